This design comes from an exercise in tuning for a short achievable clock period and few clock cycles per item on the open sky130 flow, not from production work.
The RTL was checked by simulation tests, not by an equivalence proof against the original design.
Runs are listed by start time; runs that overlapped did not see each other's results, and the first one shown may already differ from the original design.
Not every run is shown, and edits may drop behaviour that the tests do not exercise.

==> flow/design.v <==
module upxl_cpm (
  input  wire [31:0] color,
  input  wire [7:0]  order,
  input  wire        nelem4,
  output reg  [31:0] bytes_out    
);
  wire [31:0] samples = {color[31:24], color[7:0], color[15:8], color[23:16]};
  reg  [1:0]  pos;
  integer k;
  always @(*) begin
    bytes_out = 32'h0;
    for (k = 0; k < 4; k = k + 1) begin
      pos = order[2*k +: 2];
      if ((k < 3 || nelem4) && (nelem4 || pos != 2'd3))
        bytes_out[8*pos +: 8] = samples[8*k +: 8];
    end
  end
endmodule
module upxl_crc32 (
  input  wire [31:0] crc_in,
  input  wire [7:0]  data,
  output reg  [31:0] crc_out
);
  integer i;
  always @(*) begin
    crc_out = crc_in ^ {24'h0, data};
    for (i = 0; i < 8; i = i + 1)
      crc_out = crc_out[0] ? ((crc_out >> 1) ^ 32'hEDB88320) : (crc_out >> 1);
  end
endmodule
module upxl_encoder (
  input  wire        clk,
  input  wire        rst,
  input  wire        cmd_valid,
  output wire        cmd_ready,
  input  wire [1:0]  cmd_kind,
  input  wire [7:0]  cmd_chan,
  input  wire [7:0]  cmd_order,
  input  wire        cmd_nelem4,
  input  wire [7:0]  cmd_bright,
  input  wire [31:0] cmd_freq,
  input  wire [15:0] cmd_npix,
  input  wire        pix_valid,
  output wire        pix_ready,
  input  wire [31:0] pix_color,
  output reg         out_valid,
  input  wire        out_ready,
  output reg  [31:0] out_data,
  output reg  [2:0]  out_nbytes,
  output reg         out_last,
  output reg         done,
  output reg  [2:0]  done_flags,
  output reg  [11:0] done_len
);
  localparam [1:0] K_WS2812 = 2'd0, K_APA_DATA = 2'd1, K_APA_CLOCK = 2'd2;
  localparam [7:0] RT_WS2812 = 8'h01, RT_APA_DATA = 8'h03, RT_APA_CLOCK = 8'h04;
  localparam [18:0] BUDGET = 19'd2048;
  localparam [2:0] S_IDLE = 3'd0, S_CHECK = 3'd1, S_HDR = 3'd2, S_BASE = 3'd3,
                   S_PIX = 3'd4, S_CRC = 3'd5, S_WAIT = 3'd6;
  reg [2:0]  state;
  reg [3:0]  cnt;           
  reg [1:0]  sub;           
  reg [15:0] pix_left;      
  reg [1:0]  kind;
  reg [7:0]  chan;
  reg [7:0]  order;
  reg        nelem4;
  reg [7:0]  bright;
  reg [31:0] freq;
  reg [15:0] npix;
  reg [31:0] crc;
  reg [23:0] px_rest;       
  reg [31:0] asm_data;
  reg [1:0]  asm_cnt;
  wire [2:0]  elems     = nelem4 ? 3'd4 : 3'd3;
  wire [18:0] ws_space  = nelem4 ? {1'b0, npix, 2'b00} : ({3'b0, npix} + {2'b0, npix, 1'b0});
  wire [18:0] apa_space = {1'b0, npix, 2'b00} + 19'd8;
  wire        e_kind    = (kind == 2'd3);
  wire        e_ovf     = (kind == K_WS2812   && ws_space  > BUDGET) ||
                          (kind == K_APA_DATA && apa_space > BUDGET);
  wire        e_order   = (kind == K_APA_DATA) && !nelem4;
  wire [3:0]  base_len  = (kind == K_APA_DATA) ? 4'd8 : 4'd4;
  wire        has_pix   = (kind != K_APA_CLOCK) && (npix != 16'd0);
  wire [11:0] frame_len = 12'd10 + {8'd0, base_len} +
                          ((kind == K_APA_CLOCK) ? 12'd0 :
                           (kind == K_APA_DATA)  ? apa_space[11:0] - 12'd8 :
                                                   ws_space[11:0]);
  wire [31:0] cpm_bytes;
  upxl_cpm u_cpm (
    .color     (pix_color),
    .order     (order),
    .nelem4    (nelem4),
    .bytes_out (cpm_bytes)
  );
  wire [31:0] px_bytes = (kind == K_APA_DATA) ? {bright, cpm_bytes[23:0]} : cpm_bytes;
  reg  [7:0] hdr_byte;
  always @(*) begin
    case (cnt[2:0])
      3'd0: hdr_byte = 8'h55;
      3'd1: hdr_byte = 8'h50;
      3'd2: hdr_byte = 8'h58;
      3'd3: hdr_byte = 8'h4C;
      3'd4: hdr_byte = chan;
      default: hdr_byte = (kind == K_WS2812)   ? RT_WS2812 :
                          (kind == K_APA_DATA) ? RT_APA_DATA : RT_APA_CLOCK;
    endcase
  end
  reg  [7:0] base_byte;
  always @(*) begin
    if (kind == K_WS2812) begin
      case (cnt[1:0])
        2'd0: base_byte = {5'd0, elems};
        2'd1: base_byte = order;
        2'd2: base_byte = npix[7:0];
        default: base_byte = npix[15:8];
      endcase
    end else begin
      case (cnt[2:0])
        3'd0: base_byte = freq[7:0];
        3'd1: base_byte = freq[15:8];
        3'd2: base_byte = freq[23:16];
        3'd3: base_byte = freq[31:24];
        3'd4: base_byte = order;
        3'd5: base_byte = 8'h00;
        3'd6: base_byte = npix[7:0];
        default: base_byte = npix[15:8];
      endcase
    end
  end
  wire [31:0] crc_fin = ~crc;
  reg  [7:0]  pix_byte;
  always @(*) begin
    case (sub)
      2'd0: pix_byte = px_bytes[7:0];
      2'd1: pix_byte = px_rest[7:0];
      2'd2: pix_byte = px_rest[15:8];
      default: pix_byte = px_rest[23:16];
    endcase
  end
  reg  [7:0] cur_byte;
  reg        byte_avail;
  always @(*) begin
    cur_byte   = 8'h00;
    byte_avail = 1'b0;
    case (state)
      S_HDR:  begin cur_byte = hdr_byte;  byte_avail = 1'b1; end
      S_BASE: begin cur_byte = base_byte; byte_avail = 1'b1; end
      S_PIX:  begin cur_byte = pix_byte;  byte_avail = (sub != 2'd0) || pix_valid; end
      S_CRC:  begin cur_byte = crc_fin[8*cnt[1:0] +: 8]; byte_avail = 1'b1; end
      default: ;
    endcase
  end
  wire last_byte  = (state == S_CRC) && (cnt[1:0] == 2'd3);
  wire out_free   = !out_valid || out_ready;
  wire word_full  = (asm_cnt == 2'd3) || last_byte;
  wire byte_take  = byte_avail && (!word_full || out_free);
  wire last_sub   = nelem4 ? (sub == 2'd3) : (sub == 2'd2);
  assign cmd_ready = (state == S_IDLE);
  assign pix_ready = (state == S_PIX) && (sub == 2'd0) && (!word_full || out_free);
  wire [31:0] crc_step;
  upxl_crc32 u_crc (
    .crc_in  (crc),
    .data    (cur_byte),
    .crc_out (crc_step)
  );
  always @(posedge clk) begin
    if (rst) begin
      state      <= S_IDLE;
      done       <= 1'b0;
      done_flags <= 3'd0;
      done_len   <= 12'd0;
      out_valid  <= 1'b0;
      asm_cnt    <= 2'd0;
      cnt        <= 4'd0;
      sub        <= 2'd0;
    end else begin
      done <= 1'b0;
      if (out_valid && out_ready)
        out_valid <= 1'b0;
      case (state)
        S_IDLE: begin
          if (cmd_valid) begin
            kind   <= cmd_kind;
            chan   <= cmd_chan;
            order  <= cmd_order;
            nelem4 <= cmd_nelem4;
            bright <= cmd_bright;
            freq   <= cmd_freq;
            npix   <= cmd_npix;
            state  <= S_CHECK;
          end
        end
        S_CHECK: begin
          if (e_kind || e_ovf || e_order) begin
            done       <= 1'b1;
            done_flags <= e_kind ? 3'b100 : {1'b0, e_order, e_ovf};
            done_len   <= 12'd0;
            state      <= S_IDLE;
          end else begin
            crc      <= 32'hFFFFFFFF;
            cnt      <= 4'd0;
            sub      <= 2'd0;
            pix_left <= npix;
            asm_cnt  <= 2'd0;
            state    <= S_HDR;
          end
        end
        S_WAIT: begin
          if (!out_valid || out_ready) begin
            done       <= 1'b1;
            done_flags <= 3'd0;
            done_len   <= frame_len;
            state      <= S_IDLE;
          end
        end
        default: begin
          if (byte_take) begin
            asm_data[8*asm_cnt +: 8] <= cur_byte;
            asm_cnt <= asm_cnt + 2'd1;
            if (word_full) begin
              out_valid  <= 1'b1;
              out_data   <= asm_data;
              out_data[8*asm_cnt +: 8] <= cur_byte;
              out_nbytes <= {1'b0, asm_cnt} + 3'd1;
              out_last   <= last_byte;
              asm_cnt    <= 2'd0;
            end
            if (state != S_CRC)
              crc <= crc_step;
            case (state)
              S_HDR: begin
                cnt <= cnt + 4'd1;
                if (cnt == 4'd5) begin
                  cnt   <= 4'd0;
                  state <= S_BASE;
                end
              end
              S_BASE: begin
                cnt <= cnt + 4'd1;
                if (cnt == base_len - 4'd1) begin
                  cnt   <= 4'd0;
                  state <= has_pix ? S_PIX : S_CRC;
                end
              end
              S_PIX: begin
                if (sub == 2'd0)
                  px_rest <= px_bytes[31:8];
                sub <= sub + 2'd1;
                if (last_sub) begin
                  sub      <= 2'd0;
                  pix_left <= pix_left - 16'd1;
                  if (pix_left == 16'd1)
                    state <= S_CRC;
                end
              end
              default: begin  
                cnt <= cnt + 4'd1;
                if (last_byte)
                  state <= S_WAIT;
              end
            endcase
          end
        end
      endcase
    end
  end
endmodule
==> flow/run.sh <==
#!/bin/bash
# synth_recipe.tcl (not shown) runs the flow's synth.tcl, then flattens the netlist and writes it again
# the make line also repeats each setting of config.mk as NAME=value (left out here)
make -C /OpenROAD-flow-scripts/flow DESIGN_CONFIG=/design/flow/config.mk WORK_HOME=/design/flow/orfs CLKGATE_MAP_FILE= SYNTH_SCRIPT=/design/flow/synth_recipe.tcl finish
==> flow/config.mk <==
export PLATFORM = sky130hd
export DESIGN_NAME = upxl_encoder
export DESIGN_NICKNAME = upxl_encoder
export VERILOG_FILES = /design/flow/design.v
export SDC_FILE = /design/flow/constraint.sdc
export NUM_CORES = 4
export LEC_CHECK = 0
export CAP_MARGIN = 20
export CORE_MARGIN = 2
export CORE_UTILIZATION = 40
export PLACE_DENSITY = 0.6
export SLEW_MARGIN = 20
==> flow/constraint.sdc <==
create_clock -name core_clock -period 5.0 [get_ports {clk}]
set_input_delay 1.0000 -clock core_clock [delete_from_list [all_inputs] [get_ports {clk}]]
set_output_delay 1.0000 -clock core_clock [all_outputs]
set_load 0.01 [all_outputs]
==> results of run 1 <==
[state kept, by name (all words and copies together) (netlist names), named ones only]
signal	cells
out_nbytes	3
out_data	32
freq	32
state	2
sub	2
crc	32
kind	2
asm_data	32
done_len	12
bright	8
asm_cnt	2
nelem4	1
out_valid	1
pix_left	16
done	1
out_last	1
npix	16
chan	8
cnt	4
order	8
px_rest	24
done_flags	3
[stage by stage]
stage	hold slack, ns	setup slack (ns)
2_1_floorplan	0.482	0.656
3_5_place_dp	0.466	0.431
4_1_cts	0.475	0.393
6_report	0.472	0.383
3_3_place_gp	0.456	0.443
5_1_grt	0.508	0.183
[Yosys cell counts, types with 16 or more instances]
master,count
edfxtp_1,215
nand2_1,149
inv_1,88
o21ai_0,72
nor2_1,70
ha_1,63
xnor2_1,62
clkbuf_1,46
a21oi_1,44
o22ai_1,42
a22oi_1,39
nor3_1,35
dfxtp_1,28
a31oi_1,23
nand3_1,22
xor2_1,22
a22o_1,21
a211oi_1,20
a221oi_1,20
nor2b_1,16
[routing by layer]
metal | vias up | part of all wire, % | routed length, um | track usage [%]
li1 | 5643 | - | - | -
met1 | 5887 | 45 | 20900 | 34.4
met2 | 528 | 46 | 21300 | 38.7
met3 | 84 | 7.6 | 3550 | 3.37
met4 | 0 | 2.3 | 1100 | 6.76
met5 | - | 0 | 0 | 0
[final timing paths]
| check | startpoint | endpoint | slack [ns] |
|---|---|---|---|
| worst max-delay path | cnt[0]$_SDFFE_PP0P_ | crc[19]$_SDFFCE_PP1P_ | 0.38 |
| worst min-delay path | done_flags[0]$_SDFFE_PP0P_ | done_flags[0]$_SDFFE_PP0P_ | 0.47 |
| worst max register to register | cnt[0]$_SDFFE_PP0P_ | crc[19]$_SDFFCE_PP1P_ | 0.38 |
| worst min register to register | done_flags[0]$_SDFFE_PP0P_ | done_flags[0]$_SDFFE_PP0P_ | 0.47 |
[worst register-to-register path: stages (launching register included)]
cell	delay [ns]
dfxtp_1	0.50
inv_1	0.11
ha_1	0.38
buf_4	0.29
a222oi_1	0.55
a21oi_1	0.14
a211oi_1	0.32
a2111oi_0	0.17
buf_4	0.19
a211oi_2	0.55
xnor2_2	0.26
buf_4	0.23
xnor3_2	0.30
xnor3_1	0.29
nand2_1	0.05
[logic make-up (layout without fill, tap and decap cells)]
group | Yosys count | in the layout | synth area share (%)
fa+ha+maj | 65 | 65 | 5.62
mux | 26 | 26 | 2.27
buf+inv | 161 | 368 | 4.21
simple gates | 389 | 389 | 12.9
flops | 243 | 243 | 47.6
compound gates | 397 | 397 | 19.5
xor+xnor | 104 | 104 | 7.83
[cell type report]
type                       count  area, um2
inverter                      91        342
fill                        3356      18300
clock buffer                  34        744
timing repair buffer         223       2100
tap                          468        586
sequential                   243       7020
clock inverter                20        175
multi-input combinational    981       7120
==> out/metrics.csv, run 1 <==
stage,metric,value,unit
status,status,finished clean,
finish,drive_gt1_share,9.11,%
clock_tree,cts_setup_buffers,0,
critical_path,worst-path-buf-inv,4,
critical_path,reg2reg_depth,14,
placed_design,dpl_cell_area,17200,um2
drt,drc,0,
finish,syn2layout_area_growth,22.8,%
drt,num_vias,12100,
synth,synth_seq_cells,243,
finish,final_area,18100,um2
synth,ys_warn_count,3,
clock_tree,cts_resized,0,
clock_tree,ctsHoldBuffers,0,
synth,netlist_area,14700,um2
critical_path,crit_slowest_cell,a222oi_1,
drt,routed_wl,46900,um
synth,synthTopCellsByArea,"edfxtp_1 (44%), ha_1 (5.4%), dfxtp_1 (3.8%), nand2_1 (3.8%), xnor2_1 (3.7%)",
finish,nets,1746,
clock_tree,clock_path_buffers,3,
clock_tree,clkLatencyLatePin,0.58,ns
synth,yosysSeqAreaShare,47.6,%
finish,final_cells,2060,
critical_path,slowest_delay,0.55,ns
grt,grt_pass1_wl,71500,um
worst_hold_path,holdPathStages,2,
timing,fmax,217,MHz
synth,synth_cells,1385,
timing,maxSlewHeadroom,22.8,%
finish,final_cell_mix,"edfxtp_1 (215), clkdlybuf4s50_1 (166), nand2_1 (149), inv_1 (88), o21ai_0 (72)",
floorplan,die_h,196,um
critical_path,cp_common_cell,buf_4,
clock_tree,root_buffer,clkbuf_16,
timing,tns,0,ns
finish,layout_commonest_cell,edfxtp_1,
critical_path,crit_type,reg -> reg,
grt,grt.total_usage,24.2,%
timing,finalSetupViolCount,0,
clock_tree,clk_pin_slew,0.06,ns
clock_tree,htreeDepth,1,
timing,rsz0062_at_grt,no,
clock_tree,cts_tree,done,
floorplan,initial_core_util,40.4,%
synth,synth_top_area_share,43.8,%
timing,fin_crit,4.62,ns
floorplan,num_rows,70,
placed_design,gp_congestion,0.963,
drt,firstDrtPassIters,6,
drt,drt-vias-per-instance,5.89,
worst_hold_path,hp-class,reg -> reg,
critical_path,crit_path_start_kind,flip-flop,
timing,finalHoldViolations,0,
critical_path,cp_top_family,compound AO/OA/AOI/OAI gates,
critical_path,path_cells,inv_1 > ha_1 > buf_4 > a222oi_1 > a21oi_1 > a211oi_1 > a2111oi_0 > buf_4 > a211oi_2 > xnor2_2 > buf_4 > xnor3_2 > xnor3_1 > nand2_1,
synth,synth.distinct_cells,92,
floorplan,core_area,36400,um2
run,maxCapViolations,0,
critical_path,crit_path_end_kind,flip-flop,
finish,antennaDiodeCount,0,
timing,finClkSkew,0.0187,ns
critical_path,required,5.30,ns
placed_design,place_hpwl,34600,um
placed_design,place_inst,2006,
grt,grt_remaining_overflow,0,
grt,grt_max_degree,42,
floorplan,die_area,38400,um2
drt,drtIter0Drc,1210,
synth,syn_area_per_cell,10.6,um2
timing,post-route-period-util,92.3,%
finish,utilization,49.6,%
timing,drv_slew,0,
drt,wl_per_cell,22.8,um
floorplan,die_x,196,um
floorplan,ios,167,
timing,worstMarginPinSlew,1.15,ns
clock_tree,numCtsBuffers,29,
drt,ant_nets,0,
synth,synthFlopType,edfxtp_1,
grt,first_global_vias,11900,
clock_tree,cts.sinks,243,
synth,async_reset_ff_share,0,%
critical_path,critPathArrivalTime,4.92,ns
placed_design,portBuffers,166,
grt,grt_antenna_before_repair,0,
critical_path,crit_path_max_fanout,15,
critical_path,cp.depth,14,
synth,synth_edf_count,215,
synth,yosysTopAreaCell,edfxtp_1,
Testbench counts, summed over its fixed seeds: cycles 181,174, bytes 180,206.
Power of run 1 is not shown: the default activity estimate is doubtful for this run.
==> run 2: changes to the inputs <==
==> flow/design.v (replaced) <==
module upxl_cpm_sel (
  input  wire [1:0]  kind,
  input  wire [7:0]  order,
  input  wire        nelem4,
  output reg  [15:0] sel,
  output wire        bsel
);
  integer q, k;
  reg taken;
  always @(*) begin
    sel = 16'h0;
    for (q = 0; q < 4; q = q + 1) begin
      taken = 1'b0;
      for (k = 3; k >= 0; k = k - 1) begin
        if ((k < 3 || nelem4) && (q < 3 || nelem4) &&
            order[2*k +: 2] == q && !taken) begin
          sel[4*q + k] = 1'b1;
          taken = 1'b1;
        end
      end
    end
    if (kind == 2'd1)
      sel[15:12] = 4'h0;
  end
  assign bsel = (kind == 2'd1);
endmodule
module upxl_cpm (
  input  wire [31:0] color,
  input  wire [15:0] sel,
  input  wire        bsel,
  input  wire [7:0]  bright,
  output reg  [31:0] bytes_out
);
  wire [31:0] samples = {color[31:24], color[7:0], color[15:8], color[23:16]};
  integer q, k;
  always @(*) begin
    bytes_out = 32'h0;
    for (q = 0; q < 4; q = q + 1)
      for (k = 0; k < 4; k = k + 1)
        bytes_out[8*q +: 8] = bytes_out[8*q +: 8] | ({8{sel[4*q + k]}} & samples[8*k +: 8]);
    bytes_out[31:24] = bytes_out[31:24] | ({8{bsel}} & bright);
  end
endmodule
module upxl_crc32 (
  input  wire [31:0] x,
  output wire [31:0] y
);
  assign y[0] = ((((x[0] ^ x[1]) ^ (x[2] ^ x[3])) ^ ((x[4] ^ x[6]) ^ (x[7] ^ x[8]))) ^ (((x[16] ^ x[20]) ^ (x[22] ^ x[23])) ^ x[26]));
  assign y[1] = ((((x[1] ^ x[2]) ^ (x[3] ^ x[4])) ^ ((x[5] ^ x[7]) ^ (x[8] ^ x[9]))) ^ (((x[17] ^ x[21]) ^ (x[23] ^ x[24])) ^ x[27]));
  assign y[2] = ((((x[0] ^ x[2]) ^ (x[3] ^ x[4])) ^ ((x[5] ^ x[6]) ^ (x[8] ^ x[9]))) ^ (((x[10] ^ x[18]) ^ (x[22] ^ x[24])) ^ (x[25] ^ x[28])));
  assign y[3] = ((((x[1] ^ x[3]) ^ (x[4] ^ x[5])) ^ ((x[6] ^ x[7]) ^ (x[9] ^ x[10]))) ^ (((x[11] ^ x[19]) ^ (x[23] ^ x[25])) ^ (x[26] ^ x[29])));
  assign y[4] = ((((x[2] ^ x[4]) ^ (x[5] ^ x[6])) ^ ((x[7] ^ x[8]) ^ (x[10] ^ x[11]))) ^ (((x[12] ^ x[20]) ^ (x[24] ^ x[26])) ^ (x[27] ^ x[30])));
  assign y[5] = ((((x[0] ^ x[3]) ^ (x[5] ^ x[6])) ^ ((x[7] ^ x[8]) ^ (x[9] ^ x[11]))) ^ (((x[12] ^ x[13]) ^ (x[21] ^ x[25])) ^ ((x[27] ^ x[28]) ^ x[31])));
  assign y[6] = ((((x[0] ^ x[2]) ^ (x[3] ^ x[9])) ^ ((x[10] ^ x[12]) ^ (x[13] ^ x[14]))) ^ (((x[16] ^ x[20]) ^ (x[23] ^ x[28])) ^ x[29]));
  assign y[7] = ((((x[1] ^ x[3]) ^ (x[4] ^ x[10])) ^ ((x[11] ^ x[13]) ^ (x[14] ^ x[15]))) ^ (((x[17] ^ x[21]) ^ (x[24] ^ x[29])) ^ x[30]));
  assign y[8] = ((((x[0] ^ x[2]) ^ (x[4] ^ x[5])) ^ ((x[11] ^ x[12]) ^ (x[14] ^ x[15]))) ^ (((x[16] ^ x[18]) ^ (x[22] ^ x[25])) ^ (x[30] ^ x[31])));
  assign y[9] = ((((x[0] ^ x[2]) ^ (x[4] ^ x[5])) ^ ((x[7] ^ x[8]) ^ (x[12] ^ x[13]))) ^ (((x[15] ^ x[17]) ^ (x[19] ^ x[20])) ^ (x[22] ^ x[31])));
  assign y[10] = ((((x[0] ^ x[2]) ^ (x[4] ^ x[5])) ^ ((x[7] ^ x[9]) ^ (x[13] ^ x[14]))) ^ ((x[18] ^ x[21]) ^ (x[22] ^ x[26])));
  assign y[11] = ((((x[1] ^ x[3]) ^ (x[5] ^ x[6])) ^ ((x[8] ^ x[10]) ^ (x[14] ^ x[15]))) ^ ((x[19] ^ x[22]) ^ (x[23] ^ x[27])));
  assign y[12] = ((((x[2] ^ x[4]) ^ (x[6] ^ x[7])) ^ ((x[9] ^ x[11]) ^ (x[15] ^ x[16]))) ^ ((x[20] ^ x[23]) ^ (x[24] ^ x[28])));
  assign y[13] = ((((x[0] ^ x[3]) ^ (x[5] ^ x[7])) ^ ((x[8] ^ x[10]) ^ (x[12] ^ x[16]))) ^ (((x[17] ^ x[21]) ^ (x[24] ^ x[25])) ^ x[29]));
  assign y[14] = ((((x[0] ^ x[1]) ^ (x[4] ^ x[6])) ^ ((x[8] ^ x[9]) ^ (x[11] ^ x[13]))) ^ (((x[17] ^ x[18]) ^ (x[22] ^ x[25])) ^ (x[26] ^ x[30])));
  assign y[15] = ((((x[1] ^ x[2]) ^ (x[5] ^ x[7])) ^ ((x[9] ^ x[10]) ^ (x[12] ^ x[14]))) ^ (((x[18] ^ x[19]) ^ (x[23] ^ x[26])) ^ (x[27] ^ x[31])));
  assign y[16] = ((((x[1] ^ x[4]) ^ (x[7] ^ x[10])) ^ ((x[11] ^ x[13]) ^ (x[15] ^ x[16]))) ^ (((x[19] ^ x[22]) ^ (x[23] ^ x[24])) ^ ((x[26] ^ x[27]) ^ x[28])));
  assign y[17] = ((((x[2] ^ x[5]) ^ (x[8] ^ x[11])) ^ ((x[12] ^ x[14]) ^ (x[16] ^ x[17]))) ^ (((x[20] ^ x[23]) ^ (x[24] ^ x[25])) ^ ((x[27] ^ x[28]) ^ x[29])));
  assign y[18] = ((((x[0] ^ x[3]) ^ (x[6] ^ x[9])) ^ ((x[12] ^ x[13]) ^ (x[15] ^ x[17]))) ^ (((x[18] ^ x[21]) ^ (x[24] ^ x[25])) ^ ((x[26] ^ x[28]) ^ (x[29] ^ x[30]))));
  assign y[19] = (((((x[0] ^ x[1]) ^ (x[4] ^ x[7])) ^ ((x[10] ^ x[13]) ^ (x[14] ^ x[16]))) ^ (((x[18] ^ x[19]) ^ (x[22] ^ x[25])) ^ ((x[26] ^ x[27]) ^ (x[29] ^ x[30])))) ^ x[31]);
  assign y[20] = (((((x[0] ^ x[3]) ^ (x[4] ^ x[5])) ^ ((x[6] ^ x[7]) ^ (x[11] ^ x[14]))) ^ (((x[15] ^ x[16]) ^ (x[17] ^ x[19])) ^ ((x[22] ^ x[27]) ^ (x[28] ^ x[30])))) ^ x[31]);
  assign y[21] = ((((x[0] ^ x[2]) ^ (x[3] ^ x[5])) ^ ((x[12] ^ x[15]) ^ (x[17] ^ x[18]))) ^ (((x[22] ^ x[26]) ^ (x[28] ^ x[29])) ^ x[31]));
  assign y[22] = ((((x[2] ^ x[7]) ^ (x[8] ^ x[13])) ^ ((x[18] ^ x[19]) ^ (x[20] ^ x[22]))) ^ ((x[26] ^ x[27]) ^ (x[29] ^ x[30])));
  assign y[23] = ((((x[0] ^ x[3]) ^ (x[8] ^ x[9])) ^ ((x[14] ^ x[19]) ^ (x[20] ^ x[21]))) ^ (((x[23] ^ x[27]) ^ (x[28] ^ x[30])) ^ x[31]));
  assign y[24] = ((((x[2] ^ x[3]) ^ (x[6] ^ x[7])) ^ ((x[8] ^ x[9]) ^ (x[10] ^ x[15]))) ^ (((x[16] ^ x[21]) ^ (x[23] ^ x[24])) ^ ((x[26] ^ x[28]) ^ (x[29] ^ x[31]))));
  assign y[25] = ((((x[1] ^ x[2]) ^ (x[6] ^ x[9])) ^ ((x[10] ^ x[11]) ^ (x[17] ^ x[20]))) ^ (((x[23] ^ x[24]) ^ (x[25] ^ x[26])) ^ ((x[27] ^ x[29]) ^ x[30])));
  assign y[26] = ((((x[2] ^ x[3]) ^ (x[7] ^ x[10])) ^ ((x[11] ^ x[12]) ^ (x[18] ^ x[21]))) ^ (((x[24] ^ x[25]) ^ (x[26] ^ x[27])) ^ ((x[28] ^ x[30]) ^ x[31])));
  assign y[27] = (((((x[0] ^ x[1]) ^ (x[2] ^ x[6])) ^ ((x[7] ^ x[11]) ^ (x[12] ^ x[13]))) ^ (((x[16] ^ x[19]) ^ (x[20] ^ x[23])) ^ ((x[25] ^ x[27]) ^ (x[28] ^ x[29])))) ^ x[31]);
  assign y[28] = ((((x[0] ^ x[4]) ^ (x[6] ^ x[12])) ^ ((x[13] ^ x[14]) ^ (x[16] ^ x[17]))) ^ (((x[21] ^ x[22]) ^ (x[23] ^ x[24])) ^ ((x[28] ^ x[29]) ^ x[30])));
  assign y[29] = ((((x[0] ^ x[1]) ^ (x[5] ^ x[7])) ^ ((x[13] ^ x[14]) ^ (x[15] ^ x[17]))) ^ (((x[18] ^ x[22]) ^ (x[23] ^ x[24])) ^ ((x[25] ^ x[29]) ^ (x[30] ^ x[31]))));
  assign y[30] = ((((x[3] ^ x[4]) ^ (x[7] ^ x[14])) ^ ((x[15] ^ x[18]) ^ (x[19] ^ x[20]))) ^ (((x[22] ^ x[24]) ^ (x[25] ^ x[30])) ^ x[31]));
  assign y[31] = ((((x[0] ^ x[1]) ^ (x[2] ^ x[3])) ^ ((x[5] ^ x[6]) ^ (x[7] ^ x[15]))) ^ (((x[19] ^ x[21]) ^ (x[22] ^ x[25])) ^ x[31]));
endmodule
module upxl_crc32_init (
  input  wire [1:0]  p,
  output reg  [31:0] m_init
);
  always @(*) begin
    case (p)
      2'd0: m_init = 32'hDEBB20E3;
      2'd1: m_init = 32'h00BE26ED;
      2'd2: m_init = 32'hBE26ED00;
      2'd3: m_init = 32'h2DFD1072;
    endcase
  end
endmodule
module upxl_encoder (
  input  wire        clk,
  input  wire        rst,
  input  wire        cmd_valid,
  output wire        cmd_ready,
  input  wire [1:0]  cmd_kind,
  input  wire [7:0]  cmd_chan,
  input  wire [7:0]  cmd_order,
  input  wire        cmd_nelem4,
  input  wire [7:0]  cmd_bright,
  input  wire [31:0] cmd_freq,
  input  wire [15:0] cmd_npix,
  input  wire        pix_valid,
  output wire        pix_ready,
  input  wire [31:0] pix_color,
  output reg         out_valid,
  input  wire        out_ready,
  output reg  [31:0] out_data,
  output reg  [2:0]  out_nbytes,
  output reg         out_last,
  output reg         done,
  output reg  [2:0]  done_flags,
  output reg  [11:0] done_len
);
  localparam QD  = 8;     
  localparam PD  = 32;    
  localparam OD  = 8;     
  reg        cmd_ready_r;
  reg        v_valid;
  reg [1:0]  v_kind;
  reg [7:0]  v_chan, v_order, v_bright;
  reg        v_nelem4;
  reg [31:0] v_freq;
  reg [15:0] v_npix;
  assign cmd_ready = cmd_ready_r;
  wire        v_ovf0  = (v_kind == 2'd0) && (v_nelem4 ? (v_npix > 16'd512) : (v_npix > 16'd682));
  wire        v_ovf1  = (v_kind == 2'd1) && (v_npix > 16'd510);
  wire        v_eord  = (v_kind == 2'd1) && !v_nelem4;
  wire [2:0]  v_flags = (v_kind == 2'd3) ? 3'b100 : {1'b0, v_eord, v_ovf0 | v_ovf1};
  wire        v_ok    = (v_flags == 3'b000);
  wire [11:0] v_n12   = v_npix[11:0];
  wire [11:0] v_len   = (v_kind == 2'd2) ? 12'd14 :
                        (v_kind == 2'd1) ? 12'd18 + {v_n12[9:0], 2'b00} :
                        v_nelem4 ? 12'd14 + {v_n12[9:0], 2'b00} :
                                   12'd14 + v_n12 + {v_n12[10:0], 1'b0};
  wire        v_frame = v_valid && v_ok;
  wire        v_haspx = v_frame && (v_kind != 2'd2) && (v_npix != 16'd0);
  reg [QD-1:0]    dq_isf;
  reg [3*QD-1:0]  dq_flags;
  reg [12*QD-1:0] dq_len;
  reg [2:0]       dq_wr, dq_rd;
  reg [3:0]       dq_cnt;
  localparam GW = 2 + 8 + 8 + 1 + 8 + 32 + 10 + 2;
  reg [GW*QD-1:0] gq;
  reg [2:0]       gq_wr, gq_rd;
  reg [3:0]       gq_cnt;
  wire [GW-1:0]   gq_in = {v_kind, v_chan, v_order, v_nelem4, v_bright, v_freq,
                           v_npix[9:0], 2'd0 - v_len[1:0]};
  wire [GW-1:0]   gq_head = gq[gq_rd*GW +: GW];
  reg         pix_ready_r;
  reg         pin_v;
  reg [31:0]  pin_d;
  reg [15:0]  owed;           
  reg [32*PD-1:0] pf;         
  reg [PD:0]  pf_vld;         
  reg [1:0]   pf_pop;         
  assign pix_ready = pix_ready_r;
  wire pix_take = pix_valid && pix_ready_r;
  localparam [2:0] G_IDLE = 3'd0, G_W1 = 3'd1, G_W2 = 3'd2, G_BODY = 3'd3, G_FIN = 3'd4;
  reg [2:0]  gst;
  reg [1:0]  f_kind;
  reg [7:0]  f_chan, f_order, f_bright;
  reg        f_e4;
  reg [31:0] f_freq;
  reg [9:0]  f_npix;
  reg [1:0]  f_p;
  reg [15:0] f_sel;
  reg        f_bsel;
  reg [23:0] acc;
  reg [1:0]  accn;
  reg [9:0]  rem;
  reg        g_v, g_first, g_lastb, g_fin;
  reg [31:0] g_d;
  reg [1:0]  g_p;
  reg [31:0] g_prev;
  reg        s1_v, s1_first, s1_lastb, s1_fin;
  reg [31:0] s1_d, s1_mw;
  reg [1:0]  s1_p;
  reg        s2_v, s2_lastb, s2_fin;
  reg [31:0] s2_d;
  reg [1:0]  s2_p;
  reg [31:0] crc;
  reg [36*OD-1:0] oq;
  reg [2:0]  oq_wr, oq_rd;
  reg [3:0]  oq_cnt;
  reg [3:0]  credit_used;     
  reg [3:0]  fr_out;          
  wire gen_ok = (credit_used < OD);
  wire [15:0] h_sel;
  wire        h_bsel;
  upxl_cpm_sel u_sel (
    .kind   (gq_head[GW-1 -: 2]),
    .order  (gq_head[GW-11 -: 8]),
    .nelem4 (gq_head[GW-19]),
    .sel    (h_sel),
    .bsel   (h_bsel)
  );
  wire [31:0] px0, px1;
  upxl_cpm u_cpm0 (.color(pf[31:0]),  .sel(f_sel), .bsel(f_bsel), .bright(f_bright), .bytes_out(px0));
  upxl_cpm u_cpm1 (.color(pf[63:32]), .sel(f_sel), .bsel(f_bsel), .bright(f_bright), .bytes_out(px1));
  wire [7:0] s0 = px0[7:0];
  wire [7:0] s1 = px0[15:8];
  wire [7:0] s2 = px0[23:16];
  wire [7:0] s3 = f_e4 ? px0[31:24] : px1[7:0];
  wire [7:0] s4 = px1[15:8];
  wire [7:0] s5 = px1[23:16];
  reg [31:0] wlane;         
  reg [15:0] nacc;          
  always @(*) begin
    case (accn)
      2'd0: begin wlane = {s3, s2, s1, s0};                 nacc = {s5, s4}; end
      2'd1: begin wlane = {s2, s1, s0, acc[7:0]};           nacc = {s4, s3}; end
      2'd2: begin wlane = {s1, s0, acc[15:0]};              nacc = {s3, s2}; end
      default: begin wlane = {s0, acc[23:0]};               nacc = {s2, s1}; end
    endcase
  end
  wire rem0 = (rem == 10'd0);
  wire rem1 = (rem == 10'd1);
  wire av1  = pf_vld[0];
  wire av2  = pf_vld[1];
  wire [1:0] k_body = rem0 ? 2'd0 :
                      (!f_e4 && accn == 2'd0 && !rem1 && av2) ? 2'd2 :
                      av1 ? 2'd1 : 2'd0;
  wire [3:0] tot = {2'b0, accn} + (f_e4 ? {k_body, 2'b00} : ({2'b0, k_body} + {1'b0, k_body, 1'b0}));
  wire       rem_after0 = (rem == {8'd0, k_body});
  integer i;
  always @(posedge clk) begin
    v_kind   <= cmd_kind;
    v_chan   <= cmd_chan;
    v_order  <= cmd_order;
    v_nelem4 <= cmd_nelem4;
    v_bright <= cmd_bright;
    v_freq   <= cmd_freq;
    v_npix   <= cmd_npix;
    pin_d    <= pix_color;
    if (rst) begin
      cmd_ready_r <= 1'b1;
      v_valid     <= 1'b0;
      dq_wr <= 3'd0; dq_rd <= 3'd0; dq_cnt <= 4'd0;
      gq_wr <= 3'd0; gq_rd <= 3'd0; gq_cnt <= 4'd0;
      pix_ready_r <= 1'b0;
      pin_v  <= 1'b0;
      owed   <= 16'd0;
      pf_vld <= {(PD+1){1'b0}};
      gst    <= G_IDLE;
      g_v    <= 1'b0;
      s1_v   <= 1'b0;
      s2_v   <= 1'b0;
      oq_wr <= 3'd0; oq_rd <= 3'd0; oq_cnt <= 4'd0;
      credit_used <= 4'd0;
      fr_out <= 4'd0;
      out_valid <= 1'b0;
      done   <= 1'b0;
    end else begin : run
      reg        dq_pop, gq_pop, emit, oq_pop;
      reg [1:0]  kpop;
      v_valid     <= cmd_valid && cmd_ready_r;
      cmd_ready_r <= ({1'b0, dq_cnt} + {4'd0, v_valid} + 5'd2) <= QD;
      if (v_valid) begin
        dq_isf[dq_wr]          <= v_ok;
        dq_flags[dq_wr*3 +: 3] <= v_flags;
        dq_len[dq_wr*12 +: 12] <= v_len;
        dq_wr <= dq_wr + 3'd1;
      end
      if (v_frame) begin
        gq[gq_wr*GW +: GW] <= gq_in;
        gq_wr <= gq_wr + 3'd1;
      end
      dq_pop = 1'b0;
      done   <= 1'b0;
      if (dq_cnt != 4'd0) begin
        if (!dq_isf[dq_rd]) begin
          dq_pop = 1'b1;
          done       <= 1'b1;
          done_flags <= dq_flags[dq_rd*3 +: 3];
          done_len   <= 12'd0;
        end else if (fr_out != 4'd0) begin
          dq_pop = 1'b1;
          done       <= 1'b1;
          done_flags <= 3'd0;
          done_len   <= dq_len[dq_rd*12 +: 12];
        end
      end
      if (dq_pop) dq_rd <= dq_rd + 3'd1;
      dq_cnt <= dq_cnt + {3'd0, v_valid} - {3'd0, dq_pop};
      fr_out <= fr_out + {3'd0, out_valid && out_ready && out_last}
                       - {3'd0, dq_pop && dq_isf[dq_rd]};
      pin_v <= pix_take;
      owed  <= owed - {15'd0, pix_take} + (v_haspx ? v_npix : 16'd0);
      pix_ready_r <= (pf_vld[PD-3] == 1'b0) &&
                     (v_haspx || (owed > 16'd1) || (owed == 16'd1 && !pix_take));
      emit   = 1'b0;
      gq_pop = 1'b0;
      kpop   = 2'd0;
      g_first <= 1'b0;
      g_lastb <= 1'b0;
      g_fin   <= 1'b0;
      if (gen_ok) begin
        case (gst)
          G_IDLE: if (gq_cnt != 4'd0) begin
            gq_pop = 1'b1;
            {f_kind, f_chan, f_order, f_e4, f_bright, f_freq, f_npix, f_p} <= gq_head;
            f_sel  <= h_sel;
            f_bsel <= h_bsel;
            emit = 1'b1;
            g_d     <= 32'h4C585055;           
            g_first <= 1'b1;
            g_p     <= gq_head[1:0];
            gst     <= G_W1;
          end
          G_W1: begin
            emit = 1'b1;
            case (f_kind)
              2'd0: g_d <= {f_order, 5'd0, f_e4 ? 3'd4 : 3'd3, 8'h01, f_chan};
              2'd1: g_d <= {f_freq[15:0], 8'h03, f_chan};
              default: g_d <= {f_freq[15:0], 8'h04, f_chan};
            endcase
            accn <= 2'd2;
            if (f_kind == 2'd0) begin
              acc[15:0] <= {6'd0, f_npix};
              rem <= f_npix;
              gst <= G_BODY;
            end else if (f_kind == 2'd1) begin
              gst <= G_W2;
            end else begin
              acc[15:0] <= f_freq[31:16];
              rem <= 10'd0;
              gst <= G_BODY;
            end
          end
          G_W2: begin
            emit = 1'b1;
            g_d <= {8'h00, f_order, f_freq[31:16]};
            acc[15:0] <= {6'd0, f_npix};
            rem <= f_npix;
            gst <= G_BODY;
          end
          G_BODY: begin
            g_d  <= wlane;
            kpop = k_body;
            rem  <= rem - {8'd0, k_body};
            if (rem0) begin
              emit = 1'b1;
              g_lastb <= 1'b1;
              gst <= G_FIN;
            end else if (tot >= 4'd4) begin
              emit = 1'b1;
              acc[15:0] <= nacc;
              accn <= tot[1:0];
              if (rem_after0 && tot == 4'd4) begin
                g_lastb <= 1'b1;
                gst <= G_FIN;
              end
            end else if (k_body != 2'd0) begin
              if (rem_after0) begin
                emit = 1'b1;
                g_lastb <= 1'b1;
                gst <= G_FIN;
              end else begin
                acc  <= wlane[23:0];
                accn <= tot[1:0];
              end
            end
          end
          default: begin  
            emit = 1'b1;
            g_fin <= 1'b1;
            gst <= G_IDLE;
          end
        endcase
      end
      g_v <= emit;
      if (gq_pop) gq_rd <= gq_rd + 3'd1;
      gq_cnt <= gq_cnt + {3'd0, v_frame} - {3'd0, gq_pop};
      for (i = 0; i < PD; i = i + 1) begin
        if (i + kpop < PD && pf_vld[i + kpop])
          pf[32*i +: 32] <= pf[32*(i + kpop) +: 32];
        else
          pf[32*i +: 32] <= pin_d;
      end
      case (kpop)
        2'd0: pf_vld <= pin_v ? {pf_vld[PD-1:0], 1'b1} : pf_vld;
        2'd1: pf_vld <= pin_v ? pf_vld : {1'b0, pf_vld[PD:1]};
        default: pf_vld <= pin_v ? {1'b0, pf_vld[PD:1]} : {2'b0, pf_vld[PD:2]};
      endcase
      s1_v     <= g_v;
      s1_first <= g_first;
      s1_lastb <= g_lastb;
      s1_fin   <= g_fin;
      s1_d     <= g_d;
      s1_p     <= g_p;
      s1_mw    <= mw_word ^ (g_first ? mw_init : 32'h0);
      if (g_v) g_prev <= g_d;
      s2_v     <= s1_v;
      s2_lastb <= s1_lastb;
      s2_fin   <= s1_fin;
      s2_d     <= s1_d;
      s2_p     <= s1_p;
      if (s1_v && !s1_fin)
        crc <= (s1_first ? 32'h0 : m_crc) ^ s1_mw;
      if (s2_v) begin
        oq[oq_wr*36 +: 36] <= {s2_fin, s2_nb, s2_word};
        oq_wr <= oq_wr + 3'd1;
      end
      oq_pop = (!out_valid || out_ready) && (oq_cnt != 4'd0);
      if (!out_valid || out_ready) begin
        out_valid <= (oq_cnt != 4'd0);
        {out_last, out_nbytes, out_data} <= oq[oq_rd*36 +: 36];
      end
      if (oq_pop) oq_rd <= oq_rd + 3'd1;
      oq_cnt <= oq_cnt + {3'd0, s2_v} - {3'd0, oq_pop};
      credit_used <= credit_used + {3'd0, emit} - {3'd0, oq_pop};
    end
  end
  wire [31:0] g_prev0 = g_first ? 32'h0 : g_prev;
  reg  [31:0] cw;
  always @(*) begin
    case (g_p)
      2'd0: cw = g_d;
      2'd1: cw = {g_d[23:0], g_prev0[31:24]};
      2'd2: cw = {g_d[15:0], g_prev0[31:16]};
      default: cw = {g_d[7:0], g_prev0[31:8]};
    endcase
  end
  wire [31:0] mw_word, mw_init, m_crc;
  upxl_crc32      u_mw   (.x(cw),  .y(mw_word));
  upxl_crc32_init u_init (.p(g_p), .m_init(mw_init));
  upxl_crc32      u_mc   (.x(crc), .y(m_crc));
  wire [31:0] crc_v = ~crc;
  reg  [31:0] s2_word;
  reg  [2:0]  s2_nb;
  always @(*) begin
    s2_word = s2_d;
    s2_nb   = 3'd4;
    if (s2_fin) begin
      case (s2_p)
        2'd0: begin s2_word = crc_v;                 s2_nb = 3'd4; end
        2'd1: begin s2_word = {8'h0, crc_v[31:8]};   s2_nb = 3'd3; end
        2'd2: begin s2_word = {16'h0, crc_v[31:16]}; s2_nb = 3'd2; end
        default: begin s2_word = {24'h0, crc_v[31:24]}; s2_nb = 3'd1; end
      endcase
    end else if (s2_lastb) begin
      case (s2_p)
        2'd0: s2_word = s2_d;
        2'd1: s2_word = {crc_v[7:0], s2_d[23:0]};
        2'd2: s2_word = {crc_v[15:0], s2_d[15:0]};
        default: s2_word = {crc_v[23:0], s2_d[7:0]};
      endcase
    end
  end
endmodule
==> run 2 against run 1 <==
Effect of this change:
- still clean
- sequential cell count up 2342
- worst setup slack worse by 0.061 ns
- global-route usage shrank 0.31 points
- via count grew to 9.0 times the previous value
- final cell count rose to 8.8 times the previous value
- sequential share of layout area increased by 7.5 points
==> out/metrics.csv, run 2 <==
stage,metric,value,unit
status,status,finished clean,
synth,synthTopCellsByArea,"edfxtp_1 (49%), mux2i_1 (6.6%), nand2_1 (6.1%), o21ai_0 (4.3%), mux4_2 (3.9%)",
finish,utilization,45.1,%
clock_tree,root_buffer,clkbuf_16,
synth,synth_comb_area_leader,multiplexers,
clock_tree,ctsHoldBuffers,0,
timing,finClkSkew,0.0773,ns
synth,synth_edf_count,2379,
placed_design,gp_congestion,1.01,
synth,yosys.area_share.simple,11.4,%
grt,grt_busiest_layer,met2,
synth,synth_fa_ha_area_share,1.32,%
finish,regMostFlops,pf,
clock_tree,clkLatencyLatePin,0.96,ns
clock_tree,cts.sinks,2585,
grt,first_global_vias,106000,
synth,synth_compound_area_share,14.0,%
finish,seq_area,75600,um2
grt,grt_antenna_before_repair,24,
worst_hold_path,hp-class,reg -> reg,
placed_design,place_hpwl,298000,um
grt,grt_max_degree,199,
drt,num_vias,110000,
synth,syn_area_per_cell,10.9,um2
synth,synth.distinct_cells,93,
finish,drive_gt1_share,13.0,%
synth,synthFlopType,edfxtp_1,
synth,yosysSeqAreaShare,51.9,%
finish,multiInputGateArea,65100,um2
grt,grt_pass1_wl,688000,um
synth,ys_warn_count,4,
synth,yosys-top-cells-count,"edfxtp_1 (2379), nand2_1 (2363), o21ai_0 (1237)",
synth,yosysMostFrequentCell,edfxtp_1,
synth,synth_top_area_share,49.1,%
synth,synth_seq_cells,2585,
floorplan,num_rows,221,
drt,wl_per_cell,25.2,um
timing,fin_crit,4.68,ns
timing,rsz0062_at_grt,yes,
critical_path,crit_path_max_fanout,7,
timing,worstMarginPinSlew,1.12,ns
clock_tree,clock_path_buffers,4,
drt,drtIter0Drc,13200,
drt,routed_wl,459000,um
finish,largest_reg_flops,1024,
clock_tree,htreeDepth,5,
critical_path,reg2reg_slack,0.32,ns
placed_design,portBuffers,166,
clock_tree,numCtsBuffers,300,
finish,nets,13400,
grt,use_met2,37.6,%
synth,muxShareOfSynthArea,14.2,%
timing,maxSlewHeadroom,24.6,%
grt,grtUsageMet3,4.46,%
timing,post-route-period-util,93.6,%
drt,firstDrtPassIters,10,
timing,fmax,214,MHz
grt,grt_remaining_overflow,0,
synth,synthXorXnorAreaFrac,3.42,%
timing,finalHoldViolations,0,
finish,layout_commonest_cell,edfxtp_1,
critical_path,path_cells,inv_1 > ha_1 > a21o_1 > a21o_1 > a21o_1 > a211oi_1 > o311a_1 > o21a_1 > and2_1 > buf_4 > nand2_1 > ha_1 > inv_1 > ha_1 > o21a_1 > o21a_1 > o21ai_1 > o31ai_1 > a21oi_1 > a21oi_1 > a31o_2 > mux2_2,
critical_path,slowest_delay,0.36,ns
finish,top_regs,"pf: 1024 flops, gq: 568 flops, oq: 288 flops",
synth,netlist_area,146000,um2
critical_path,crit_type,reg -> reg,
floorplan,initial_core_util,40.2,%
synth,synth_cells,13300,
finish,final_cell_mix,"edfxtp_1 (2379), nand2_1 (2356), o21ai_0 (1235), mux2i_1 (957), nand3_1 (637)",
run,maxCapViolations,0,
floorplan,die_h,607,um
floorplan,core_area,362000,um2
grt,met1_usage,32.9,%
synth,async_reset_ff_share,0,%
timing,finalSetupViolCount,0,
clock_tree,cts_tree,done,
floorplan,die_area,369000,um2
finish,syn2layout_area_growth,12.1,%
critical_path,crit_path_start_kind,flip-flop,
floorplan,die_x,607,um
critical_path,required,5.83,ns
critical_path,crit_slowest_cell,dfxtp_1,
drt,ant_nets,0,
critical_path,critPathArrivalTime,5.51,ns
synth,yosysTopAreaCell,edfxtp_1,
clock_tree,clk_pin_slew,0.06,ns
critical_path,crit_path_end_kind,flip-flop,
finish,fillers,33700,
floorplan,ios,167,
drt,drt-vias-per-instance,6.02,
drt,drc,0,
grt,grt.total_usage,23.9,%
timing,drv_slew,0,
==> run 2: changes by cell type in the layout (fill, tap and decap cells not counted), moves of 285 or more <==
cell and delta:
nand2_1 +2207, edfxtp_1 +2164, o21ai_0 +1163, mux2i_1 +945, nand3_1 +615, a22o_1 +523, nor2_1 +462, mux2_2 +457
xnor2_1 +346, buf_4 +312, a21oi_1 +285
==> run 2: logic make-up after synthesis <==
logic type / after synthesis
other: 1
adders and majority gates: 148
muxes: 1680
AOI/OAI and AO/OA: 3075
buffers and inverters: 1312
DFF: 2585
and+or+nand+nor: 3959
xor gates and xnor gates: 567
==> run 2: timing repair <==
action                                  4_1_cts  5_1_grt
setup buffers                                 0        0
endpoints found under the setup margin        0        5
resized for setup                             0        6
==> run 2: stage by stage <==
step	setup TNS, ns	instances	hold slack, ns	area (um2)	setup slack, ns
2_1_floorplan	-5414.28	13300	0.400	146000	-6.24
3_3_place_gp	0	17600	0.404	154000	0.216
3_5_place_dp	0	17600	0.405	154000	0.227
4_1_cts	0	18200	0.394	163000	0.223
5_1_grt	-0.0159	18200	0.423	163000	-0.0159
6_report	0	18200	0.417	163000	0.322
==> run 2: worst max-delay path: cells and delay by family, from the launching register on <==
family / cells / cell delay (ns)
adders and majority gates: 3 / 0.79
AOI/OAI and AO/OA: 13 / 2.55
and+or+nand+nor: 2 / 0.30
muxes: 1 / 0.26
buffers and inverters: 3 / 0.31
DFF: 1 / 0.36
==> run 2: worst paths after layout <==
path	endpoint	cells after the start	start
setup / recovery	owed[15]$_SDFF_PP0_	22	v_npix[2]$_DFF_P_
hold / removal	s2_d[28]$_DFFE_PN_	0	s1_d[28]$_DFFE_PN_
setup reg to reg	owed[15]$_SDFF_PP0_	22	v_npix[2]$_DFF_P_
hold reg to reg	s2_d[28]$_DFFE_PN_	0	s1_d[28]$_DFFE_PN_
==> run 2: cell type report <==
type,count,share of cell area [%]
multi-input cells,9432,39.9
repair buffers,615,3.71
clock buffers,394,4.98
inverters,213,0.492
diodes,20,0.0307
well taps,4794,3.67
clock inverters,153,0.915
flip-flops and latches,2585,46.3
==> run 2: layer usage <==
layer	wire, um	share of wire [%]	vias to the layer above
li1	-	-	49400
met1	193000	42	54500
met2	209000	46	4841
met3	38300	8.3	927
met4	17900	3.9	12
met5	83	0.018	-
Testbench counts for the RTL of run 2, summed over its fixed seeds: cycles 49,745, bytes 180,206.
Power of run 2 is not shown: the default activity estimate is doubtful for this run.
==> run 3: changes to the inputs <==
==> flow/design.v (replaced) <==
module upxl_cpm_sel (
  input  wire [1:0]  kind,
  input  wire [7:0]  order,
  input  wire        nelem4,
  output reg  [15:0] sel,
  output wire        bsel
);
  integer q, k;
  reg taken;
  always @(*) begin
    sel = 16'h0;
    for (q = 0; q < 4; q = q + 1) begin
      taken = 1'b0;
      for (k = 3; k >= 0; k = k - 1) begin
        if ((k < 3 || nelem4) && (q < 3 || nelem4) &&
            order[2*k +: 2] == q && !taken) begin
          sel[4*q + k] = 1'b1;
          taken = 1'b1;
        end
      end
    end
    if (kind == 2'd1)
      sel[15:12] = 4'h0;
  end
  assign bsel = (kind == 2'd1);
endmodule
module upxl_cpm (
  input  wire [31:0] color,
  input  wire [15:0] sel,
  input  wire        bsel,
  input  wire [7:0]  bright,
  output reg  [31:0] bytes_out
);
  wire [31:0] samples = {color[31:24], color[7:0], color[15:8], color[23:16]};
  integer q, k;
  always @(*) begin
    bytes_out = 32'h0;
    for (q = 0; q < 4; q = q + 1)
      for (k = 0; k < 4; k = k + 1)
        bytes_out[8*q +: 8] = bytes_out[8*q +: 8] | ({8{sel[4*q + k]}} & samples[8*k +: 8]);
    bytes_out[31:24] = bytes_out[31:24] | ({8{bsel}} & bright);
  end
endmodule
module upxl_crc32 (
  input  wire [31:0] x,
  output wire [31:0] y
);
  assign y[0] = ((((x[0] ^ x[1]) ^ (x[2] ^ x[3])) ^ ((x[4] ^ x[6]) ^ (x[7] ^ x[8]))) ^ (((x[16] ^ x[20]) ^ (x[22] ^ x[23])) ^ x[26]));
  assign y[1] = ((((x[1] ^ x[2]) ^ (x[3] ^ x[4])) ^ ((x[5] ^ x[7]) ^ (x[8] ^ x[9]))) ^ (((x[17] ^ x[21]) ^ (x[23] ^ x[24])) ^ x[27]));
  assign y[2] = ((((x[0] ^ x[2]) ^ (x[3] ^ x[4])) ^ ((x[5] ^ x[6]) ^ (x[8] ^ x[9]))) ^ (((x[10] ^ x[18]) ^ (x[22] ^ x[24])) ^ (x[25] ^ x[28])));
  assign y[3] = ((((x[1] ^ x[3]) ^ (x[4] ^ x[5])) ^ ((x[6] ^ x[7]) ^ (x[9] ^ x[10]))) ^ (((x[11] ^ x[19]) ^ (x[23] ^ x[25])) ^ (x[26] ^ x[29])));
  assign y[4] = ((((x[2] ^ x[4]) ^ (x[5] ^ x[6])) ^ ((x[7] ^ x[8]) ^ (x[10] ^ x[11]))) ^ (((x[12] ^ x[20]) ^ (x[24] ^ x[26])) ^ (x[27] ^ x[30])));
  assign y[5] = ((((x[0] ^ x[3]) ^ (x[5] ^ x[6])) ^ ((x[7] ^ x[8]) ^ (x[9] ^ x[11]))) ^ (((x[12] ^ x[13]) ^ (x[21] ^ x[25])) ^ ((x[27] ^ x[28]) ^ x[31])));
  assign y[6] = ((((x[0] ^ x[2]) ^ (x[3] ^ x[9])) ^ ((x[10] ^ x[12]) ^ (x[13] ^ x[14]))) ^ (((x[16] ^ x[20]) ^ (x[23] ^ x[28])) ^ x[29]));
  assign y[7] = ((((x[1] ^ x[3]) ^ (x[4] ^ x[10])) ^ ((x[11] ^ x[13]) ^ (x[14] ^ x[15]))) ^ (((x[17] ^ x[21]) ^ (x[24] ^ x[29])) ^ x[30]));
  assign y[8] = ((((x[0] ^ x[2]) ^ (x[4] ^ x[5])) ^ ((x[11] ^ x[12]) ^ (x[14] ^ x[15]))) ^ (((x[16] ^ x[18]) ^ (x[22] ^ x[25])) ^ (x[30] ^ x[31])));
  assign y[9] = ((((x[0] ^ x[2]) ^ (x[4] ^ x[5])) ^ ((x[7] ^ x[8]) ^ (x[12] ^ x[13]))) ^ (((x[15] ^ x[17]) ^ (x[19] ^ x[20])) ^ (x[22] ^ x[31])));
  assign y[10] = ((((x[0] ^ x[2]) ^ (x[4] ^ x[5])) ^ ((x[7] ^ x[9]) ^ (x[13] ^ x[14]))) ^ ((x[18] ^ x[21]) ^ (x[22] ^ x[26])));
  assign y[11] = ((((x[1] ^ x[3]) ^ (x[5] ^ x[6])) ^ ((x[8] ^ x[10]) ^ (x[14] ^ x[15]))) ^ ((x[19] ^ x[22]) ^ (x[23] ^ x[27])));
  assign y[12] = ((((x[2] ^ x[4]) ^ (x[6] ^ x[7])) ^ ((x[9] ^ x[11]) ^ (x[15] ^ x[16]))) ^ ((x[20] ^ x[23]) ^ (x[24] ^ x[28])));
  assign y[13] = ((((x[0] ^ x[3]) ^ (x[5] ^ x[7])) ^ ((x[8] ^ x[10]) ^ (x[12] ^ x[16]))) ^ (((x[17] ^ x[21]) ^ (x[24] ^ x[25])) ^ x[29]));
  assign y[14] = ((((x[0] ^ x[1]) ^ (x[4] ^ x[6])) ^ ((x[8] ^ x[9]) ^ (x[11] ^ x[13]))) ^ (((x[17] ^ x[18]) ^ (x[22] ^ x[25])) ^ (x[26] ^ x[30])));
  assign y[15] = ((((x[1] ^ x[2]) ^ (x[5] ^ x[7])) ^ ((x[9] ^ x[10]) ^ (x[12] ^ x[14]))) ^ (((x[18] ^ x[19]) ^ (x[23] ^ x[26])) ^ (x[27] ^ x[31])));
  assign y[16] = ((((x[1] ^ x[4]) ^ (x[7] ^ x[10])) ^ ((x[11] ^ x[13]) ^ (x[15] ^ x[16]))) ^ (((x[19] ^ x[22]) ^ (x[23] ^ x[24])) ^ ((x[26] ^ x[27]) ^ x[28])));
  assign y[17] = ((((x[2] ^ x[5]) ^ (x[8] ^ x[11])) ^ ((x[12] ^ x[14]) ^ (x[16] ^ x[17]))) ^ (((x[20] ^ x[23]) ^ (x[24] ^ x[25])) ^ ((x[27] ^ x[28]) ^ x[29])));
  assign y[18] = ((((x[0] ^ x[3]) ^ (x[6] ^ x[9])) ^ ((x[12] ^ x[13]) ^ (x[15] ^ x[17]))) ^ (((x[18] ^ x[21]) ^ (x[24] ^ x[25])) ^ ((x[26] ^ x[28]) ^ (x[29] ^ x[30]))));
  assign y[19] = (((((x[0] ^ x[1]) ^ (x[4] ^ x[7])) ^ ((x[10] ^ x[13]) ^ (x[14] ^ x[16]))) ^ (((x[18] ^ x[19]) ^ (x[22] ^ x[25])) ^ ((x[26] ^ x[27]) ^ (x[29] ^ x[30])))) ^ x[31]);
  assign y[20] = (((((x[0] ^ x[3]) ^ (x[4] ^ x[5])) ^ ((x[6] ^ x[7]) ^ (x[11] ^ x[14]))) ^ (((x[15] ^ x[16]) ^ (x[17] ^ x[19])) ^ ((x[22] ^ x[27]) ^ (x[28] ^ x[30])))) ^ x[31]);
  assign y[21] = ((((x[0] ^ x[2]) ^ (x[3] ^ x[5])) ^ ((x[12] ^ x[15]) ^ (x[17] ^ x[18]))) ^ (((x[22] ^ x[26]) ^ (x[28] ^ x[29])) ^ x[31]));
  assign y[22] = ((((x[2] ^ x[7]) ^ (x[8] ^ x[13])) ^ ((x[18] ^ x[19]) ^ (x[20] ^ x[22]))) ^ ((x[26] ^ x[27]) ^ (x[29] ^ x[30])));
  assign y[23] = ((((x[0] ^ x[3]) ^ (x[8] ^ x[9])) ^ ((x[14] ^ x[19]) ^ (x[20] ^ x[21]))) ^ (((x[23] ^ x[27]) ^ (x[28] ^ x[30])) ^ x[31]));
  assign y[24] = ((((x[2] ^ x[3]) ^ (x[6] ^ x[7])) ^ ((x[8] ^ x[9]) ^ (x[10] ^ x[15]))) ^ (((x[16] ^ x[21]) ^ (x[23] ^ x[24])) ^ ((x[26] ^ x[28]) ^ (x[29] ^ x[31]))));
  assign y[25] = ((((x[1] ^ x[2]) ^ (x[6] ^ x[9])) ^ ((x[10] ^ x[11]) ^ (x[17] ^ x[20]))) ^ (((x[23] ^ x[24]) ^ (x[25] ^ x[26])) ^ ((x[27] ^ x[29]) ^ x[30])));
  assign y[26] = ((((x[2] ^ x[3]) ^ (x[7] ^ x[10])) ^ ((x[11] ^ x[12]) ^ (x[18] ^ x[21]))) ^ (((x[24] ^ x[25]) ^ (x[26] ^ x[27])) ^ ((x[28] ^ x[30]) ^ x[31])));
  assign y[27] = (((((x[0] ^ x[1]) ^ (x[2] ^ x[6])) ^ ((x[7] ^ x[11]) ^ (x[12] ^ x[13]))) ^ (((x[16] ^ x[19]) ^ (x[20] ^ x[23])) ^ ((x[25] ^ x[27]) ^ (x[28] ^ x[29])))) ^ x[31]);
  assign y[28] = ((((x[0] ^ x[4]) ^ (x[6] ^ x[12])) ^ ((x[13] ^ x[14]) ^ (x[16] ^ x[17]))) ^ (((x[21] ^ x[22]) ^ (x[23] ^ x[24])) ^ ((x[28] ^ x[29]) ^ x[30])));
  assign y[29] = ((((x[0] ^ x[1]) ^ (x[5] ^ x[7])) ^ ((x[13] ^ x[14]) ^ (x[15] ^ x[17]))) ^ (((x[18] ^ x[22]) ^ (x[23] ^ x[24])) ^ ((x[25] ^ x[29]) ^ (x[30] ^ x[31]))));
  assign y[30] = ((((x[3] ^ x[4]) ^ (x[7] ^ x[14])) ^ ((x[15] ^ x[18]) ^ (x[19] ^ x[20]))) ^ (((x[22] ^ x[24]) ^ (x[25] ^ x[30])) ^ x[31]));
  assign y[31] = ((((x[0] ^ x[1]) ^ (x[2] ^ x[3])) ^ ((x[5] ^ x[6]) ^ (x[7] ^ x[15]))) ^ (((x[19] ^ x[21]) ^ (x[22] ^ x[25])) ^ x[31]));
endmodule
module upxl_crc32_init (
  input  wire [1:0]  p,
  output reg  [31:0] m_init
);
  always @(*) begin
    case (p)
      2'd0: m_init = 32'hDEBB20E3;
      2'd1: m_init = 32'h00BE26ED;
      2'd2: m_init = 32'hBE26ED00;
      2'd3: m_init = 32'h2DFD1072;
    endcase
  end
endmodule
module upxl_encoder (
  input  wire        clk,
  input  wire        rst,
  input  wire        cmd_valid,
  output wire        cmd_ready,
  input  wire [1:0]  cmd_kind,
  input  wire [7:0]  cmd_chan,
  input  wire [7:0]  cmd_order,
  input  wire        cmd_nelem4,
  input  wire [7:0]  cmd_bright,
  input  wire [31:0] cmd_freq,
  input  wire [15:0] cmd_npix,
  input  wire        pix_valid,
  output wire        pix_ready,
  input  wire [31:0] pix_color,
  output reg         out_valid,
  input  wire        out_ready,
  output reg  [31:0] out_data,
  output reg  [2:0]  out_nbytes,
  output reg         out_last,
  output reg         done,
  output reg  [2:0]  done_flags,
  output reg  [11:0] done_len
);
  localparam DQ = 8;      
  localparam GQ = 4;      
  localparam PQ = 4;      
  localparam RQ = 16;     
  localparam OD = 8;      
  localparam GW = 2 + 8 + 8 + 1 + 8 + 32 + 10 + 2 + 16 + 1;
  integer i;
  function gtc16(input [15:0] x, input [15:0] c);
    integer j;
    reg eq;
    begin
      gtc16 = 1'b0;
      eq = 1'b1;
      for (j = 15; j >= 0; j = j - 1) begin
        if (eq && x[j] && !c[j]) gtc16 = 1'b1;
        eq = eq && (x[j] == c[j]);
      end
    end
  endfunction
  function [11:0] add12(input [11:0] a, input [11:0] b);
    reg [11:0] g, p, gg, pp;
    integer j, d;
    begin
      g = a & b;
      p = a ^ b;
      gg = g;
      pp = p;
      for (d = 1; d < 12; d = d * 2)
        for (j = 11; j >= d; j = j - 1) begin
          gg[j] = gg[j] | (pp[j] & gg[j-d]);
          pp[j] = pp[j] & pp[j-d];
        end
      add12 = p ^ {gg[10:0], 1'b0};
    end
  endfunction
  function [9:0] dec10(input [9:0] x);
    integer j;
    begin
      for (j = 0; j < 10; j = j + 1)
        dec10[j] = x[j] ^ ~(|(x & ((10'd1 << j) - 10'd1)));
    end
  endfunction
  function [DQ-1:0] rot_dq(input [DQ-1:0] x); rot_dq = {x[DQ-2:0], x[DQ-1]}; endfunction
  function [GQ-1:0] rot_gq(input [GQ-1:0] x); rot_gq = {x[GQ-2:0], x[GQ-1]}; endfunction
  function [PQ-1:0] rot_pq(input [PQ-1:0] x); rot_pq = {x[PQ-2:0], x[PQ-1]}; endfunction
  function [RQ-1:0] rot_rq(input [RQ-1:0] x); rot_rq = {x[RQ-2:0], x[RQ-1]}; endfunction
  function [OD-1:0] rot_od(input [OD-1:0] x); rot_od = {x[OD-2:0], x[OD-1]}; endfunction
  reg        cmd_ready_r;
  assign cmd_ready = cmd_ready_r;
  reg        v_valid;
  reg [1:0]  v_kind;
  reg [7:0]  v_chan, v_order, v_bright;
  reg        v_nelem4;
  reg [31:0] v_freq;
  reg [15:0] v_npix;
  wire        v_ovf0  = (v_kind == 2'd0) && (v_nelem4 ? gtc16(v_npix, 16'd512) : gtc16(v_npix, 16'd682));
  wire        v_ovf1  = (v_kind == 2'd1) && gtc16(v_npix, 16'd510);
  wire        v_eord  = (v_kind == 2'd1) && !v_nelem4;
  wire [2:0]  v_flags = (v_kind == 2'd3) ? 3'b100 : {1'b0, v_eord, v_ovf0 | v_ovf1};
  wire        v_e4    = v_nelem4 || v_kind != 2'd0;
  wire [15:0] v_sel;
  wire        v_bsel;
  upxl_cpm_sel u_sel (
    .kind   (v_kind),
    .order  (v_order),
    .nelem4 (v_nelem4),
    .sel    (v_sel),
    .bsel   (v_bsel)
  );
  reg          w_valid, w_ok, w_haspx;
  reg [2:0]    w_flags;
  reg [1:0]    w_kind;
  reg          w_e4;
  reg [9:0]    w_npix;
  reg [11:0]   w_n3;           
  reg [GW-1:0] w_gq;
  reg          x_valid, x_ok;
  reg [2:0]    x_flags;
  reg [11:0]   x_len;
  wire [11:0]  w_nplus = add12({2'b0, w_npix}, (w_kind == 2'd1) ? 12'd4 : 12'd3);
  wire [11:0]  w_len   = (w_kind == 2'd2) ? 12'd14 :
                         w_e4 ? {w_nplus[9:0], 2'b10} :
                                add12(w_n3, 12'd14);
  reg [DQ-1:0]    dq_isf;
  reg [3*DQ-1:0]  dq_flags;
  reg [12*DQ-1:0] dq_len;
  reg [DQ-1:0]    dq_wr, dq_rd;
  reg [DQ:0]      dq_n;                  
  reg             dq_h_isf;
  reg [2:0]       dq_h_flags;
  reg [11:0]      dq_h_len;
  always @(*) begin
    dq_h_isf = 1'b0; dq_h_flags = 3'd0; dq_h_len = 12'd0;
    for (i = 0; i < DQ; i = i + 1) begin
      dq_h_isf   = dq_h_isf   | (dq_rd[i] & dq_isf[i]);
      dq_h_flags = dq_h_flags | ({3{dq_rd[i]}} & dq_flags[3*i +: 3]);
      dq_h_len   = dq_h_len   | ({12{dq_rd[i]}} & dq_len[12*i +: 12]);
    end
  end
  reg [GW*GQ-1:0] gq;
  reg [GQ-1:0]    gq_wr, gq_rd;
  reg [GQ:0]      gq_n;
  reg [GW-1:0]    gq_head;
  always @(*) begin
    gq_head = {GW{1'b0}};
    for (i = 0; i < GQ; i = i + 1)
      gq_head = gq_head | ({GW{gq_rd[i]}} & gq[GW*i +: GW]);
  end
  reg [10*PQ-1:0] pq;
  reg [PQ-1:0]    pq_wr, pq_rd;
  reg [PQ:0]      pq_n;
  reg [9:0]       pq_head;
  always @(*) begin
    pq_head = 10'd0;
    for (i = 0; i < PQ; i = i + 1)
      pq_head = pq_head | ({10{pq_rd[i]}} & pq[10*i +: 10]);
  end
  reg         pix_ready_r;
  assign pix_ready = pix_ready_r;
  wire        pix_take = pix_valid && pix_ready_r;
  reg  [9:0]  cur;             
  reg  [2:0]  cur_is;          
  reg         pin_v;
  reg  [31:0] pin_d;
  reg  [32*RQ-1:0] rq;
  reg  [RQ-1:0] rq_wr, rq_rd;
  reg  [RQ:0]   rq_n;
  reg  [31:0]   h0, h1;
  reg  [1:0]    hv;            
  wire [RQ-1:0] rq_rd1 = rot_rq(rq_rd);
  reg  [31:0]   ra, rb;        
  always @(*) begin
    ra = 32'd0; rb = 32'd0;
    for (i = 0; i < RQ; i = i + 1) begin
      ra = ra | ({32{rq_rd[i]}}  & rq[32*i +: 32]);
      rb = rb | ({32{rq_rd1[i]}} & rq[32*i +: 32]);
    end
  end
  reg        gs_idle, gs_w1, gs_w2, gs_body, gs_fin;    
  reg [1:0]  f_kind;
  reg [7:0]  f_chan, f_order, f_bright;
  reg        f_e4;
  reg [31:0] f_freq;
  reg [9:0]  f_npix;
  reg [15:0] f_sel;
  reg        f_bsel;
  reg [3:0]  f_poh;           
  reg [31:0] f_minit;         
  reg [23:0] acc;
  reg [1:0]  accn;
  reg [9:0]  rem;
  reg [2:0]  rem_is;          
  reg        gen_ok;          
  reg        g_v, g_first, g_lastb, g_fin;
  reg [31:0] g_d;
  reg [31:0] g_prev;          
  reg [3:0]  g_poh;
  reg        s1_v, s1_first, s1_lastb, s1_fin;
  reg [31:0] s1_d, s1_mw, s1_minit;
  reg [3:0]  s1_poh;
  reg        s2_v, s2_lastb, s2_fin;
  reg [31:0] s2_d;
  reg [3:0]  s2_poh;
  reg [31:0] crc;
  reg [36*OD-1:0] oq;
  reg [OD-1:0] oq_wr, oq_rd;
  reg [OD:0]   oq_n;
  reg [OD:0]   cu_n;           
  reg [3:0]    fr_n;           
  reg [35:0]   oq_head;
  always @(*) begin
    oq_head = 36'd0;
    for (i = 0; i < OD; i = i + 1)
      oq_head = oq_head | ({36{oq_rd[i]}} & oq[36*i +: 36]);
  end
  wire [3:0]  h_poh = 4'b0001 << gq_head[18:17];
  wire [31:0] h_minit;
  upxl_crc32_init u_init (.p(gq_head[18:17]), .m_init(h_minit));
  wire [31:0] px0, px1;
  upxl_cpm u_cpm0 (.color(h0), .sel(f_sel), .bsel(f_bsel), .bright(f_bright), .bytes_out(px0));
  upxl_cpm u_cpm1 (.color(h1), .sel(f_sel), .bsel(f_bsel), .bright(f_bright), .bytes_out(px1));
  wire [7:0] s0 = px0[7:0];
  wire [7:0] s1 = px0[15:8];
  wire [7:0] s2 = px0[23:16];
  wire [7:0] s3 = f_e4 ? px0[31:24] : px1[7:0];
  wire [7:0] s4 = px1[15:8];
  wire [7:0] s5 = px1[23:16];
  reg [31:0] wlane;         
  reg [15:0] nacc;          
  always @(*) begin
    case (accn)
      2'd0: begin wlane = {s3, s2, s1, s0};         nacc = {s5, s4}; end
      2'd1: begin wlane = {s2, s1, s0, acc[7:0]};   nacc = {s4, s3}; end
      2'd2: begin wlane = {s1, s0, acc[15:0]};      nacc = {s3, s2}; end
      default: begin wlane = {s0, acc[23:0]};       nacc = {s2, s1}; end
    endcase
  end
  wire rem0 = rem_is[0];
  wire rem1 = rem_is[1];
  wire av1  = hv[0];
  wire av2  = hv[1];
  wire b_take2 = !f_e4 && accn == 2'd0 && !rem1 && av2;
  wire b_emit  = rem0 || ((!f_e4 && accn == 2'd0) ? (rem1 ? av1 : av2) : av1);
  wire b_lastb = rem0 || (!f_e4 && rem1 && av1 && !accn[1]);
  wire b_go    = gen_ok && gs_body;
  wire [1:0] kpop = !b_go || rem0 ? 2'd0 : b_take2 ? 2'd2 : av1 ? 2'd1 : 2'd0;
  wire gq_pop = gen_ok && gs_idle && gq_n[0];
  wire emit   = gen_ok && (gs_w1 || gs_w2 || gs_fin || (gs_idle && gq_n[0]) || (gs_body && b_emit));
  wire [1:0] hk   = (kpop == 2'd0) ? hv : (kpop == 2'd1) ? {1'b0, hv[1]} : 2'b00;
  wire [1:0] rtake = hk[1] ? 2'd0 : hk[0] ? {1'b0, rq_n[0]} : (rq_n[1] ? 2'd2 : {1'b0, rq_n[0]});
  always @(posedge clk) begin
    if (cmd_ready_r) begin
      v_kind   <= cmd_kind;
      v_chan   <= cmd_chan;
      v_order  <= cmd_order;
      v_nelem4 <= cmd_nelem4;
      v_bright <= cmd_bright;
      v_freq   <= cmd_freq;
      v_npix   <= cmd_npix;
    end
    w_ok    <= (v_flags == 3'b000);
    w_flags <= v_flags;
    w_haspx <= (v_flags == 3'b000) && !v_kind[1] && (v_npix != 16'd0);
    w_kind  <= v_kind;
    w_e4    <= v_e4;
    w_npix  <= v_npix[9:0];
    w_n3    <= add12({2'b0, v_npix[9:0]}, {1'b0, v_npix[9:0], 1'b0});
    w_gq    <= {v_kind, v_chan, v_order, v_e4, v_bright, v_freq, v_npix[9:0],
                v_e4 ? 2'd2 : v_npix[1:0] - 2'd2, v_sel, v_bsel};
    x_ok    <= w_ok;
    x_flags <= w_flags;
    x_len   <= w_len;
    pin_d   <= pix_color;
    for (i = 0; i < DQ; i = i + 1)
      if (x_valid && dq_wr[i]) begin
        dq_isf[i]          <= x_ok;
        dq_flags[3*i +: 3] <= x_flags;
        dq_len[12*i +: 12] <= x_len;
      end
    for (i = 0; i < GQ; i = i + 1)
      if (w_valid && w_ok && gq_wr[i])
        gq[GW*i +: GW] <= w_gq;
    for (i = 0; i < PQ; i = i + 1)
      if (w_valid && w_haspx && pq_wr[i])
        pq[10*i +: 10] <= w_npix;
    for (i = 0; i < RQ; i = i + 1)
      if (pin_v && rq_wr[i])
        rq[32*i +: 32] <= pin_d;
    for (i = 0; i < OD; i = i + 1)
      if (s2_v && oq_wr[i])
        oq[36*i +: 36] <= {s2_fin, s2_nb, s2_word};
    h0 <= hk[0] ? ((kpop == 2'd0) ? h0 : h1) : ra;
    h1 <= hk[1] ? h1 : hk[0] ? ra : rb;
    if (gs_idle) begin
      {f_kind, f_chan, f_order, f_e4, f_bright, f_freq, f_npix} <= gq_head[GW-1:19];
      f_poh   <= h_poh;
      f_minit <= h_minit;
      f_sel  <= gq_head[16:1];
      f_bsel <= gq_head[0];
    end
    g_first <= gs_idle;
    g_lastb <= gs_body && b_lastb;
    g_fin   <= gs_fin;
    g_poh   <= gs_idle ? h_poh : f_poh;
    if (gs_idle)
      g_d <= 32'h4C585055;           
    else if (gs_w1)
      case (f_kind)
        2'd0: g_d <= {f_order, 5'd0, f_e4 ? 3'd4 : 3'd3, 8'h01, f_chan};
        2'd1: g_d <= {f_freq[15:0], 8'h03, f_chan};
        default: g_d <= {f_freq[15:0], 8'h04, f_chan};
      endcase
    else if (gs_w2)
      g_d <= {8'h00, f_order, f_freq[31:16]};
    else
      g_d <= wlane;
    if (gs_w1 || gs_w2) begin
      accn      <= 2'd2;
      acc[15:0] <= (f_kind == 2'd2) ? f_freq[31:16] : {6'd0, f_npix};
      rem       <= (f_kind == 2'd2) ? 10'd0 : f_npix;
      rem_is    <= (f_kind == 2'd2) ? 3'b001 :
                   {f_npix == 10'd2, f_npix == 10'd1, f_npix == 10'd0};
    end else if (b_go) begin
      case (kpop)
        2'd0: ;
        2'd1: begin
          rem    <= dec10(rem);
          rem_is <= {rem == 10'd3, rem == 10'd2, rem == 10'd1};
        end
        default: begin
          rem    <= {dec10({1'b0, rem[9:1]}), rem[0]};
          rem_is <= {rem == 10'd4, rem == 10'd3, rem == 10'd2};
        end
      endcase
      if (f_e4) begin
        if (av1 && !rem0) acc[15:0] <= nacc;
      end else if (!rem0) begin
        case (accn)
          2'd0: if (av2 && !rem1) begin acc[15:0] <= nacc; accn <= 2'd2; end
                else if (av1)     begin acc <= wlane[23:0]; accn <= 2'd3; end
          2'd1: if (av1) accn <= 2'd0;
          2'd2: if (av1) begin acc[15:0] <= nacc; accn <= 2'd1; end
          default: if (av1) begin acc[15:0] <= nacc; accn <= 2'd2; end
        endcase
      end
    end
    s1_first <= g_first;
    s1_lastb <= g_lastb;
    s1_fin   <= g_fin;
    s1_d     <= g_d;
    s1_poh   <= g_poh;
    s1_mw    <= mw_word;
    s1_minit <= f_minit;
    s2_lastb <= s1_lastb;
    s2_fin   <= s1_fin;
    s2_d     <= s1_d;
    s2_poh   <= s1_poh;
    if (s1_v && !s1_fin)
      crc <= (s1_first ? s1_minit : m_crc) ^ s1_mw;
    if (!out_valid || out_ready)
      {out_last, out_nbytes, out_data} <= oq_head;
    if (rst) begin
      cmd_ready_r <= 1'b1;
      v_valid <= 1'b0;
      w_valid <= 1'b0;
      x_valid <= 1'b0;
      dq_wr <= 1; dq_rd <= 1; dq_n <= 0;
      gq_wr <= 1; gq_rd <= 1; gq_n <= 0;
      pq_wr <= 1; pq_rd <= 1; pq_n <= 0;
      pix_ready_r <= 1'b0;
      cur    <= 10'd0;
      cur_is <= 3'b001;
      pin_v  <= 1'b0;
      rq_wr <= 1; rq_rd <= 1; rq_n <= 0;
      hv     <= 2'b00;
      {gs_fin, gs_body, gs_w2, gs_w1, gs_idle} <= 5'b00001;
      gen_ok <= 1'b1;
      g_v    <= 1'b0;
      g_prev <= 32'd0;
      s1_v   <= 1'b0;
      s2_v   <= 1'b0;
      oq_wr <= 1; oq_rd <= 1; oq_n <= 0;
      cu_n   <= 0;
      fr_n   <= 0;
      out_valid <= 1'b0;
      done   <= 1'b0;
    end else begin : run
      reg       dq_pop, oq_pop, pq_pop, cur_load;
      reg [1:0] s_in;
      v_valid <= cmd_valid && cmd_ready_r;
      w_valid <= v_valid;
      x_valid <= w_valid;
      s_in = {1'b0, v_valid} + {1'b0, w_valid} + {1'b0, cmd_ready_r};
      cmd_ready_r <= !gq_n[GQ - 1 - s_in] && !pq_n[PQ - 1 - s_in] &&
                     !dq_n[DQ - 1 - s_in - x_valid];
      if (x_valid) dq_wr <= rot_dq(dq_wr);
      if (w_valid && w_ok) gq_wr <= rot_gq(gq_wr);
      if (w_valid && w_haspx) pq_wr <= rot_pq(pq_wr);
      dq_pop = 1'b0;
      done   <= 1'b0;
      if (dq_n[0]) begin
        if (!dq_h_isf) begin
          dq_pop = 1'b1;
          done       <= 1'b1;
          done_flags <= dq_h_flags;
          done_len   <= 12'd0;
        end else if (fr_n[0]) begin
          dq_pop = 1'b1;
          done       <= 1'b1;
          done_flags <= 3'd0;
          done_len   <= dq_h_len;
        end
      end
      if (dq_pop) dq_rd <= rot_dq(dq_rd);
      case ({x_valid, dq_pop})
        2'b10: dq_n <= {dq_n[DQ-1:0], 1'b1};
        2'b01: dq_n <= {1'b0, dq_n[DQ:1]};
        default: ;
      endcase
      case ({out_valid && out_ready && out_last, dq_pop && dq_h_isf})
        2'b10: fr_n <= {fr_n[2:0], 1'b1};
        2'b01: fr_n <= {1'b0, fr_n[3:1]};
        default: ;
      endcase
      cur_load = pq_n[0] && (cur_is[0] || (cur_is[1] && pix_take));
      pq_pop   = cur_load;
      if (cur_load) begin
        cur    <= pq_head;
        cur_is <= {pq_head == 10'd2, pq_head == 10'd1, 1'b0};
      end else if (pix_take) begin
        cur    <= dec10(cur);
        cur_is <= {cur == 10'd3, cur == 10'd2, cur == 10'd1};
      end
      pix_ready_r <= !rq_n[RQ-3] &&
                     (cur_load || !(cur_is[0] || (cur_is[1] && pix_take)));
      if (pq_pop) pq_rd <= rot_pq(pq_rd);
      case ({w_valid && w_haspx, pq_pop})
        2'b10: pq_n <= {pq_n[PQ-1:0], 1'b1};
        2'b01: pq_n <= {1'b0, pq_n[PQ:1]};
        default: ;
      endcase
      pin_v <= pix_take;
      if (pin_v) rq_wr <= rot_rq(rq_wr);
      case (rtake)
        2'd1: rq_rd <= rq_rd1;
        2'd2: rq_rd <= rot_rq(rq_rd1);
        default: ;
      endcase
      case ({pin_v, rtake})
        {1'b1, 2'd0}: rq_n <= {rq_n[RQ-1:0], 1'b1};
        {1'b0, 2'd1}: rq_n <= {1'b0, rq_n[RQ:1]};
        {1'b0, 2'd2}: rq_n <= {2'b0, rq_n[RQ:2]};
        {1'b1, 2'd2}: rq_n <= {1'b0, rq_n[RQ:1]};
        default: ;
      endcase
      hv <= {hk[1] | (hk[0] & rq_n[0]) | rq_n[1], hk[0] | rq_n[0]};
      if (gq_pop) gq_rd <= rot_gq(gq_rd);
      case ({w_valid && w_ok, gq_pop})
        2'b10: gq_n <= {gq_n[GQ-1:0], 1'b1};
        2'b01: gq_n <= {1'b0, gq_n[GQ:1]};
        default: ;
      endcase
      if (gen_ok) begin
        if (gs_idle && gq_n[0]) begin gs_idle <= 1'b0; gs_w1 <= 1'b1; end
        if (gs_w1) begin
          gs_w1 <= 1'b0;
          if (f_kind == 2'd1) gs_w2 <= 1'b1; else gs_body <= 1'b1;
        end
        if (gs_w2) begin gs_w2 <= 1'b0; gs_body <= 1'b1; end
        if (gs_body && b_lastb) begin gs_body <= 1'b0; gs_fin <= 1'b1; end
        if (gs_fin) begin gs_fin <= 1'b0; gs_idle <= 1'b1; end
      end
      g_v  <= emit;
      if (g_v) g_prev <= g_fin ? 32'd0 : g_d;
      s1_v <= g_v;
      s2_v <= s1_v;
      oq_pop = (!out_valid || out_ready) && oq_n[0];
      if (!out_valid || out_ready)
        out_valid <= oq_n[0];
      if (s2_v) oq_wr <= rot_od(oq_wr);
      if (oq_pop) oq_rd <= rot_od(oq_rd);
      case ({s2_v, oq_pop})
        2'b10: oq_n <= {oq_n[OD-1:0], 1'b1};
        2'b01: oq_n <= {1'b0, oq_n[OD:1]};
        default: ;
      endcase
      case ({emit, oq_pop})
        2'b10: cu_n <= {cu_n[OD-1:0], 1'b1};
        2'b01: cu_n <= {1'b0, cu_n[OD:1]};
        default: ;
      endcase
      gen_ok <= oq_pop ? !cu_n[OD-1] : !cu_n[OD-2];
    end
  end
  wire [31:0] cw = ({32{g_poh[0]}} & g_d) |
                   ({32{g_poh[1]}} & {g_d[23:0], g_prev[31:24]}) |
                   ({32{g_poh[2]}} & {g_d[15:0], g_prev[31:16]}) |
                   ({32{g_poh[3]}} & {g_d[7:0],  g_prev[31:8]});
  wire [31:0] mw_word, m_crc;
  upxl_crc32 u_mw (.x(cw),  .y(mw_word));
  upxl_crc32 u_mc (.x(crc), .y(m_crc));
  wire [31:0] crc_v = ~crc;
  reg  [31:0] s2_word;
  reg  [2:0]  s2_nb;
  always @(*) begin
    s2_word = s2_d;
    s2_nb   = 3'd4;
    if (s2_fin) begin
      s2_word = ({32{s2_poh[0]}} & crc_v) |
                ({32{s2_poh[1]}} & {8'h0,  crc_v[31:8]}) |
                ({32{s2_poh[2]}} & {16'h0, crc_v[31:16]}) |
                ({32{s2_poh[3]}} & {24'h0, crc_v[31:24]});
      s2_nb = {s2_poh[0], s2_poh[1] | s2_poh[2], s2_poh[1] | s2_poh[3]};
    end else if (s2_lastb) begin
      s2_word = ({32{s2_poh[0]}} & s2_d) |
                ({32{s2_poh[1]}} & {crc_v[7:0],  s2_d[23:0]}) |
                ({32{s2_poh[2]}} & {crc_v[15:0], s2_d[15:0]}) |
                ({32{s2_poh[3]}} & {crc_v[23:0], s2_d[7:0]});
    end
  end
endmodule
--- a/flow/config.mk
+++ b/flow/config.mk
@@ -5,8 +5,12 @@
 export SDC_FILE = /design/flow/constraint.sdc
 export NUM_CORES = 4
 export LEC_CHECK = 0
+export ABC_CLOCK_PERIOD_IN_PS = 2500
 export CAP_MARGIN = 20
 export CORE_MARGIN = 2
 export CORE_UTILIZATION = 40
+export CTS_CLUSTER_SIZE = 30
 export PLACE_DENSITY = 0.6
+export SETUP_SLACK_MARGIN = 2.0
 export SLEW_MARGIN = 20
+export TNS_END_PERCENT = 5
==> run 3 against run 2 <==
Effect of this change:
- final cell count shrank 49%
- count of clock-buffer cells in the layout decreased by 107
- clock skew rose by 0.039 ns
- critical path depth down 10
- synthesized cell count fell by 53%
- sequential share of layout area is 15 points higher
- sequential cell count is 400 lower
- synthesized area decreased by 40%
- critical path type unchanged
- critical endpoint is now rq_n[12]$_SDFFE_PP0P_
- highest routed layer unchanged
==> out/metrics.csv, run 3 <==
stage,metric,value,unit
clock_tree,clkLatencyLatePin,0.92,ns
synth,yosysSeqAreaShare,69.2,%
critical_path,crit_path_start,accn[1]$_SDFFE_PN1P_,
synth,yosys-top-cells-count,"edfxtp_1 (1681), a22oi_1 (800), dfxtp_1 (504)",
timing,fmax,342,MHz
timing,rsz0062_at_grt,yes,
critical_path,path_cells,inv_2 > ha_4 > or3b_4 > a21oi_2 > nand2b_2 > nand2_1 > nand3_2 > inv_1 > ha_4 > mux2_4 > a222oi_1 > a211oi_1,
synth,synthTopCellsByArea,"edfxtp_1 (58%), dfxtp_1 (12%), a22oi_1 (6.9%), xnor2_1 (3.3%), a22o_1 (1.5%)",
clock_tree,cts.sinks,2185,
placed_design,gp_congestion,0.879,
drt,drt-vias-per-instance,5.88,
grt,grt_max_degree,99,
worst_hold_path,hp-class,reg -> reg,
finish,nets,6475,
synth,yosysTopAreaCell,edfxtp_1,
critical_path,crit_slowest_cell,or3b_4,
finish,regMostFlops,rq,
synth,synth.distinct_cells,75,
grt,grt_busiest_layer,met2,
synth,synth_cells,6245,
timing,finClkSkew,0.117,ns
floorplan,num_rows,171,
status,status,finished clean,
critical_path,crit_path_end_kind,flip-flop,
synth,synth_seq_cells,2185,
drt,drc,0,
grt,grt.total_usage,20.7,%
floorplan,die_area,223000,um2
finish,top_regs,"rq: 512 flops, gq: 352 flops, oq: 288 flops",
synth,synthFlopType,edfxtp_1,
floorplan,die_h,472,um
floorplan,initial_core_util,40.3,%
synth,netlist_area,87600,um2
finish,utilization,45.9,%
timing,post-route-period-util,58.6,%
clock_tree,root_buffer,clkbuf_16,
timing,fin_crit,2.93,ns
clock_tree,cts_tree,done,
drt,drtIter0Drc,7028,
grt,grtUsageMet3,3.54,%
finish,final_cell_mix,"edfxtp_1 (1681), a22oi_1 (799), dfxtp_1 (474), nor2_1 (356), xnor2_1 (332)",
clock_tree,htreeDepth,4,
synth,synth_edf_count,1681,
timing,drv_slew,0,
grt,grt_antenna_before_repair,6,
clock_tree,clk_pin_slew,0.06,ns
clock_tree,clock_path_buffers,3,
timing,worstMarginPinSlew,1.13,ns
timing,tns,0,ns
finish,drive_gt1_share,10.7,%
run,maxCapViolations,0,
timing,finalSetupViolCount,0,
critical_path,crit_path_max_fanout,15,
timing,maxSlewHeadroom,24.6,%
placed_design,place_hpwl,145000,um
finish,largest_reg_flops,512,
synth,yosysMostFrequentCell,edfxtp_1,
worst_hold_path,holdPathStages,0,
synth,syn_area_per_cell,14.0,um2
grt,first_global_vias,53900,
placed_design,portBuffers,166,
drt,firstDrtPassIters,11,
synth,async_reset_ff_share,0,%
critical_path,reg2reg_slack,2.07,ns
worst_hold_path,min-delay-start,s1_d[26]$_DFF_P_,
synth,ys_warn_count,4,
critical_path,crit_type,reg -> reg,
critical_path,required,5.73,ns
synth,synth_top_area_share,57.6,%
drt,routed_wl,238000,um
grt,use_met2,32.7,%
floorplan,core_area,217000,um2
critical_path,critPathArrivalTime,3.66,ns
grt,grt_pass1_wl,352000,um
finish,layout_commonest_cell,edfxtp_1,
timing,finalHoldViolations,0,
floorplan,ios,167,
drt,ant_nets,0,
critical_path,slowest_delay,0.42,ns
finish,syn2layout_area_growth,13.8,%
floorplan,die_x,472,um
clock_tree,ctsHoldBuffers,0,
critical_path,crit_path_start_kind,flip-flop,
finish,fillers,18900,
grt,met1_usage,29.2,%
grt,grt_remaining_overflow,0,
drt,wl_per_cell,25.5,um
critical_path,rr_startpoint,accn[1]$_SDFFE_PN1P_,
drt,num_vias,55100,
critical_path,cp_common_cell,ha_4,
clock_tree,numCtsBuffers,217,
critical_path,reg2reg_depth,12,
==> run 3: cell types whose count changed in the layout (fill, tap and decap cells not counted), moves of 107 or more <==
cell,delta
nand2_1,-2047
mux2_2,-453
mux4_2,-253
mux2i_1,-872
edfxtp_1,-698
nor2_1,-175
inv_1,-140
a22oi_1,+657
o21ai_0,-1159
dfxtp_1,+275
buf_4,-271
nand3_1,-512
o221ai_1,-107
a22o_1,-390
==> run 3: metrics by stage <==
step	hold WS [ns]	cell area, um2	instances	worst slack, ns
CTS	0.287	99500	9346	1.90
global placement	0.312	92200	8932	1.31
floorplan	0.310	87900	6245	1.79
global route	0.287	99700	9356	1.91
detailed placement	0.312	92300	8932	1.14
finish	0.283	99700	9356	2.07
==> run 3: logic make-up (layout without fill, tap and decap cells) <==
kind of cell | after synthesis | in the layout | synth area share (%)
DFF | 2185 | 2185 | 69.2
AOI/OAI and AO/OA | 1759 | 1759 | 14.8
and+or+nand+nor | 1117 | 1117 | 5.94
xor gates and xnor gates | 520 | 520 | 5.83
buffers and inverters | 510 | 766 | 2.33
muxes | 102 | 102 | 1.22
adders and majority gates | 52 | 52 | 0.769
other | 0 | 1 | 0
==> run 3: worst max-delay path, delay by kind of cell (launching register included) <==
| family | cells | cell delay (ns) |
|---|---|---|
| multiplexers | 1 | 0.32 |
| flip-flops | 1 | 0.36 |
| AND/OR/NAND/NOR | 4 | 0.80 |
| buffers and inverters | 2 | 0.18 |
| adder cells (fa/ha/maj) | 2 | 0.44 |
| AO/OA/AOI/OAI | 3 | 0.66 |
==> run 3: final timing paths <==
path,end
hold reg to reg,s2_d[26]$_DFF_P_
hold / removal,s2_d[26]$_DFF_P_
setup / recovery,rq_n[12]$_SDFFE_PP0P_
setup reg to reg,rq_n[12]$_SDFFE_PP0P_
==> run 3: area by class of cell <==
cell class	instances	area, um2	area share, %
flip-flops and latches	2185	60600	60.8
inverters	78	293	0.294
clock buffers	287	5900	5.92
well taps	2854	3570	3.58
clock inverters	122	1290	1.29
diodes	1	2.50	0.00251
multi-input cells	3550	25300	25.4
repair buffers	279	2700	2.71
==> run 3: repair_timing <==
item | 4_1_cts | 5_1_grt
pin swaps | 0 | 2
setup buffers | 5 | 8
hold endpoints to repair | 0 | 0
gates cloned | 0 | 0
gates resized for setup | 11 | 4
endpoints found under the setup margin | 57 | 59
==> run 3: metal layers <==
layer | wire length [um] | share of wire [%]
met1 | 102000 | 43
met2 | 110000 | 46
met3 | 19500 | 8.2
met4 | 6850 | 2.9
met5 | 32 | 0.013
Testbench counts for the RTL of run 3, summed over its fixed seeds: cycles 50,028, bytes 180,206.
Power of run 3 is not shown: the default activity estimate is doubtful for this run.
==> run 4: changes to the inputs <==
--- a/flow/design.v
+++ b/flow/design.v
@@ -120,7 +120,7 @@
   localparam PQ = 4;      
   localparam RQ = 16;     
   localparam OD = 8;      
-  localparam GW = 2 + 8 + 8 + 1 + 8 + 32 + 10 + 2 + 16 + 1;
+  localparam GW = 2 + 8 + 8 + 1 + 8 + 32 + 10 + 2;
   integer i;
   function gtc16(input [15:0] x, input [15:0] c);
     integer j;
@@ -157,6 +157,9 @@
         dec10[j] = x[j] ^ ~(|(x & ((10'd1 << j) - 10'd1)));
     end
   endfunction
+  function [16:0] th_upd(input [16:0] n, input inc, input dec);
+    th_upd = inc ? (dec ? n : {n[15:0], 1'b1}) : (dec ? {1'b0, n[16:1]} : n);
+  endfunction
   function [DQ-1:0] rot_dq(input [DQ-1:0] x); rot_dq = {x[DQ-2:0], x[DQ-1]}; endfunction
   function [GQ-1:0] rot_gq(input [GQ-1:0] x); rot_gq = {x[GQ-2:0], x[GQ-1]}; endfunction
   function [PQ-1:0] rot_pq(input [PQ-1:0] x); rot_pq = {x[PQ-2:0], x[PQ-1]}; endfunction
@@ -175,15 +178,6 @@
   wire        v_eord  = (v_kind == 2'd1) && !v_nelem4;
   wire [2:0]  v_flags = (v_kind == 2'd3) ? 3'b100 : {1'b0, v_eord, v_ovf0 | v_ovf1};
   wire        v_e4    = v_nelem4 || v_kind != 2'd0;
-  wire [15:0] v_sel;
-  wire        v_bsel;
-  upxl_cpm_sel u_sel (
-    .kind   (v_kind),
-    .order  (v_order),
-    .nelem4 (v_nelem4),
-    .sel    (v_sel),
-    .bsel   (v_bsel)
-  );
   reg          w_valid, w_ok, w_haspx;
   reg [2:0]    w_flags;
   reg [1:0]    w_kind;
@@ -206,6 +200,9 @@
   reg             dq_h_isf;
   reg [2:0]       dq_h_flags;
   reg [11:0]      dq_h_len;
+  reg             dh_v, dh_isf, dq_pop_d;
+  reg [2:0]       dh_flags;
+  reg [11:0]      dh_len;
   always @(*) begin
     dq_h_isf = 1'b0; dq_h_flags = 3'd0; dq_h_len = 12'd0;
     for (i = 0; i < DQ; i = i + 1) begin
@@ -242,8 +239,10 @@
   reg  [32*RQ-1:0] rq;
   reg  [RQ-1:0] rq_wr, rq_rd;
   reg  [RQ:0]   rq_n;
-  reg  [31:0]   h0, h1;
-  reg  [1:0]    hv;            
+  reg  [127:0]  hw;            
+  reg  [3:0]    hv;            
+  wire [31:0]   h0 = hw[31:0];
+  wire [31:0]   h1 = hw[63:32];
   wire [RQ-1:0] rq_rd1 = rot_rq(rq_rd);
   reg  [31:0]   ra, rb;        
   always @(*) begin
@@ -262,9 +261,8 @@
   reg [15:0] f_sel;
   reg        f_bsel;
   reg [3:0]  f_poh;           
-  reg [31:0] f_minit;         
   reg [23:0] acc;
-  reg [1:0]  accn;
+  reg [3:0]  acch;            
   reg [9:0]  rem;
   reg [2:0]  rem_is;          
   reg        gen_ok;          
@@ -272,17 +270,23 @@
   reg [31:0] g_d;
   reg [31:0] g_prev;          
   reg [3:0]  g_poh;
+  reg        c_v, c_first, c_lastb, c_fin;
+  reg [31:0] c_d, c_cw;
+  reg [3:0]  c_poh;
   reg        s1_v, s1_first, s1_lastb, s1_fin;
-  reg [31:0] s1_d, s1_mw, s1_minit;
+  reg [31:0] s1_d, s1_mw;
   reg [3:0]  s1_poh;
-  reg        s2_v, s2_lastb, s2_fin;
+  reg        s2_v, s2_fin;
   reg [31:0] s2_d;
-  reg [3:0]  s2_poh;
+  reg [3:0]  s2_seld;         
+  reg [15:0] s2_selc;         
+  reg [2:0]  s2_nbr;
   reg [31:0] crc;
   reg [36*OD-1:0] oq;
   reg [OD-1:0] oq_wr, oq_rd;
   reg [OD:0]   oq_n;
   reg [OD:0]   cu_n;           
+  reg          pop_d;          
   reg [3:0]    fr_n;           
   reg [35:0]   oq_head;
   always @(*) begin
@@ -290,9 +294,16 @@
     for (i = 0; i < OD; i = i + 1)
       oq_head = oq_head | ({36{oq_rd[i]}} & oq[36*i +: 36]);
   end
-  wire [3:0]  h_poh = 4'b0001 << gq_head[18:17];
-  wire [31:0] h_minit;
-  upxl_crc32_init u_init (.p(gq_head[18:17]), .m_init(h_minit));
+  wire [3:0]  h_poh = 4'b0001 << gq_head[1:0];
+  wire [15:0] h_sel;
+  wire        h_bsel;
+  upxl_cpm_sel u_sel (
+    .kind   (gq_head[GW-1 -: 2]),
+    .order  (gq_head[GW-11 -: 8]),
+    .nelem4 (gq_head[GW-19]),
+    .sel    (h_sel),
+    .bsel   (h_bsel)
+  );
   wire [31:0] px0, px1;
   upxl_cpm u_cpm0 (.color(h0), .sel(f_sel), .bsel(f_bsel), .bright(f_bright), .bytes_out(px0));
   upxl_cpm u_cpm1 (.color(h1), .sel(f_sel), .bsel(f_bsel), .bright(f_bright), .bytes_out(px1));
@@ -305,36 +316,116 @@
   reg [31:0] wlane;         
   reg [15:0] nacc;          
   always @(*) begin
-    case (accn)
-      2'd0: begin wlane = {s3, s2, s1, s0};         nacc = {s5, s4}; end
-      2'd1: begin wlane = {s2, s1, s0, acc[7:0]};   nacc = {s4, s3}; end
-      2'd2: begin wlane = {s1, s0, acc[15:0]};      nacc = {s3, s2}; end
-      default: begin wlane = {s0, acc[23:0]};       nacc = {s2, s1}; end
-    endcase
+    wlane = ({32{acch[0]}} & {s3, s2, s1, s0}) |
+            ({32{acch[1]}} & {s2, s1, s0, acc[7:0]}) |
+            ({32{acch[2]}} & {s1, s0, acc[15:0]}) |
+            ({32{acch[3]}} & {s0, acc[23:0]});
+    nacc  = ({16{acch[0]}} & {s5, s4}) |
+            ({16{acch[1]}} & {s4, s3}) |
+            ({16{acch[2]}} & {s3, s2}) |
+            ({16{acch[3]}} & {s2, s1});
   end
   wire rem0 = rem_is[0];
   wire rem1 = rem_is[1];
   wire av1  = hv[0];
   wire av2  = hv[1];
-  wire b_take2 = !f_e4 && accn == 2'd0 && !rem1 && av2;
-  wire b_emit  = rem0 || ((!f_e4 && accn == 2'd0) ? (rem1 ? av1 : av2) : av1);
-  wire b_lastb = rem0 || (!f_e4 && rem1 && av1 && !accn[1]);
+  wire b_take2 = !f_e4 && acch[0] && !rem1 && av2;
+  wire b_emit  = rem0 || ((!f_e4 && acch[0]) ? (rem1 ? av1 : av2) : av1);
+  wire b_lastb = rem0 || (!f_e4 && rem1 && av1 && (acch[0] || acch[1]));
   wire b_go    = gen_ok && gs_body;
-  wire [1:0] kpop = !b_go || rem0 ? 2'd0 : b_take2 ? 2'd2 : av1 ? 2'd1 : 2'd0;
+  wire kp2 = b_go && !rem0 && b_take2;
+  wire kp1 = b_go && !rem0 && !b_take2 && av1;
+  wire kp0 = !kp1 && !kp2;
   wire gq_pop = gen_ok && gs_idle && gq_n[0];
   wire emit   = gen_ok && (gs_w1 || gs_w2 || gs_fin || (gs_idle && gq_n[0]) || (gs_body && b_emit));
-  wire [1:0] hk   = (kpop == 2'd0) ? hv : (kpop == 2'd1) ? {1'b0, hv[1]} : 2'b00;
-  wire [1:0] rtake = hk[1] ? 2'd0 : hk[0] ? {1'b0, rq_n[0]} : (rq_n[1] ? 2'd2 : {1'b0, rq_n[0]});
-  always @(posedge clk) begin
-    if (cmd_ready_r) begin
-      v_kind   <= cmd_kind;
-      v_chan   <= cmd_chan;
-      v_order  <= cmd_order;
-      v_nelem4 <= cmd_nelem4;
-      v_bright <= cmd_bright;
-      v_freq   <= cmd_freq;
-      v_npix   <= cmd_npix;
+  wire rt2 = !hv[2] && rq_n[1];
+  wire rt1 = (!hv[2] && rq_n[0] && !rq_n[1]) || (hv[2] && !hv[3] && rq_n[0]);
+  wire rt0 = !rt1 && !rt2;
+  wire [4:0] hco = {hv[3], hv[2] & ~hv[3], hv[1] & ~hv[2], hv[0] & ~hv[1], ~hv[0]};
+  reg [127:0] hw_n;
+  reg [3:0]   hv_n;
+  always @(*) begin : hwin
+    integer j, k;
+    reg sa, sb;
+    reg [31:0] e;
+    for (j = 0; j < 4; j = j + 1) begin
+      e = 32'd0;
+      sa = 1'b0;
+      sb = 1'b0;
+      for (k = 0; k < 3; k = k + 1) begin
+        if (j + k < 4)
+          e = e | ({32{(k == 0 ? kp0 : k == 1 ? kp1 : kp2) & hv[j + k]}} & hw[32*(j + k) +: 32]);
+        if (j + k <= 4)
+          sa = sa | ((k == 0 ? kp0 : k == 1 ? kp1 : kp2) & hco[j + k]);
+        if (j >= 1 && j + k - 1 <= 4)
+          sb = sb | ((k == 0 ? kp0 : k == 1 ? kp1 : kp2) & hco[j + k - 1]);
+      end
+      hw_n[32*j +: 32] = e | ({32{sa}} & ra) | ({32{sb}} & rb);
     end
+    hv_n = 4'd0;
+    for (j = 0; j < 4; j = j + 1) begin
+      hv_n[j] = (kp0 & hv[j]) | (kp1 & (j + 1 < 4 ? hv[j + 1] : 1'b0)) |
+                (kp2 & (j + 2 < 4 ? hv[j + 2] : 1'b0));
+    end
+    hv_n = ({4{rt0}} & hv_n) |
+           ({4{rt1}} & {hv_n[2:0], 1'b1}) |
+           ({4{rt2}} & {hv_n[1:0], 2'b11});
+  end
+  wire [31:0] cw = ({32{g_poh[0]}} & g_d) |
+                   ({32{g_poh[1]}} & {g_d[23:0], g_prev[31:24]}) |
+                   ({32{g_poh[2]}} & {g_d[15:0], g_prev[31:16]}) |
+                   ({32{g_poh[3]}} & {g_d[7:0],  g_prev[31:8]});
+  wire [31:0] mw_word, m_crc;
+  wire [31:0] mi0, mi1, mi2, mi3;
+  wire [31:0] s1_minit = ({32{s1_poh[0]}} & mi0) | ({32{s1_poh[1]}} & mi1) |
+                         ({32{s1_poh[2]}} & mi2) | ({32{s1_poh[3]}} & mi3);
+  upxl_crc32_init u_i0 (.p(2'd0), .m_init(mi0));
+  upxl_crc32_init u_i1 (.p(2'd1), .m_init(mi1));
+  upxl_crc32_init u_i2 (.p(2'd2), .m_init(mi2));
+  upxl_crc32_init u_i3 (.p(2'd3), .m_init(mi3));
+  upxl_crc32 u_mw (.x(c_cw), .y(mw_word));
+  upxl_crc32 u_mc (.x(crc), .y(m_crc));
+  wire [31:0] crc_v = ~crc;
+  reg  [3:0]  s1_seld;
+  reg  [15:0] s1_selc;
+  always @(*) begin : lanesel
+    integer j, b, p;
+    for (j = 0; j < 4; j = j + 1) begin
+      s1_seld[j] = 1'b1;
+      for (b = 0; b < 4; b = b + 1) begin
+        s1_selc[4*j + b] = 1'b0;
+        for (p = 0; p < 4; p = p + 1) begin
+          if (s1_fin && s1_poh[p] && b == j + p)
+            s1_selc[4*j + b] = 1'b1;
+          if (!s1_fin && s1_lastb && s1_poh[p] && p != 0 && b == j - (4 - p))
+            s1_selc[4*j + b] = 1'b1;
+        end
+      end
+      for (p = 1; p < 4; p = p + 1)
+        if (s1_lastb && s1_poh[p] && j >= 4 - p)
+          s1_seld[j] = 1'b0;
+      if (s1_fin)
+        s1_seld[j] = 1'b0;
+    end
+  end
+  reg  [31:0] s2_word;
+  wire [2:0]  s2_nb = s2_nbr;
+  always @(*) begin : lanemux
+    integer j, b;
+    for (j = 0; j < 4; j = j + 1) begin
+      s2_word[8*j +: 8] = {8{s2_seld[j]}} & s2_d[8*j +: 8];
+      for (b = 0; b < 4; b = b + 1)
+        s2_word[8*j +: 8] = s2_word[8*j +: 8] | ({8{s2_selc[4*j + b]}} & crc_v[8*b +: 8]);
+    end
+  end
+  always @(posedge clk) begin
+    v_kind   <= cmd_kind;
+    v_chan   <= cmd_chan;
+    v_order  <= cmd_order;
+    v_nelem4 <= cmd_nelem4;
+    v_bright <= cmd_bright;
+    v_freq   <= cmd_freq;
+    v_npix   <= cmd_npix;
     w_ok    <= (v_flags == 3'b000);
     w_flags <= v_flags;
     w_haspx <= (v_flags == 3'b000) && !v_kind[1] && (v_npix != 16'd0);
@@ -343,11 +434,16 @@
     w_npix  <= v_npix[9:0];
     w_n3    <= add12({2'b0, v_npix[9:0]}, {1'b0, v_npix[9:0], 1'b0});
     w_gq    <= {v_kind, v_chan, v_order, v_e4, v_bright, v_freq, v_npix[9:0],
-                v_e4 ? 2'd2 : v_npix[1:0] - 2'd2, v_sel, v_bsel};
+                v_e4 ? 2'd2 : v_npix[1:0] - 2'd2};
     x_ok    <= w_ok;
     x_flags <= w_flags;
     x_len   <= w_len;
     pin_d   <= pix_color;
+    dh_isf     <= dq_h_isf;
+    dh_flags   <= dq_h_isf ? 3'd0 : dq_h_flags;
+    dh_len     <= dq_h_len;
+    done_flags <= dh_flags;
+    done_len   <= dh_len;
     for (i = 0; i < DQ; i = i + 1)
       if (x_valid && dq_wr[i]) begin
         dq_isf[i]          <= x_ok;
@@ -366,14 +462,12 @@
     for (i = 0; i < OD; i = i + 1)
       if (s2_v && oq_wr[i])
         oq[36*i +: 36] <= {s2_fin, s2_nb, s2_word};
-    h0 <= hk[0] ? ((kpop == 2'd0) ? h0 : h1) : ra;
-    h1 <= hk[1] ? h1 : hk[0] ? ra : rb;
+    hw <= hw_n;
     if (gs_idle) begin
-      {f_kind, f_chan, f_order, f_e4, f_bright, f_freq, f_npix} <= gq_head[GW-1:19];
+      {f_kind, f_chan, f_order, f_e4, f_bright, f_freq, f_npix} <= gq_head[GW-1:2];
       f_poh   <= h_poh;
-      f_minit <= h_minit;
-      f_sel  <= gq_head[16:1];
-      f_bsel <= gq_head[0];
+      f_sel   <= h_sel;
+      f_bsel  <= h_bsel;
     end
     g_first <= gs_idle;
     g_lastb <= gs_body && b_lastb;
@@ -392,48 +486,51 @@
     else
       g_d <= wlane;
     if (gs_w1 || gs_w2) begin
-      accn      <= 2'd2;
+      acch      <= 4'b0100;
       acc[15:0] <= (f_kind == 2'd2) ? f_freq[31:16] : {6'd0, f_npix};
       rem       <= (f_kind == 2'd2) ? 10'd0 : f_npix;
       rem_is    <= (f_kind == 2'd2) ? 3'b001 :
                    {f_npix == 10'd2, f_npix == 10'd1, f_npix == 10'd0};
     end else if (b_go) begin
-      case (kpop)
-        2'd0: ;
-        2'd1: begin
-          rem    <= dec10(rem);
-          rem_is <= {rem == 10'd3, rem == 10'd2, rem == 10'd1};
-        end
-        default: begin
-          rem    <= {dec10({1'b0, rem[9:1]}), rem[0]};
-          rem_is <= {rem == 10'd4, rem == 10'd3, rem == 10'd2};
-        end
-      endcase
+      if (kp1) begin
+        rem    <= dec10(rem);
+        rem_is <= {rem == 10'd3, rem == 10'd2, rem == 10'd1};
+      end
+      if (kp2) begin
+        rem    <= {dec10({1'b0, rem[9:1]}), rem[0]};
+        rem_is <= {rem == 10'd4, rem == 10'd3, rem == 10'd2};
+      end
       if (f_e4) begin
         if (av1 && !rem0) acc[15:0] <= nacc;
       end else if (!rem0) begin
-        case (accn)
-          2'd0: if (av2 && !rem1) begin acc[15:0] <= nacc; accn <= 2'd2; end
-                else if (av1)     begin acc <= wlane[23:0]; accn <= 2'd3; end
-          2'd1: if (av1) accn <= 2'd0;
-          2'd2: if (av1) begin acc[15:0] <= nacc; accn <= 2'd1; end
-          default: if (av1) begin acc[15:0] <= nacc; accn <= 2'd2; end
-        endcase
+        if (acch[0]) begin
+          if (av2 && !rem1) begin acc[15:0] <= nacc; acch <= 4'b0100; end
+          else if (av1)     begin acc <= wlane[23:0]; acch <= 4'b1000; end
+        end
+        if (acch[1] && av1) acch <= 4'b0001;
+        if (acch[2] && av1) begin acc[15:0] <= nacc; acch <= 4'b0010; end
+        if (acch[3] && av1) begin acc[15:0] <= nacc; acch <= 4'b0100; end
       end
     end
-    s1_first <= g_first;
-    s1_lastb <= g_lastb;
-    s1_fin   <= g_fin;
-    s1_d     <= g_d;
-    s1_poh   <= g_poh;
+    c_first <= g_first;
+    c_lastb <= g_lastb;
+    c_fin   <= g_fin;
+    c_d     <= g_d;
+    c_poh   <= g_poh;
+    c_cw    <= cw;
+    s1_first <= c_first;
+    s1_lastb <= c_lastb;
+    s1_fin   <= c_fin;
+    s1_d     <= c_d;
+    s1_poh   <= c_poh;
     s1_mw    <= mw_word;
-    s1_minit <= f_minit;
-    s2_lastb <= s1_lastb;
     s2_fin   <= s1_fin;
     s2_d     <= s1_d;
-    s2_poh   <= s1_poh;
-    if (s1_v && !s1_fin)
-      crc <= (s1_first ? s1_minit : m_crc) ^ s1_mw;
+    s2_seld  <= s1_seld;
+    s2_selc  <= s1_selc;
+    s2_nbr   <= s1_fin ? {s1_poh[0], s1_poh[1] | s1_poh[2], s1_poh[1] | s1_poh[3]} : 3'd4;
+    crc <= ({32{s1_v & ~s1_fin}} & (({32{s1_first}} & s1_minit) ^ ({32{~s1_first}} & m_crc) ^ s1_mw)) |
+           ({32{~s1_v | s1_fin}} & crc);
     if (!out_valid || out_ready)
       {out_last, out_nbytes, out_data} <= oq_head;
     if (rst) begin
@@ -449,56 +546,43 @@
       cur_is <= 3'b001;
       pin_v  <= 1'b0;
       rq_wr <= 1; rq_rd <= 1; rq_n <= 0;
-      hv     <= 2'b00;
+      hv     <= 4'b0000;
       {gs_fin, gs_body, gs_w2, gs_w1, gs_idle} <= 5'b00001;
       gen_ok <= 1'b1;
       g_v    <= 1'b0;
       g_prev <= 32'd0;
+      c_v    <= 1'b0;
       s1_v   <= 1'b0;
       s2_v   <= 1'b0;
+      pop_d  <= 1'b0;
       oq_wr <= 1; oq_rd <= 1; oq_n <= 0;
       cu_n   <= 0;
       fr_n   <= 0;
       out_valid <= 1'b0;
       done   <= 1'b0;
+      dh_v   <= 1'b0;
+      dq_pop_d <= 1'b0;
     end else begin : run
       reg       dq_pop, oq_pop, pq_pop, cur_load;
-      reg [1:0] s_in;
       v_valid <= cmd_valid && cmd_ready_r;
       w_valid <= v_valid;
       x_valid <= w_valid;
-      s_in = {1'b0, v_valid} + {1'b0, w_valid} + {1'b0, cmd_ready_r};
-      cmd_ready_r <= !gq_n[GQ - 1 - s_in] && !pq_n[PQ - 1 - s_in] &&
-                     !dq_n[DQ - 1 - s_in - x_valid];
+      case ({v_valid, w_valid, cmd_ready_r})
+        3'b000:                cmd_ready_r <= !gq_n[GQ-1] && !pq_n[PQ-1] && !dq_n[DQ-1-x_valid];
+        3'b001, 3'b010, 3'b100: cmd_ready_r <= !gq_n[GQ-2] && !pq_n[PQ-2] && !dq_n[DQ-2-x_valid];
+        3'b011, 3'b101, 3'b110: cmd_ready_r <= !gq_n[GQ-3] && !pq_n[PQ-3] && !dq_n[DQ-3-x_valid];
+        default:               cmd_ready_r <= !gq_n[GQ-4] && !pq_n[PQ-4] && !dq_n[DQ-4-x_valid];
+      endcase
       if (x_valid) dq_wr <= rot_dq(dq_wr);
       if (w_valid && w_ok) gq_wr <= rot_gq(gq_wr);
       if (w_valid && w_haspx) pq_wr <= rot_pq(pq_wr);
-      dq_pop = 1'b0;
-      done   <= 1'b0;
-      if (dq_n[0]) begin
-        if (!dq_h_isf) begin
-          dq_pop = 1'b1;
-          done       <= 1'b1;
-          done_flags <= dq_h_flags;
-          done_len   <= 12'd0;
-        end else if (fr_n[0]) begin
-          dq_pop = 1'b1;
-          done       <= 1'b1;
-          done_flags <= 3'd0;
-          done_len   <= dq_h_len;
-        end
-      end
+      dh_v     <= dq_n[0];
+      dq_pop = dh_v && !dq_pop_d && (!dh_isf || fr_n[0]);
+      dq_pop_d <= dq_pop;
+      done       <= dq_pop;
       if (dq_pop) dq_rd <= rot_dq(dq_rd);
-      case ({x_valid, dq_pop})
-        2'b10: dq_n <= {dq_n[DQ-1:0], 1'b1};
-        2'b01: dq_n <= {1'b0, dq_n[DQ:1]};
-        default: ;
-      endcase
-      case ({out_valid && out_ready && out_last, dq_pop && dq_h_isf})
-        2'b10: fr_n <= {fr_n[2:0], 1'b1};
-        2'b01: fr_n <= {1'b0, fr_n[3:1]};
-        default: ;
-      endcase
+      dq_n <= th_upd(dq_n, x_valid, dq_pop);
+      fr_n <= th_upd(fr_n, out_valid && out_ready && out_last, dq_pop && dh_isf);
       cur_load = pq_n[0] && (cur_is[0] || (cur_is[1] && pix_take));
       pq_pop   = cur_load;
       if (cur_load) begin
@@ -511,32 +595,18 @@
       pix_ready_r <= !rq_n[RQ-3] &&
                      (cur_load || !(cur_is[0] || (cur_is[1] && pix_take)));
       if (pq_pop) pq_rd <= rot_pq(pq_rd);
-      case ({w_valid && w_haspx, pq_pop})
-        2'b10: pq_n <= {pq_n[PQ-1:0], 1'b1};
-        2'b01: pq_n <= {1'b0, pq_n[PQ:1]};
-        default: ;
-      endcase
+      pq_n <= th_upd(pq_n, w_valid && w_haspx, pq_pop);
       pin_v <= pix_take;
       if (pin_v) rq_wr <= rot_rq(rq_wr);
-      case (rtake)
-        2'd1: rq_rd <= rq_rd1;
-        2'd2: rq_rd <= rot_rq(rq_rd1);
-        default: ;
-      endcase
-      case ({pin_v, rtake})
-        {1'b1, 2'd0}: rq_n <= {rq_n[RQ-1:0], 1'b1};
-        {1'b0, 2'd1}: rq_n <= {1'b0, rq_n[RQ:1]};
-        {1'b0, 2'd2}: rq_n <= {2'b0, rq_n[RQ:2]};
-        {1'b1, 2'd2}: rq_n <= {1'b0, rq_n[RQ:1]};
-        default: ;
-      endcase
-      hv <= {hk[1] | (hk[0] & rq_n[0]) | rq_n[1], hk[0] | rq_n[0]};
+      if (rt1) rq_rd <= rq_rd1;
+      if (rt2) rq_rd <= rot_rq(rq_rd1);
+      rq_n <= ({(RQ+1){pin_v & rt0}} & {rq_n[RQ-1:0], 1'b1}) |
+              ({(RQ+1){~pin_v & rt1 | pin_v & rt2}} & {1'b0, rq_n[RQ:1]}) |
+              ({(RQ+1){~pin_v & rt2}} & {2'b0, rq_n[RQ:2]}) |
+              ({(RQ+1){~pin_v & rt0 | pin_v & rt1}} & rq_n);
+      hv <= hv_n;
       if (gq_pop) gq_rd <= rot_gq(gq_rd);
-      case ({w_valid && w_ok, gq_pop})
-        2'b10: gq_n <= {gq_n[GQ-1:0], 1'b1};
-        2'b01: gq_n <= {1'b0, gq_n[GQ:1]};
-        default: ;
-      endcase
+      gq_n <= th_upd(gq_n, w_valid && w_ok, gq_pop);
       if (gen_ok) begin
         if (gs_idle && gq_n[0]) begin gs_idle <= 1'b0; gs_w1 <= 1'b1; end
         if (gs_w1) begin
@@ -549,50 +619,18 @@
       end
       g_v  <= emit;
       if (g_v) g_prev <= g_fin ? 32'd0 : g_d;
-      s1_v <= g_v;
+      c_v  <= g_v;
+      s1_v <= c_v;
       s2_v <= s1_v;
       oq_pop = (!out_valid || out_ready) && oq_n[0];
       if (!out_valid || out_ready)
         out_valid <= oq_n[0];
       if (s2_v) oq_wr <= rot_od(oq_wr);
       if (oq_pop) oq_rd <= rot_od(oq_rd);
-      case ({s2_v, oq_pop})
-        2'b10: oq_n <= {oq_n[OD-1:0], 1'b1};
-        2'b01: oq_n <= {1'b0, oq_n[OD:1]};
-        default: ;
-      endcase
-      case ({emit, oq_pop})
-        2'b10: cu_n <= {cu_n[OD-1:0], 1'b1};
-        2'b01: cu_n <= {1'b0, cu_n[OD:1]};
-        default: ;
-      endcase
-      gen_ok <= oq_pop ? !cu_n[OD-1] : !cu_n[OD-2];
-    end
-  end
-  wire [31:0] cw = ({32{g_poh[0]}} & g_d) |
-                   ({32{g_poh[1]}} & {g_d[23:0], g_prev[31:24]}) |
-                   ({32{g_poh[2]}} & {g_d[15:0], g_prev[31:16]}) |
-                   ({32{g_poh[3]}} & {g_d[7:0],  g_prev[31:8]});
-  wire [31:0] mw_word, m_crc;
-  upxl_crc32 u_mw (.x(cw),  .y(mw_word));
-  upxl_crc32 u_mc (.x(crc), .y(m_crc));
-  wire [31:0] crc_v = ~crc;
-  reg  [31:0] s2_word;
-  reg  [2:0]  s2_nb;
-  always @(*) begin
-    s2_word = s2_d;
-    s2_nb   = 3'd4;
-    if (s2_fin) begin
-      s2_word = ({32{s2_poh[0]}} & crc_v) |
-                ({32{s2_poh[1]}} & {8'h0,  crc_v[31:8]}) |
-                ({32{s2_poh[2]}} & {16'h0, crc_v[31:16]}) |
-                ({32{s2_poh[3]}} & {24'h0, crc_v[31:24]});
-      s2_nb = {s2_poh[0], s2_poh[1] | s2_poh[2], s2_poh[1] | s2_poh[3]};
-    end else if (s2_lastb) begin
-      s2_word = ({32{s2_poh[0]}} & s2_d) |
-                ({32{s2_poh[1]}} & {crc_v[7:0],  s2_d[23:0]}) |
-                ({32{s2_poh[2]}} & {crc_v[15:0], s2_d[15:0]}) |
-                ({32{s2_poh[3]}} & {crc_v[23:0], s2_d[7:0]});
+      oq_n <= th_upd(oq_n, s2_v, oq_pop);
+      pop_d <= oq_pop;
+      cu_n  <= th_upd(cu_n, emit, pop_d);
+      gen_ok <= pop_d ? !cu_n[OD-1] : !cu_n[OD-2];
     end
   end
 endmodule
==> flow/flow/run.sh (new file) <==
#!/bin/bash
# Own layout flow: the standard synthesis and ORFS layout, unchanged
# except for two layout settings passed to make:
#  - every input and output port gets a sky130_fd_sc_hd__buf_8 buffer
#    (buffer_ports otherwise picks a slow clkdlybuf4s50_1 delay cell);
#  - MATCH_CELL_FOOTPRINT=0, so timing repair may resize cells to other
#    footprints.
# Each tool's output goes to a log file here; ORFS keeps its own logs in
# orfs/logs/.
set -euo pipefail
cd "$(dirname "$0")/.."
bash standard.sh synth > flow_synth.log 2>&1
sed 's#CLKGATE_MAP_FILE= #CLKGATE_MAP_FILE= MATCH_CELL_FOOTPRINT=0 BUFFER_PORTS_ARGS="-buffer_cell sky130_fd_sc_hd__buf_8" #' \
  standard.sh > flow_layout.sh
grep -q 'BUFFER_PORTS_ARGS' flow_layout.sh
bash flow_layout.sh finish > flow_layout.log 2>&1
test -s out/final.def
==> flow/standard.sh (new file) <==
#!/bin/bash
# synth_recipe.tcl (not shown) runs the flow's synth.tcl, then flattens the netlist and writes it again
# the make line also repeats each setting of config.mk as NAME=value (left out here)
make -C /OpenROAD-flow-scripts/flow DESIGN_CONFIG=/design/flow/config.mk WORK_HOME=/design/flow/orfs CLKGATE_MAP_FILE= SYNTH_SCRIPT=/design/flow/synth_recipe.tcl "${@:-finish}"
==> flow/config.mk (replaced) <==
export PLATFORM = sky130hd
export DESIGN_NAME = upxl_encoder
export DESIGN_NICKNAME = upxl_encoder
export VERILOG_FILES = /design/flow/design.v
export SDC_FILE = /design/flow/constraint.sdc
export NUM_CORES = 4
export LEC_CHECK = 0
export ABC_CLOCK_PERIOD_IN_PS = 2000
export CAP_MARGIN = 20
export CORE_MARGIN = 2
export CORE_UTILIZATION = 60
export CTS_CLUSTER_SIZE = 30
export PLACE_DENSITY = 0.7
export SETUP_SLACK_MARGIN = 2.6
export SLEW_MARGIN = 20
export TNS_END_PERCENT = 20
removed: flow/run.sh
==> run 4 against run 3 <==
Effect of this change:
- hold slack lost 0.051 ns
- non-clock buffer count rose by 76
- synthesized cell count up 2.7%
- via count up 5.4%
- cell area fell by 0.57%
- final cell count down 8.0%
- sequential cell count up 56
- utilization up 23 points
- wire length down 1.4%
- critical path depth decreased by 9
- global-route usage rose by 10 points
- first-iteration DRC count grew 29%
==> out/metrics.csv, run 4 <==
stage,metric,value,unit
status,status,finished clean,
finish,drive_gt1_share,12.7,%
floorplan,num_rows,139,
timing,maxSlewHeadroom,24.4,%
timing,drv_slew,0,
floorplan,core_area,143000,um2
finish,largest_reg_flops,512,
placed_design,portBuffers,166,
timing,rsz0062_at_grt,yes,
timing,fmax,392,MHz
timing,finClkSkew,0.0470,ns
synth,ys_warn_count,4,
grt,grt_pass1_wl,345000,um
worst_hold_path,hp-class,in -> reg,
synth,synthTopCellsByArea,"edfxtp_1 (50%), dfxtp_1 (18%), a22oi_1 (7.5%), xnor2_1 (4.0%), nand2_1 (1.9%)",
finish,final_cell_mix,"edfxtp_1 (1446), a22oi_1 (866), dfxtp_1 (771), nand2_1 (434), xnor2_1 (391)",
drt,num_vias,58100,
grt,grt.total_usage,30.8,%
finish,fillers,9815,
critical_path,cp_common_cell,buf_4,
critical_path,cp_top_family,buffers and inverters,
clock_tree,cts_tree,done,
grt,grt_antenna_before_repair,5,
synth,synthFlopType,edfxtp_1,
critical_path,path_cells,buf_4 > and2_2 > buf_4,
critical_path,crit_type,reg -> reg,
drt,firstDrtPassIters,12,
finish,syn2layout_area_growth,14.5,%
clock_tree,cts.sinks,2241,
drt,ant_nets,0,
drt,drc,0,
synth,yosys-top-cells-count,"edfxtp_1 (1446), a22oi_1 (866), dfxtp_1 (795)",
run,maxCapViolations,0,
floorplan,die_h,384,um
critical_path,crit_path_end_kind,flip-flop,
critical_path,crit_path_max_fanout,23,
drt,drt-vias-per-instance,6.75,
synth,yosysSeqAreaShare,68.6,%
synth,synth_edf_count,1446,
clock_tree,clkLatencyLatePin,0.86,ns
grt,first_global_vias,55000,
grt,grt_remaining_overflow,0,
finish,seq_area,59400,um2
finish,multiInputGateArea,25500,um2
timing,worstMarginPinSlew,1.13,ns
synth,synth.distinct_cells,75,
synth,syn_area_per_cell,13.5,um2
timing,fin_crit,2.55,ns
clock_tree,numCtsBuffers,213,
floorplan,die_area,147000,um2
timing,finalHoldViolations,0,
finish,regMostFlops,rq,
grt,grt_max_degree,124,
clock_tree,root_buffer,clkbuf_16,
critical_path,required,5.50,ns
finish,top_regs,"rq: 512 flops, oq: 288 flops, gq: 284 flops",
drt,routed_wl,235000,um
timing,post-route-period-util,51.1,%
floorplan,die_x,384,um
timing,whs,0.232,ns
critical_path,crit_slowest_cell,and2_2,
critical_path,critPathArrivalTime,3.06,ns
clock_tree,clock_path_buffers,3,
floorplan,ios,167,
critical_path,crit_path_start_kind,flip-flop,
finish,nets,6652,
synth,netlist_area,86500,um2
synth,synth_seq_cells,2241,
critical_path,worst-path-buf-inv,2,
drt,wl_per_cell,27.3,um
synth,yosysMostFrequentCell,edfxtp_1,
placed_design,place_hpwl,141000,um
synth,yosysTopAreaCell,edfxtp_1,
synth,synth_cells,6413,
timing,finalSetupViolCount,0,
clock_tree,htreeDepth,4,
floorplan,initial_core_util,60.4,%
drt,drtIter0Drc,9033,
timing,tns,0,ns
clock_tree,clk_pin_slew,0.06,ns
critical_path,slowest_delay,0.70,ns
placed_design,gp_congestion,0.909,
synth,async_reset_ff_share,0,%
synth,synth_top_area_share,50.2,%
finish,layout_commonest_cell,edfxtp_1,
==> run 4: cell types whose count changed after synthesis, sizes merged, moves of 44 or more <==
cell,change
xor2,-44
clkbuf,+50
a222oi,+84
a21oi,-67
mux2i,-48
nor2,-61
o221ai,+121
dfxtp,+291
a22oi,+46
edfxtp,-235
nand2,+91
==> run 4: timing repair <==
action,4_1_cts,5_1_grt
endpoints found under the setup margin,317,526
gates cloned,5,12
pin swaps,2,18
setup buffers,6,63
gates resized for setup,34,68
hold buffers,0,0
==> run 4: area by class of cell <==
class	count	share of cell area, %
Clock inverter	102	1.19
Inverter	61	0.242
Timing Repair inverter	1	0.00505
Timing Repair Buffer	355	4.39
Sequential cell	2241	59.9
Clock buffer	304	6.14
Tap cell	1903	2.40
Multi-Input combinational cell	3635	25.7
Antenna cell	1	0.00253
==> run 4: metal layers <==
metal	global-route usage (%)	part of all wire (%)	wire length [um]
met5	0	0.011	26
met4	12.5	4.4	10300
met3	5.51	9.8	23100
met1	42.2	39	91600
met2	49.0	47	110000
==> run 4: cell families (layout without fill, tap and decap cells) <==
| group | count (synthesis) | in the layout | synth area share, % |
|---|---|---|---|
| AO/OA/AOI/OAI | 1870 | 1872 | 16.4 |
| buffers and inverters | 542 | 823 | 2.53 |
| AND/OR/NAND/NOR | 1163 | 1165 | 6.09 |
| flip-flops | 2241 | 2241 | 68.6 |
| multiplexers | 51 | 51 | 0.610 |
| XOR/XNOR | 514 | 515 | 5.32 |
| adder cells (fa/ha/maj) | 32 | 32 | 0.480 |
| other | 0 | 1 | 0 |
==> run 4: worst paths after layout <==
kind / end / slack [ns] / cells after the start / startpoint
max: rq[439]$_DFFE_PP_ / 2.45 / 3 / pin_v$_SDFF_PP0_
min: pin_d[14]$_DFF_P_ / 0.23 / 1 / pix_color[14]
max reg2reg: rq[439]$_DFFE_PP_ / 2.45 / 3 / pin_v$_SDFF_PP0_
min reg2reg: s2_d[30]$_DFF_P_ / 0.32 / 0 / s1_d[30]$_DFF_P_
==> run 4: stage by stage <==
stage	utilization, %	instances	setup slack [ns]	instance area, um2
3_5_place_dp	63.1	8107	1.79	90500
5_1_grt	69.2	8602	2.32	99100
2_1_floorplan	-	6413	2.15	86600
4_1_cts	68.4	8524	2.38	98000
6_report	69.2	8603	2.45	99100
3_3_place_gp	63.1	8107	1.86	90500
Testbench counts for the RTL of run 4, summed over its fixed seeds: cycles 50,002, bytes 180,206.
Power of run 4 is not shown: the default activity estimate is doubtful for this run.
==> run 5: changes to the inputs <==
--- a/flow/design.v
+++ b/flow/design.v
@@ -629,8 +629,12 @@
       if (oq_pop) oq_rd <= rot_od(oq_rd);
       oq_n <= th_upd(oq_n, s2_v, oq_pop);
       pop_d <= oq_pop;
-      cu_n  <= th_upd(cu_n, emit, pop_d);
-      gen_ok <= pop_d ? !cu_n[OD-1] : !cu_n[OD-2];
+      cu_n  <= th_upd(cu_n, g_v, pop_d);
+      case ({g_v, pop_d})
+        2'b10:   gen_ok <= !cu_n[OD-3];
+        2'b01:   gen_ok <= !cu_n[OD-1];
+        default: gen_ok <= !cu_n[OD-2];
+      endcase
     end
   end
 endmodule
==> run 5 against run 4 <==
Effect of this change:
- wire length fell by 1.1%
- sequential share of layout area grew 0.090 points
- clock skew down 0.016 ns
- die area is essentially flat
- register-to-register slack better by 0.03 ns
- synthesized area is essentially flat
- synthesized cell count grew 0.47%
- hold slack better by 0.011 ns
- first-iteration DRC count down 7.9%
- via count fell by 0.30%
- maximum frequency up 1.4%
- sequential cell count is the same
- critical path type unchanged
==> out/metrics.csv, run 5 <==
stage,metric,value,unit
status,status,finished clean,
timing,maxSlewHeadroom,23.7,%
floorplan,core_area,143000,um2
critical_path,crit_path_start_kind,flip-flop,
synth,yosysSeqAreaShare,68.6,%
timing,fmax,397,MHz
clock_tree,numCtsBuffers,211,
critical_path,rr_startpoint,s2_selc[10]$_DFF_P_,
finish,top_regs,"rq: 512 flops, oq: 288 flops, gq: 284 flops",
floorplan,initial_core_util,60.3,%
finish,largest_reg_flops,512,
finish,fillers,9808,
clock_tree,cts.sinks,2241,
timing,finalHoldViolations,0,
grt,grt_max_degree,158,
finish,drive_gt1_share,13.1,%
grt,first_global_vias,55700,
grt,grt_remaining_overflow,0,
synth,yosysMostFrequentCell,edfxtp_1,
floorplan,num_rows,139,
finish,syn2layout_area_growth,14.5,%
critical_path,critPathArrivalTime,3.01,ns
timing,rsz0062_at_grt,yes,
clock_tree,ctsHoldBuffers,0,
clock_tree,clock_path_buffers,3,
synth,ys_warn_count,4,
critical_path,reg2reg_slack,2.48,ns
placed_design,gp_congestion,0.924,
timing,whs,0.243,ns
clock_tree,htreeDepth,4,
drt,routed_wl,233000,um
drt,drc,0,
floorplan,die_x,384,um
finish,layout_commonest_cell,edfxtp_1,
finish,regMostFlops,rq,
critical_path,reg2reg_depth,2,
timing,post-route-period-util,50.4,%
drt,firstDrtPassIters,12,
clock_tree,clk_pin_slew,0.07,ns
clock_tree,cts_tree,done,
critical_path,crit_path_end_kind,flip-flop,
timing,drv_slew,0,
grt,grt.total_usage,30.8,%
finish,utilization,69.1,%
critical_path,crit_type,reg -> reg,
synth,synthFlopType,edfxtp_1,
synth,synth_edf_count,1446,
critical_path,crit_path_start,s2_selc[10]$_DFF_P_,
drt,num_vias,57900,
floorplan,die_area,147000,um2
timing,finalSetupViolCount,0,
synth,async_reset_ff_share,0,%
timing,tns,0,ns
synth,syn_area_per_cell,13.4,um2
synth,synth_cells,6443,
placed_design,portBuffers,166,
worst_hold_path,holdPathStages,1,
worst_hold_path,min-delay-start,pix_color[23],
placed_design,place_hpwl,141000,um
timing,worstMarginPinSlew,1.14,ns
grt,grt_pass1_wl,345000,um
timing,finClkSkew,0.0307,ns
drt,ant_nets,0,
drt,drtIter0Drc,8317,
drt,wl_per_cell,26.9,um
finish,nets,6691,
synth,synthTopCellsByArea,"edfxtp_1 (50%), dfxtp_1 (18%), a22oi_1 (7.5%), xnor2_1 (4.0%), nand2_1 (2.1%)",
synth,yosysTopAreaCell,edfxtp_1,
finish,final_area,99000,um2
finish,antennaDiodeCount,0,
critical_path,required,5.49,ns
worst_hold_path,hp-class,in -> reg,
clock_tree,root_buffer,clkbuf_16,
synth,synth_seq_cells,2241,
synth,synth_top_area_share,50.2,%
timing,fin_crit,2.52,ns
floorplan,ios,167,
synth,netlist_area,86500,um2
placed_design,dpl_cell_area,90500,um2
synth,synth.distinct_cells,69,
run,maxCapViolations,0,
grt,grt_antenna_before_repair,3,
drt,drt-vias-per-instance,6.70,
synth,yosys-top-cells-count,"edfxtp_1 (1446), a22oi_1 (869), dfxtp_1 (795)",
clock_tree,clkLatencyLatePin,0.84,ns
finish,final_cell_mix,"edfxtp_1 (1446), a22oi_1 (869), dfxtp_1 (768), nand2_1 (480), xnor2_1 (381)",
floorplan,die_h,384,um
critical_path,crit_path_max_fanout,17,
[run 5: logic make-up (layout without fill, tap and decap cells)]
family,Yosys count,in the layout,synth area share (%)
muxes,47,47,0.553
xor gates and xnor gates,509,509,5.23
DFF,2241,2241,68.6
buffers and inverters,541,830,2.42
AOI/OAI and AO/OA,1877,1880,16.5
adders and majority gates,34,34,0.509
and+or+nand+nor,1194,1194,6.14
[run 5: metrics by stage]
| step | instances | setup slack (ns) |
|---|---|---|
| after floorplan | 6443 | 2.15 |
| after global placement | 8138 | 1.95 |
| after detailed placement | 8138 | 1.88 |
| after CTS | 8555 | 2.40 |
| after global routing | 8638 | 2.43 |
| final | 8638 | 2.48 |
[run 5: area by class of cell]
cell class                 count  area (um2)  area share, %
timing repair inverter         1        5.00        0.00506
timing repair buffer         364        4180           4.22
clock inverter               116        1110           1.12
clock buffer                 287        6050           6.12
tap                         1903        2380           2.41
sequential                  2241       59400           60.0
multi-input combinational   3664       25600           25.9
inverter                      62         244          0.247
[run 5: metal layers]
metal | vias to the layer above | part of all wire [%] | GRT usage [%]
met5 | - | 0.014 | 0
met4 | 4 | 4.4 | 13.4
met3 | 615 | 9.8 | 5.95
met2 | 3435 | 47 | 49.1
met1 | 28600 | 38 | 41.4
li1 | 25300 | - | -
[run 5: critical path, cell delays in order, from the launching register on]
cell and delay [ns]:
dfxtp_1 0.74, inv_1 0.43, o221ai_1 0.99
[run 5: final timing paths]
| kind | endpoint |
|---|---|
| worst max-delay path | oq[226]$_DFFE_PP_ |
| worst min-delay path | pin_d[23]$_DFF_P_ |
| worst max register to register | oq[226]$_DFFE_PP_ |
| worst min register to register | s2_d[28]$_DFF_P_ |
[run 5: timing repair]
item,4_1_cts,5_1_grt
setup endpoints to repair,358,519
cloned,3,1
gates resized for setup,32,69
setup buffers,11,82
pin swaps,1,7
Testbench counts for the RTL of run 5, summed over its fixed seeds: cycles 50,002, bytes 180,206.
Power of run 5 is not shown: the default activity estimate is doubtful for this run.
==> run 6: changes to the inputs <==
--- a/flow/config.mk
+++ b/flow/config.mk
@@ -13,4 +13,4 @@
 export PLACE_DENSITY = 0.7
 export SETUP_SLACK_MARGIN = 2.6
 export SLEW_MARGIN = 20
-export TNS_END_PERCENT = 20
+export TNS_END_PERCENT = 100
==> run 6 against run 5 <==
Effect of this change:
- count of clock-buffer cells in the layout up 14
- wire length down 1.2%
- critical path depth down 1
- cell area up 0.43%
- hold slack worse by 0.023 ns
- first-iteration DRC count up 0.77%
- synthesized area unchanged
- critical endpoint is now out_data[13]
- highest routed layer unchanged
==> out/metrics.csv, run 6 <==
stage,metric,value,unit
status,status,finished clean,
critical_path,slowest_delay,0.42,ns
clock_tree,cts_tree,done,
synth,yosysSeqAreaShare,68.6,%
drt,num_vias,57500,
critical_path,crit_slowest_cell,edfxtp_1,
timing,finalHoldViolations,0,
finish,layout_commonest_cell,edfxtp_1,
synth,synth_cells,6443,
clock_tree,root_buffer,clkbuf_16,
critical_path,crit_path_start_kind,flip-flop,
synth,synth.distinct_cells,69,
synth,syn_area_per_cell,13.4,um2
grt,grt_remaining_overflow,0,
critical_path,crit_path_end_kind,primary output,
finish,nets,6697,
synth,synth_fa_ha_area_share,0.509,%
finish,top_regs,"rq: 512 flops, oq: 288 flops, gq: 284 flops",
critical_path,crit_path_max_fanout,1,
timing,finClkSkew,0.0605,ns
drt,wl_per_cell,26.6,um
clock_tree,clk_pin_slew,0.06,ns
clock_tree,clkLatencyLatePin,0.87,ns
timing,fmax,410,MHz
critical_path,worst-path-buf-inv,1,
run,maxCapViolations,0,
clock_tree,htreeDepth,4,
timing,fin_crit,2.44,ns
finish,largest_reg_flops,512,
synth,synth_edf_count,1446,
grt,grt_busiest_layer,met2,
synth,synthTopCellsByArea,"edfxtp_1 (50%), dfxtp_1 (18%), a22oi_1 (7.5%), xnor2_1 (4.0%), nand2_1 (2.1%)",
finish,regMostFlops,rq,
grt,grtUsageMet3,5.65,%
finish,syn2layout_area_growth,15.0,%
synth,synthXorXnorAreaFrac,5.23,%
timing,rsz0062_at_grt,yes,
floorplan,initial_core_util,60.3,%
synth,ys_warn_count,4,
timing,finalSetupViolCount,0,
timing,tns,0,ns
synth,synth_comb_area_leader,compound AO/OA/AOI/OAI gates,
drt,routed_wl,230000,um
grt,first_global_vias,55000,
clock_tree,clock_path_buffers,3,
critical_path,crit_type,reg -> out,
floorplan,ios,167,
synth,yosysTopAreaCell,edfxtp_1,
drt,firstDrtPassIters,13,
drt,drc,0,
finish,drive_gt1_share,13.2,%
placed_design,place_hpwl,139000,um
grt,grt_antenna_before_repair,5,
drt,drtIter0Drc,8381,
placed_design,portBuffers,166,
critical_path,critPathArrivalTime,1.44,ns
placed_design,dpl_cell_area,90500,um2
finish,final_cell_mix,"edfxtp_1 (1446), a22oi_1 (869), dfxtp_1 (767), nand2_1 (479), xnor2_1 (384)",
critical_path,required,4.00,ns
grt,grt_max_degree,125,
drt,drt-vias-per-instance,6.65,
synth,netlist_area,86500,um2
timing,worstMarginPinSlew,1.13,ns
timing,drv_slew,0,
finish,final_area,99400,um2
drt,ant_nets,0,
timing,post-route-period-util,48.8,%
synth,synth_compound_area_share,16.5,%
synth,async_reset_ff_share,0,%
grt,met1_usage,42.0,%
finish,utilization,69.4,%
synth,muxShareOfSynthArea,0.553,%
synth,synthFlopType,edfxtp_1,
critical_path,cp_top_family,flip-flops,
clock_tree,cts.sinks,2241,
floorplan,core_area,143000,um2
floorplan,die_area,147000,um2
floorplan,die_x,384,um
floorplan,die_h,384,um
synth,yosys-top-cells-count,"edfxtp_1 (1446), a22oi_1 (869), dfxtp_1 (795)",
worst_hold_path,hp-class,in -> reg,
placed_design,gp_congestion,0.914,
timing,maxSlewHeadroom,24.4,%
synth,synth_top_area_share,50.2,%
floorplan,num_rows,139,
grt,use_met2,48.5,%
grt,grt_pass1_wl,342000,um
critical_path,path_cells,buf_8,
synth,synth_seq_cells,2241,
clock_tree,numCtsBuffers,213,
synth,yosys.area_share.simple,6.14,%
finish,fillers,9827,
synth,yosysMostFrequentCell,edfxtp_1,
grt,grt.total_usage,30.5,%
-- run 6: cell counts after synthesis --
No cell type changed its count.
-- run 6: cell families (layout without fill, tap and decap cells) --
kind of cell | count (synthesis) | count (layout)
compound gates | 1877 | 1879
fa+ha+maj | 34 | 34
xor+xnor | 509 | 509
buf+inv | 541 | 838
flops | 2241 | 2241
simple gates | 1194 | 1194
other cells | 0 | 1
mux | 47 | 47
-- run 6: routing by layer --
metal	wire length (um)	vias up
li1	-	25300
met1	89800	28400
met2	109000	3252
met3	22300	518
met4	8520	4
met5	28	-
-- run 6: path summary, 6_finish.rpt --
check                                             from                 to  slack (ns)  depth (start not counted)
worst max register to register        pin_v$_SDFF_PP0_  rq[462]$_DFFE_PP_        2.60                          3
worst max-delay path            out_data[13]$_DFFE_PN_       out_data[13]        2.56                          1
worst min-delay path                      pix_color[5]   pin_d[5]$_DFF_P_        0.22                          1
worst min register to register     v_bright[5]$_DFF_P_   w_gq[49]$_DFF_P_        0.32                          0
-- run 6: final cells by class --
class | count | area [um2] | area share [%]
Antenna cell | 1 | 2.50 | 0.00252
Clock buffer | 301 | 6270 | 6.31
Clock inverter | 105 | 1270 | 1.28
Inverter | 62 | 240 | 0.242
Multi-Input combinational cell | 3663 | 25600 | 25.7
Sequential cell | 2241 | 59400 | 59.8
Tap cell | 1903 | 2380 | 2.40
Timing Repair Buffer | 370 | 4240 | 4.26
-- run 6: through the flow --
stage	instances	setup WS [ns]	hold WS (ns)
6_report	8646	2.56	0.220
4_1_cts	8563	2.49	0.168
3_3_place_gp	8133	1.89	0.310
5_1_grt	8645	2.46	0.187
3_5_place_dp	8133	1.81	0.312
2_1_floorplan	6443	2.30	0.310
-- run 6: repair_timing --
item,in CTS,in global routing
endpoints found under the hold margin,0,0
gates resized for setup,59,59
setup endpoints to repair,217,393
pin swaps,1,3
cloned,2,1
hold buffers,0,0
setup buffers,22,79
Power of run 6 is not shown: the default activity estimate is doubtful for this run.
==> run 7: changes to the inputs <==
--- a/flow/design.v
+++ b/flow/design.v
@@ -237,7 +237,7 @@
   reg         pin_v;
   reg  [31:0] pin_d;
   reg  [32*RQ-1:0] rq;
-  reg  [RQ-1:0] rq_wr, rq_rd;
+  reg  [RQ-1:0] rq_wr, rq_rd, rq_we;
   reg  [RQ:0]   rq_n;
   reg  [127:0]  hw;            
   reg  [3:0]    hv;            
@@ -281,7 +281,7 @@
   reg [3:0]  s2_seld;         
   reg [15:0] s2_selc;         
   reg [2:0]  s2_nbr;
-  reg [31:0] crc;
+  reg [31:0] crc, crc_h;
   reg [36*OD-1:0] oq;
   reg [OD-1:0] oq_wr, oq_rd;
   reg [OD:0]   oq_n;
@@ -377,15 +377,15 @@
                    ({32{g_poh[3]}} & {g_d[7:0],  g_prev[31:8]});
   wire [31:0] mw_word, m_crc;
   wire [31:0] mi0, mi1, mi2, mi3;
-  wire [31:0] s1_minit = ({32{s1_poh[0]}} & mi0) | ({32{s1_poh[1]}} & mi1) |
-                         ({32{s1_poh[2]}} & mi2) | ({32{s1_poh[3]}} & mi3);
+  wire [31:0] c_minit = ({32{c_poh[0]}} & mi0) | ({32{c_poh[1]}} & mi1) |
+                        ({32{c_poh[2]}} & mi2) | ({32{c_poh[3]}} & mi3);
   upxl_crc32_init u_i0 (.p(2'd0), .m_init(mi0));
   upxl_crc32_init u_i1 (.p(2'd1), .m_init(mi1));
   upxl_crc32_init u_i2 (.p(2'd2), .m_init(mi2));
   upxl_crc32_init u_i3 (.p(2'd3), .m_init(mi3));
   upxl_crc32 u_mw (.x(c_cw), .y(mw_word));
   upxl_crc32 u_mc (.x(crc), .y(m_crc));
-  wire [31:0] crc_v = ~crc;
+  wire [31:0] crc_v = ~crc_h;
   reg  [3:0]  s1_seld;
   reg  [15:0] s1_selc;
   always @(*) begin : lanesel
@@ -457,7 +457,7 @@
       if (w_valid && w_haspx && pq_wr[i])
         pq[10*i +: 10] <= w_npix;
     for (i = 0; i < RQ; i = i + 1)
-      if (pin_v && rq_wr[i])
+      if (rq_we[i])
         rq[32*i +: 32] <= pin_d;
     for (i = 0; i < OD; i = i + 1)
       if (s2_v && oq_wr[i])
@@ -523,14 +523,17 @@
     s1_fin   <= c_fin;
     s1_d     <= c_d;
     s1_poh   <= c_poh;
-    s1_mw    <= mw_word;
+    s1_mw    <= mw_word ^ ({32{c_first}} & c_minit);
     s2_fin   <= s1_fin;
     s2_d     <= s1_d;
     s2_seld  <= s1_seld;
     s2_selc  <= s1_selc;
     s2_nbr   <= s1_fin ? {s1_poh[0], s1_poh[1] | s1_poh[2], s1_poh[1] | s1_poh[3]} : 3'd4;
-    crc <= ({32{s1_v & ~s1_fin}} & (({32{s1_first}} & s1_minit) ^ ({32{~s1_first}} & m_crc) ^ s1_mw)) |
-           ({32{~s1_v | s1_fin}} & crc);
+    if (s1_v && !s1_fin) begin
+      crc   <= m_crc ^ s1_mw;
+      crc_h <= m_crc ^ s1_mw;
+    end else if (s1_v && s1_fin)
+      crc <= 32'd0;
     if (!out_valid || out_ready)
       {out_last, out_nbytes, out_data} <= oq_head;
     if (rst) begin
@@ -545,6 +548,7 @@
       cur    <= 10'd0;
       cur_is <= 3'b001;
       pin_v  <= 1'b0;
+      rq_we  <= {RQ{1'b0}};
       rq_wr <= 1; rq_rd <= 1; rq_n <= 0;
       hv     <= 4'b0000;
       {gs_fin, gs_body, gs_w2, gs_w1, gs_idle} <= 5'b00001;
@@ -552,6 +556,7 @@
       g_v    <= 1'b0;
       g_prev <= 32'd0;
       c_v    <= 1'b0;
+      crc    <= 32'd0;
       s1_v   <= 1'b0;
       s2_v   <= 1'b0;
       pop_d  <= 1'b0;
@@ -597,6 +602,7 @@
       if (pq_pop) pq_rd <= rot_pq(pq_rd);
       pq_n <= th_upd(pq_n, w_valid && w_haspx, pq_pop);
       pin_v <= pix_take;
+      rq_we <= {RQ{pix_take}} & (pin_v ? rot_rq(rq_wr) : rq_wr);
       if (pin_v) rq_wr <= rot_rq(rq_wr);
       if (rt1) rq_rd <= rq_rd1;
       if (rt2) rq_rd <= rot_rq(rq_rd1);
==> run 7 against run 6 <==
Effect of this change:
- still clean on timing, DRC and antenna
- via count up 0.30%
- non-clock buffer count down 55
- first-iteration DRC count down 3.3%
- synthesized cell count down 0.26%
- sequential cell count up 47
- synthesized area up 1.7%
- sequential share of layout area up 0.54 points
- count of clock-buffer cells in the layout up 12
- final cell count down 0.56%
- critical path depth unchanged
==> out/metrics.csv, run 7 <==
stage,metric,value,unit
grt,grt_antenna_before_repair,1,
finish,seq_area,60400,um2
worst_hold_path,hold_end,pin_d[29]$_DFF_P_,
finish,top_regs,"rq: 512 flops, oq: 288 flops, gq: 284 flops",
synth,syn_area_per_cell,13.7,um2
drt,num_vias,57700,
critical_path,crit_path_start_kind,flip-flop,
timing,worstMarginPinSlew,1.15,ns
clock_tree,cts_tree,done,
synth,yosysSeqAreaShare,68.5,%
timing,rsz0062_at_grt,yes,
grt,first_global_vias,56100,
timing,finClkSkew,0.0448,ns
critical_path,required,4.00,ns
critical_path,cp_top_family,flip-flops,
finish,fillers,9962,
run,maxCapViolations,0,
timing,maxSlewHeadroom,23.2,%
synth,ys_warn_count,4,
synth,async_reset_ff_share,0,%
synth,synth_cells,6426,
status,status,finished clean,
timing,tns,0,ns
timing,fmax,406,MHz
finish,layout_commonest_cell,edfxtp_1,
critical_path,reg2reg_slack,2.60,ns
clock_tree,root_buffer,clkbuf_16,
finish,largest_reg_flops,512,
clock_tree,htreeDepth,4,
synth,synthFlopType,edfxtp_1,
clock_tree,numCtsBuffers,217,
worst_hold_path,hp-class,in -> reg,
floorplan,ios,167,
critical_path,path_cells,buf_8,
synth,yosysTopAreaCell,edfxtp_1,
drt,wl_per_cell,27.2,um
clock_tree,cts.sinks,2288,
critical_path,crit_path_max_fanout,1,
synth,synth_seq_cells,2288,
floorplan,die_x,387,um
placed_design,place_hpwl,140000,um
synth,yosysMostFrequentCell,edfxtp_1,
timing,fin_crit,2.47,ns
timing,worst_slack,2.53,ns
synth,synth_top_area_share,49.4,%
critical_path,slowest_delay,0.47,ns
grt,grt.total_usage,30.4,%
finish,drive_gt1_share,12.7,%
placed_design,portBuffers,166,
finish,final_area,100000,um2
drt,drt-vias-per-instance,6.71,
timing,finalHoldViolations,0,
critical_path,reg2reg_to,hw[47]$_DFF_P_,
floorplan,core_area,146000,um2
drt,drc,0,
synth,synthTopCellsByArea,"edfxtp_1 (49%), dfxtp_1 (19%), a22oi_1 (7.6%), xnor2_1 (4.1%), a22o_1 (1.7%)",
drt,drtIter0Drc,8102,
finish,final_cell_mix,"edfxtp_1 (1446), a22oi_1 (892), dfxtp_1 (792), xnor2_1 (412), nand2_1 (371)",
placed_design,gp_congestion,0.904,
synth,synth_edf_count,1446,
critical_path,crit_path_end_kind,primary output,
drt,ant_nets,0,
placed_design,dpl_cell_area,92000,um2
grt,grt_pass1_wl,348000,um
worst_hold_path,holdPathStages,1,
critical_path,rr_startpoint,rq_rd[9]$_SDFFE_PP0N_,
finish,syn2layout_area_growth,13.8,%
timing,drv_slew,0,
clock_tree,ctsHoldBuffers,0,
synth,yosys-top-cells-count,"edfxtp_1 (1446), a22oi_1 (893), dfxtp_1 (842)",
critical_path,reg2reg_depth,6,
finish,multiInputGateArea,26000,um2
clock_tree,clock_path_buffers,3,
finish,nets,6639,
grt,grt_max_degree,151,
floorplan,num_rows,140,
critical_path,worst-path-buf-inv,1,
synth,netlist_area,87900,um2
clock_tree,clkLatencyLatePin,0.86,ns
floorplan,die_h,387,um
critical_path,crit_slowest_cell,edfxtp_1,
finish,regMostFlops,rq,
critical_path,critPathArrivalTime,1.47,ns
timing,post-route-period-util,49.3,%
floorplan,die_area,150000,um2
worst_hold_path,min-delay-start,pix_color[29],
timing,finalSetupViolCount,0,
placed_design,dp_slack,1.86,ns
drt,firstDrtPassIters,14,
clock_tree,clk_pin_slew,0.06,ns
critical_path,crit_type,reg -> out,
drt,routed_wl,234000,um
floorplan,initial_core_util,60.4,%
grt,grt_remaining_overflow,0,
synth,synth.distinct_cells,80,
==> run 7: cell count changes after synthesis, sizes merged, moves of 15 or more <==
cell / delta
a211oi: +18
dfxtp: +47
and2: -15
nor2: -16
clkbuf: -17
a22o: +19
o21ai: -49
mux2i: +30
a22oi: +25
nand2: -108
a221oi: -18
xnor2: +28
==> run 7: cell type report <==
class	count	area share, %
tap	1917	2.40
multi-input combinational	3605	25.9
antenna	1	0.00250
inverter	66	0.255
sequential	2288	60.3
clock buffer	313	6.25
timing repair buffer	315	3.89
clock inverter	93	0.951
==> run 7: worst max path at each step <==
stage	slack (ns)	start	endpoint	cells after the start
2_1_floorplan	2.38	out_ready	oq_n[7]$_SDFFE_PP0P_	7
3_3_place_gp	1.96	rem_is[1]$_DFFE_PP_	hw[71]$_DFF_P_	7
3_5_place_dp	1.86	rem_is[1]$_DFFE_PP_	hw[102]$_DFF_P_	7
4_1_cts	2.49	out_data[13]$_DFFE_PN_	out_data[13]	1
5_1_grt	2.47	out_data[13]$_DFFE_PN_	out_data[13]	1
6_report	2.53	out_data[13]$_DFFE_PN_	out_data[13]	1
==> run 7: metal layers <==
metal  wire [um]  global-route usage [%]  share of wire [%]  vias to the layer above
li1            -                       -                  -                    25200
met1       91800                    41.5                 39                    28500
met2      109000                    47.7                 47                     3324
met3       22200                    5.46                9.5                      615
met4       10800                    13.8                4.6                        2
met5          11                       0             0.0047                        -
==> run 7: timing repair <==
action,CTS,global route
pin swaps,4,9
setup buffers,12,27
endpoints found under the setup margin,286,359
resized for setup,43,56
cloned,3,5
==> run 7: cells by family after synthesis <==
logic type | count (synthesis) | synth area share (%)
AOI/OAI and AO/OA | 1865 | 16.3
xor gates and xnor gates | 546 | 5.75
adders and majority gates | 34 | 0.501
buffers and inverters | 541 | 2.43
DFF | 2288 | 68.5
muxes | 86 | 1.00
and+or+nand+nor | 1066 | 5.47
==> run 7: per-stage QoR <==
stage,hold WS [ns],instances,utilization (%)
global placement,0.310,8140,63.2
CTS,0.174,8561,68.3
floorplan,0.310,6426,-
detailed placement,0.312,8140,63.2
finish,0.232,8598,68.8
global route,0.200,8597,68.7
Testbench counts for the RTL of run 7, summed over its fixed seeds: cycles 50,002, bytes 180,206.
Power of run 7 is not shown: the default activity estimate is doubtful for this run.
==> run 8: changes to the inputs <==
--- a/flow/design.v
+++ b/flow/design.v
@@ -195,7 +195,7 @@
   reg [DQ-1:0]    dq_isf;
   reg [3*DQ-1:0]  dq_flags;
   reg [12*DQ-1:0] dq_len;
-  reg [DQ-1:0]    dq_wr, dq_rd;
+  reg [DQ-1:0]    dq_wr, dq_rd, dq_we;
   reg [DQ:0]      dq_n;                  
   reg             dq_h_isf;
   reg [2:0]       dq_h_flags;
@@ -212,7 +212,7 @@
     end
   end
   reg [GW*GQ-1:0] gq;
-  reg [GQ-1:0]    gq_wr, gq_rd;
+  reg [GQ-1:0]    gq_wr, gq_rd, gq_we;
   reg [GQ:0]      gq_n;
   reg [GW-1:0]    gq_head;
   always @(*) begin
@@ -221,7 +221,7 @@
       gq_head = gq_head | ({GW{gq_rd[i]}} & gq[GW*i +: GW]);
   end
   reg [10*PQ-1:0] pq;
-  reg [PQ-1:0]    pq_wr, pq_rd;
+  reg [PQ-1:0]    pq_wr, pq_rd, pq_we;
   reg [PQ:0]      pq_n;
   reg [9:0]       pq_head;
   always @(*) begin
@@ -288,12 +288,15 @@
   reg [OD:0]   cu_n;           
   reg          pop_d;          
   reg [3:0]    fr_n;           
-  reg [35:0]   oq_head;
+  wire         oq_pop  = out_valid && out_ready;
+  wire [OD-1:0] oq_rdn = oq_pop ? rot_od(oq_rd) : oq_rd;
+  reg  [35:0]   oq_head;
   always @(*) begin
     oq_head = 36'd0;
     for (i = 0; i < OD; i = i + 1)
-      oq_head = oq_head | ({36{oq_rd[i]}} & oq[36*i +: 36]);
+      oq_head = oq_head | ({36{oq_rdn[i]}} & oq[36*i +: 36]);
   end
+  wire          oq_byp = s2_v && |(oq_wr & oq_rdn);
   wire [3:0]  h_poh = 4'b0001 << gq_head[1:0];
   wire [15:0] h_sel;
   wire        h_bsel;
@@ -445,16 +448,16 @@
     done_flags <= dh_flags;
     done_len   <= dh_len;
     for (i = 0; i < DQ; i = i + 1)
-      if (x_valid && dq_wr[i]) begin
+      if (dq_we[i]) begin
         dq_isf[i]          <= x_ok;
         dq_flags[3*i +: 3] <= x_flags;
         dq_len[12*i +: 12] <= x_len;
       end
     for (i = 0; i < GQ; i = i + 1)
-      if (w_valid && w_ok && gq_wr[i])
+      if (gq_we[i])
         gq[GW*i +: GW] <= w_gq;
     for (i = 0; i < PQ; i = i + 1)
-      if (w_valid && w_haspx && pq_wr[i])
+      if (pq_we[i])
         pq[10*i +: 10] <= w_npix;
     for (i = 0; i < RQ; i = i + 1)
       if (rq_we[i])
@@ -534,14 +537,14 @@
       crc_h <= m_crc ^ s1_mw;
     end else if (s1_v && s1_fin)
       crc <= 32'd0;
-    if (!out_valid || out_ready)
-      {out_last, out_nbytes, out_data} <= oq_head;
+    {out_last, out_nbytes, out_data} <= oq_byp ? {s2_fin, s2_nb, s2_word} : oq_head;
     if (rst) begin
       cmd_ready_r <= 1'b1;
       v_valid <= 1'b0;
       w_valid <= 1'b0;
       x_valid <= 1'b0;
       dq_wr <= 1; dq_rd <= 1; dq_n <= 0;
+      dq_we <= 0; gq_we <= 0; pq_we <= 0;
       gq_wr <= 1; gq_rd <= 1; gq_n <= 0;
       pq_wr <= 1; pq_rd <= 1; pq_n <= 0;
       pix_ready_r <= 1'b0;
@@ -568,7 +571,8 @@
       dh_v   <= 1'b0;
       dq_pop_d <= 1'b0;
     end else begin : run
-      reg       dq_pop, oq_pop, pq_pop, cur_load;
+      reg       dq_pop, pq_pop, cur_load;
+      reg [OD:0] oq_nn;
       v_valid <= cmd_valid && cmd_ready_r;
       w_valid <= v_valid;
       x_valid <= w_valid;
@@ -579,6 +583,10 @@
         default:               cmd_ready_r <= !gq_n[GQ-4] && !pq_n[PQ-4] && !dq_n[DQ-4-x_valid];
       endcase
       if (x_valid) dq_wr <= rot_dq(dq_wr);
+      dq_we <= {DQ{w_valid}} & (x_valid ? rot_dq(dq_wr) : dq_wr);
+      gq_we <= {GQ{v_valid && v_flags == 3'b000}} & ((w_valid && w_ok) ? rot_gq(gq_wr) : gq_wr);
+      pq_we <= {PQ{v_valid && v_flags == 3'b000 && !v_kind[1] && v_npix != 16'd0}} &
+               ((w_valid && w_haspx) ? rot_pq(pq_wr) : pq_wr);
       if (w_valid && w_ok) gq_wr <= rot_gq(gq_wr);
       if (w_valid && w_haspx) pq_wr <= rot_pq(pq_wr);
       dh_v     <= dq_n[0];
@@ -628,12 +636,11 @@
       c_v  <= g_v;
       s1_v <= c_v;
       s2_v <= s1_v;
-      oq_pop = (!out_valid || out_ready) && oq_n[0];
-      if (!out_valid || out_ready)
-        out_valid <= oq_n[0];
+      oq_nn = th_upd(oq_n, s2_v, oq_pop);
+      oq_n      <= oq_nn;
+      out_valid <= oq_nn[0];
       if (s2_v) oq_wr <= rot_od(oq_wr);
-      if (oq_pop) oq_rd <= rot_od(oq_rd);
-      oq_n <= th_upd(oq_n, s2_v, oq_pop);
+      oq_rd <= oq_rdn;
       pop_d <= oq_pop;
       cu_n  <= th_upd(cu_n, g_v, pop_d);
       case ({g_v, pop_d})
==> run 8 against run 7 <==
Effect of this change:
- clock skew shrank 0.013 ns
- cell area grew 0.76%
- synthesized cell count grew 1.6%
- via count grew 1.2%
- critical path depth grew 6
- first-iteration DRC count grew 1.6%
- sequential cell count grew 15
- non-clock buffer count shrank 18
- global-route usage grew 0.21 points
- maximum frequency grew 3.2%
- utilization grew 0.27 points
- critical endpoint is now hw[47]$_DFF_P_
==> out/metrics.csv, run 8 <==
stage,metric,value,unit
status,status,finished clean,
drt,wl_met2,112000,um
synth,synth_seq_cells,2303,
run,maxCapViolations,0,
clock_tree,htreeDepth,4,
grt,grt_pass1_wl,351000,um
clock_tree,cts_tree,done,
grt,grt_remaining_overflow,0,
drt,num_vias,58400,
timing,post-route-period-util,47.8,%
critical_path,rr_startpoint,rq_rd[12]$_SDFFE_PP0N_,
placed_design,portBuffers,166,
synth,yosys-top-cells-count,"edfxtp_1 (1410), dfxtp_1 (893), a22oi_1 (887)",
floorplan,initial_core_util,60.6,%
drt,drc,0,
finish,regMostFlops,rq,
drt,met3_length,23300,um
worst_hold_path,hp-class,in -> reg,
timing,fin_crit,2.39,ns
worst_hold_path,hold_end,pin_d[0]$_DFF_P_,
drt,drtIter0Drc,8230,
grt,first_global_vias,56100,
synth,yosysTopAreaCell,edfxtp_1,
placed_design,dpl_cell_area,92300,um2
grt,grt.total_usage,30.6,%
drt,ant_nets,0,
floorplan,die_area,151000,um2
synth,netlist_area,88500,um2
synth,syn_area_per_cell,13.6,um2
finish,top_regs,"rq: 512 flops, oq: 288 flops, gq: 284 flops",
timing,maxSlewHeadroom,24.9,%
drt,routed.top_layer,met5,
floorplan,die_x,388,um
synth,yosysSeqAreaShare,68.1,%
critical_path,crit_type,reg -> reg,
finish,syn2layout_area_growth,14.0,%
finish,nets,6715,
clock_tree,cts.sinks,2303,
floorplan,core_area,146000,um2
timing,worstMarginPinSlew,1.12,ns
drt,firstDrtPassIters,12,
placed_design,gp_congestion,0.931,
clock_tree,clock_path_buffers,3,
drt,drt-vias-per-instance,6.73,
timing,rsz0062_at_grt,yes,
timing,tns,0,ns
critical_path,crit_path_end_kind,flip-flop,
synth,ys_warn_count,4,
synth,synthFlopType,edfxtp_1,
synth,synthTopCellsByArea,"edfxtp_1 (48%), dfxtp_1 (20%), a22oi_1 (7.5%), xnor2_1 (4.0%), nand2_1 (1.8%)",
drt,wl_per_cell,27.3,um
floorplan,ios,167,
critical_path,crit_path_start_kind,flip-flop,
placed_design,place_hpwl,140000,um
worst_hold_path,min-delay-start,pix_color[0],
timing,finalSetupViolCount,0,
timing,finClkSkew,0.0319,ns
synth,async_reset_ff_share,0,%
timing,drv_slew,0,
drt,routed_wl,237000,um
floorplan,die_h,388,um
grt,grt_max_degree,127,
critical_path,crit_path_max_fanout,28,
finish,layout_commonest_cell,edfxtp_1,
timing,fmax,419,MHz
critical_path,reg2reg_to,hw[47]$_DFF_P_,
critical_path,required,5.70,ns
synth,synth_cells,6530,
clock_tree,clkLatencyLatePin,0.84,ns
clock_tree,ctsHoldBuffers,0,
finish,final_cell_mix,"edfxtp_1 (1410), a22oi_1 (885), dfxtp_1 (833), nand2_1 (428), xnor2_1 (408)",
synth,yosysMostFrequentCell,edfxtp_1,
finish,final_area,101000,um2
finish,largest_reg_flops,512,
synth,synth.distinct_cells,75,
grt,grt_antenna_before_repair,3,
critical_path,reg2reg_depth,7,
clock_tree,numCtsBuffers,216,
clock_tree,clk_pin_slew,0.07,ns
finish,drive_gt1_share,12.7,%
critical_path,critPathArrivalTime,3.08,ns
synth,synth_edf_count,1410,
worst_hold_path,holdPathStages,1,
synth,synth_top_area_share,47.9,%
clock_tree,root_buffer,clkbuf_16,
timing,finalHoldViolations,0,
critical_path,reg2reg_slack,2.61,ns
floorplan,num_rows,140,
drt,wl_met1,92300,um
[run 8: worst max-delay path by stage]
stage | cells past startpoint | slack (ns) | start | end
CTS | 1 | 2.60 | oq_n[0]$_SDFFE_PP0P_ | out_valid
finish | 7 | 2.61 | rq_rd[12]$_SDFFE_PP0N_ | hw[47]$_DFF_P_
global placement | 8 | 1.28 | out_ready | out_data[2]$_DFF_P_
floorplan | 8 | 2.32 | out_ready | out_data[10]$_DFF_P_
global route | 1 | 2.57 | oq_n[0]$_SDFFE_PP0P_ | out_valid
detailed placement | 8 | 1.25 | out_ready | out_data[2]$_DFF_P_
[run 8: what timing repair did]
action                     in CTS  in global routing
gates resized for setup        74                 52
gates cloned                   11                  5
setup buffers                  18                 16
setup endpoints to repair     254                263
pin swaps                       3                  8
[run 8: critical path: stages, from the launching register on]
cell and delay, ns:
dfxtp_2 0.59, buf_4 0.38, a22o_1 0.24, a221oi_1 0.20
nand3_1 0.10, nor2_1 0.42, o22a_1 0.23, nand2_1 0.05
[run 8: cell families after synthesis]
group / count (synthesis) / share of synthesized area (%)
mux: 127 / 1.64
buf+inv: 551 / 2.47
simple gates: 1128 / 5.76
flops: 2303 / 68.1
fa+ha+maj: 34 / 0.498
compound gates: 1842 / 16.1
xor+xnor: 545 / 5.48
[run 8: through the flow]
stage | utilization (%) | instances | hold WS (ns) | worst slack (ns)
floorplan | - | 6530 | 0.310 | 2.32
global placement | 63.2 | 8215 | 0.310 | 1.28
detailed placement | 63.2 | 8215 | 0.312 | 1.25
CTS | 68.7 | 8654 | 0.207 | 2.60
global route | 69.0 | 8678 | 0.222 | 2.57
finish | 69.0 | 8680 | 0.247 | 2.61
[run 8: layer usage]
layer | track usage, % | vias to the layer above
li1 | - | 25500
met1 | 42.0 | 28900
met2 | 48.7 | 3487
met3 | 5.08 | 560
met4 | 12.7 | 2
met5 | 0 | -
[run 8: cell type report]
cell class                 count  area, um2
tap                         1917       2400
sequential                  2303      60300
antenna                        2       5.00
fill                       10100      45300
clock buffer                 305       6280
clock inverter               105       1110
inverter                      65        244
multi-input combinational   3686      26600
timing repair buffer         297       3830
Testbench counts for the RTL of run 8, summed over its fixed seeds: cycles 49,994, bytes 180,206.
Power of run 8 is not shown: the default activity estimate is doubtful for this run.
==> run 9: changes to the inputs <==
--- a/flow/design.v
+++ b/flow/design.v
@@ -244,12 +244,16 @@
   wire [31:0]   h0 = hw[31:0];
   wire [31:0]   h1 = hw[63:32];
   wire [RQ-1:0] rq_rd1 = rot_rq(rq_rd);
-  reg  [31:0]   ra, rb;        
-  always @(*) begin
-    ra = 32'd0; rb = 32'd0;
+  reg  [31:0]   ra, rb;
+  reg  [31:0]   ra_n, rb_n;
+  wire [RQ-1:0] rq_rdn;
+  always @(*) begin : rdnext
+    reg [31:0] e;
+    ra_n = 32'd0; rb_n = 32'd0;
     for (i = 0; i < RQ; i = i + 1) begin
-      ra = ra | ({32{rq_rd[i]}}  & rq[32*i +: 32]);
-      rb = rb | ({32{rq_rd1[i]}} & rq[32*i +: 32]);
+      e = rq_we[i] ? pin_d : rq[32*i +: 32];
+      ra_n = ra_n | ({32{rq_rdn[i]}} & e);
+      rb_n = rb_n | ({32{rq_rdn[(i + RQ - 1) % RQ]}} & e);
     end
   end
   reg        gs_idle, gs_w1, gs_w2, gs_body, gs_fin;    
@@ -277,6 +281,9 @@
   reg [31:0] s1_d, s1_mw;
   reg [3:0]  s1_poh;
   reg        s2_v, s2_fin;
+  reg        s3_v, s3_fin;
+  reg [2:0]  s3_nb;
+  reg [31:0] s3_word;
   reg [31:0] s2_d;
   reg [3:0]  s2_seld;         
   reg [15:0] s2_selc;         
@@ -296,7 +303,7 @@
     for (i = 0; i < OD; i = i + 1)
       oq_head = oq_head | ({36{oq_rdn[i]}} & oq[36*i +: 36]);
   end
-  wire          oq_byp = s2_v && |(oq_wr & oq_rdn);
+  wire          oq_byp = s3_v && |(oq_wr & oq_rdn);
   wire [3:0]  h_poh = 4'b0001 << gq_head[1:0];
   wire [15:0] h_sel;
   wire        h_bsel;
@@ -344,6 +351,7 @@
   wire rt2 = !hv[2] && rq_n[1];
   wire rt1 = (!hv[2] && rq_n[0] && !rq_n[1]) || (hv[2] && !hv[3] && rq_n[0]);
   wire rt0 = !rt1 && !rt2;
+  assign rq_rdn = rt2 ? rot_rq(rq_rd1) : rt1 ? rq_rd1 : rq_rd;
   wire [4:0] hco = {hv[3], hv[2] & ~hv[3], hv[1] & ~hv[2], hv[0] & ~hv[1], ~hv[0]};
   reg [127:0] hw_n;
   reg [3:0]   hv_n;
@@ -463,9 +471,11 @@
       if (rq_we[i])
         rq[32*i +: 32] <= pin_d;
     for (i = 0; i < OD; i = i + 1)
-      if (s2_v && oq_wr[i])
-        oq[36*i +: 36] <= {s2_fin, s2_nb, s2_word};
+      if (s3_v && oq_wr[i])
+        oq[36*i +: 36] <= {s3_fin, s3_nb, s3_word};
     hw <= hw_n;
+    ra <= ra_n;
+    rb <= rb_n;
     if (gs_idle) begin
       {f_kind, f_chan, f_order, f_e4, f_bright, f_freq, f_npix} <= gq_head[GW-1:2];
       f_poh   <= h_poh;
@@ -537,7 +547,10 @@
       crc_h <= m_crc ^ s1_mw;
     end else if (s1_v && s1_fin)
       crc <= 32'd0;
-    {out_last, out_nbytes, out_data} <= oq_byp ? {s2_fin, s2_nb, s2_word} : oq_head;
+    {out_last, out_nbytes, out_data} <= oq_byp ? {s3_fin, s3_nb, s3_word} : oq_head;
+    s3_fin  <= s2_fin;
+    s3_nb   <= s2_nb;
+    s3_word <= s2_word;
     if (rst) begin
       cmd_ready_r <= 1'b1;
       v_valid <= 1'b0;
@@ -562,6 +575,7 @@
       crc    <= 32'd0;
       s1_v   <= 1'b0;
       s2_v   <= 1'b0;
+      s3_v   <= 1'b0;
       pop_d  <= 1'b0;
       oq_wr <= 1; oq_rd <= 1; oq_n <= 0;
       cu_n   <= 0;
@@ -612,8 +626,7 @@
       pin_v <= pix_take;
       rq_we <= {RQ{pix_take}} & (pin_v ? rot_rq(rq_wr) : rq_wr);
       if (pin_v) rq_wr <= rot_rq(rq_wr);
-      if (rt1) rq_rd <= rq_rd1;
-      if (rt2) rq_rd <= rot_rq(rq_rd1);
+      rq_rd <= rq_rdn;
       rq_n <= ({(RQ+1){pin_v & rt0}} & {rq_n[RQ-1:0], 1'b1}) |
               ({(RQ+1){~pin_v & rt1 | pin_v & rt2}} & {1'b0, rq_n[RQ:1]}) |
               ({(RQ+1){~pin_v & rt2}} & {2'b0, rq_n[RQ:2]}) |
@@ -636,10 +649,11 @@
       c_v  <= g_v;
       s1_v <= c_v;
       s2_v <= s1_v;
-      oq_nn = th_upd(oq_n, s2_v, oq_pop);
+      s3_v <= s2_v;
+      oq_nn = th_upd(oq_n, s3_v, oq_pop);
       oq_n      <= oq_nn;
       out_valid <= oq_nn[0];
-      if (s2_v) oq_wr <= rot_od(oq_wr);
+      if (s3_v) oq_wr <= rot_od(oq_wr);
       oq_rd <= oq_rdn;
       pop_d <= oq_pop;
       cu_n  <= th_upd(cu_n, g_v, pop_d);
==> run 9 against run 8 <==
Effect of this change:
- die area is 4.0% higher
- utilization is 0.43 points higher
- sequential share of layout area is 5.6 points lower
- first-iteration DRC count is 7.6% higher
- critical path depth is 1 higher
- still clean
- critical path type unchanged
==> out/metrics.csv, run 9 <==
stage,metric,value,unit
grt,first_global_vias,60600,
synth,muxShareOfSynthArea,7.33,%
synth,async_reset_ff_share,0,%
drt,num_vias,63600,
placed_design,place_hpwl,157000,um
clock_tree,htreeDepth,4,
clock_tree,root_buffer,clkbuf_16,
drt,drtIter0Drc,8855,
floorplan,die_area,157000,um2
worst_hold_path,min-delay-start,pix_color[1],
finish,final_cell_mix,"dfxtp_1 (1455), edfxtp_1 (898), nand2_1 (521), mux2_2 (489), a22oi_1 (477)",
grt,grt_max_degree,142,
critical_path,required,5.70,ns
floorplan,initial_core_util,60.5,%
clock_tree,clkLatencyLatePin,0.85,ns
grt,grt.total_usage,32.3,%
grt,grt_remaining_overflow,0,
timing,post-route-period-util,49.9,%
synth,synth_edf_count,898,
drt,routed_wl,263000,um
synth,synthTopCellsByArea,"dfxtp_1 (33%), edfxtp_1 (29%), mux2_2 (6.0%), xnor2_1 (4.0%), a22oi_1 (3.9%)",
timing,finClkSkew,0.0269,ns
timing,finalSetupViolCount,0,
floorplan,num_rows,143,
clock_tree,cts.sinks,2404,
synth,yosysMostFrequentCell,dfxtp_1,
synth,ys_warn_count,4,
synth,syn_area_per_cell,12.5,um2
synth,synthFlopType,dfxtp_1,
floorplan,die_x,396,um
timing,maxSlewHeadroom,26.2,%
synth,synth_seq_cells,2404,
critical_path,crit_path_max_fanout,59,
synth,yosysSeqAreaShare,62.1,%
timing,worstMarginPinSlew,1.11,ns
floorplan,core_area,152000,um2
timing,drv_slew,0,
timing,fin_crit,2.50,ns
critical_path,rr_startpoint,hv[3]$_SDFF_PP0_,
finish,layout_commonest_cell,dfxtp_1,
timing,tns,0,ns
clock_tree,numCtsBuffers,227,
finish,top_regs,"rq: 512 flops, oq: 288 flops, gq: 284 flops",
synth,synthXorXnorAreaFrac,5.24,%
critical_path,critPathArrivalTime,3.20,ns
worst_hold_path,hold_end,pin_d[1]$_DFF_P_,
finish,largest_reg_flops,512,
drt,firstDrtPassIters,14,
drt,drc,0,
finish,antennaDiodeCount,0,
clock_tree,clk_pin_slew,0.06,ns
floorplan,die_h,396,um
clock_tree,cts_tree,done,
clock_tree,ctsHoldBuffers,0,
synth,synth_top_area_share,32.8,%
synth,yosys.area_share.simple,5.83,%
drt,ant_nets,0,
grt,grt_pass1_wl,387000,um
floorplan,ios,167,
synth,yosysTopAreaCell,dfxtp_1,
synth,synth_compound_area_share,15.9,%
drt,wl_per_cell,27.4,um
finish,drive_gt1_share,18.8,%
finish,nets,7512,
synth,synth.distinct_cells,78,
status,status,finished clean,
grt,grt_antenna_before_repair,7,
timing,fmax,401,MHz
timing,finalHoldViolations,0,
clock_tree,clock_path_buffers,3,
finish,syn2layout_area_growth,14.8,%
synth,synth_comb_area_leader,compound AO/OA/AOI/OAI gates,
finish,regMostFlops,rq,
worst_hold_path,hp-class,in -> reg,
timing,worst_slack,2.50,ns
critical_path,reg2reg_to,rb[15]$_DFF_P_,
critical_path,reg2reg_slack,2.50,ns
drt,drt-vias-per-instance,6.63,
placed_design,portBuffers,166,
critical_path,crit_path_end_kind,flip-flop,
critical_path,crit_path_start_kind,flip-flop,
placed_design,gp_congestion,0.954,
synth,synth_cells,7343,
critical_path,crit_type,reg -> reg,
run,maxCapViolations,0,
worst_hold_path,holdPathStages,1,
synth,synth_fa_ha_area_share,0.478,%
timing,rsz0062_at_grt,yes,
critical_path,reg2reg_depth,8,
placed_design,dp_slack,1.16,ns
placed_design,dpl_cell_area,95700,um2
synth,yosys-top-cells-count,"dfxtp_1 (1506), edfxtp_1 (898), nand2_1 (525)",
synth,netlist_area,92000,um2
finish,final_area,106000,um2
finish,fillers,10700,
## run 9: cell count changes after synthesis, sizes merged, moves of 33 or more
cell,previous run,this run
buf,129,226
o22a,33,0
mux2,46,494
inv,65,136
mux2i,81,118
edfxtp,1410,898
a22o,166,330
nand2,430,525
a222oi,148,200
nand3,169,58
dfxtp,893,1506
o221ai,95,48
a22oi,890,477
a221oi,148,349
## run 9: how the worst max path moves through the flow
stage                        startpoint                    to  depth (start not counted)
floorplan                     out_ready  out_data[10]$_DFF_P_                          8
global placement     rq_n[1]$_SDFF_PP0_        rb[30]$_DFF_P_                          8
detailed placement   rq_n[1]$_SDFF_PP0_        rb[30]$_DFF_P_                          8
CTS                 rem_is[1]$_DFFE_PP_      hv[1]$_SDFF_PP0_                          7
global route           hv[0]$_SDFF_PP0_      hv[1]$_SDFF_PP0_                          5
finish                 hv[3]$_SDFF_PP0_        rb[15]$_DFF_P_                          8
## run 9: per-stage QoR
step,util [%],std cells,hold slack (ns)
floorplan,-,7343,0.310
global placement,62.9,9045,0.310
detailed placement,62.9,9046,0.312
CTS,68.9,9541,0.189
global route,69.5,9599,0.203
finish,69.5,9599,0.237
## run 9: what timing repair did
item	in CTS	in global routing
endpoints found under the hold margin	0	0
setup endpoints to repair	333	326
gates cloned	19	1
setup buffers	44	52
gates resized for setup	105	53
pin swaps	11	8
## run 9: area by class of cell
type | count | area (um2) | area share, %
multi-input combinational | 4227 | 32800 | 31.1
clock buffer | 330 | 6700 | 6.34
sequential | 2404 | 57200 | 54.2
timing repair buffer | 369 | 4450 | 4.21
inverter | 137 | 522 | 0.494
tap | 2030 | 2540 | 2.40
clock inverter | 102 | 1370 | 1.30
## run 9: cell families (layout without fill, tap and decap cells)
family,Yosys count,in the layout
AO/OA/AOI/OAI,1836,1849
XOR/XNOR,539,539
adder cells (fa/ha/maj),34,34
buffers and inverters,729,938
flip-flops,2404,2404
multiplexers,612,613
AND/OR/NAND/NOR,1189,1192
## run 9: worst max-delay path, stage by stage (launching register included)
cell	delay (ns)
dfxtp_2	0.37
clkinvlp_4	0.16
buf_4	0.19
nand3_4	0.18
o221a_2	0.36
buf_12	0.18
a22o_1	0.35
a221oi_1	0.26
nand4_1	0.14
## run 9: per-layer routing
layer	track usage, %	routed length, um	vias to the layer above	part of all wire (%)
met1	43.8	105000	31300	40
met5	0	71	-	0.027
met3	6.85	25400	748	9.7
met2	50.0	119000	3667	45
met4	14.8	13000	12	5.0
li1	-	-	27900	-
Testbench counts for the RTL of run 9, summed over its fixed seeds: cycles 50,002, bytes 180,206.
Power of run 9 is not shown: the default activity estimate is doubtful for this run.

## static timing again, ports no longer ideal
Ports are ideal in the flow. The routed layouts listed here were re-timed in OpenROAD. Step 1 sets driving cells, clkbuf_16 on the clock port and buf_2 on the other inputs (assumed; they add their load-dependent delay and slew). Step 2 also shifts input and output timing later by t, the mid clock arrival at the registers, as if the neighbouring blocks saw the same clock. Slacks: ideal / step 1 / step 2; pairs: ideal / step 1.
run	t (ns)	slack for setup (ns)	worst hold slack (ns)	latest minus earliest clock arrival (ns)	slew at the worst register clock pin (ns)
run 1	0.623	0.383 / 0.383 / 0.383	0.472 / 0.472 / 0.472	0.020 / 0.021	0.06 / 0.06
run 2	1.034	0.322 / 0.322 / 0.322	0.417 / 0.389 / 0.417	0.106 / 0.105	0.07 / 0.07
run 3	0.955	2.072 / 2.001 / 1.196	0.283 / 0.283 / 0.283	0.121 / 0.120	0.07 / 0.07
run 4	0.923	2.447 / 2.444 / 2.038	0.232 / 0.196 / 0.318	0.048 / 0.048	0.07 / 0.07
run 5	0.918	2.481 / 2.439 / 2.060	0.243 / 0.204 / 0.304	0.036 / 0.036	0.07 / 0.07
run 6	0.925	2.560 / 2.474 / 2.141	0.220 / 0.184 / 0.321	0.062 / 0.062	0.07 / 0.07
run 7	0.918	2.534 / 2.447 / 2.004	0.232 / 0.193 / 0.321	0.049 / 0.048	0.07 / 0.07
run 8	0.905	2.611 / 2.527 / 1.938	0.247 / 0.212 / 0.314	0.040 / 0.040	0.07 / 0.07
run 9	0.915	2.505 / 2.505 / 1.959	0.237 / 0.208 / 0.321	0.031 / 0.030	0.07 / 0.07
After both steps every run listed still meets setup and hold. For run 3, which loses most, drivers alone change the setup slack by -0.071 ns; drivers and shift together by -0.876 ns.
